This is an optimization exercise on Yosys and OpenROAD, whose aim is small area and a short achievable clock period, not a production implementation. RTL that was checked went through simulation tests only; none was proved equivalent to the original. Runs are listed by start time; runs that overlapped did not see each other's results, and the first one shown may already differ from the original design. Not every run is shown, and edits may drop behaviour that the tests do not exercise. No functional check of the RTL was part of runs 7, 8, 15 and 16. No activity file was given, so power comes from the tool's default toggle rates.

==> design/flow/design.v <==
module acc_scale24 (
    input  wire [7:0] c,
    output wire [2:0] level
);
    wire [10:0] prod = c * 11'd5;
    wire [10:0] quot = prod / 11'd255;
    assign level = quot[2:0];
endmodule
module acc_rgb_code (
    input  wire [2:0] red,
    input  wire [2:0] green,
    input  wire [2:0] blue,
    output wire [7:0] code
);
    assign code = 8'd16 + 8'd36 * red + 8'd6 * green + blue;
endmodule
module acc_classify (
    input  wire [7:0]  code,
    output reg  [10:0] var_out
);
    wire [7:0] rem   = code - 8'd16;
    wire [7:0] red   = rem / 8'd36;
    wire [7:0] green = (rem / 8'd6) % 8'd6;
    wire [7:0] blue  = rem % 8'd6;
    wire [7:0] level = code - 8'd232;
    always @* begin
        if (code <= 8'd7)
            var_out = {2'd0, 6'd0, code[2:0]};
        else if (code <= 8'd15)
            var_out = {2'd1, 6'd0, code[2:0]};
        else if (code <= 8'd231)
            var_out = {2'd2, red[2:0], green[2:0], blue[2:0]};
        else
            var_out = {2'd3, 4'd0, level[4:0]};
    end
endmodule
module acc_var_encode (
    input  wire [10:0] var_in,
    output reg  [7:0]  code,
    output reg         illegal,
    output reg         range_err,
    output reg  [7:0]  bad_value
);
    wire [1:0] tag   = var_in[10:9];
    wire [2:0] red   = var_in[8:6];
    wire [2:0] green = var_in[5:3];
    wire [2:0] blue  = var_in[2:0];
    wire [4:0] level = var_in[4:0];
    wire [7:0] rgb_code;
    acc_rgb_code u_rgb (.red(red), .green(green), .blue(blue), .code(rgb_code));
    always @* begin
        code      = 8'd0;
        illegal   = 1'b0;
        range_err = 1'b0;
        bad_value = 8'd0;
        case (tag)
            2'd0: begin
                if (var_in[8:3] != 6'd0) illegal = 1'b1;
                else                     code = {5'd0, var_in[2:0]};
            end
            2'd1: begin
                if (var_in[8:3] != 6'd0) illegal = 1'b1;
                else                     code = 8'd8 + {5'd0, var_in[2:0]};
            end
            2'd2: begin
                if (red > 3'd5) begin
                    range_err = 1'b1;
                    bad_value = {5'd0, red};
                end else if (green > 3'd5) begin
                    range_err = 1'b1;
                    bad_value = {5'd0, green};
                end else if (blue > 3'd5) begin
                    range_err = 1'b1;
                    bad_value = {5'd0, blue};
                end else begin
                    code = rgb_code;
                end
            end
            default: begin
                if (var_in[8:5] != 4'd0) illegal = 1'b1;
                else if (level > 5'd23) begin
                    range_err = 1'b1;
                    bad_value = {3'd0, level};
                end else begin
                    code = 8'd232 + {3'd0, level};
                end
            end
        endcase
    end
endmodule
module acc (
    input  wire        clk,
    input  wire        rst,
    input  wire        req_valid,
    input  wire [31:0] req_word,
    output wire        rsp_valid,
    output wire [31:0] rsp_word
);
    localparam [3:0] ST_OK      = 4'd0;
    localparam [3:0] ST_RANGE   = 4'd1;
    localparam [3:0] ST_ILLEGAL = 4'd2;
    localparam [3:0] ST_END     = 4'd3;
    localparam [3:0] OP_ENC_NORMAL = 4'h1;
    localparam [3:0] OP_ENC_BRIGHT = 4'h2;
    localparam [3:0] OP_ENC_RGB    = 4'h3;
    localparam [3:0] OP_ENC_GREY   = 4'h4;
    localparam [3:0] OP_ENC_RGB24  = 4'h5;
    localparam [3:0] OP_ENC_VAR    = 4'h6;
    localparam [3:0] OP_CLASSIFY   = 4'h7;
    localparam [3:0] OP_FROMCODE   = 4'h8;
    localparam [3:0] OP_NEW_RGB    = 4'h9;
    localparam [3:0] OP_NEW_GREY   = 4'hA;
    localparam [3:0] OP_NEW_RGB24  = 4'hB;
    localparam [3:0] OP_SEQ_START  = 4'hC;
    localparam [3:0] OP_SEQ_NEXT   = 4'hD;
    wire [3:0] op    = req_word[31:28];
    wire [3:0] mbz   = req_word[27:24];
    wire [7:0] red   = req_word[23:16];
    wire [7:0] green = req_word[15:8];
    wire [7:0] blue  = req_word[7:0];
    wire [7:0] level = req_word[7:0];
    wire [7:0] code  = req_word[7:0];
    wire [2:0] idx   = req_word[2:0];
    wire [2:0] sel   = req_word[2:0];
    reg       seq_active;
    reg [7:0] seq_cur;
    reg [7:0] seq_last;
    reg       rgb_bad;
    reg [7:0] rgb_bad_value;
    always @* begin
        rgb_bad       = 1'b1;
        rgb_bad_value = 8'd0;
        if (red > 8'd5)        rgb_bad_value = red;
        else if (green > 8'd5) rgb_bad_value = green;
        else if (blue > 8'd5)  rgb_bad_value = blue;
        else                   rgb_bad = 1'b0;
    end
    wire grey_bad = level > 8'd23;
    wire [7:0] rgb_code;
    acc_rgb_code u_rgb_code (
        .red(red[2:0]), .green(green[2:0]), .blue(blue[2:0]), .code(rgb_code)
    );
    wire [2:0] s_red, s_green, s_blue;
    acc_scale24 u_scale_r (.c(red),   .level(s_red));
    acc_scale24 u_scale_g (.c(green), .level(s_green));
    acc_scale24 u_scale_b (.c(blue),  .level(s_blue));
    wire [7:0] rgb24_code;
    acc_rgb_code u_rgb24_code (
        .red(s_red), .green(s_green), .blue(s_blue), .code(rgb24_code)
    );
    wire [7:0] venc_code;
    wire       venc_illegal, venc_range;
    wire [7:0] venc_bad;
    acc_var_encode u_var_encode (
        .var_in(req_word[10:0]), .code(venc_code), .illegal(venc_illegal),
        .range_err(venc_range), .bad_value(venc_bad)
    );
    wire [10:0] cls_var;
    acc_classify u_classify (.code(code), .var_out(cls_var));
    reg  [3:0]  status;
    reg  [23:0] data;
    reg         do_start;
    reg         do_next;
    always @* begin
        status   = ST_OK;
        data     = 24'd0;
        do_start = 1'b0;
        do_next  = 1'b0;
        if (mbz != 4'd0) begin
            status = ST_ILLEGAL;
        end else begin
            case (op)
                OP_ENC_NORMAL: begin
                    if (req_word[23:3] != 21'd0) status = ST_ILLEGAL;
                    else                         data = {21'd0, idx};
                end
                OP_ENC_BRIGHT: begin
                    if (req_word[23:3] != 21'd0) status = ST_ILLEGAL;
                    else                         data = 24'd8 + {21'd0, idx};
                end
                OP_ENC_RGB: begin
                    if (rgb_bad) begin
                        status = ST_RANGE;
                        data   = {16'd0, rgb_bad_value};
                    end else begin
                        data = {16'd0, rgb_code};
                    end
                end
                OP_ENC_GREY: begin
                    if (req_word[23:8] != 16'd0) status = ST_ILLEGAL;
                    else if (grey_bad) begin
                        status = ST_RANGE;
                        data   = {16'd0, level};
                    end else begin
                        data = 24'd232 + {16'd0, level};
                    end
                end
                OP_ENC_RGB24: begin
                    data = {16'd0, rgb24_code};
                end
                OP_ENC_VAR: begin
                    if (req_word[23:11] != 13'd0 || venc_illegal) status = ST_ILLEGAL;
                    else if (venc_range) begin
                        status = ST_RANGE;
                        data   = {16'd0, venc_bad};
                    end else begin
                        data = {16'd0, venc_code};
                    end
                end
                OP_CLASSIFY: begin
                    if (req_word[23:8] != 16'd0) status = ST_ILLEGAL;
                    else                         data = {13'd0, cls_var};
                end
                OP_FROMCODE: begin
                    if (req_word[23:8] != 16'd0) status = ST_ILLEGAL;
                    else                         data = {16'd0, code};
                end
                OP_NEW_RGB: begin
                    if (rgb_bad) begin
                        status = ST_RANGE;
                        data   = {16'd0, rgb_bad_value};
                    end else begin
                        data = {13'd0, 2'd2, red[2:0], green[2:0], blue[2:0]};
                    end
                end
                OP_NEW_GREY: begin
                    if (req_word[23:8] != 16'd0) status = ST_ILLEGAL;
                    else if (grey_bad) begin
                        status = ST_RANGE;
                        data   = {16'd0, level};
                    end else begin
                        data = {13'd0, 2'd3, 4'd0, level[4:0]};
                    end
                end
                OP_NEW_RGB24: begin
                    data = {13'd0, 2'd2, s_red, s_green, s_blue};
                end
                OP_SEQ_START: begin
                    if (req_word[23:3] != 21'd0 || sel > 3'd4) status = ST_ILLEGAL;
                    else                                       do_start = 1'b1;
                end
                OP_SEQ_NEXT: begin
                    if (req_word[23:0] != 24'd0) status = ST_ILLEGAL;
                    else if (!seq_active)        status = ST_END;
                    else begin
                        data    = {16'd0, seq_cur};
                        do_next = 1'b1;
                    end
                end
                default: status = ST_ILLEGAL;
            endcase
        end
    end
    reg [7:0] sel_first, sel_last;
    always @* begin
        case (sel)
            3'd1:    begin sel_first = 8'd0;   sel_last = 8'd7;   end
            3'd2:    begin sel_first = 8'd8;   sel_last = 8'd15;  end
            3'd3:    begin sel_first = 8'd16;  sel_last = 8'd231; end
            3'd4:    begin sel_first = 8'd232; sel_last = 8'd255; end
            default: begin sel_first = 8'd0;   sel_last = 8'd255; end
        endcase
    end
    wire accept = req_valid && !rst;
    always @(posedge clk) begin
        if (rst) begin
            seq_active <= 1'b0;
            seq_cur    <= 8'd0;
            seq_last   <= 8'd0;
        end else if (accept && do_start) begin
            seq_active <= 1'b1;
            seq_cur    <= sel_first;
            seq_last   <= sel_last;
        end else if (accept && do_next) begin
            if (seq_cur == seq_last) seq_active <= 1'b0;
            else                     seq_cur    <= seq_cur + 8'd1;
        end
    end
    assign rsp_valid = accept;
    assign rsp_word  = {status, 4'd0, data};
endmodule
==> design/flow/run.sh <==
#!/bin/bash
# synth_recipe.tcl (not shown) runs the flow's synth.tcl, then flattens the netlist and writes it again
# the make line also repeats each setting of config.mk as NAME=value (left out here)
make -C /OpenROAD-flow-scripts/flow DESIGN_CONFIG=/design/flow/config.mk WORK_HOME=/design/flow/orfs CLKGATE_MAP_FILE= SYNTH_SCRIPT=/design/flow/synth_recipe.tcl finish
==> design/flow/config.mk <==
export PLATFORM = sky130hd
export DESIGN_NAME = acc
export DESIGN_NICKNAME = acc
export VERILOG_FILES = /design/flow/design.v
export SDC_FILE = /design/flow/constraint.sdc
export NUM_CORES = 4
export LEC_CHECK = 0
export CAP_MARGIN = 20
export CORE_MARGIN = 2
export CORE_UTILIZATION = 40
export SLEW_MARGIN = 20
==> design/flow/constraint.sdc <==
create_clock -name core_clock -period 11.0 [get_ports {clk}]
set_input_delay 2.2000 -clock core_clock [delete_from_list [all_inputs] [get_ports {clk}]]
set_output_delay 2.2000 -clock core_clock [all_outputs]
set_load 0.01 [all_outputs]
==> run summary, run 1 <==
Pwr Density=78.29 nW/µm²; CP endpoint kind=output port; FF-to-FF path depth=9; Nets=1185; worst-path fanout max=4; antenna violations before repair=0; CTS tree=built; initial core utilization=0.4100; Clock Skew=0.0001502 ns; hold_buf cts=0; crit path max-delay cell type=clkdlybuf4s50_1; CTS sink count=13; Slew headroom=0.3614; Worst Setup Path Type=in2out; Worst Hold Class=reg2reg; Row Count=47; Crit path top cell by count=a21o_1; Die W=134.4 µm; Mapped Area=6799 µm²; commonest register cell after synthesis=dfxtp_1; Final Core Density=0.4744; Final setup violation count=0; Max-Cap Viols=0; cell area after placement=7686 µm²; RSZ-0062 raised after global routing=true; commonest cells after routing, fill and taps aside=ha_1 (91), a21oi_1 (83), nand2_1 (81); vias in the first global route=6816; Yosys reg bits=13; Hold Crit Depth=2; boundary pin count=68; total routing usage reported by global routing=0.2319; Final Wtd Congestion=0.9798; ANT nets after route=0; I/O Buffers=48; EDFF count, synth=0; Slew @ Worst Pin=0.9506 ns; Skew-Pair Late Insertion Delay=0.23 ns; number of CTS-inserted buffers=3; hpwl dp=17020 µm; Peak VDD IR=0.08456 mV; Leakage Power=3.386 nW; core area=16580 µm²; vias=7447; CP required=8.80 ns; FFs w/ async S/R, synth=0; syn_area_per_cell=6.966 µm²; critical path launch point type=input port; max-slew violations=0; die area=18060 µm²; share of layout cells above drive strength 1=0.1046; Clock Tree Root=clkbuf_16; largest net degree at the start of global routing=38; count of cell types in the netlist=93; antenna cells=0; commonest non-fill, non-tap cell in the layout=ha_1; Max Fclk=0.09288 GHz; drt pass-1 iters=5; H-tree depth=1; Final min period=10.77 ns; first-pass GRT wire length=34780 µm; Die Y=134.4 µm; final hold vios=0; crit path DAT=8.57 ns; Final Cycle Share=0.9788; via density per instance=5.901; Seq/Total Area, Yosys=0.03828; Max clock buf depth=2; Area Growth Syn to Fin=15.72%; outcome=finished clean; DRC viols=0; GR Overflow Total=0; Iteration-0 DRC Markers=630; slowest stage delay, CP=0.54 ns; Ys Warns=3; wire per inst=16.99 µm; clk slew on worst S/H paths=0.04 ns; WL final=21440 µm; Post-Syn Instances=976; cell area after layout=7868 µm²
## synthesized netlist by cell type (6+ instances only)
master | count | area (µm²)
o31ai_1 | 6 | 45.04
a211oi_1 | 7 | 52.55
and2_1 | 7 | 43.79
mux2i_1 | 13 | 130.1
xnor2_1 | 33 | 289.0
a21oi_1 | 86 | 430.4
nor2_1 | 80 | 300.3
a31oi_1 | 19 | 118.9
and3_1 | 13 | 81.33
dfxtp_1 | 13 | 260.3
o21a_1 | 9 | 67.56
nor4_1 | 7 | 43.79
o21ai_0 | 65 | 325.3
clkbuf_1 | 24 | 90.09
buf_2 | 9 | 45.04
or4_1 | 7 | 52.55
nor2b_1 | 13 | 81.33
o22ai_1 | 7 | 43.79
nor3_1 | 18 | 90.09
ha_1 | 95 | 1189
a21o_1 | 28 | 210.2
nand3_1 | 43 | 215.2
a22oi_1 | 7 | 52.55
a221oi_1 | 8 | 70.07
xor2_1 | 18 | 157.7
fa_1 | 12 | 240.2
o211ai_1 | 11 | 82.58
nand2b_1 | 15 | 93.84
inv_1 | 60 | 225.2
buf_4 | 21 | 157.7
nand2_1 | 82 | 307.8
o21bai_1 | 10 | 75.07
nand4_1 | 18 | 112.6
or3_1 | 6 | 37.54
## final timing paths
path,startpoint,to,slack [ns]
max,req_word[9],rsp_word[7],0.23
min,seq_active,seq_active,0.49
max reg2reg,seq_cur[5],seq_cur[4],8.68
min reg2reg,seq_active,seq_active,0.49
## where the power goes
part	leakage [nW]	total, mW	switching (mW)	internal [mW]
clock	0.0382	0.0664	0.0178	0.0487
combinational	3.24	0.502	0.284	0.218
sequential	0.105	0.0473	0.0000000000344	0.0473
## logic make-up (layout without fill, tap and decap cells)
group | count (synthesis) | count (layout) | share of synthesized area
multiplexers | 17 | 17 | 0.02576
adder cells (fa/ha/maj) | 109 | 109 | 0.2131
flip-flops | 13 | 13 | 0.03828
other | 1 | 19 | 0.0005516
XOR/XNOR | 53 | 53 | 0.07048
AO/OA/AOI/OAI | 327 | 327 | 0.3208
buffers and inverters | 122 | 170 | 0.08392
AND/OR/NAND/NOR | 334 | 334 | 0.2472
## critical path, delay by kind of cell
family / cells / cell delay [ns]
adder cells (fa/ha/maj): 8 / 2.22
AO/OA/AOI/OAI: 12 / 1.82
AND/OR/NAND/NOR: 4 / 0.54
XOR/XNOR: 2 / 0.39
buffers and inverters: 5 / 1.23
multiplexers: 1 / 0.15
## state kept, by name (all words and copies together) (netlist names)
register    count
seq_active      1
seq_last        4
seq_cur         8
## metal layers
metal,vias up,global-route usage,routed length [µm]
met4,0,0.03041,280
li1,3714,-,-
met3,23,0.02305,1380
met2,242,0.3810,9615
met1,3468,0.3358,10160
met5,-,0,0
## stage by stage
stage / std cells / TNS, ns / setup WS (ns) / total power [mW] / hold WS, ns
after global routing: 1262 / -0.3217 / -0.1346 / 0.6799 / 0.5289
after detailed placement: 1256 / -0.1520 / -0.09659 / 0.5281 / 0.4851
after CTS: 1260 / 0 / 0.001090 / 0.6010 / 0.4909
after floorplan: 994 / 0 / 0.8947 / 0.4017 / 0.4571
final: 1262 / 0 / 0.2334 / 0.6159 / 0.4915
after global placement: 1256 / -0.01204 / -0.01204 / 0.5273 / 0.4850
## repair_timing
action | in CTS | in global routing
pin swaps | 2 | 6
endpoints found under the setup margin | 2 | 6
gates resized for setup | 5 | 20
setup buffers | 0 | 2
## final cells by class
cell class	count	area [µm²]
clock buffer	4	78.83
tap	220	275.3
sequential	13	260.3
timing repair buffer	103	895.9
inverter	63	236.5
fill	1735	8716
multi-input combinational	859	6121
==> run 2, diff against run 1 <==
==> design/flow/design.v (replaced) <==
module acc_scale24 (
    input  wire [7:0] c,
    output reg  [2:0] level
);
    always @* begin
        if      (c == 8'd255) level = 3'd5;
        else if (c >= 8'd204) level = 3'd4;
        else if (c >= 8'd153) level = 3'd3;
        else if (c >= 8'd102) level = 3'd2;
        else if (c >= 8'd51)  level = 3'd1;
        else                  level = 3'd0;
    end
endmodule
module acc_rgb_code (
    input  wire [2:0] red,
    input  wire [2:0] green,
    input  wire [2:0] blue,
    output wire [7:0] code
);
    assign code = 8'd16 + 8'd36 * red + 8'd6 * green + blue;
endmodule
module acc_classify (
    input  wire [7:0] code,
    output wire [2:0] red,
    output wire [2:0] green,
    output wire [2:0] blue
);
    wire [5:0] y = code[7:2];
    reg  [2:0] r;
    always @* begin
        if      (y >= 6'd49) r = 3'd5;
        else if (y >= 6'd40) r = 3'd4;
        else if (y >= 6'd31) r = 3'd3;
        else if (y >= 6'd22) r = 3'd2;
        else if (y >= 6'd13) r = 3'd1;
        else                 r = 3'd0;
    end
    wire [5:0] x   = y - 6'd4 - {r, 3'd0} - {3'd0, r};
    wire [5:0] rem = {x[3:0], code[1:0]};
    reg  [2:0] g, b;
    always @* begin
        if      (rem >= 6'd30) begin g = 3'd5; b = rem[2:0] - 3'd6; end
        else if (rem >= 6'd24) begin g = 3'd4; b = rem[2:0];        end
        else if (rem >= 6'd18) begin g = 3'd3; b = rem[2:0] - 3'd2; end
        else if (rem >= 6'd12) begin g = 3'd2; b = rem[2:0] - 3'd4; end
        else if (rem >= 6'd6)  begin g = 3'd1; b = rem[2:0] - 3'd6; end
        else                   begin g = 3'd0; b = rem[2:0];        end
    end
    assign red = r;
    assign green = g;
    assign blue = b;
endmodule
module acc_var_encode (
    input  wire [2:0] red,
    input  wire [2:0] green,
    input  wire [2:0] blue,
    output wire       range_err,
    output wire [2:0] bad_value
);
    wire rb = red[2] & red[1];
    wire gb = green[2] & green[1];
    wire bb = blue[2] & blue[1];
    assign range_err = rb | gb | bb;
    assign bad_value = rb ? red : gb ? green : blue;
endmodule
module acc (
    input  wire        clk,
    input  wire        rst,
    input  wire        req_valid,
    input  wire [31:0] req_word,
    output wire        rsp_valid,
    output wire [31:0] rsp_word
);
    wire [3:0] op = req_word[31:28];
    wire [7:0] r8 = req_word[23:16];
    wire [7:0] g8 = req_word[15:8];
    wire [7:0] b8 = req_word[7:0];
    reg       seq_active;
    reg       seq_sub;
    reg [7:0] seq_cur;
    wire mbz_ok = req_word[27:24] == 4'd0;
    wire op_nrm  = mbz_ok & (op == 4'h1);
    wire op_brt  = mbz_ok & (op == 4'h2);
    wire op_ergb = mbz_ok & (op == 4'h3);
    wire op_egry = mbz_ok & (op == 4'h4);
    wire op_e24  = mbz_ok & (op == 4'h5);
    wire op_evar = mbz_ok & (op == 4'h6);
    wire op_cls  = mbz_ok & (op == 4'h7);
    wire op_from = mbz_ok & (op == 4'h8);
    wire op_nrgb = mbz_ok & (op == 4'h9);
    wire op_ngry = mbz_ok & (op == 4'hA);
    wire op_n24  = mbz_ok & (op == 4'hB);
    wire op_strt = mbz_ok & (op == 4'hC);
    wire op_next = mbz_ok & (op == 4'hD);
    wire z_hi  = req_word[23:11] == 13'd0;
    wire z_8   = z_hi & (req_word[10:8] == 3'd0);
    wire z_3   = z_8 & (req_word[7:3] == 5'd0);
    wire z_all = z_3 & (req_word[2:0] == 3'd0);
    wire r_bad = (r8[7:3] != 5'd0) | (r8[2] & r8[1]);
    wire g_bad = (g8[7:3] != 5'd0) | (g8[2] & g8[1]);
    wire b_bad = (b8[7:3] != 5'd0) | (b8[2] & b8[1]);
    wire c_rng = r_bad | g_bad | b_bad;
    wire [7:0] c_bad = r_bad ? r8 : g_bad ? g8 : b8;
    wire l_bad = (b8[7:5] != 3'd0) | (b8[4] & b8[3]);
    wire [1:0] tag = req_word[10:9];
    wire       v_rng_rgb;
    wire [2:0] v_bad_rgb;
    acc_var_encode u_vchk (
        .red(req_word[8:6]), .green(req_word[5:3]), .blue(req_word[2:0]),
        .range_err(v_rng_rgb), .bad_value(v_bad_rgb)
    );
    wire v_ill = ~z_hi | (~tag[1] & (req_word[8:3] != 6'd0))
                       | (tag == 2'd3 & (req_word[8:5] != 4'd0));
    wire v_rng = (tag == 2'd2) ? v_rng_rgb : (tag == 2'd3) & req_word[4] & req_word[3];
    wire [2:0] s_r, s_g, s_b;
    acc_scale24 u_sr (.c(r8), .level(s_r));
    acc_scale24 u_sg (.c(g8), .level(s_g));
    acc_scale24 u_sb (.c(b8), .level(s_b));
    wire use_s = op_e24 | op_n24;
    wire [2:0] ch_r = use_s ? s_r : op_evar ? req_word[8:6] : r8[2:0];
    wire [2:0] ch_g = use_s ? s_g : op_evar ? req_word[5:3] : g8[2:0];
    wire [2:0] ch_b = use_s ? s_b : b8[2:0];
    wire [7:0] cube_code;
    acc_rgb_code u_code (.red(ch_r), .green(ch_g), .blue(ch_b), .code(cube_code));
    wire [2:0] k_r, k_g, k_b;
    acc_classify u_cls (.code(b8), .red(k_r), .green(k_g), .blue(k_b));
    reg [10:0] cls_var;
    always @* begin
        if (b8 < 8'd8)        cls_var = {2'd0, 6'd0, b8[2:0]};
        else if (b8 < 8'd16)  cls_var = {2'd1, 6'd0, b8[2:0]};
        else if (b8 < 8'd232) cls_var = {2'd2, k_r, k_g, k_b};
        else                  cls_var = {2'd3, 4'd0, b8[4] & b8[3], ~b8[3], b8[2:0]};
    end
    wire [7:0] l_code = {3'b111, b8[4] | b8[3], ~b8[3], b8[2:0]};
    wire [7:0] v_code = tag[1] ? {3'b111, req_word[4] | req_word[3], ~req_word[3], req_word[2:0]}
                               : {4'd0, tag[0], req_word[2:0]};
    wire illegal = ~(op_nrm | op_brt | op_ergb | op_egry | op_e24 | op_evar | op_cls |
                     op_from | op_nrgb | op_ngry | op_n24 | op_strt | op_next)
                 | ((op_nrm | op_brt) & ~z_3)
                 | ((op_egry | op_ngry | op_cls | op_from) & ~z_8)
                 | (op_evar & v_ill)
                 | (op_strt & (~z_3 | (req_word[2] & (req_word[1] | req_word[0]))))
                 | (op_next & ~z_all);
    wire rng = ((op_ergb | op_nrgb) & c_rng)
             | ((op_egry | op_ngry) & l_bad)
             | (op_evar & v_rng);
    wire sq_end = op_next & ~seq_active;
    wire st1 = illegal | sq_end;
    wire st0 = ~illegal & (rng | sq_end);
    reg [10:0] d;
    always @* begin
        d = 11'd0;
        if (op_nrm)  d = {8'd0, req_word[2:0]};
        if (op_brt)  d = {8'd1, req_word[2:0]};
        if (op_ergb | op_nrgb) begin
            if (c_rng)        d = {3'd0, c_bad};
            else if (op_ergb) d = {3'd0, cube_code};
            else              d = {2'd2, ch_r, ch_g, ch_b};
        end
        if (op_egry | op_ngry) begin
            if (l_bad)        d = {3'd0, b8};
            else if (op_egry) d = {3'd0, l_code};
            else              d = {2'd3, 4'd0, b8[4:0]};
        end
        if (op_e24)  d = {3'd0, cube_code};
        if (op_n24)  d = {2'd2, ch_r, ch_g, ch_b};
        if (op_evar) begin
            if (v_rng)       d = tag[0] ? {6'd0, req_word[4:0]} : {8'd0, v_bad_rgb};
            else if (tag == 2'd2) d = {3'd0, cube_code};
            else             d = {3'd0, v_code};
        end
        if (op_cls)  d = cls_var;
        if (op_from) d = {3'd0, b8};
        if (op_next) d = {3'd0, seq_cur};
        if (illegal | sq_end | op_strt) d = 11'd0;
    end
    wire accept  = req_valid & ~rst;
    wire do_strt = accept & op_strt & ~illegal;
    wire do_next = accept & op_next & z_all & seq_active;
    wire sel_sub = req_word[2] | req_word[1] | req_word[0];
    reg [7:0] first;
    always @* begin
        case (req_word[2:0])
            3'd2:    first = 8'd8;
            3'd3:    first = 8'd16;
            3'd4:    first = 8'd232;
            default: first = 8'd0;
        endcase
    end
    wire at_end = (seq_cur == 8'd255)
                | (seq_sub & ((seq_cur == 8'd7) | (seq_cur == 8'd15) | (seq_cur == 8'd231)));
    always @(posedge clk) begin
        if (rst)
            seq_active <= 1'b0;
        else if (do_strt)
            seq_active <= 1'b1;
        else if (do_next & at_end)
            seq_active <= 1'b0;
    end
    always @(posedge clk) begin
        if (do_strt) begin
            seq_cur <= first;
            seq_sub <= sel_sub;
        end else if (do_next & ~at_end) begin
            seq_cur <= seq_cur + 8'd1;
        end
    end
    assign rsp_valid = accept;
    assign rsp_word  = {2'b00, st1, st0, 17'd0, d};
endmodule
==> run 2 against run 1 <==
  * Power fell by 59%
  * Critical path depth shrank 13
  * Die area is 43% lower
  * Routed wire length shrank 26%
  * First-iteration DRC count is 2.7% lower
  * Flip-flop and latch count decreased by 3
==> run summary, run 2 <==
area leader, netlist=edfxtp_1; RSZ-0062 raised after global routing=false; compound-cell area share of the yosys netlist=0.3544 (+0.03361); total routing usage reported by global routing=0.3032 (+0.07131); Final setup violation count=0 (unchanged); critical path launch point type=input port; FFs w/ async S/R, synth=0 (unchanged); Row Count=35 (-26%); Clock Skew=0.001187 ns (+0.001037 ns); Clock Tree Root=clkbuf_8; commonest register cell after synthesis=edfxtp_1; Top reg by flops=seq_cur; die area=10370 µm² (-43%); Internal=0.1342 mW (-57%); post-cts repair resize count=0 (-5); largest net degree at the start of global routing=25 (-34%); Area Growth Syn to Fin=15.14%; via density per instance=6.571 (+11%); reg-to-reg slack, setup=8.95 ns (+0.27 ns); core area=9284 µm² (-44%); Peak VDD IR=0.07440 mV (-12%); GR Overflow Total=0 (unchanged); Simple-Gate Fraction of Synth Area=0.3004 (+0.05328); EDFF count, synth=9 (+9); drt pass-1 iters=6 (+1); area share of the largest cell type after synthesis=0.07061 (-0.1042); I/O Buffers=48 (unchanged); clk slew on worst S/H paths=0.05 ns (about the same); Nets=656 (-45%); syn_area_per_cell=6.680 µm² (-4.1%); Max-Cap Viols=0 (unchanged); combinational fraction of design power=0.656 (-0.159); number of CTS-inserted buffers=3 (unchanged); Pwr Density=57.43 nW/µm² (-27%); CP endpoint kind=output port; Clk pwr share=0.182 (+0.074); count of cell types in the netlist=80 (-14%); wire per inst=21.76 µm (+28%); max-slew violations=0 (unchanged); Die Y=101.8 µm (-24%); Mapped Area=3827 µm² (-44%); Skew-Pair Late Insertion Delay=0.24 ns (about the same); post-synthesis adder-cell area fraction=0.07650 (-0.1366); switch share=0.4697 (-0.02025); H-tree depth=1 (unchanged); Iteration-0 DRC Markers=613 (-2.7%); Psw=0.1189 mW (-61%); initial core utilization=0.4123 (+0.002275); Max Fclk=0.09779 GHz (+5.3%); WL final=15840 µm (-26%); hpwl dp=12280 µm (-28%); Slew @ Worst Pin=0.7914 ns (-0.1592 ns); share of layout cells above drive strength 1=0.07346 (-0.03115); top post-synthesis cells by area=edfxtp_1 (7.1%), ha_1 (5.6%), nand2_1 (5.1%); CTS tree=built; top cells by count, synth=nand2_1 (52), nor2_1 (51), o21ai_0 (38), a21oi_1 (35), clkbuf_1 (35); crit path DAT=8.03 ns (-0.54 ns); outcome=finished clean; final hold vios=0 (unchanged); vias in the first global route=4334 (-36%); commonest non-fill, non-tap cell in the layout=nand2_1; hold_buf cts=0 (unchanged); first-pass GRT wire length=24370 µm (-30%); Leakage Power=1.582 nW (-53%); commonest cells after routing, fill and taps aside=nand2_1 (52), nor2_1 (51), clkdlybuf4s50_1 (48); worst-path fanout max=15 (+11); boundary pin count=68 (unchanged); ANT nets after route=0 (unchanged); Ys Warns=3 (unchanged); mux cell area share after synthesis=0.03596 (+0.01020); DRC viols=0 (unchanged); Final Core Density=0.4747 (about the same); Worst Setup Path Type=in2out; number of setup buffers added after CTS=0 (unchanged); post-synthesis xor/xnor area fraction=0.04119 (-0.02929); Die W=101.8 µm (-24%); Seq/Total Area, Yosys=0.07584 (+0.03756); most common cell in the netlist=nand2_1; Final min period=10.23 ns (-0.5403 ns); Top Registers=seq_cur: 8 flops, seq_active: 1 flops, seq_sub: 1 flops; vias=4784 (-36%); Final Cycle Share=0.9297 (-0.04912); Post-Syn Instances=573 (-41%); Yosys reg bits=10 (-3); sequential share of power=0.162 (+0.085); Max clock buf depth=2 (unchanged); Total Neg Setup Slack=0 ns (unchanged); max reg flops=8 (unchanged); Final Wtd Congestion=1.059 (+8.1%); Worst Hold Class=reg2reg; antenna violations before repair=0 (unchanged); antenna cells=0 (unchanged); CTS sink count=10 (-3); largest family of logic cells by synthesized area=compound AO/OA/AOI/OAI gates; CP required=8.80 ns (about the same); Slew headroom=0.4684 (+0.1070)
-- run 2: through the flow --
stage | hold WS [ns] | cells | worst slack (ns) | area, µm² | power (mW)
final | 0.5285 | 728 | 0.7736 | 4407 | 0.2531
after global routing | 0.5549 | 728 | 0.2976 | 4407 | 0.2705
after CTS | 0.5322 | 728 | 0.8239 | 4407 | 0.2500
after detailed placement | 0.5190 | 724 | 0.8505 | 4352 | 0.2029
after global placement | 0.5090 | 724 | 0.9744 | 4352 | 0.2022
after floorplan | 0.4772 | 591 | 2.186 | 3895 | 0.1536
-- run 2: path summary, 6_finish.rpt --
check / start / endpoint / cells after the start
setup reg to reg: seq_cur[0] / seq_cur[0] / 8
hold reg to reg: seq_active / seq_active / 2
hold / removal: seq_active / seq_active / 2
setup / recovery: req_word[25] / rsp_word[4] / 19
-- run 2: cell type report --
type                       count  area [µm²]
clock buffer                   4       55.05
sequential                    10       290.3
multi-input combinational    492        3172
tap                          129       161.4
timing repair buffer          69       638.1
fill                        1013        4877
inverter                      24       90.09
-- run 2: cell families after synthesis --
kind of cell	count (synthesis)
AOI/OAI and AO/OA	195
xor gates and xnor gates	18
adders and majority gates	21
buffers and inverters	89
DFF	10
muxes	13
other	1
and+or+nand+nor	226
-- run 2: layer usage --
| metal | routed length [µm] | track usage | part of all wire |
|---|---|---|---|
| met1 | 6779 | 0.4315 | 0.43 |
| met2 | 6876 | 0.4651 | 0.43 |
| met4 | 682 | 0.1128 | 0.043 |
| met3 | 1505 | 0.04309 | 0.095 |
| met5 | 0 | 0 | 0 |
-- run 2: worst max-delay path, stage by stage --
cell and delay (ns):
clkdlybuf4s50_1 0.43, or4_1 0.79, o21ai_0 0.34, o32a_1 0.21, o22ai_1 0.08, a31oi_1 0.39, ha_1 0.25, fa_1 0.42
ha_1 0.31, inv_1 0.06, fa_1 0.44, xor2_1 0.18, or3b_2 0.47, a21oi_1 0.13, a31oi_1 0.05, o32ai_1 0.27
and3b_1 0.25, nor3_1 0.18, clkdlybuf4s50_1 0.57
-- run 2: power groups by stage --
| stage | logic [mW] | clock network [mW] | registers, mW |
|---|---|---|---|
| after floorplan | 0.112 | 0 | 0.0416 |
| after global placement | 0.161 | 0 | 0.0416 |
| after detailed placement | 0.161 | 0 | 0.0416 |
| after CTS | 0.163 | 0.0465 | 0.0409 |
| after global routing | 0.181 | 0.0488 | 0.0409 |
| final | 0.166 | 0.0461 | 0.0409 |
==> run 3, diff against run 2 <==
--- a/design/flow/config.mk
+++ b/design/flow/config.mk
@@ -5,6 +5,7 @@
 export SDC_FILE = /design/flow/constraint.sdc
 export NUM_CORES = 4
 export LEC_CHECK = 0
+export ABC_AREA = 1
 export CAP_MARGIN = 20
 export CORE_MARGIN = 2
 export CORE_UTILIZATION = 40
==> run 3 against run 2 <==
  * Sequential power about the same
  * First-iteration DRC count down 25%
  * Sequential share of layout area grew 0.49 points
  * Utilization decreased by 0.45 points
  * Critical endpoint is now rsp_word[7]
  * Worst setup slack better by 0.32 ns
  * Cell count up 8.9%
  * Still clean on timing, DRC and antenna
  * Count of clock-buffer cells in the layout fell by 1
==> run summary, run 3 <==
commonest non-fill, non-tap cell in the layout=nand2_1; hpwl dp=10610 µm (-14%); Skew-Pair Late Insertion Delay=0.24 ns (about the same); Seq/Total Area, Yosys=0.08086 (+0.005023); I/O Buffers=48 (unchanged); initial core utilization=0.4116 (-0.0006429); Max clock buf depth=2 (unchanged); DRC viols=0 (unchanged); Psw=0.1077 mW (-9.4%); Top Registers=seq_cur: 8 flops, seq_active: 1 flops, seq_sub: 1 flops; count of cell types in the netlist=52 (-35%); commonest register cell after synthesis=edfxtp_1; Final Cycle Share=0.9005 (-0.02921); crit path from=req_word[31]; slowest stage delay, CP=0.54 ns (-0.25 ns); Max-Cap Viols=0 (unchanged); compound-cell area share of the yosys netlist=0.2454 (-0.1090); commonest cells after routing, fill and taps aside=nand2_1 (170), inv_1 (93), nor2_1 (57); Yosys reg bits=10 (unchanged); Die Y=98.73 µm (-3.0%); Peak VDD IR=0.03071 mV (-59%); max reg flops=8 (unchanged); post-cts repair resize count=0 (unchanged); final hold vios=0 (unchanged); reg-to-reg slack, setup=8.88 ns (-0.07 ns); Final Core Density=0.4702 (-0.004505); number of CTS-inserted buffers=3 (unchanged); core area=8721 µm² (-6.1%); Total Neg Setup Slack=0 ns (unchanged); Clk pwr share=0.177 (-0.005); post-synthesis xor/xnor area fraction=0.02196 (-0.01923); switch share=0.4818 (+0.01206); Slew @ Worst Pin=0.8075 ns (+0.01616 ns); FF-to-FF path depth=6 (-2); antenna cells=0 (unchanged); Simple-Gate Fraction of Synth Area=0.3928 (+0.09239); die area=9748 µm² (-6.0%); Final setup violation count=0 (unchanged); via density per instance=5.614 (-15%); min-delay src=seq_active; Final min period=9.905 ns (-0.3213 ns); Clock Skew=0.002362 ns (+0.001175 ns); Pwr Density=54.55 nW/µm² (-5.0%); mux cell area share after synthesis=0.005577 (-0.03038); number of setup buffers added after CTS=0 (unchanged); post-synthesis adder-cell area fraction=0.08156 (+0.005066); Iteration-0 DRC Markers=460 (-25%); ANT nets after route=0 (unchanged); Final Wtd Congestion=1.004 (-5.1%); boundary pin count=68 (unchanged); top cells by count, synth=nand2_1 (170), inv_1 (93), nor2_1 (57), o21ai_0 (56), a21oi_1 (44); Crit path top cell by count=nand2_1; crit path max-delay cell type=clkdlybuf4s50_1; top post-synthesis cells by area=nand2_1 (18%), inv_1 (9.7%), o21ai_0 (7.8%); clk slew on worst S/H paths=0.05 ns (about the same); sequential share of power=0.183 (+0.021); EDFF count, synth=9 (unchanged); Die W=98.73 µm (-3.0%); critical path launch point type=input port; largest net degree at the start of global routing=17 (-32%); FFs w/ async S/R, synth=0 (unchanged); Ys Warns=3 (unchanged); Worst Setup Path Type=in2out; GR Overflow Total=0 (unchanged); vias=4452 (-6.9%); wire per inst=16.42 µm (-25%); vias in the first global route=4185 (-3.4%); Top reg by flops=seq_cur; total routing usage reported by global routing=0.2674 (-0.03576); Internal=0.1159 mW (-14%); antenna violations before repair=0 (unchanged); crit path DAT=7.71 ns (-0.32 ns); Area Growth Syn to Fin=14.22%; Row Count=34 (-2.9%); area leader, netlist=nand2_1; hold_buf cts=0 (unchanged); CP required=8.80 ns (about the same); most common cell in the netlist=nand2_1; worst-path fanout max=12 (-3); Clock Tree Root=clkbuf_8; Mapped Area=3590 µm² (-6.2%); Worst R2R Start=seq_cur[0]; drt pass-1 iters=5 (-1); largest family of logic cells by synthesized area=simple AND/OR/NAND/NOR gates; CP endpoint kind=output port; combinational fraction of design power=0.640 (-0.016); WL final=13020 µm (-18%); CTS sink count=10 (unchanged); CTS tree=built; Hold Crit Depth=2 (unchanged); area share of the largest cell type after synthesis=0.1778 (+0.1072); syn_area_per_cell=5.540 µm² (-17%); max-slew violations=0 (unchanged); H-tree depth=1 (unchanged); Post-Syn Instances=648 (+13%); Worst Hold Class=reg2reg; worst r2r dst=seq_cur[4]; Slew headroom=0.4580 (-0.01033); # fillers=963 (-4.9%); RSZ-0062 raised after global routing=false; Leakage Power=1.953 nW (+23%); hold path endpoint=seq_active; first-pass GRT wire length=21250 µm (-13%); share of layout cells above drive strength 1=0.06569 (-0.007762); Nets=742 (+13%); outcome=finished clean; Max Fclk=0.1010 GHz (+3.2%)
run 3: cell count changes after synthesis, sizes merged, moves of 12 or more:
cell / before / now
a31oi: 18 / 4
nor2b: 12 / 0
o21ai: 38 / 65
nand2: 52 / 177
nor2: 51 / 68
a21oi: 35 / 49
inv: 24 / 100
clkbuf: 35 / 5
nand3: 21 / 45
nor3: 27 / 8
nand2b: 12 / 0
run 3: power by group through the flow:
stage          sequential [mW]  clock [mW]  combinational [mW]
6_report                0.0409      0.0396               0.143
5_1_grt                 0.0408      0.0432               0.162
4_1_cts                 0.0409      0.0407               0.141
3_5_place_dp            0.0416           0               0.140
3_3_place_gp            0.0416           0               0.139
2_1_floorplan           0.0416           0               0.100
run 3: final cells by class:
class | instances | area [µm²] | share of cell area
multi-input combinational | 518 | 2754 | 0.6717
inverter | 105 | 395.4 | 0.09643
clock buffer | 3 | 41.29 | 0.01007
sequential | 10 | 290.3 | 0.07080
clock inverter | 1 | 3.754 | 0.0009155
timing repair buffer | 48 | 480.5 | 0.1172
tap | 108 | 135.1 | 0.03296
run 3: layer usage:
metal | vias to the layer above | global-route usage | part of all wire
met5 | - | 0 | 0
met4 | 0 | 0.07903 | 0.028
met3 | 23 | 0.02482 | 0.087
met2 | 231 | 0.4066 | 0.42
met1 | 2023 | 0.4003 | 0.47
li1 | 2175 | - | -
run 3: cells by family after synthesis:
| group | after synthesis |
|---|---|
| xor+xnor | 9 |
| flops | 10 |
| simple gates | 315 |
| mux | 2 |
| other cells | 1 |
| compound gates | 152 |
| buf+inv | 138 |
| fa+ha+maj | 21 |
run 3: how the worst max path moves through the flow:
stage / end / slack (ns) / depth (start not counted)
global placement: rsp_word[7] / 1.29 / 30
finish: rsp_word[7] / 1.09 / 31
global route: rsp_word[7] / 0.60 / 31
detailed placement: rsp_word[7] / 1.20 / 31
floorplan: rsp_word[7] / 3.02 / 30
CTS: rsp_word[7] / 1.17 / 31
run 3: through the flow:
step / instances / power (mW) / setup WS, ns / hold slack [ns] / area (µm²)
3_5_place_dp: 789 / 0.1816 / 1.201 / 0.4660 / 4055
5_1_grt: 793 / 0.2460 / 0.5981 / 0.4947 / 4100
6_report: 793 / 0.2236 / 1.095 / 0.4718 / 4100
2_1_floorplan: 666 / 0.1416 / 3.021 / 0.4471 / 3657
4_1_cts: 793 / 0.2221 / 1.169 / 0.4755 / 4100
3_3_place_gp: 789 / 0.1810 / 1.287 / 0.4628 / 4055
run 3: worst max-delay path, delay by kind of cell:
kind,cells,cell delay (ns)
buffers and inverters,5,1.59
AND/OR/NAND/NOR,15,1.48
adder cells (fa/ha/maj),4,1.35
AO/OA/AOI/OAI,6,0.93
XOR/XNOR,1,0.16
==> run 4, diff against run 3 <==
--- a/design/flow/config.mk
+++ b/design/flow/config.mk
@@ -9,4 +9,5 @@
 export CAP_MARGIN = 20
 export CORE_MARGIN = 2
 export CORE_UTILIZATION = 40
+export SETUP_SLACK_MARGIN = 2
 export SLEW_MARGIN = 20
==> run 4 against run 3 <==
  * Register-to-register slack improved by 0.04 ns
  * Maximum frequency rose by 12%
  * Synthesized cell count unchanged
  * Die area unchanged
  * Power is 1.8% higher
  * Non-clock buffer count increased by 7
  * Largest cell class unchanged
  * First-iteration DRC count is 13% lower
  * Cell count rose by 0.88%
  * Clock power hardly changed
  * Global-route usage rose by 0.19 points
  * Critical endpoint is now rsp_word[4]
  * Synthesized area unchanged
==> run summary, run 4 <==
share of layout cells above drive strength 1=0.09971 (+0.03402); Ys Warns=3 (unchanged); Worst R2R Start=seq_cur[0]; Worst Setup Path Type=in2out; Post-Syn Instances=648 (unchanged); DRC viols=0 (unchanged); Area Growth Syn to Fin=17.67%; Max clock buf depth=2 (unchanged); vias in the first global route=4231 (+1.1%); Nets=749 (+0.94%); fin cells=800 (+0.88%); antenna violations before repair=0 (unchanged); compound-cell area share of the yosys netlist=0.2454 (unchanged); Clock Skew=0.001921 ns (-0.0004412 ns); GR Overflow Total=0 (unchanged); via density per instance=5.608 (-0.12%); Iteration-0 DRC Markers=400 (-13%); Slew @ Worst Pin=0.7640 ns (-0.04350 ns); Final Wtd Congestion=1.004 (unchanged); Max Fclk=0.1126 GHz (+12%); ANT nets after route=0 (unchanged); max reg flops=8 (unchanged); mux cell area share after synthesis=0.005577 (unchanged); CTS tree=built; hold_buf cts=0 (unchanged); post-synthesis xor/xnor area fraction=0.02196 (unchanged); WL final=13220 µm (+1.5%); Die Y=98.73 µm (unchanged); clk slew on worst S/H paths=0.05 ns (about the same); top post-synthesis cells by area=nand2_1 (18%), inv_1 (9.7%), o21ai_0 (7.8%); core area=8721 µm² (unchanged); worst-path fanout max=7 (-5); commonest cells after routing, fill and taps aside=nand2_1 (167), inv_1 (90), nor2_1 (56); most common cell in the netlist=nand2_1; Seq/Total Area, Yosys=0.08086 (unchanged); Row Count=34 (unchanged); post-synthesis adder-cell area fraction=0.08156 (unchanged); largest family of logic cells by synthesized area=simple AND/OR/NAND/NOR gates; Top Registers=seq_cur: 8 flops, seq_active: 1 flops, seq_sub: 1 flops; FFs w/ async S/R, synth=0 (unchanged); max-slew violations=0 (unchanged); final hold vios=0 (unchanged); count of cell types in the netlist=52 (unchanged); Total Neg Setup Slack=0 ns (unchanged); critical path launch point type=input port; Die W=98.73 µm (unchanged); largest net degree at the start of global routing=14 (-3); number of CTS-inserted buffers=3 (unchanged); # fillers=954 (-0.93%); Peak VDD IR=0.03154 mV (+2.7%); EDFF count, synth=9 (unchanged); Final min period=8.880 ns (-1.025 ns); Leakage Power=2.080 nW (+6.5%); commonest non-fill, non-tap cell in the layout=nand2_1; Slew headroom=0.4872 (+0.02920); CTS sink count=10 (unchanged); initial core utilization=0.4116 (unchanged); CP endpoint kind=output port; outcome=finished clean; Critical Path End=rsp_word[4]; Yosys reg bits=10 (unchanged); drt pass-1 iters=7 (+2); Final Cycle Share=0.8073 (-0.09320); first-pass GRT wire length=21400 µm (+0.68%); boundary pin count=68 (unchanged); worst r2r dst=seq_cur[4]; die area=9748 µm² (unchanged); Top reg by flops=seq_cur; Pwr Density=53.92 nW/µm² (-1.2%); crit path DAT=6.68 ns (-1.03 ns); Simple-Gate Fraction of Synth Area=0.3928 (unchanged); area share of the largest cell type after synthesis=0.1778 (unchanged); Inst Count DP=789 (unchanged); vias=4486 (+0.76%); Clock Tree Root=clkbuf_8; H-tree depth=1 (unchanged); top cells by count, synth=nand2_1 (170), inv_1 (93), nor2_1 (57), o21ai_0 (56), a21oi_1 (44); total routing usage reported by global routing=0.2693 (+0.001919); antenna cells=0 (unchanged); Hold Slack=0.4720 ns (+0.0001540 ns); area leader, netlist=nand2_1; Max-Cap Viols=0 (unchanged); Skew-Pair Late Insertion Delay=0.24 ns (about the same); Worst Hold Class=reg2reg; Mapped Area=3590 µm² (unchanged); hpwl dp=10610 µm (unchanged); I/O Buffers=48 (unchanged); reg-to-reg slack, setup=8.92 ns (+0.04 ns); Final setup violation count=0 (unchanged); commonest register cell after synthesis=edfxtp_1; wire per inst=16.53 µm (+0.62%); FF-to-FF path depth=6 (unchanged); RSZ-0062 raised after global routing=true; syn_area_per_cell=5.540 µm² (unchanged); CP required=8.80 ns (about the same); crit path from=req_word[4]
run 4: logic make-up (layout without fill, tap and decap cells):
family	Yosys count	count (layout)
and+or+nand+nor	315	315
AOI/OAI and AO/OA	152	152
buffers and inverters	138	164
adders and majority gates	21	21
DFF	10	10
xor gates and xnor gates	9	9
muxes	2	2
other	1	19
run 4: repair_timing:
| action | CTS | global route |
|---|---|---|
| pin swaps | 3 | 6 |
| setup buffers | 6 | 1 |
| setup endpoints to repair | 6 | 7 |
| resized for setup | 20 | 27 |
run 4: metal layers:
layer	vias to the layer above	share of wire	track usage
met5	-	0	0
met4	0	0.018	0.07271
met3	20	0.090	0.03759
met2	231	0.43	0.4186
met1	2047	0.46	0.3907
li1	2188	-	-
run 4: where the power goes:
part | switching [mW] | internal (mW)
Clock | 0.0152 | 0.0245
Sequential | 0.000000896 | 0.0409
Combinational | 0.0948 | 0.0523
run 4: layout make-up:
class	instances	area [µm²]	area share
multi-input cells	518	2821	0.6680
inverters	105	399.1	0.09449
clock buffers	3	41.29	0.009775
clock inverters	1	3.754	0.0008886
well taps	108	135.1	0.03199
flip-flops and latches	10	290.3	0.06872
repair buffers	55	533.0	0.1262
run 4: metrics by stage:
step,utilization,cell area [µm²],setup WS [ns],total power [mW]
final,0.4844,4224,2.120,0.2277
after global routing,0.4844,4224,1.846,0.2498
after CTS,0.4773,4163,2.053,0.2226
after detailed placement,0.4650,4055,1.201,0.1816
after global placement,0.4650,4055,1.287,0.1810
after floorplan,-,3657,3.021,0.1416
run 4: how the worst min path moves through the flow:
stage                    start          to  cells past startpoint
floorplan           seq_active  seq_active                      2
global placement    seq_active  seq_active                      2
detailed placement  seq_active  seq_active                      2
CTS                 seq_active  seq_active                      2
global route        seq_active  seq_active                      2
finish              seq_active  seq_active                      2
run 4: worst max-delay path, cell delays in order:
cell and delay (ns):
clkdlybuf4s50_1 0.59, inv_1 0.31, nand2_1 0.11, o21ai_0 0.43, nand2_1 0.09, o21ai_0 0.21, fa_1 0.50, inv_1 0.07
ha_1 0.18, inv_1 0.06, fa_1 0.40, xnor2_1 0.34, a21oi_1 0.11, o21ai_0 0.08, nand2_1 0.07, nand3_1 0.07
nand2_1 0.07, o2111ai_1 0.13, nand2_1 0.09, inv_1 0.06, clkdlybuf4s50_1 0.52
==> run 5, diff against run 4 <==
--- a/design/flow/config.mk
+++ b/design/flow/config.mk
@@ -9,5 +9,5 @@
 export CAP_MARGIN = 20
 export CORE_MARGIN = 2
 export CORE_UTILIZATION = 40
-export SETUP_SLACK_MARGIN = 2
+export SETUP_SLACK_MARGIN = 4
 export SLEW_MARGIN = 20
==> run 5 against run 4 <==
  * Synthesized area stayed put
  * First-iteration DRC count grew 30%
  * Count of clock-buffer cells in the layout increased by 1
  * Synthesized cell count is the same
  * Sequential power hardly changed
  * Largest power group unchanged
  * Maximum frequency rose by 10%
==> run summary, run 5 <==
outcome=finished clean; antenna violations before repair=0 (unchanged); CP required=8.80 ns (about the same); Internal=0.1692 mW (+44%); Place WS=1.622 ns (+0.4203 ns); initial core utilization=0.4116 (unchanged); syn_area_per_cell=5.540 µm² (unchanged); # fillers=832 (-13%); commonest non-fill, non-tap cell in the layout=nand2_1; Max-Cap Viols=0 (unchanged); min-delay src=seq_active; Worst R2R Start=seq_cur[0]; Pwr Density=59.11 nW/µm² (+9.6%); GR Overflow Total=0 (unchanged); Psw=0.1474 mW (+34%); top cells by count, synth=nand2_1 (170), inv_1 (93), nor2_1 (57), o21ai_0 (56), a21oi_1 (44); Die Y=98.73 µm (unchanged); die area=9748 µm² (unchanged); Clock Tree Root=clkbuf_8; CP endpoint kind=output port; cell area after layout=5355 µm² (+27%); Max clock buf depth=2 (unchanged); sequential share of power=0.129 (-0.050); Top reg by flops=seq_cur; H-tree depth=1 (unchanged); combinational fraction of design power=0.720 (+0.074); RSZ-0062 raised after global routing=true; switch share=0.4655 (-0.01755); Clock Skew=0.001231 ns (-0.0006898 ns); most common cell in the netlist=nand2_1; area share of the largest cell type after synthesis=0.1778 (unchanged); Max Fclk=0.1241 GHz (+10%); worst-path fanout max=4 (-3); top post-synthesis cells by area=nand2_1 (18%), inv_1 (9.7%), o21ai_0 (7.8%); Total Neg Setup Slack=0 ns (unchanged); Top Registers=seq_cur: 8 flops, seq_active: 1 flops, seq_sub: 1 flops; drt pass-1 iters=8 (+1); largest net degree at the start of global routing=14 (unchanged); commonest register cell after synthesis=edfxtp_1; Crit path top cell by count=nand2_1; FFs w/ async S/R, synth=0 (unchanged); Die W=98.73 µm (unchanged); Row Count=34 (unchanged); vias in the first global route=4767 (+13%); crit path from=req_word[11]; Final Core Density=0.6141 (+0.1297); crit path max-delay cell type=fa_2; WL final=15250 µm (+15%); Seq/Total Area, Yosys=0.08086 (unchanged); via density per instance=5.580 (-0.49%); first-pass GRT wire length=24340 µm (+14%); Leakage Power=2.563 nW (+23%); CTS tree=built; max reg flops=8 (unchanged); Skew-Pair Late Insertion Delay=0.24 ns (about the same); Post-Syn Instances=648 (unchanged); Slew @ Worst Pin=0.6062 ns (-0.1578 ns); total routing usage reported by global routing=0.3068 (+0.03744); core area=8721 µm² (unchanged); commonest cells after routing, fill and taps aside=nand2_1 (141), buf_4 (77), inv_1 (71); I/O Buffers=48 (unchanged); EDFF count, synth=9 (unchanged); Peak VDD IR=0.05245 mV (+66%); total power=0.3165 mW (+39%); area leader, netlist=nand2_1; slowest stage delay, CP=0.38 ns (-0.21 ns); Inst Count DP=790 (+0.13%); Ys Warns=3 (unchanged); ANT nets after route=0 (unchanged); Clk pwr share=0.150 (-0.024); max-slew violations=0 (unchanged); Final setup violation count=0 (unchanged); Hold Slack=0.4787 ns (+0.006718 ns); count of cell types in the netlist=52 (unchanged); final hold vios=0 (unchanged); vias=4888 (+9.0%); wire per inst=17.41 µm (+5.3%); Final Cycle Share=0.7324 (-0.07482); DRC viols=0 (unchanged); cell area after placement=4160 µm² (+2.6%); fin worst setup slack=2.943 ns (+0.8230 ns); Iteration-0 DRC Markers=520 (+30%); Area Growth Syn to Fin=49.18%; number of CTS-inserted buffers=3 (unchanged); share of layout cells above drive strength 1=0.3620 (+0.2623); antenna cells=0 (unchanged); Mapped Area=3590 µm² (unchanged); fin cells=876 (+9.5%); Nets=825 (+10%); Final Wtd Congestion=0.9479 (-5.6%); critical path launch point type=input port; Yosys reg bits=10 (unchanged); clk slew on worst S/H paths=0.05 ns (about the same); Worst Setup Path Type=in2out; CTS sink count=10 (unchanged); Slew headroom=0.5927 (+0.1055); crit path DAT=5.86 ns (-0.82 ns); boundary pin count=68 (unchanged); hpwl dp=10840 µm (+2.2%); Worst Hold Class=reg2reg; Final min period=8.057 ns (-0.8230 ns)
## run 5: cell counts after synthesis
Identical to the previous run, type by type.
## run 5: path summary, 6_finish.rpt
path / slack [ns] / depth (start not counted) / endpoint
setup / recovery: 2.94 / 31 / rsp_word[7]
hold / removal: 0.48 / 2 / seq_active
setup reg to reg: 9.11 / 5 / seq_cur[7]
hold reg to reg: 0.48 / 2 / seq_active
## run 5: kinds of logic after synthesis
kind of cell,Yosys count,share of synthesized area
other,1,0.001045
AOI/OAI and AO/OA,152,0.2454
buffers and inverters,138,0.1708
xor gates and xnor gates,9,0.02196
adders and majority gates,21,0.08156
and+or+nand+nor,315,0.3928
DFF,10,0.08086
muxes,2,0.005577
## run 5: critical path: cells and delay by family
kind / cells / cell delay, ns
compound gates: 7 / 0.90
buf+inv: 4 / 0.36
xor+xnor: 1 / 0.17
fa+ha+maj: 4 / 1.07
simple gates: 15 / 1.14
## run 5: timing repair
item	in CTS	in global routing
resized for setup	311	36
setup endpoints to repair	13	22
hold buffers	0	0
endpoints found under the hold margin	0	0
setup buffers	77	5
pin swaps	64	47
## run 5: power by group through the flow
stage	combinational [mW]	clock (mW)	sequential, mW
final	0.228	0.0476	0.0409
after global routing	0.246	0.0492	0.0409
after CTS	0.204	0.0474	0.0409
after detailed placement	0.151	0	0.0416
after global placement	0.151	0	0.0416
after floorplan	0.109	0	0.0416
## run 5: metal layers
metal / part of all wire / routed length [µm] / up-vias / track usage
met5: 0 / 0 / - / 0
met4: 0.032 / 483 / 0 / 0.07482
met3: 0.086 / 1308 / 56 / 0.04113
met2: 0.45 / 6890 / 276 / 0.4966
met1: 0.43 / 6567 / 2209 / 0.4330
li1: - / - / 2347 / -
## run 5: area by class of cell
class | count | area, µm² | area share
sequential | 10 | 290.3 | 0.05421
clock buffer | 4 | 55.05 | 0.01028
inverter | 105 | 429.2 | 0.08014
tap | 108 | 135.1 | 0.02523
timing repair buffer | 131 | 1055 | 0.1970
multi-input combinational | 518 | 3391 | 0.6332
==> run 6, diff against run 5 <==
==> design/flow/flow/run.sh (new file) <==
#!/bin/bash
# Standard layout, with the port buffers made of plain buffers
# (sky130_fd_sc_hd__buf_2) instead of the resizer's default choice.
set -e
cp config.mk config.orig.mk
echo "export BUFFER_PORTS_ARGS = -buffer_cell sky130_fd_sc_hd__buf_2" >> config.mk
bash standard.sh > standard.log 2>&1
==> design/flow/standard.sh (new file) <==
#!/bin/bash
# synth_recipe.tcl (not shown) runs the flow's synth.tcl, then flattens the netlist and writes it again
# the make line also repeats each setting of config.mk as NAME=value (left out here)
make -C /OpenROAD-flow-scripts/flow DESIGN_CONFIG=/design/flow/config.mk WORK_HOME=/design/flow/orfs CLKGATE_MAP_FILE= SYNTH_SCRIPT=/design/flow/synth_recipe.tcl "${@:-finish}"
--- a/design/flow/config.mk
+++ b/design/flow/config.mk
@@ -9,5 +9,6 @@
 export CAP_MARGIN = 20
 export CORE_MARGIN = 2
 export CORE_UTILIZATION = 40
-export SETUP_SLACK_MARGIN = 4
+export SETUP_SLACK_MARGIN = 2
 export SLEW_MARGIN = 20
+export BUFFER_PORTS_ARGS = -buffer_cell sky130_fd_sc_hd__buf_2
removed: design/flow/run.sh
==> run 6 against run 5 <==
  * Critical path type unchanged
  * Design area decreased by 27%
  * Clock power fell by 15%
  * Sequential power about the same
  * Worst setup slack worse by 0.48 ns
  * Non-clock buffer count decreased by 79
  * Highest routed layer unchanged
  * Count of clock-buffer cells in the layout unchanged
  * Clock skew is 0.0044 ns higher
  * Synthesized cell count unchanged
==> run summary, run 6 <==
critical path launch point type=input port; GR Overflow Total=0 (unchanged); count of cell types in the netlist=52 (unchanged); hold_buf cts=0 (unchanged); Pwr Density=56.05 nW/µm² (-5.2%); RSZ-0062 raised after global routing=false; area leader, netlist=nand2_1; total routing usage reported by global routing=0.2744 (-0.03240); CTS sink count=10 (unchanged); cell area after layout=3919 µm² (-27%); Nets=746 (-9.6%); crit path max-delay cell type=fa_1; Final setup violation count=0 (unchanged); grt peak-use layer=met2; CTS tree=built; Row Count=34 (unchanged); Peak VDD IR=0.02670 mV (-49%); CP required=8.80 ns (about the same); Yosys reg bits=10 (unchanged); hold path endpoint=seq_active; number of CTS-inserted buffers=3 (unchanged); Mapped Area=3590 µm² (unchanged); top post-synthesis cells by area=nand2_1 (18%), inv_1 (9.7%), o21ai_0 (7.8%); commonest register cell after synthesis=edfxtp_1; max reg flops=8 (unchanged); share of layout cells above drive strength 1=0.1480 (-0.2139); first-pass GRT wire length=21660 µm (-11%); met1 usage=0.4131 (-0.01982); die area=9748 µm² (unchanged); worst-path fanout max=6 (+2); area occupied by multi-input gates=2779 µm² (-18%); Max-Cap Viols=0 (unchanged); CP endpoint kind=output port; Hold Crit Depth=2 (unchanged); DRC viols=0 (unchanged); crit path DAT=6.33 ns (+0.47 ns); hpwl dp=10930 µm (+0.89%); EDFF count, synth=9 (unchanged); Seq. cell area=290.3 µm² (unchanged); boundary pin count=68 (unchanged); clk slew on worst S/H paths=0.05 ns (about the same); Final Wtd Congestion=1.008 (+6.3%); Worst R2R Start=seq_cur[0]; drt pass-1 iters=5 (-3); final hold vios=0 (unchanged); Iteration-0 DRC Markers=367 (-29%); Ys Warns=3 (unchanged); Max Fclk=0.1172 GHz (-5.6%); core area=8721 µm² (unchanged); cell area after placement=3815 µm² (-8.3%); reg-to-reg slack, setup=8.94 ns (-0.17 ns); antenna violations before repair=0 (unchanged); Final min period=8.534 ns (+0.4776 ns); antenna cells=0 (unchanged); syn_area_per_cell=5.540 µm² (unchanged); Top reg by flops=seq_cur; vias in the first global route=4079 (-14%); commonest non-fill, non-tap cell in the layout=nand2_1; Leakage Power=2.005 nW (-22%); H-tree depth=1 (unchanged); met3 GRT Util=0.01844 (-0.02270); Top Registers=seq_cur: 8 flops, seq_active: 1 flops, seq_sub: 1 flops; # fillers=1002 (+20%); Slew headroom=0.5284 (-0.06436); Final Cycle Share=0.7759 (+0.04342); ANT nets after route=0 (unchanged); outcome=finished clean; area share of the largest cell type after synthesis=0.1778 (unchanged); Total Neg Setup Slack=0 ns (unchanged); commonest cells after routing, fill and taps aside=nand2_1 (168), inv_1 (92), nor2_1 (56); Clock Tree Root=clkbuf_8; Clock Skew=0.005595 ns (+0.004364 ns); Max clock buf depth=2 (unchanged); Area Growth Syn to Fin=9.167%; Post-Syn Instances=648 (unchanged); FF-to-FF path depth=6 (+1); largest net degree at the start of global routing=17 (+3); min-delay src=seq_active; vias=4412 (-9.7%); wire per inst=16.84 µm (-3.3%); FFs w/ async S/R, synth=0 (unchanged); worst r2r dst=seq_cur[5]; most common cell in the netlist=nand2_1; slowest stage delay, CP=0.37 ns (about the same); Slew @ Worst Pin=0.7027 ns (+0.09649 ns); met2 usage=0.4385 (-0.05808); Hold Slack=0.4729 ns (-0.005761 ns); WL final=13420 µm (-12%); initial core utilization=0.4116 (unchanged); Skew-Pair Late Insertion Delay=0.24 ns (about the same); top cells by count, synth=nand2_1 (170), inv_1 (93), nor2_1 (57), o21ai_0 (56), a21oi_1 (44); Die Y=98.73 µm (unchanged); Worst Setup Path Type=in2out; I/O Buffers=48 (unchanged); max-slew violations=0 (unchanged); Crit path top cell by count=nand2_1; Die W=98.73 µm (unchanged); Worst Hold Class=reg2reg; via density per instance=5.536 (-0.79%); Seq/Total Area, Yosys=0.08086 (unchanged)
-- run 6: cell counts after synthesis --
Identical to the previous run, type by type.
-- run 6: final cells by class --
| cell class | count | share of cell area |
|---|---|---|
| clock buffers | 4 | 0.01149 |
| inverters | 105 | 0.1019 |
| multi-input cells | 518 | 0.7091 |
| flip-flops and latches | 10 | 0.07407 |
| well taps | 108 | 0.03448 |
| repair buffers | 52 | 0.06897 |
-- run 6: timing repair --
action / 4_1_cts / 5_1_grt
setup buffers: 0 / 4
hold endpoints to repair: 0 / 0
resized for setup: 0 / 10
setup endpoints to repair: 0 / 5
-- run 6: worst max path at each step --
stage | start | endpoint | slack (ns) | depth (start not counted)
6_report | req_word[10] | rsp_word[7] | 2.47 | 30
5_1_grt | req_word[27] | rsp_word[7] | 2.04 | 31
4_1_cts | req_word[27] | rsp_word[7] | 2.02 | 31
3_5_place_dp | req_word[27] | rsp_word[7] | 2.04 | 31
3_3_place_gp | req_word[27] | rsp_word[7] | 2.24 | 31
2_1_floorplan | req_word[27] | rsp_word[7] | 3.02 | 30
-- run 6: layer usage --
metal,wire length [µm],part of all wire
met4,122,0.0091
met3,1024,0.076
met1,6344,0.47
met2,5932,0.44
met5,0,0
-- run 6: cells by family after synthesis --
logic type                 count (synthesis)  synth area share
AOI/OAI and AO/OA                        152            0.2454
DFF                                       10           0.08086
and+or+nand+nor                          315            0.3928
adders and majority gates                 21           0.08156
muxes                                      2          0.005577
buffers and inverters                    138            0.1708
other                                      1          0.001045
xor gates and xnor gates                   9           0.02196
-- run 6: where the power goes --
group          internal [mW]  switching, mW
registers             0.0409    0.000000909
clock network         0.0254         0.0152
logic                 0.0441         0.0940
-- run 6: metrics by stage --
step / power (mW) / cells / utilization / setup slack (ns)
after global placement: 0.1735 / 789 / 0.4374 / 2.245
final: 0.2196 / 797 / 0.4494 / 2.466
after floorplan: 0.1416 / 666 / - / 3.021
after CTS: 0.2168 / 793 / 0.4426 / 2.019
after global routing: 0.2403 / 797 / 0.4494 / 2.038
after detailed placement: 0.1753 / 789 / 0.4374 / 2.041
-- run 6: worst max-delay path: cells and delay by family --
| kind | cells | cell delay (ns) |
|---|---|---|
| buf+inv | 4 | 0.49 |
| fa+ha+maj | 4 | 1.21 |
| simple gates | 14 | 1.23 |
| compound gates | 7 | 1.05 |
| xor+xnor | 1 | 0.15 |
==> run 7, diff against run 6 <==
==> design/flow/design.v (replaced) <==
module acc_scale24 (
    input  wire [7:0] c,
    output reg  [2:0] level
);
    always @* begin
        if      (c == 8'd255) level = 3'd5;
        else if (c >= 8'd204) level = 3'd4;
        else if (c >= 8'd153) level = 3'd3;
        else if (c >= 8'd102) level = 3'd2;
        else if (c >= 8'd51)  level = 3'd1;
        else                  level = 3'd0;
    end
endmodule
module acc_rgb_code (
    input  wire [2:0] red,
    input  wire [2:0] green,
    input  wire [2:0] blue,
    output wire [7:0] code
);
    assign code = 8'd16 + 8'd36 * red + 8'd6 * green + blue;
endmodule
module acc_classify_cube (
    input  wire [7:0] code,
    output wire [2:0] red,
    output wire [2:0] green,
    output wire [2:0] blue
);
    wire [5:0] y = code[7:2];
    reg  [2:0] r;
    always @* begin
        if      (y >= 6'd49) r = 3'd5;
        else if (y >= 6'd40) r = 3'd4;
        else if (y >= 6'd31) r = 3'd3;
        else if (y >= 6'd22) r = 3'd2;
        else if (y >= 6'd13) r = 3'd1;
        else                 r = 3'd0;
    end
    wire [5:0] x   = y - 6'd4 - {r, 3'd0} - {3'd0, r};
    wire [5:0] rem = {x[3:0], code[1:0]};
    reg  [2:0] g, b;
    always @* begin
        if      (rem >= 6'd30) begin g = 3'd5; b = rem[2:0] - 3'd6; end
        else if (rem >= 6'd24) begin g = 3'd4; b = rem[2:0];        end
        else if (rem >= 6'd18) begin g = 3'd3; b = rem[2:0] - 3'd2; end
        else if (rem >= 6'd12) begin g = 3'd2; b = rem[2:0] - 3'd4; end
        else if (rem >= 6'd6)  begin g = 3'd1; b = rem[2:0] - 3'd6; end
        else                   begin g = 3'd0; b = rem[2:0];        end
    end
    assign red = r;
    assign green = g;
    assign blue = b;
endmodule
module acc_classify (
    input  wire [7:0]  code,
    output reg  [10:0] var_out
);
    wire [2:0] k_r, k_g, k_b;
    acc_classify_cube u_cube (.code(code), .red(k_r), .green(k_g), .blue(k_b));
    always @* begin
        if (code < 8'd8)        var_out = {2'd0, 6'd0, code[2:0]};
        else if (code < 8'd16)  var_out = {2'd1, 6'd0, code[2:0]};
        else if (code < 8'd232) var_out = {2'd2, k_r, k_g, k_b};
        else                    var_out = {2'd3, 4'd0, code[4] & code[3], ~code[3], code[2:0]};
    end
endmodule
module acc_var_encode (
    input  wire [8:0] rgb,
    output wire       range_err,
    output wire [2:0] bad_value
);
    wire rb = rgb[8] & rgb[7];
    wire gb = rgb[5] & rgb[4];
    wire bb = rgb[2] & rgb[1];
    assign range_err = rb | gb | bb;
    assign bad_value = {2'b11, rb ? rgb[6] : gb ? rgb[3] : rgb[0]};
endmodule
module acc (
    input  wire        clk,
    input  wire        rst,
    input  wire        req_valid,
    input  wire [31:0] req_word,
    output wire        rsp_valid,
    output wire [31:0] rsp_word
);
    wire [3:0] op = req_word[31:28];
    wire [7:0] r8 = req_word[23:16];
    wire [7:0] g8 = req_word[15:8];
    wire [7:0] b8 = req_word[7:0];
    reg       seq_active;
    reg       seq_sub;
    reg [7:0] seq_cur;
    wire o1 = op == 4'h1;
    wire o2 = op == 4'h2;
    wire o3 = op == 4'h3;
    wire o4 = op == 4'h4;
    wire o5 = op == 4'h5;
    wire o6 = op == 4'h6;
    wire o7 = op == 4'h7;
    wire o8 = op == 4'h8;
    wire o9 = op == 4'h9;
    wire oa = op == 4'hA;
    wire ob = op == 4'hB;
    wire oc = op == 4'hC;
    wire od = op == 4'hD;
    wire mbz_ok = req_word[27:24] == 4'd0;
    wire z_hi   = req_word[23:11] == 13'd0;
    wire z_8    = z_hi & (req_word[10:8] == 3'd0);
    wire z_3    = z_8 & (req_word[7:3] == 5'd0);
    wire z_all  = z_3 & (req_word[2:0] == 3'd0);
    wire l_c = mbz_ok;                  
    wire l_8 = mbz_ok & z_8;            
    wire l_3 = mbz_ok & z_3;            
    wire l_z = mbz_ok & z_all;          
    wire [1:0] tag = req_word[10:9];
    wire v_fmt = ~tag[1] ? (req_word[8:3] == 6'd0)
                         : (~tag[0] | (req_word[8:5] == 4'd0));
    wire l_v = mbz_ok & z_hi & v_fmt;
    wire       v_rgb_bad;
    wire [2:0] v_bad;
    acc_var_encode u_vchk (.rgb(req_word[8:0]), .range_err(v_rgb_bad), .bad_value(v_bad));
    wire v_grey_bad = req_word[4] & req_word[3];
    wire r_bad = (r8[7:3] != 5'd0) | (r8[2] & r8[1]);
    wire g_bad = (g8[7:3] != 5'd0) | (g8[2] & g8[1]);
    wire b_bad = (b8[7:3] != 5'd0) | (b8[2] & b8[1]);
    wire c_rng = r_bad | g_bad | b_bad;
    wire l_bad = (b8[7:5] != 3'd0) | (b8[4] & b8[3]);
    wire sel_ok = ~(req_word[2] & (req_word[1] | req_word[0]));
    wire legal = ((o1 | o2) & l_3) | ((o3 | o5 | o9 | ob) & l_c)
               | ((o4 | o7 | o8 | oa) & l_8) | (o6 & l_v)
               | (oc & l_3 & sel_ok) | (od & l_z);
    wire rng = ((o3 | o9) & c_rng) | ((o4 | oa) & l_bad)
             | (o6 & tag[1] & (tag[0] ? v_grey_bad : v_rgb_bad));
    wire sq_end = od & ~seq_active;
    wire st1 = ~legal | sq_end;
    wire st0 = legal & (rng | sq_end);
    wire [2:0] s_r, s_g, s_b;
    acc_scale24 u_sr (.c(r8), .level(s_r));
    acc_scale24 u_sg (.c(g8), .level(s_g));
    acc_scale24 u_sb (.c(b8), .level(s_b));
    wire [7:0] code_c, code_s, code_v;
    acc_rgb_code u_code_c (.red(r8[2:0]), .green(g8[2:0]), .blue(b8[2:0]), .code(code_c));
    acc_rgb_code u_code_s (.red(s_r), .green(s_g), .blue(s_b), .code(code_s));
    acc_rgb_code u_code_v (.red(req_word[8:6]), .green(req_word[5:3]), .blue(req_word[2:0]),
                           .code(code_v));
    wire [10:0] cls_var;
    acc_classify u_cls (.code(b8), .var_out(cls_var));
    wire [7:0] l_code = {3'b111, b8[4] | b8[3], ~b8[3], b8[2:0]};
    wire c_ok = ~c_rng;
    wire s_w8   = ((o1 | o2) & l_3) | (o8 & l_8) | ((o4 | oa) & l_8 & l_bad)
                | ((o3 | o9) & l_c & ~r_bad & ~g_bad & b_bad)
                | (o6 & l_v & (~tag[1] | (tag[0] & v_grey_bad)));
    wire s_b3   = (o2 & l_3) | (o6 & l_v & ~tag[1] & tag[0]);
    wire s_r8   = (o3 | o9) & l_c & r_bad;
    wire s_g8   = (o3 | o9) & l_c & ~r_bad & g_bad;
    wire s_cc   = o3 & l_c & c_ok;
    wire s_cs   = o5 & l_c;
    wire s_cv   = o6 & l_v & tag[1] & ~tag[0] & ~v_rgb_bad;
    wire s_vbad = o6 & l_v & tag[1] & ~tag[0] & v_rgb_bad;
    wire s_lc   = ((o4 & l_8 & ~l_bad) | (o6 & l_v & tag[1] & tag[0] & ~v_grey_bad));
    wire s_pg   = oa & l_8 & ~l_bad;
    wire s_pc   = o9 & l_c & c_ok;
    wire s_ps   = ob & l_c;
    wire s_cls  = o7 & l_8;
    wire s_seq  = od & l_z & seq_active;
    wire [10:0] d =
          ({11{s_w8}}   & {3'd0, b8})
        | ({11{s_b3}}   & 11'd8)
        | ({11{s_r8}}   & {3'd0, r8})
        | ({11{s_g8}}   & {3'd0, g8})
        | ({11{s_cc}}   & {3'd0, code_c})
        | ({11{s_cs}}   & {3'd0, code_s})
        | ({11{s_cv}}   & {3'd0, code_v})
        | ({11{s_vbad}} & {8'd0, v_bad})
        | ({11{s_lc}}   & {3'd0, l_code})
        | ({11{s_pg}}   & {2'd3, 4'd0, b8[4:0]})
        | ({11{s_pc}}   & {2'd2, r8[2:0], g8[2:0], b8[2:0]})
        | ({11{s_ps}}   & {2'd2, s_r, s_g, s_b})
        | ({11{s_cls}}  & cls_var)
        | ({11{s_seq}}  & {3'd0, seq_cur});
    wire accept  = req_valid & ~rst;
    wire do_strt = accept & oc & l_3 & sel_ok;
    wire do_next = accept & s_seq;
    wire sel_sub = req_word[2] | req_word[1] | req_word[0];
    reg [7:0] first;
    always @* begin
        case (req_word[2:0])
            3'd2:    first = 8'd8;
            3'd3:    first = 8'd16;
            3'd4:    first = 8'd232;
            default: first = 8'd0;
        endcase
    end
    wire at_end = (seq_cur == 8'd255)
                | (seq_sub & ((seq_cur == 8'd7) | (seq_cur == 8'd15) | (seq_cur == 8'd231)));
    always @(posedge clk) begin
        if (rst)
            seq_active <= 1'b0;
        else if (do_strt)
            seq_active <= 1'b1;
        else if (do_next & at_end)
            seq_active <= 1'b0;
    end
    always @(posedge clk) begin
        if (do_strt) begin
            seq_cur <= first;
            seq_sub <= sel_sub;
        end else if (do_next & ~at_end) begin
            seq_cur <= seq_cur + 8'd1;
        end
    end
    assign rsp_valid = accept;
    assign rsp_word  = {2'b00, st1, st0, 17'd0, d};
endmodule
==> design/flow/flow/run.sh (replaced) <==
#!/bin/bash
# The standard layout with two changes: synthesis maps adders with the
# rest of the logic (no full/half-adder cell extraction), and the port
# buffers are plain buffers (sky130_fd_sc_hd__buf_2).
set -e
echo "export BUFFER_PORTS_ARGS = -buffer_cell sky130_fd_sc_hd__buf_2" >> config.mk
bash standard.sh ADDER_MAP_FILE= finish > standard.log 2>&1
==> run 7 against run 6 <==
  * Still clean
  * Power decreased by 2.4%
  * Die area shrank 3.7%
  * Routed wire length shrank 8.5%
  * Clock skew fell by 0.0027 ns
  * Cell count up 0.50%
  * Critical path depth is 15 lower
  * Via count down 2.3%
  * Synthesized cell count increased by 1.2%
  * Global-route usage decreased by 2.0 points
  * Largest cell class unchanged
==> run summary, run 7 <==
number of setup buffers added after CTS=0 (unchanged); Clock Tree Root=clkbuf_8; crit-path leading delay family=simple AND/OR/NAND/NOR gates; Die W=96.87 µm (-1.9%); Top Registers=seq_cur: 8 flops, seq_active: 1 flops, seq_sub: 1 flops; max-slew violations=0 (unchanged); WL final=12280 µm (-8.5%); post-cts repair resize count=0 (unchanged); boundary pin count=68 (unchanged); I/O Buffers=48 (unchanged); share of layout cells above drive strength 1=0.1451 (-0.002926); Slew headroom=0.5914 (+0.06298); Clock Skew=0.002883 ns (-0.002712 ns); slowest stage delay, CP=0.49 ns (+0.12 ns); Post-Syn Instances=656 (+1.2%); Peak VDD IR=0.02903 mV (+8.7%); Area Growth Syn to Fin=7.399%; Worst R2R Start=seq_cur[1]; Buf+Inv Stages, Crit Path=4 (unchanged); worst-path fanout max=7 (+1); wire per inst=15.33 µm (-9.0%); Slew @ Worst Pin=0.6074 ns (-0.09535 ns); vias=4312 (-2.3%); FF-to-FF path depth=13 (+7); area leader, netlist=nand2_1; Max clock buf depth=2 (unchanged); hold_buf cts=0 (unchanged); largest net degree at the start of global routing=15 (-2); FFs w/ async S/R, synth=0 (unchanged); Leakage Power=1.992 nW (-0.66%); Row Count=33 (-2.9%); Pwr Density=57.84 nW/µm² (+3.2%); antenna cells=0 (unchanged); most common cell in the netlist=nand2_1; syn_area_per_cell=5.258 µm² (-5.1%); core area=8299 µm² (-4.8%); Max Fclk=0.1386 GHz (+18%); max reg flops=8 (unchanged); Max-Cap Viols=0 (unchanged); crit path DAT=5.01 ns (-1.32 ns); vias in the first global route=3987 (-2.3%); Ys Warns=4 (+1); crit path max-delay cell type=nor4_1; CP endpoint kind=output port; crit-path cells=buf_2 -> inv_1 -> o21ai_0 -> nor2_1 -> nand2_1 -> nor4_1 -> nand2_1 -> nor2_1 -> inv_1 -> o221ai_1 -> a21oi_1 -> o221ai_1 -> a21oi_1 -> nand2_1 -> buf_2; commonest non-fill, non-tap cell in the layout=nand2_1; die area=9383 µm² (-3.7%); RSZ-0062 raised after global routing=false; Total Neg Setup Slack=0 ns (unchanged); initial core utilization=0.4156 (+0.004028); total routing usage reported by global routing=0.2539 (-0.02050); cell area after layout=3705 µm² (-5.5%); hold path endpoint=seq_active; Iteration-0 DRC Markers=367 (unchanged); H-tree depth=1 (unchanged); final hold vios=0 (unchanged); top post-synthesis cells by area=nand2_1 (19%), inv_1 (11%), nor2_1 (10%); CP required=8.80 ns (about the same); fin cells=801 (+0.50%); GR Overflow Total=0 (unchanged); CTS sink count=10 (unchanged); first-pass GRT wire length=19730 µm (-8.9%); EDFF count, synth=9 (unchanged); number of CTS-inserted buffers=3 (unchanged); Final Cycle Share=0.6559 (-0.1200); Final min period=7.215 ns (-1.319 ns); Seq/Total Area, Yosys=0.08415 (+0.003285); worst r2r dst=seq_cur[7]; count of cell types in the netlist=50 (-3.8%); critical path launch point type=input port; fin worst setup slack=3.785 ns (+1.319 ns); Worst Hold Class=reg2reg; min-delay src=seq_active; Place WS=3.834 ns (+1.793 ns); Skew-Pair Late Insertion Delay=0.24 ns (about the same); Crit path top cell by count=nand2_1; Worst Setup Path Type=in2out; reg-to-reg slack, setup=8.76 ns (-0.18 ns); outcome=finished clean; Final Wtd Congestion=0.9992 (-0.82%); Top reg by flops=seq_cur; commonest register cell after synthesis=edfxtp_1; hpwl dp=10250 µm (-6.3%); Mapped Area=3450 µm² (-3.9%); Yosys reg bits=10 (unchanged); commonest cells after routing, fill and taps aside=nand2_1 (177), inv_1 (104), nor2_1 (92); clk slew on worst S/H paths=0.05 ns (about the same); Final setup violation count=0 (unchanged); Inst Count DP=797 (+1.0%); area share of the largest cell type after synthesis=0.1926 (+0.01484); top cells by count, synth=nand2_1 (177), inv_1 (104), nor2_1 (92), nand3_1 (50), a21oi_1 (33); DRC viols=0 (unchanged); antenna violations before repair=0 (unchanged); drt pass-1 iters=5 (unchanged); ANT nets after route=0 (unchanged); Nets=732 (-1.9%); cell area after placement=3660 µm² (-4.1%); Die Y=96.87 µm (-1.9%); Hold Crit Depth=2 (unchanged); via density per instance=5.383 (-2.8%); CTS tree=built
run 7: cell types whose count changed after synthesis, moves of 11 or more:
cell	previous run	this run
o21ai_0	56	15
nor2_1	57	92
ha_1	17	0
nor3_1	7	18
a21oi_1	44	33
inv_1	93	104
run 7: cell type report:
cell class	count	area, µm²
fill	966	4594
multi-input combinational	516	2545
inverter	118	452.9
sequential	10	290.3
timing repair buffer	48	240.2
tap	105	131.4
clock buffer	3	41.29
clock inverter	1	3.754
run 7: logic make-up (layout without fill, tap and decap cells):
| logic type | count (synthesis) | in the layout | synth area share |
|---|---|---|---|
| flops | 10 | 10 | 0.08415 |
| buf+inv | 148 | 170 | 0.1977 |
| simple gates | 386 | 386 | 0.5049 |
| xor+xnor | 9 | 9 | 0.02285 |
| other cells | 1 | 19 | 0.001087 |
| compound gates | 102 | 102 | 0.1893 |
run 7: per-layer routing:
metal / up-vias / GRT usage / share of wire
li1: 2167 / - / -
met5: - / 0 / 0
met3: 26 / 0.03324 / 0.072
met1: 1909 / 0.3471 / 0.45
met4: 0 / 0.06609 / 0.020
met2: 210 / 0.4209 / 0.45
run 7: worst max path at each step:
| stage | cells after the start | to | from |
|---|---|---|---|
| final | 15 | rsp_word[5] | req_word[18] |
| after global routing | 15 | rsp_word[5] | req_word[10] |
| after CTS | 15 | rsp_word[5] | req_word[18] |
| after detailed placement | 15 | rsp_word[5] | req_word[18] |
| after global placement | 15 | rsp_word[5] | req_word[10] |
| after floorplan | 20 | rsp_word[1] | req_word[7] |
run 7: stage by stage:
step | util | hold WS (ns) | power [mW]
final | 0.4464 | 0.5081 | 0.2143
after global routing | 0.4464 | 0.5620 | 0.2333
after CTS | 0.4464 | 0.5139 | 0.2117
after detailed placement | 0.4410 | 0.5078 | 0.1711
after global placement | 0.4410 | 0.4930 | 0.1697
after floorplan | - | 0.4601 | 0.1459
run 7: where the power goes:
group / internal, mW / leakage (nW) / switching, mW
Clock: 0.0246 / 0.0231 / 0.0164
Combinational: 0.0399 / 1.90 / 0.0924
Sequential: 0.0409 / 0.0699 / 0.00000000000623
run 7: tightest hold or removal path, stage by stage, from the launching register on:
cell	delay, ns
dfxtp_1	0.31
inv_1	0.07
o31ai_1	0.08
==> run 8, diff against run 7 <==
--- a/design/flow/config.mk
+++ b/design/flow/config.mk
@@ -9,6 +9,6 @@
 export CAP_MARGIN = 20
 export CORE_MARGIN = 2
 export CORE_UTILIZATION = 40
-export SETUP_SLACK_MARGIN = 2
+export SETUP_SLACK_MARGIN = 0
 export SLEW_MARGIN = 20
 export BUFFER_PORTS_ARGS = -buffer_cell sky130_fd_sc_hd__buf_2
==> run 8 against run 7 <==
  * Sequential share of layout area unchanged
  * Sequential power about the same
  * Clock skew did not move
  * Synthesized cell count is the same
  * Count of clock-buffer cells in the layout unchanged
  * Still clean on timing, DRC and antenna
  * Register-to-register slack barely moved
==> run summary, run 8 <==
max reg flops=8 (unchanged); critical path launch point type=input port; Clock Tree Root=clkbuf_8; share of layout cells above drive strength 1=0.1451 (unchanged); outcome=finished clean; Top Registers=seq_cur: 8 flops, seq_active: 1 flops, seq_sub: 1 flops; Row Count=33 (unchanged); I/O Buffers=48 (unchanged); Pwr Density=57.84 nW/µm² (unchanged); compound-cell area share of the yosys netlist=0.1893 (unchanged); Clock Skew=0.002883 ns (unchanged); largest family of logic cells by synthesized area=simple AND/OR/NAND/NOR gates; Slew @ Worst Pin=0.6074 ns (unchanged); commonest register cell after synthesis=edfxtp_1; Area Growth Syn to Fin=7.399% (unchanged); vias in the first global route=3987 (unchanged); vias=4312 (unchanged); initial core utilization=0.4156 (unchanged); Slew headroom=0.5914 (unchanged); Worst Hold Class=reg2reg; EDFF count, synth=9 (unchanged); WL final=12280 µm (unchanged); post-synthesis adder-cell area fraction=0 (unchanged); crit path max-delay cell type=nor4_1; largest net degree at the start of global routing=15 (unchanged); mux cell area share after synthesis=0 (unchanged); Max Fclk=0.1386 GHz (unchanged); # fillers=966 (unchanged); area share of the largest cell type after synthesis=0.1926 (unchanged); boundary pin count=68 (unchanged); final hold vios=0 (unchanged); slowest stage delay, CP=0.49 ns (about the same); CTS tree=built; number of setup buffers added after CTS=0 (unchanged); count of cell types in the netlist=50 (unchanged); CP endpoint kind=output port; Ys Warns=4 (unchanged); RSZ-0062 raised after global routing=false; met2 wire length=5576 µm (unchanged); via density per instance=5.383 (unchanged); die area=9383 µm² (unchanged); top post-synthesis cells by area=nand2_1 (19%), inv_1 (11%), nor2_1 (10%); M1 WL=5577 µm (unchanged); hpwl dp=10250 µm (unchanged); FFs w/ async S/R, synth=0 (unchanged); GR Overflow Total=0 (unchanged); Final setup violation count=0 (unchanged); top cells by count, synth=nand2_1 (177), inv_1 (104), nor2_1 (92), nand3_1 (50), a21oi_1 (33); max-slew violations=0 (unchanged); ANT nets after route=0 (unchanged); most common cell in the netlist=nand2_1; Leakage Power=1.992 nW (unchanged); clk slew on worst S/H paths=0.05 ns (about the same); Buf+Inv Stages, Crit Path=4 (unchanged); Top reg by flops=seq_cur; Iteration-0 DRC Markers=367 (unchanged); Seq/Total Area, Yosys=0.08415 (unchanged); area occupied by multi-input gates=2545 µm² (unchanged); syn_area_per_cell=5.258 µm² (unchanged); antenna violations before repair=0 (unchanged); Nets=732 (unchanged); first-pass GRT wire length=19730 µm (unchanged); H-tree depth=1 (unchanged); metal3 WL=882 µm (unchanged); Seq. cell area=290.3 µm² (unchanged); Mapped Area=3450 µm² (unchanged); crit path DAT=5.01 ns (about the same); Die W=96.87 µm (unchanged); Yosys reg bits=10 (unchanged); Post-Syn Instances=656 (unchanged); Final Cycle Share=0.6559 (unchanged); Max-Cap Viols=0 (unchanged); Top Metal Used=met4; Max clock buf depth=2 (unchanged); number of CTS-inserted buffers=3 (unchanged); worst-path fanout max=7 (unchanged); Final Wtd Congestion=0.9992 (unchanged); Worst Setup Path Type=in2out; Inst Count DP=797 (unchanged); Skew-Pair Late Insertion Delay=0.24 ns (about the same); wire per inst=15.33 µm (unchanged); Final min period=7.215 ns (unchanged); DRC viols=0 (unchanged); fin cells=801 (unchanged); total power=0.2143 mW (unchanged); post-cts repair resize count=0 (unchanged); antenna cells=0 (unchanged); commonest non-fill, non-tap cell in the layout=nand2_1; total routing usage reported by global routing=0.2539 (unchanged); crit-path leading delay family=simple AND/OR/NAND/NOR gates; Peak VDD IR=0.02903 mV (unchanged); drt pass-1 iters=5 (unchanged); Total Neg Setup Slack=0 ns (unchanged); core area=8299 µm² (unchanged); CTS sink count=10 (unchanged); hold_buf cts=0 (unchanged); post-synthesis xor/xnor area fraction=0.02285 (unchanged); area leader, netlist=nand2_1; crit-path cells=buf_2 -> inv_1 -> o21ai_0 -> nor2_1 -> nand2_1 -> nor4_1 -> nand2_1 -> nor2_1 -> inv_1 -> o221ai_1 -> a21oi_1 -> o221ai_1 -> a21oi_1 -> nand2_1 -> buf_2; Crit path top cell by count=nand2_1; CP required=8.80 ns (about the same); Die Y=96.87 µm (unchanged); commonest cells after routing, fill and taps aside=nand2_1 (177), inv_1 (104), nor2_1 (92); Simple-Gate Fraction of Synth Area=0.5049 (unchanged)
## run 8: area by class of cell
| class | count | share of cell area |
|---|---|---|
| Clock buffer | 3 | 0.01114 |
| Tap cell | 105 | 0.03546 |
| Sequential cell | 10 | 0.07835 |
| Timing Repair Buffer | 48 | 0.06484 |
| Multi-Input combinational cell | 516 | 0.6869 |
| Inverter | 118 | 0.1223 |
| Clock inverter | 1 | 0.001013 |
## run 8: stage by stage
step	setup WS, ns	utilization	hold slack (ns)	area, µm²
after floorplan	4.791	-	0.4601	3517
after global placement	3.787	0.4410	0.4930	3660
after detailed placement	3.834	0.4410	0.5078	3660
after CTS	3.828	0.4464	0.5139	3705
after global routing	3.584	0.4464	0.5620	3705
final	3.785	0.4464	0.5081	3705
## run 8: path summary, 6_finish.rpt
path / startpoint / endpoint / slack [ns] / cells past startpoint
max: req_word[18] / rsp_word[5] / 3.79 / 15
min: seq_active / seq_active / 0.51 / 2
max reg2reg: seq_cur[1] / seq_cur[7] / 8.76 / 13
min reg2reg: seq_active / seq_active / 0.51 / 2
## run 8: where the power goes
part	total [mW]	switching (mW)	leakage [nW]	internal [mW]
logic	0.132	0.0924	1.90	0.0399
clock network	0.0411	0.0164	0.0231	0.0246
registers	0.0409	0.00000000000623	0.0699	0.0409
## run 8: worst reg2reg max path, stage by stage (launching register included)
cell and delay (ns):
edfxtp_1 0.39, nand2_1 0.10, nor2_1 0.09, inv_1 0.10, nor2_1 0.17, nand2_1 0.10, nor2_1 0.17, nand2_1 0.12
nor2_1 0.10, inv_1 0.06, o21ai_0 0.10, inv_1 0.09, nand3_1 0.09, nand2_1 0.23
## run 8: layer usage
layer | vias up | GRT usage
li1 | 2167 | -
met1 | 1909 | 0.3471
met2 | 210 | 0.4209
met3 | 26 | 0.03324
met4 | 0 | 0.06609
met5 | - | 0
## run 8: cell families (layout without fill, tap and decap cells)
logic type | after synthesis | after routing
buf+inv | 148 | 170
xor+xnor | 9 | 9
flops | 10 | 10
compound gates | 102 | 102
other cells | 1 | 19
simple gates | 386 | 386
==> run 9, diff against run 8 <==
--- a/design/flow/design.v
+++ b/design/flow/design.v
@@ -137,11 +137,13 @@
     acc_scale24 u_sr (.c(r8), .level(s_r));
     acc_scale24 u_sg (.c(g8), .level(s_g));
     acc_scale24 u_sb (.c(b8), .level(s_b));
-    wire [7:0] code_c, code_s, code_v;
-    acc_rgb_code u_code_c (.red(r8[2:0]), .green(g8[2:0]), .blue(b8[2:0]), .code(code_c));
-    acc_rgb_code u_code_s (.red(s_r), .green(s_g), .blue(s_b), .code(code_s));
-    acc_rgb_code u_code_v (.red(req_word[8:6]), .green(req_word[5:3]), .blue(req_word[2:0]),
-                           .code(code_v));
+    wire use_s = (op == 4'h5) | (op == 4'hB);
+    wire use_v = op == 4'h6;
+    wire [2:0] ch_r = use_s ? s_r : use_v ? req_word[8:6] : r8[2:0];
+    wire [2:0] ch_g = use_s ? s_g : use_v ? req_word[5:3] : g8[2:0];
+    wire [2:0] ch_b = use_s ? s_b : b8[2:0];
+    wire [7:0] code;
+    acc_rgb_code u_code (.red(ch_r), .green(ch_g), .blue(ch_b), .code(code));
     wire [10:0] cls_var;
     acc_classify u_cls (.code(b8), .var_out(cls_var));
     wire [7:0] l_code = {3'b111, b8[4] | b8[3], ~b8[3], b8[2:0]};
@@ -152,14 +154,11 @@
     wire s_b3   = (o2 & l_3) | (o6 & l_v & ~tag[1] & tag[0]);
     wire s_r8   = (o3 | o9) & l_c & r_bad;
     wire s_g8   = (o3 | o9) & l_c & ~r_bad & g_bad;
-    wire s_cc   = o3 & l_c & c_ok;
-    wire s_cs   = o5 & l_c;
-    wire s_cv   = o6 & l_v & tag[1] & ~tag[0] & ~v_rgb_bad;
+    wire s_code = (o3 & l_c & c_ok) | (o5 & l_c) | (o6 & l_v & tag[1] & ~tag[0] & ~v_rgb_bad);
     wire s_vbad = o6 & l_v & tag[1] & ~tag[0] & v_rgb_bad;
     wire s_lc   = ((o4 & l_8 & ~l_bad) | (o6 & l_v & tag[1] & tag[0] & ~v_grey_bad));
     wire s_pg   = oa & l_8 & ~l_bad;
-    wire s_pc   = o9 & l_c & c_ok;
-    wire s_ps   = ob & l_c;
+    wire s_pack = (o9 & l_c & c_ok) | (ob & l_c);
     wire s_cls  = o7 & l_8;
     wire s_seq  = od & l_z & seq_active;
     wire [10:0] d =
@@ -167,14 +166,11 @@
         | ({11{s_b3}}   & 11'd8)
         | ({11{s_r8}}   & {3'd0, r8})
         | ({11{s_g8}}   & {3'd0, g8})
-        | ({11{s_cc}}   & {3'd0, code_c})
-        | ({11{s_cs}}   & {3'd0, code_s})
-        | ({11{s_cv}}   & {3'd0, code_v})
+        | ({11{s_code}} & {3'd0, code})
         | ({11{s_vbad}} & {8'd0, v_bad})
         | ({11{s_lc}}   & {3'd0, l_code})
         | ({11{s_pg}}   & {2'd3, 4'd0, b8[4:0]})
-        | ({11{s_pc}}   & {2'd2, r8[2:0], g8[2:0], b8[2:0]})
-        | ({11{s_ps}}   & {2'd2, s_r, s_g, s_b})
+        | ({11{s_pack}} & {2'd2, ch_r, ch_g, ch_b})
         | ({11{s_cls}}  & cls_var)
         | ({11{s_seq}}  & {3'd0, seq_cur});
     wire accept  = req_valid & ~rst;
--- a/design/flow/config.mk
+++ b/design/flow/config.mk
@@ -9,6 +9,5 @@
 export CAP_MARGIN = 20
 export CORE_MARGIN = 2
 export CORE_UTILIZATION = 40
-export SETUP_SLACK_MARGIN = 0
 export SLEW_MARGIN = 20
 export BUFFER_PORTS_ARGS = -buffer_cell sky130_fd_sc_hd__buf_2
==> run 9 against run 8 <==
  * Clock skew up 0.0019 ns
  * Power is 3.4% lower
  * Maximum frequency grew 7.7%
  * Non-clock buffer count stayed put
  * Die area shrank 9.6%
  * Cell count fell by 10%
  * Routed wire length shrank 18%
  * Sequential share of layout area increased by 0.75 points
  * Largest power group unchanged
  * Synthesized area is 10% lower
==> run summary, run 9 <==
max reg flops=8 (unchanged); WL final=10060 µm (-18%); CP required=8.80 ns (about the same); Seq/Total Area, Yosys=0.09355 (+0.009399); Pwr Density=61.24 nW/µm² (+5.9%); vias in the first global route=3559 (-11%); antenna cells=0 (unchanged); # fillers=881 (-8.8%); CP endpoint kind=output port; Top Registers=seq_cur: 8 flops, seq_active: 1 flops, seq_sub: 1 flops; Skew-Pair Late Insertion Delay=0.24 ns (about the same); Worst Setup Path Type=in2out; ANT nets after route=0 (unchanged); crit-path cells=buf_2 -> nand2_1 -> clkinv_1 -> nand2_1 -> nand2_4 -> inv_2 -> o21ai_0 -> o21ai_1 -> nand3b_1 -> nand2_1 -> nand2_2 -> nand2_1 -> nor2_1 -> nand2_1 -> nand3_1 -> nand3_1 -> nand2_1 -> buf_2; drt pass-1 iters=5 (unchanged); count of cell types in the netlist=46 (-8.0%); Slew headroom=0.5118 (-0.07955); EDFF count, synth=9 (unchanged); outcome=finished clean; Clock Skew=0.004744 ns (+0.001862 ns); CTS tree=built; slowest stage delay, CP=0.39 ns (-0.10 ns); final hold vios=0 (unchanged); crit path max-delay cell type=o21ai_1; Yosys reg bits=10 (unchanged); Crit path top cell by count=nand2_1; Psw=0.1018 mW (-6.5%); area share of the largest cell type after synthesis=0.1524 (-0.04018); switch share=0.4916 (-0.01637); largest net degree at the start of global routing=15 (unchanged); top cells by count, synth=nand2_1 (126), inv_1 (96), nor2_1 (79), nand3_1 (58), o21ai_0 (26); top post-synthesis cells by area=nand2_1 (15%), inv_1 (12%), nor2_1 (9.6%); Max Fclk=0.1493 GHz (+7.7%); via density per instance=5.274 (-2.0%); Post-Syn Instances=575 (-12%); crit path DAT=4.50 ns (-0.51 ns); initial core utilization=0.4079 (-0.007754); Top reg by flops=seq_cur; Die Y=92.08 µm (-4.9%); Worst Hold Class=reg2reg; I/O Buffers=48 (unchanged); Final min period=6.698 ns (-0.5170 ns); hpwl dp=8455 µm (-17%); Mapped Area=3103 µm² (-10%); Seq. cell area=290.3 µm² (unchanged); Leakage Power=1.914 nW (-3.9%); sequential share of power=0.198 (+0.007); syn_area_per_cell=5.396 µm² (+2.6%); DRC viols=0 (unchanged); hold_buf cts=0 (unchanged); Clock Tree Root=clkbuf_8; Final Wtd Congestion=1.002 (+0.24%); Nets=652 (-11%); GR Overflow Total=0 (unchanged); Final setup violation count=0 (unchanged); commonest cells after routing, fill and taps aside=nand2_1 (126), inv_1 (96), nor2_1 (79); CTS sink count=10 (unchanged); combinational fraction of design power=0.617 (about the same); Area Growth Syn to Fin=8.952%; die area=8478 µm² (-9.6%); commonest non-fill, non-tap cell in the layout=nand2_1; post-cts repair resize count=0 (unchanged); first-pass GRT wire length=16760 µm (-15%); antenna violations before repair=0 (unchanged); max-slew violations=0 (unchanged); vias=3787 (-12%); Ys Warns=4 (unchanged); Die W=92.08 µm (-4.9%); commonest register cell after synthesis=edfxtp_1; number of setup buffers added after CTS=0 (unchanged); Internal=0.1053 mW (-0.17%); Slew @ Worst Pin=0.7274 ns (+0.1200 ns); H-tree depth=1 (unchanged); critical path launch point type=input port; Max clock buf depth=2 (unchanged); Peak VDD IR=0.06372 mV (+120%); wire per inst=14.01 µm (-8.6%); FFs w/ async S/R, synth=0 (unchanged); Iteration-0 DRC Markers=431 (+17%); worst-path fanout max=14 (+7); Final Core Density=0.4444 (-0.001996); Clk pwr share=0.185 (-0.007); Total Neg Setup Slack=0 ns (unchanged); RSZ-0062 raised after global routing=false; area occupied by multi-input gates=2257 µm² (-11%); Final Cycle Share=0.6089 (-0.04700); area leader, netlist=nand2_1; core area=7607 µm² (-8.3%); boundary pin count=68 (unchanged); share of layout cells above drive strength 1=0.1786 (+0.03346); number of CTS-inserted buffers=3 (unchanged); Max-Cap Viols=0 (unchanged); clk slew on worst S/H paths=0.04 ns (about the same); most common cell in the netlist=nand2_1; total routing usage reported by global routing=0.2405 (-0.01339); Row Count=32 (-3.0%)
[run 9: final timing paths]
check                             startpoint           to  slack [ns]  depth (start not counted)
worst min register to register    seq_active   seq_active        0.56                          2
worst min-delay path              seq_active   seq_active        0.56                          2
worst max register to register    seq_cur[1]   seq_cur[0]        8.66                         13
worst max-delay path            req_word[29]  rsp_word[6]        4.30                         18
[run 9: power by group through the flow]
stage	Combinational (mW)	Sequential, mW	Clock, mW
4_1_cts	0.127	0.0409	0.0401
6_report	0.128	0.0409	0.0383
3_3_place_gp	0.125	0.0416	0
2_1_floorplan	0.102	0.0416	0
5_1_grt	0.145	0.0408	0.0416
3_5_place_dp	0.126	0.0416	0
[run 9: cell families (layout without fill, tap and decap cells)]
| group | Yosys count | in the layout | share of synthesized area |
|---|---|---|---|
| flip-flops | 10 | 10 | 0.09355 |
| buffers and inverters | 141 | 164 | 0.2008 |
| AO/OA/AOI/OAI | 102 | 102 | 0.2190 |
| other | 1 | 19 | 0.001209 |
| AND/OR/NAND/NOR | 317 | 317 | 0.4718 |
| XOR/XNOR | 4 | 4 | 0.01371 |
[run 9: layer usage]
metal | GRT usage | part of all wire | up-vias
met3 | 0.01726 | 0.061 | 27
met1 | 0.3195 | 0.45 | 1685
met5 | 0 | 0 | -
met4 | 0.08955 | 0.033 | 0
met2 | 0.4075 | 0.46 | 155
li1 | - | - | 1920
[run 9: critical path, delay by kind of cell]
family                 cells  cell delay (ns)
AOI/OAI and AO/OA          2             0.47
buffers and inverters      4             0.47
and+or+nand+nor           12             1.36
[run 9: layout make-up]
class                      instances  area share
clock buffer                       3     0.01221
timing repair buffer              48     0.07106
sequential                        10     0.08586
multi-input combinational        442      0.6677
inverter                         112      0.1244
tap                              102     0.03775
clock inverter                     1    0.001110
[run 9: through the flow]
step	instance area [µm²]	worst slack [ns]	hold WS, ns	power (mW)	std cells
after floorplan	3171	4.894	0.4813	0.1436	593
after global placement	3336	4.345	0.5434	0.1662	714
after detailed placement	3336	4.329	0.5488	0.1679	714
after CTS	3381	4.321	0.5615	0.2077	718
after global routing	3381	4.021	0.5985	0.2277	718
final	3381	4.302	0.5585	0.2070	718
==> run 10, diff against run 9 <==
--- a/design/flow/config.mk
+++ b/design/flow/config.mk
@@ -8,6 +8,7 @@
 export ABC_AREA = 1
 export CAP_MARGIN = 20
 export CORE_MARGIN = 2
-export CORE_UTILIZATION = 40
+export CORE_UTILIZATION = 70
+export CTS_BUF_LIST = sky130_fd_sc_hd__clkbuf_2
 export SLEW_MARGIN = 20
 export BUFFER_PORTS_ARGS = -buffer_cell sky130_fd_sc_hd__buf_2
==> run 10 against run 9 <==
  * Count of clock-buffer cells in the layout did not move
  * Synthesized area unchanged
  * Maximum frequency rose by 0.96%
  * Utilization grew 32 points
  * Clock power down 45%
  * Synthesized cell count did not move
  * Via count up 4.5%
==> run summary, run 10 <==
outcome=finished clean; commonest cells after routing, fill and taps aside=nand2_1 (126), inv_1 (96), nor2_1 (79); number of setup buffers added after CTS=0 (unchanged); Die Y=70.58 µm (-23%); share of layout cells above drive strength 1=0.1786 (unchanged); antenna cells=0 (unchanged); Final Cycle Share=0.6031 (-0.005809); Max-Cap Viols=0 (unchanged); wire per inst=13.91 µm (-0.67%); Worst R2R Start=seq_cur[1]; WL final=9294 µm (-7.6%); initial core utilization=0.7176 (+0.3097); crit path DAT=4.43 ns (-0.07 ns); first-pass GRT wire length=15290 µm (-8.8%); Top reg by flops=seq_cur; Leakage Power=1.904 nW (-0.48%); vias=3957 (+4.5%); hpwl dp=7718 µm (-8.7%); post-cts repair resize count=0 (unchanged); top cells by count, synth=nand2_1 (126), inv_1 (96), nor2_1 (79), nand3_1 (58), o21ai_0 (26); EDFF count, synth=9 (unchanged); Worst Hold Class=reg2reg; drt pass-1 iters=6 (+1); Ys Warns=4 (unchanged); Final setup violation count=0 (unchanged); GR Overflow Total=0 (unchanged); count of cell types in the netlist=46 (unchanged); Seq/Total Area, Yosys=0.09355 (unchanged); antenna violations before repair=0 (unchanged); area leader, netlist=nand2_1; commonest non-fill, non-tap cell in the layout=nand2_1; number of CTS-inserted buffers=3 (unchanged); clk slew on worst S/H paths=0.10 ns (+0.06 ns); commonest register cell after synthesis=edfxtp_1; syn_area_per_cell=5.396 µm² (unchanged); Mapped Area=3103 µm² (unchanged); Max clock buf depth=2 (unchanged); DRC viols=0 (unchanged); Inst Count DP=664 (-7.0%); max-slew violations=0 (unchanged); Row Count=24 (-25%); min-delay src=seq_active; Top Registers=seq_cur: 8 flops, seq_active: 1 flops, seq_sub: 1 flops; total power=0.1887 mW (-8.9%); fin cells=668 (-7.0%); cell area after layout=3292 µm² (-2.6%); hold_buf cts=0 (unchanged); Die W=70.58 µm (-23%); area share of the largest cell type after synthesis=0.1524 (unchanged); Slew headroom=0.5214 (+0.009543); total routing usage reported by global routing=0.3646 (+0.1241); Iteration-0 DRC Markers=450 (+4.4%); Skew-Pair Late Insertion Delay=0.25 ns (about the same); CTS sink count=10 (unchanged); Clock Skew=0.006234 ns (+0.001489 ns); Nets=652 (unchanged); Peak VDD IR=0.07155 mV (+12%); worst-path fanout max=14 (unchanged); die area=4982 µm² (-41%); I/O Buffers=48 (unchanged); CP required=8.80 ns (about the same); FFs w/ async S/R, synth=0 (unchanged); Total Neg Setup Slack=0 ns (unchanged); max reg flops=8 (unchanged); boundary pin count=68 (unchanged); ANT nets after route=0 (unchanged); core area=4324 µm² (-43%); CTS tree=built; most common cell in the netlist=nand2_1; Post-Syn Instances=575 (unchanged); Pwr Density=57.31 nW/µm² (-6.4%); CP endpoint kind=output port; via density per instance=5.924 (+12%); final hold vios=0 (unchanged); top post-synthesis cells by area=nand2_1 (15%), inv_1 (12%), nor2_1 (9.6%); largest net degree at the start of global routing=15 (unchanged); crit path from=req_word[29]; Final Wtd Congestion=1.141 (+14%); Clock Tree Root=clkbuf_2; Yosys reg bits=10 (unchanged); Worst Setup Path Type=in2out; Final min period=6.634 ns (-0.06390 ns); critical path launch point type=input port; Max Fclk=0.1507 GHz (+0.96%); Slew @ Worst Pin=0.7132 ns (-0.01422 ns); H-tree depth=1 (unchanged); RSZ-0062 raised after global routing=false; vias in the first global route=3557 (-0.056%); Area Growth Syn to Fin=6.089%; cell area after placement=3273 µm² (-1.9%); Final Core Density=0.7613 (+0.3169)
==> run 10: cell counts after synthesis <==
Identical to the previous run, type by type.
==> run 10: critical path, stage by stage <==
cell and delay (ns):
buf_2 0.12, nand2_1 0.12, clkinv_1 0.10, nand2_1 0.13
nand2_4 0.15, nand2_1 0.15, nand2_1 0.15, nor2_1 0.21
inv_2 0.07, nand2_2 0.08, nand2_2 0.08, nand2_1 0.10
nand2_2 0.08, nand2_1 0.13, inv_1 0.05, nand2_1 0.10
nand2_1 0.06, nand2_1 0.05, nand3_1 0.08, nand2_1 0.08
buf_2 0.12
==> run 10: final timing paths <==
check                endpoint  cells past startpoint  slack, ns
setup / recovery  rsp_word[5]                     21       4.37
hold / removal     seq_active                      2       0.53
setup reg to reg   seq_cur[0]                     13       8.53
hold reg to reg    seq_active                      2       0.53
==> run 10: per-layer routing <==
layer / GRT usage / wire (µm) / up-vias / part of all wire
met4: 0.1048 / 310 / 0 / 0.033
met1: 0.4589 / 3622 / 1740 / 0.39
met3: 0.05983 / 1026 / 42 / 0.11
met5: 0 / 0 / - / 0
li1: - / - / 1920 / -
met2: 0.6447 / 4334 / 255 / 0.47
==> run 10: per-stage QoR <==
step / setup WS (ns) / hold WS [ns]
6_report: 4.366 / 0.5297
5_1_grt: 4.096 / 0.5857
4_1_cts: 4.375 / 0.5292
3_5_place_dp: 4.367 / 0.5098
3_3_place_gp: 4.369 / 0.5234
2_1_floorplan: 4.894 / 0.4813
==> run 10: kinds of logic after synthesis <==
| family | count (synthesis) | synth area share |
|---|---|---|
| simple gates | 317 | 0.4718 |
| buf+inv | 141 | 0.2008 |
| compound gates | 102 | 0.2190 |
| flops | 10 | 0.09355 |
| xor+xnor | 4 | 0.01371 |
| other cells | 1 | 0.001209 |
==> run 10: area by class of cell <==
type | instances | area, µm²
multi-input combinational | 442 | 2257
fill | 384 | 1032
inverter | 112 | 420.4
sequential | 10 | 290.3
timing repair buffer | 48 | 240.2
tap | 52 | 65.06
clock buffer | 3 | 15.01
clock inverter | 1 | 3.754
==> run 10: report_power, final <==
group / switching (mW) / leakage, nW / internal [mW]
logic: 0.0869 / 1.82 / 0.0399
registers: 0.00000000000979 / 0.0699 / 0.0407
clock network: 0.0132 / 0.0140 / 0.00790
==> run 11, diff against run 10 <==
--- a/design/flow/config.mk
+++ b/design/flow/config.mk
@@ -9,6 +9,7 @@
 export CAP_MARGIN = 20
 export CORE_MARGIN = 2
 export CORE_UTILIZATION = 70
-export CTS_BUF_LIST = sky130_fd_sc_hd__clkbuf_2
+export CTS_BUF_LIST = sky130_fd_sc_hd__clkbuf_4
+export SETUP_SLACK_MARGIN = 5
 export SLEW_MARGIN = 20
 export BUFFER_PORTS_ARGS = -buffer_cell sky130_fd_sc_hd__buf_2
==> run 11 against run 10 <==
  * The flow now stops in clock tree synthesis
  * Synthesized cell count did not move
  * Synthesized area stayed put
==> run summary, run 11 <==
Row Count=24 (unchanged); CTS sink count=10 (unchanged); post-cts repair resize count=135 (+135); Die Y=70.58 µm (unchanged); top cells by count, synth=nand2_1 (126), inv_1 (96), nor2_1 (79), nand3_1 (58), o21ai_0 (26); Mapped Area=3103 µm² (unchanged); Yosys reg bits=10 (unchanged); commonest register cell after synthesis=edfxtp_1; FFs w/ async S/R, synth=0 (unchanged); Max clock buf depth=2 (unchanged); Final Wtd Congestion=1.047 (-8.2%); syn_area_per_cell=5.396 µm² (unchanged); number of setup buffers added after CTS=43 (+43); outcome=aborted with a tool error; cell area after placement=3369 µm² (+2.9%); EDFF count, synth=9 (unchanged); Post-Syn Instances=575 (unchanged); Seq/Total Area, Yosys=0.09355 (unchanged); failing step=clock tree synthesis; initial core utilization=0.7176 (unchanged); Ys Warns=4 (unchanged); Die W=70.58 µm (unchanged); error msg=[ERROR DPL-0033] detailed placement checks failed during check placement.; Clock Tree Root=clkbuf_4; I/O Buffers=48 (unchanged); area leader, netlist=nand2_1; most common cell in the netlist=nand2_1; area share of the largest cell type after synthesis=0.1524 (unchanged); hpwl dp=8132 µm (+5.4%); H-tree depth=1 (unchanged); boundary pin count=68 (unchanged); count of cell types in the netlist=46 (unchanged); top post-synthesis cells by area=nand2_1 (15%), inv_1 (12%), nor2_1 (9.6%); hold_buf cts=0 (unchanged); number of CTS-inserted buffers=3 (unchanged)
-- run 11: logic make-up after synthesis --
| kind of cell | Yosys count | synth area share |
|---|---|---|
| other | 1 | 0.001209 |
| buffers and inverters | 141 | 0.2008 |
| DFF | 10 | 0.09355 |
| xor gates and xnor gates | 4 | 0.01371 |
| and+or+nand+nor | 317 | 0.4718 |
| AOI/OAI and AO/OA | 102 | 0.2190 |
-- run 11: worst min-delay path by stage --
stage          depth (start not counted)          to  slack, ns
3_3_place_gp                           2  seq_active       0.52
3_5_place_dp                           2  seq_active       0.56
2_1_floorplan                          2  seq_active       0.48
-- run 11: power by group through the flow --
stage                     logic [mW]  clock network [mW]  registers [mW]
after global placement         0.125                   0          0.0416
after detailed placement       0.130                   0          0.0416
after floorplan                0.108                   0          0.0416
-- run 11: stage by stage --
step           total power, mW  setup slack (ns)  std cells  hold slack (ns)    util
2_1_floorplan           0.1495             4.964        593           0.4813       -
3_3_place_gp            0.1669             4.459        664           0.5184  0.7792
3_5_place_dp            0.1715             4.352        664           0.5642  0.7792
==> run 12, diff against run 11 <==
--- a/design/flow/config.mk
+++ b/design/flow/config.mk
@@ -8,7 +8,7 @@
 export ABC_AREA = 1
 export CAP_MARGIN = 20
 export CORE_MARGIN = 2
-export CORE_UTILIZATION = 70
+export CORE_UTILIZATION = 50
 export CTS_BUF_LIST = sky130_fd_sc_hd__clkbuf_4
 export SETUP_SLACK_MARGIN = 5
 export SLEW_MARGIN = 20
==> run 12 against run 11 <==
  * The run now finishes clean
  * Synthesized area did not move
  * Synthesized cell count did not move
==> run summary, run 12 <==
Die Y=82.78 µm (+17%); metal3 WL=1285 µm; Clock Tree Root=clkbuf_4; Mapped Area=3103 µm² (unchanged); max-slew violations=0; most common cell in the netlist=nand2_1; Stages on worst setup path=19; worst-path fanout max=5; FF-to-FF path depth=13; area occupied by multi-input gates=3043 µm²; max reg flops=8; number of CTS-inserted buffers=3 (unchanged); Pwr Density=60.52 nW/µm²; I/O Buffers=48 (unchanged); total power=0.2939 mW; commonest register cell after synthesis=edfxtp_1; share of layout cells above drive strength 1=0.4423; FFs w/ async S/R, synth=0 (unchanged); GR Overflow Total=0; EDFF count, synth=9 (unchanged); Worst Setup Path Type=in2out; Area Growth Syn to Fin=56.49%; Max Fclk=0.1496 GHz; Max-Cap Viols=0; die area=6852 µm²; WL final=13590 µm; critical path launch point type=input port; crit-path leading delay family=simple AND/OR/NAND/NOR gates; initial core utilization=0.5210 (-0.1966); Total Neg Setup Slack=0 ns; Post-Syn Instances=575 (unchanged); CTS tree=built; H-tree depth=1 (unchanged); Worst Hold Class=reg2reg; Yosys reg bits=10 (unchanged); Seq. cell area=290.3 µm²; antenna violations before repair=0; Slew @ Worst Pin=0.7714 ns; crit path max-delay cell type=o21ai_2; Top Registers=seq_cur: 8 flops, seq_active: 1 flops, seq_sub: 1 flops; Slew headroom=0.4823; hold_buf cts=0 (unchanged); via density per instance=6.047; worst r2r dst=seq_cur[5]; Final Cycle Share=0.6078; final hold vios=0; vias in the first global route=3839; outcome=finished clean; core area=5956 µm²; antenna cells=0; Final Wtd Congestion=1.046 (-0.11%); Final min period=6.686 ns; M1 WL=4918 µm; wire per inst=18.10 µm; top cells by count, synth=nand2_1 (126), inv_1 (96), nor2_1 (79), nand3_1 (58), o21ai_0 (26); cell area after placement=3398 µm² (+0.85%); CTS sink count=10 (unchanged); Max clock buf depth=2 (unchanged); commonest non-fill, non-tap cell in the layout=nand2_1; CP required=8.80 ns; count of cell types in the netlist=46 (unchanged); Die W=82.78 µm (+17%); area share of the largest cell type after synthesis=0.1524 (unchanged); CP endpoint kind=output port; Skew-Pair Late Insertion Delay=0.27 ns; Top reg by flops=seq_cur; hpwl dp=8265 µm (+1.6%); # fillers=388; cell area after layout=4856 µm²; clk slew on worst S/H paths=0.07 ns; Leakage Power=2.469 nW; crit-path cells=buf_6 -> nand2_4 -> clkinv_4 -> nand2_8 -> nand2_8 -> inv_2 -> o21ai_0 -> o21ai_2 -> nand3b_1 -> nand2_2 -> nand2_4 -> nand2_4 -> nor2_2 -> nand2_2 -> nand2_1 -> nand2_1 -> nand3_2 -> nand2_2 -> buf_6; crit path DAT=4.49 ns; Hold Crit Depth=2; area leader, netlist=nand2_1; drt pass-1 iters=12; Iteration-0 DRC Markers=626; slowest stage delay, CP=0.39 ns; Ys Warns=4 (unchanged); Row Count=28 (+17%); reg-to-reg slack, setup=8.61 ns; min-delay src=seq_active; Top Metal Used=met4; Nets=712; RSZ-0062 raised after global routing=true; vias=4541; top post-synthesis cells by area=nand2_1 (15%), inv_1 (12%), nor2_1 (9.6%); boundary pin count=68 (unchanged); Final Core Density=0.8153; Clock Skew=0.005248 ns; ANT nets after route=0; Final setup violation count=0; hold path endpoint=seq_active; total routing usage reported by global routing=0.3387; Worst R2R Start=seq_cur[1]; first-pass GRT wire length=18080 µm; commonest cells after routing, fill and taps aside=nand2_1 (83), inv_1 (77), nor2_1 (58); Buf+Inv Stages, Crit Path=4; syn_area_per_cell=5.396 µm² (unchanged); largest net degree at the start of global routing=14; DRC viols=0; met2 wire length=6517 µm; Seq/Total Area, Yosys=0.09355 (unchanged); Peak VDD IR=0.05401 mV
[run 12: how the worst max path moves through the flow]
stage / start / end / slack, ns
final: req_word[29] / rsp_word[6] / 4.31
after global routing: req_word[29] / rsp_word[6] / 4.08
after CTS: req_word[7] / rsp_word[1] / 4.63
after detailed placement: req_word[31] / rsp_word[6] / 4.37
after global placement: req_word[31] / rsp_word[6] / 4.41
after floorplan: req_word[10] / rsp_word[5] / 4.96
[run 12: tightest hold or removal path: stages, from the launching register on]
cell and delay [ns]:
dfxtp_1 0.37, inv_1 0.09, o31ai_1 0.07
[run 12: layer usage]
metal | track usage | vias to the layer above
met2 | 0.5927 | 351
met1 | 0.4299 | 2038
met5 | 0 | -
li1 | - | 2056
met3 | 0.03571 | 96
met4 | 0.1197 | 0
[run 12: layout make-up]
type                    count  share of cell area
well taps                  75             0.01932
flip-flops and latches     10             0.05978
repair buffers            107              0.1914
clock inverters             1           0.0007730
clock buffers               3            0.004638
multi-input cells         443              0.6266
inverters                 112             0.09740
[run 12: metrics by stage]
step	cells	hold WS [ns]	worst slack, ns
3_3_place_gp	687	0.5203	4.414
5_1_grt	751	0.6528	4.077
2_1_floorplan	593	0.4813	4.964
3_5_place_dp	687	0.5151	4.372
6_report	751	0.5824	4.314
4_1_cts	726	0.5436	4.627
[run 12: timing repair]
action	CTS	global route
endpoints found under the setup margin	13	13
setup buffers	34	25
resized for setup	119	125
gates cloned	1	0
pin swaps	48	63
[run 12: cell families (layout without fill, tap and decap cells)]
kind of cell	count (synthesis)	in the layout	share of synthesized area
AND/OR/NAND/NOR	317	318	0.4718
buffers and inverters	141	223	0.2008
AO/OA/AOI/OAI	102	102	0.2190
flip-flops	10	10	0.09355
XOR/XNOR	4	4	0.01371
other	1	19	0.001209
[run 12: power breakdown]
part / total [mW] / internal [mW] / switching [mW]
registers: 0.0408 / 0.0408 / 0.0000000000131
clock network: 0.0270 / 0.0131 / 0.0139
logic: 0.226 / 0.0859 / 0.140
total: 0.294 / 0.140 / 0.154
==> run 13, diff against run 12 <==
--- a/design/flow/config.mk
+++ b/design/flow/config.mk
@@ -8,8 +8,7 @@
 export ABC_AREA = 1
 export CAP_MARGIN = 20
 export CORE_MARGIN = 2
-export CORE_UTILIZATION = 50
+export CORE_UTILIZATION = 70
 export CTS_BUF_LIST = sky130_fd_sc_hd__clkbuf_4
-export SETUP_SLACK_MARGIN = 5
 export SLEW_MARGIN = 20
 export BUFFER_PORTS_ARGS = -buffer_cell sky130_fd_sc_hd__buf_2
==> run 13 against run 12 <==
  * Clock skew up 0.00073 ns
  * Via count is 12% lower
  * Cell count down 11%
  * Utilization fell by 5.2 points
  * Worst hold slack lost 0.056 ns
  * Global-route usage grew 2.7 points
  * Count of clock-buffer cells in the layout did not move
  * Critical path type unchanged
  * Largest cell class unchanged
==> run summary, run 13 <==
largest net degree at the start of global routing=15 (+1); Post-Syn Instances=575 (unchanged); reg-to-reg slack, setup=8.52 ns (-0.09 ns); crit path DAT=4.43 ns (-0.06 ns); Max Fclk=0.1507 GHz (+0.78%); Top reg by flops=seq_cur; max-slew violations=0 (unchanged); RSZ-0062 raised after global routing=false; area share of the largest cell type after synthesis=0.1524 (unchanged); Peak VDD IR=0.07635 mV (+41%); Hold Slack=0.5262 ns (-0.05616 ns); number of setup buffers added after CTS=0 (-100%); Leakage Power=1.906 nW (-23%); antenna cells=0 (unchanged); CP required=8.80 ns (about the same); fin cells=668 (-11%); syn_area_per_cell=5.396 µm² (unchanged); post-cts repair resize count=0 (-100%); core area=4324 µm² (-27%); met2 wire length=4329 µm (-34%); Yosys reg bits=10 (unchanged); Seq. cell area=290.3 µm² (unchanged); EDFF count, synth=9 (unchanged); FF-to-FF path depth=13 (unchanged); vias in the first global route=3562 (-7.2%); compound-cell area share of the yosys netlist=0.2190 (unchanged); Slew @ Worst Pin=0.7073 ns (-0.06410 ns); WL final=9357 µm (-31%); initial core utilization=0.7176 (+0.1966); antenna violations before repair=0 (unchanged); CTS sink count=10 (unchanged); critical path launch point type=input port; drt pass-1 iters=8 (-4); vias=3989 (-12%); commonest register cell after synthesis=edfxtp_1; count of cell types in the netlist=46 (unchanged); largest family of logic cells by synthesized area=simple AND/OR/NAND/NOR gates; share of layout cells above drive strength 1=0.1786 (-0.2637); Top Metal Used=met4; mux cell area share after synthesis=0 (unchanged); # fillers=380 (-2.1%); ANT nets after route=0 (unchanged); Die W=70.58 µm (-15%); boundary pin count=68 (unchanged); DRC viols=0 (unchanged); top cells by count, synth=nand2_1 (126), inv_1 (96), nor2_1 (79), nand3_1 (58), o21ai_0 (26); Final Wtd Congestion=1.141 (+9.1%); first-pass GRT wire length=15350 µm (-15%); I/O Buffers=48 (unchanged); final hold vios=0 (unchanged); Clock Skew=0.005974 ns (+0.0007263 ns); CTS tree=built; post-synthesis xor/xnor area fraction=0.01371 (unchanged); Mapped Area=3103 µm² (unchanged); CP endpoint kind=output port; Total Neg Setup Slack=0 ns (unchanged); Pwr Density=58.64 nW/µm² (-3.1%); Max-Cap Viols=0 (unchanged); cell area after placement=3273 µm² (-3.7%); hold_buf cts=0 (unchanged); Clock Tree Root=clkbuf_4; commonest non-fill, non-tap cell in the layout=nand2_1; worst r2r dst=seq_cur[6]; area occupied by multi-input gates=2257 µm² (-26%); Simple-Gate Fraction of Synth Area=0.4718 (unchanged); most common cell in the netlist=nand2_1; clk slew on worst S/H paths=0.06 ns (about the same); Final Core Density=0.7630 (-0.05232); Iteration-0 DRC Markers=447 (-29%); Worst R2R Start=seq_cur[1]; Ys Warns=4 (unchanged); max reg flops=8 (unchanged); slowest stage delay, CP=0.21 ns (-0.18 ns); metal3 WL=1099 µm (-14%); Final min period=6.634 ns (-0.05167 ns); cell area after layout=3299 µm² (-32%); number of CTS-inserted buffers=3 (unchanged); M1 WL=3577 µm (-27%); Skew-Pair Late Insertion Delay=0.26 ns (about the same); Top Registers=seq_cur: 8 flops, seq_active: 1 flops, seq_sub: 1 flops; Worst Setup Path Type=in2out; Nets=652 (-8.4%); GR Overflow Total=0 (unchanged); Final Cycle Share=0.6031 (-0.004697); Row Count=24 (-14%); worst-path fanout max=14 (+9); wire per inst=14.01 µm (-23%); Area Growth Syn to Fin=6.331%; commonest cells after routing, fill and taps aside=nand2_1 (126), inv_1 (96), nor2_1 (79); Inst Count DP=664 (-3.3%); via density per instance=5.972 (-1.2%); top post-synthesis cells by area=nand2_1 (15%), inv_1 (12%), nor2_1 (9.6%); Final setup violation count=0 (unchanged); crit path from=req_word[29]; Slew headroom=0.5253 (+0.04302); die area=4982 µm² (-27%); hpwl dp=7718 µm (-6.6%); crit-path cells=buf_2 -> nand2_1 -> clkinv_1 -> nand2_1 -> nand2_4 -> nand2_1 -> nand2_1 -> nor2_1 -> inv_2 -> nand2_2 -> nand2_2 -> nand2_1 -> nand2_2 -> nand2_1 -> inv_1 -> nand2_1 -> nand2_1 -> nand2_1 -> nand3_1 -> nand2_1 -> buf_2; Die Y=70.58 µm (-15%); crit path max-delay cell type=nor2_1; Max clock buf depth=2 (unchanged); Worst Hold Class=reg2reg; FFs w/ async S/R, synth=0 (unchanged); Crit path top cell by count=nand2_1; area leader, netlist=nand2_1; total routing usage reported by global routing=0.3660 (+0.02735); Seq/Total Area, Yosys=0.09355 (unchanged); outcome=finished clean; post-synthesis adder-cell area fraction=0 (unchanged); H-tree depth=1 (unchanged); Critical Path End=rsp_word[5]
run 13: cell families (layout without fill, tap and decap cells):
kind of cell | Yosys count | count (layout)
AOI/OAI and AO/OA | 102 | 102
xor gates and xnor gates | 4 | 4
buffers and inverters | 141 | 164
DFF | 10 | 10
other | 1 | 19
and+or+nand+nor | 317 | 317
run 13: critical path, delay by kind of cell:
family	cells	cell delay, ns
buffers and inverters	5	0.46
and+or+nand+nor	16	1.75
run 13: power by group:
part,switching [mW],internal (mW)
Sequential,0.00000000000993,0.0408
Clock,0.0128,0.0131
Combinational,0.0869,0.0399
Total,0.0997,0.0938
run 13: stage by stage:
| step | power (mW) | setup WS [ns] |
|---|---|---|
| finish | 0.1935 | 4.366 |
| detailed placement | 0.1659 | 4.367 |
| global route | 0.2100 | 4.096 |
| global placement | 0.1632 | 4.369 |
| floorplan | 0.1436 | 4.894 |
| CTS | 0.1914 | 4.375 |
run 13: layout make-up:
class                           instances  area share
Clock inverter                          1    0.001138
Clock buffer                            3    0.006826
Inverter                              112      0.1274
Sequential cell                        10     0.08798
Tap cell                               52     0.01972
Multi-Input combinational cell        442      0.6841
Timing Repair Buffer                   48     0.07281
run 13: routing by layer:
layer	up-vias	track usage
met5	-	0
met4	0	0.1111
met3	43	0.05983
met2	289	0.6436
met1	1735	0.4615
li1	1922	-
run 13: worst min-delay path by stage:
stage / cells past startpoint / end / start / slack [ns]
after floorplan: 2 / seq_active / seq_active / 0.48
after global placement: 2 / seq_active / seq_active / 0.52
after detailed placement: 2 / seq_active / seq_active / 0.51
after CTS: 2 / seq_active / seq_active / 0.52
after global routing: 2 / seq_active / seq_active / 0.58
final: 2 / seq_active / seq_active / 0.53
==> run 14, diff against run 13 <==
--- a/design/flow/config.mk
+++ b/design/flow/config.mk
@@ -8,7 +8,7 @@
 export ABC_AREA = 1
 export CAP_MARGIN = 20
 export CORE_MARGIN = 2
-export CORE_UTILIZATION = 70
+export CORE_UTILIZATION = 85
 export CTS_BUF_LIST = sky130_fd_sc_hd__clkbuf_4
 export SLEW_MARGIN = 20
 export BUFFER_PORTS_ARGS = -buffer_cell sky130_fd_sc_hd__buf_2
==> run 14 against run 13 <==
  * The flow now stops in global placement without I/O
  * Synthesized area is the same
  * Synthesized cell count is the same
==> run summary, run 14 <==
outcome=aborted with a tool error; failing step=global placement without I/O; error msg=[ERROR GPL-0301] Utilization 108.741 % exceeds 100%.; initial core utilization=0.9084 (+0.1908); Simple-Gate Fraction of Synth Area=0.4718 (unchanged); Row Count=21 (-13%); Ys Warns=4 (unchanged); post-synthesis adder-cell area fraction=0 (unchanged); mux cell area share after synthesis=0 (unchanged); area share of the largest cell type after synthesis=0.1524 (unchanged); largest family of logic cells by synthesized area=simple AND/OR/NAND/NOR gates; compound-cell area share of the yosys netlist=0.2190 (unchanged); EDFF count, synth=9 (unchanged); syn_area_per_cell=5.396 µm² (unchanged); top cells by count, synth=nand2_1 (126), inv_1 (96), nor2_1 (79), nand3_1 (58), o21ai_0 (26); commonest register cell after synthesis=edfxtp_1; Die W=64.42 µm (-8.7%); Yosys reg bits=10 (unchanged); top post-synthesis cells by area=nand2_1 (15%), inv_1 (12%), nor2_1 (9.6%); Post-Syn Instances=575 (unchanged); post-synthesis xor/xnor area fraction=0.01371 (unchanged); count of cell types in the netlist=46 (unchanged); Seq/Total Area, Yosys=0.09355 (unchanged); Die Y=64.42 µm (-8.7%); FFs w/ async S/R, synth=0 (unchanged); most common cell in the netlist=nand2_1; Mapped Area=3103 µm² (unchanged); area leader, netlist=nand2_1
## run 14: cell counts after synthesis
Identical to the previous run, type by type.
## run 14: cell families after synthesis
group	count (synthesis)
XOR/XNOR	4
buffers and inverters	141
flip-flops	10
AO/OA/AOI/OAI	102
AND/OR/NAND/NOR	317
other	1
==> run 15, diff against run 14 <==
--- a/design/flow/design.v
+++ b/design/flow/design.v
@@ -19,48 +19,269 @@
 );
     assign code = 8'd16 + 8'd36 * red + 8'd6 * green + blue;
 endmodule
-module acc_classify_cube (
-    input  wire [7:0] code,
-    output wire [2:0] red,
-    output wire [2:0] green,
-    output wire [2:0] blue
-);
-    wire [5:0] y = code[7:2];
-    reg  [2:0] r;
-    always @* begin
-        if      (y >= 6'd49) r = 3'd5;
-        else if (y >= 6'd40) r = 3'd4;
-        else if (y >= 6'd31) r = 3'd3;
-        else if (y >= 6'd22) r = 3'd2;
-        else if (y >= 6'd13) r = 3'd1;
-        else                 r = 3'd0;
-    end
-    wire [5:0] x   = y - 6'd4 - {r, 3'd0} - {3'd0, r};
-    wire [5:0] rem = {x[3:0], code[1:0]};
-    reg  [2:0] g, b;
-    always @* begin
-        if      (rem >= 6'd30) begin g = 3'd5; b = rem[2:0] - 3'd6; end
-        else if (rem >= 6'd24) begin g = 3'd4; b = rem[2:0];        end
-        else if (rem >= 6'd18) begin g = 3'd3; b = rem[2:0] - 3'd2; end
-        else if (rem >= 6'd12) begin g = 3'd2; b = rem[2:0] - 3'd4; end
-        else if (rem >= 6'd6)  begin g = 3'd1; b = rem[2:0] - 3'd6; end
-        else                   begin g = 3'd0; b = rem[2:0];        end
-    end
-    assign red = r;
-    assign green = g;
-    assign blue = b;
-endmodule
 module acc_classify (
     input  wire [7:0]  code,
     output reg  [10:0] var_out
 );
-    wire [2:0] k_r, k_g, k_b;
-    acc_classify_cube u_cube (.code(code), .red(k_r), .green(k_g), .blue(k_b));
     always @* begin
-        if (code < 8'd8)        var_out = {2'd0, 6'd0, code[2:0]};
-        else if (code < 8'd16)  var_out = {2'd1, 6'd0, code[2:0]};
-        else if (code < 8'd232) var_out = {2'd2, k_r, k_g, k_b};
-        else                    var_out = {2'd3, 4'd0, code[4] & code[3], ~code[3], code[2:0]};
+        case (code)
+            8'd0: var_out = 11'h000;
+            8'd1: var_out = 11'h001;
+            8'd2: var_out = 11'h002;
+            8'd3: var_out = 11'h003;
+            8'd4: var_out = 11'h004;
+            8'd5: var_out = 11'h005;
+            8'd6: var_out = 11'h006;
+            8'd7: var_out = 11'h007;
+            8'd8: var_out = 11'h200;
+            8'd9: var_out = 11'h201;
+            8'd10: var_out = 11'h202;
+            8'd11: var_out = 11'h203;
+            8'd12: var_out = 11'h204;
+            8'd13: var_out = 11'h205;
+            8'd14: var_out = 11'h206;
+            8'd15: var_out = 11'h207;
+            8'd16: var_out = 11'h400;
+            8'd17: var_out = 11'h401;
+            8'd18: var_out = 11'h402;
+            8'd19: var_out = 11'h403;
+            8'd20: var_out = 11'h404;
+            8'd21: var_out = 11'h405;
+            8'd22: var_out = 11'h408;
+            8'd23: var_out = 11'h409;
+            8'd24: var_out = 11'h40a;
+            8'd25: var_out = 11'h40b;
+            8'd26: var_out = 11'h40c;
+            8'd27: var_out = 11'h40d;
+            8'd28: var_out = 11'h410;
+            8'd29: var_out = 11'h411;
+            8'd30: var_out = 11'h412;
+            8'd31: var_out = 11'h413;
+            8'd32: var_out = 11'h414;
+            8'd33: var_out = 11'h415;
+            8'd34: var_out = 11'h418;
+            8'd35: var_out = 11'h419;
+            8'd36: var_out = 11'h41a;
+            8'd37: var_out = 11'h41b;
+            8'd38: var_out = 11'h41c;
+            8'd39: var_out = 11'h41d;
+            8'd40: var_out = 11'h420;
+            8'd41: var_out = 11'h421;
+            8'd42: var_out = 11'h422;
+            8'd43: var_out = 11'h423;
+            8'd44: var_out = 11'h424;
+            8'd45: var_out = 11'h425;
+            8'd46: var_out = 11'h428;
+            8'd47: var_out = 11'h429;
+            8'd48: var_out = 11'h42a;
+            8'd49: var_out = 11'h42b;
+            8'd50: var_out = 11'h42c;
+            8'd51: var_out = 11'h42d;
+            8'd52: var_out = 11'h440;
+            8'd53: var_out = 11'h441;
+            8'd54: var_out = 11'h442;
+            8'd55: var_out = 11'h443;
+            8'd56: var_out = 11'h444;
+            8'd57: var_out = 11'h445;
+            8'd58: var_out = 11'h448;
+            8'd59: var_out = 11'h449;
+            8'd60: var_out = 11'h44a;
+            8'd61: var_out = 11'h44b;
+            8'd62: var_out = 11'h44c;
+            8'd63: var_out = 11'h44d;
+            8'd64: var_out = 11'h450;
+            8'd65: var_out = 11'h451;
+            8'd66: var_out = 11'h452;
+            8'd67: var_out = 11'h453;
+            8'd68: var_out = 11'h454;
+            8'd69: var_out = 11'h455;
+            8'd70: var_out = 11'h458;
+            8'd71: var_out = 11'h459;
+            8'd72: var_out = 11'h45a;
+            8'd73: var_out = 11'h45b;
+            8'd74: var_out = 11'h45c;
+            8'd75: var_out = 11'h45d;
+            8'd76: var_out = 11'h460;
+            8'd77: var_out = 11'h461;
+            8'd78: var_out = 11'h462;
+            8'd79: var_out = 11'h463;
+            8'd80: var_out = 11'h464;
+            8'd81: var_out = 11'h465;
+            8'd82: var_out = 11'h468;
+            8'd83: var_out = 11'h469;
+            8'd84: var_out = 11'h46a;
+            8'd85: var_out = 11'h46b;
+            8'd86: var_out = 11'h46c;
+            8'd87: var_out = 11'h46d;
+            8'd88: var_out = 11'h480;
+            8'd89: var_out = 11'h481;
+            8'd90: var_out = 11'h482;
+            8'd91: var_out = 11'h483;
+            8'd92: var_out = 11'h484;
+            8'd93: var_out = 11'h485;
+            8'd94: var_out = 11'h488;
+            8'd95: var_out = 11'h489;
+            8'd96: var_out = 11'h48a;
+            8'd97: var_out = 11'h48b;
+            8'd98: var_out = 11'h48c;
+            8'd99: var_out = 11'h48d;
+            8'd100: var_out = 11'h490;
+            8'd101: var_out = 11'h491;
+            8'd102: var_out = 11'h492;
+            8'd103: var_out = 11'h493;
+            8'd104: var_out = 11'h494;
+            8'd105: var_out = 11'h495;
+            8'd106: var_out = 11'h498;
+            8'd107: var_out = 11'h499;
+            8'd108: var_out = 11'h49a;
+            8'd109: var_out = 11'h49b;
+            8'd110: var_out = 11'h49c;
+            8'd111: var_out = 11'h49d;
+            8'd112: var_out = 11'h4a0;
+            8'd113: var_out = 11'h4a1;
+            8'd114: var_out = 11'h4a2;
+            8'd115: var_out = 11'h4a3;
+            8'd116: var_out = 11'h4a4;
+            8'd117: var_out = 11'h4a5;
+            8'd118: var_out = 11'h4a8;
+            8'd119: var_out = 11'h4a9;
+            8'd120: var_out = 11'h4aa;
+            8'd121: var_out = 11'h4ab;
+            8'd122: var_out = 11'h4ac;
+            8'd123: var_out = 11'h4ad;
+            8'd124: var_out = 11'h4c0;
+            8'd125: var_out = 11'h4c1;
+            8'd126: var_out = 11'h4c2;
+            8'd127: var_out = 11'h4c3;
+            8'd128: var_out = 11'h4c4;
+            8'd129: var_out = 11'h4c5;
+            8'd130: var_out = 11'h4c8;
+            8'd131: var_out = 11'h4c9;
+            8'd132: var_out = 11'h4ca;
+            8'd133: var_out = 11'h4cb;
+            8'd134: var_out = 11'h4cc;
+            8'd135: var_out = 11'h4cd;
+            8'd136: var_out = 11'h4d0;
+            8'd137: var_out = 11'h4d1;
+            8'd138: var_out = 11'h4d2;
+            8'd139: var_out = 11'h4d3;
+            8'd140: var_out = 11'h4d4;
+            8'd141: var_out = 11'h4d5;
+            8'd142: var_out = 11'h4d8;
+            8'd143: var_out = 11'h4d9;
+            8'd144: var_out = 11'h4da;
+            8'd145: var_out = 11'h4db;
+            8'd146: var_out = 11'h4dc;
+            8'd147: var_out = 11'h4dd;
+            8'd148: var_out = 11'h4e0;
+            8'd149: var_out = 11'h4e1;
+            8'd150: var_out = 11'h4e2;
+            8'd151: var_out = 11'h4e3;
+            8'd152: var_out = 11'h4e4;
+            8'd153: var_out = 11'h4e5;
+            8'd154: var_out = 11'h4e8;
+            8'd155: var_out = 11'h4e9;
+            8'd156: var_out = 11'h4ea;
+            8'd157: var_out = 11'h4eb;
+            8'd158: var_out = 11'h4ec;
+            8'd159: var_out = 11'h4ed;
+            8'd160: var_out = 11'h500;
+            8'd161: var_out = 11'h501;
+            8'd162: var_out = 11'h502;
+            8'd163: var_out = 11'h503;
+            8'd164: var_out = 11'h504;
+            8'd165: var_out = 11'h505;
+            8'd166: var_out = 11'h508;
+            8'd167: var_out = 11'h509;
+            8'd168: var_out = 11'h50a;
+            8'd169: var_out = 11'h50b;
+            8'd170: var_out = 11'h50c;
+            8'd171: var_out = 11'h50d;
+            8'd172: var_out = 11'h510;
+            8'd173: var_out = 11'h511;
+            8'd174: var_out = 11'h512;
+            8'd175: var_out = 11'h513;
+            8'd176: var_out = 11'h514;
+            8'd177: var_out = 11'h515;
+            8'd178: var_out = 11'h518;
+            8'd179: var_out = 11'h519;
+            8'd180: var_out = 11'h51a;
+            8'd181: var_out = 11'h51b;
+            8'd182: var_out = 11'h51c;
+            8'd183: var_out = 11'h51d;
+            8'd184: var_out = 11'h520;
+            8'd185: var_out = 11'h521;
+            8'd186: var_out = 11'h522;
+            8'd187: var_out = 11'h523;
+            8'd188: var_out = 11'h524;
+            8'd189: var_out = 11'h525;
+            8'd190: var_out = 11'h528;
+            8'd191: var_out = 11'h529;
+            8'd192: var_out = 11'h52a;
+            8'd193: var_out = 11'h52b;
+            8'd194: var_out = 11'h52c;
+            8'd195: var_out = 11'h52d;
+            8'd196: var_out = 11'h540;
+            8'd197: var_out = 11'h541;
+            8'd198: var_out = 11'h542;
+            8'd199: var_out = 11'h543;
+            8'd200: var_out = 11'h544;
+            8'd201: var_out = 11'h545;
+            8'd202: var_out = 11'h548;
+            8'd203: var_out = 11'h549;
+            8'd204: var_out = 11'h54a;
+            8'd205: var_out = 11'h54b;
+            8'd206: var_out = 11'h54c;
+            8'd207: var_out = 11'h54d;
+            8'd208: var_out = 11'h550;
+            8'd209: var_out = 11'h551;
+            8'd210: var_out = 11'h552;
+            8'd211: var_out = 11'h553;
+            8'd212: var_out = 11'h554;
+            8'd213: var_out = 11'h555;
+            8'd214: var_out = 11'h558;
+            8'd215: var_out = 11'h559;
+            8'd216: var_out = 11'h55a;
+            8'd217: var_out = 11'h55b;
+            8'd218: var_out = 11'h55c;
+            8'd219: var_out = 11'h55d;
+            8'd220: var_out = 11'h560;
+            8'd221: var_out = 11'h561;
+            8'd222: var_out = 11'h562;
+            8'd223: var_out = 11'h563;
+            8'd224: var_out = 11'h564;
+            8'd225: var_out = 11'h565;
+            8'd226: var_out = 11'h568;
+            8'd227: var_out = 11'h569;
+            8'd228: var_out = 11'h56a;
+            8'd229: var_out = 11'h56b;
+            8'd230: var_out = 11'h56c;
+            8'd231: var_out = 11'h56d;
+            8'd232: var_out = 11'h600;
+            8'd233: var_out = 11'h601;
+            8'd234: var_out = 11'h602;
+            8'd235: var_out = 11'h603;
+            8'd236: var_out = 11'h604;
+            8'd237: var_out = 11'h605;
+            8'd238: var_out = 11'h606;
+            8'd239: var_out = 11'h607;
+            8'd240: var_out = 11'h608;
+            8'd241: var_out = 11'h609;
+            8'd242: var_out = 11'h60a;
+            8'd243: var_out = 11'h60b;
+            8'd244: var_out = 11'h60c;
+            8'd245: var_out = 11'h60d;
+            8'd246: var_out = 11'h60e;
+            8'd247: var_out = 11'h60f;
+            8'd248: var_out = 11'h610;
+            8'd249: var_out = 11'h611;
+            8'd250: var_out = 11'h612;
+            8'd251: var_out = 11'h613;
+            8'd252: var_out = 11'h614;
+            8'd253: var_out = 11'h615;
+            8'd254: var_out = 11'h616;
+            8'd255: var_out = 11'h617;
+        endcase
     end
 endmodule
 module acc_var_encode (
--- a/design/flow/config.mk
+++ b/design/flow/config.mk
@@ -8,7 +8,7 @@
 export ABC_AREA = 1
 export CAP_MARGIN = 20
 export CORE_MARGIN = 2
-export CORE_UTILIZATION = 85
+export CORE_UTILIZATION = 70
 export CTS_BUF_LIST = sky130_fd_sc_hd__clkbuf_4
 export SLEW_MARGIN = 20
 export BUFFER_PORTS_ARGS = -buffer_cell sky130_fd_sc_hd__buf_2
==> run 15 against run 14 <==
  * The run now finishes clean
  * Synthesized area grew 5.0%
  * Synthesized cell count grew 7.1%
==> run summary, run 15 <==
outcome=finished clean; antenna violations before repair=0; Max-Cap Viols=0; Worst R2R Start=seq_cur[0]; reg-to-reg slack, setup=8.95 ns; Internal=0.09271 mW; CP required=8.80 ns; # fillers=391; hold_buf cts=0; Worst Setup Path Type=in2out; sequential share of power=0.217; max-slew violations=0; Psw=0.09498 mW; Die W=72.21 µm (+12%); first-pass GRT wire length=17060 µm; Leakage Power=1.816 nW; commonest non-fill, non-tap cell in the layout=nand2_1; Final Core Density=0.7772; CTS sink count=10; Worst Hold Class=reg2reg; Final Wtd Congestion=1.079; fin worst setup slack=4.044 ns; top cells by count, synth=nand2_1 (159), inv_1 (86), nor2_1 (73), nand3_1 (44), o21ai_0 (39); Nets=688; crit path max-delay cell type=inv_1; worst r2r dst=seq_cur[4]; Slew headroom=0.5405; drt pass-1 iters=8; Top Registers=seq_cur: 8 flops, seq_active: 1 flops, seq_sub: 1 flops; area leader, netlist=nand2_1; FF-to-FF path depth=7; Place WS=4.148 ns; crit path from=req_word[5]; EDFF count, synth=9 (unchanged); Final setup violation count=0; Pwr Density=54.71 nW/µm²; slowest stage delay, CP=0.45 ns; Top reg by flops=seq_cur; clk slew on worst S/H paths=0.06 ns; critical path launch point type=input port; crit-path cells=buf_2 -> inv_1 -> nand2_1 -> nor2_1 -> nand2_1 -> nor3_2 -> nand2_1 -> nand2_1 -> inv_1 -> nor2_4 -> inv_1 -> o22ai_1 -> nor2_1 -> o21ai_0 -> o21bai_1 -> buf_2; vias in the first global route=3818; I/O Buffers=48; core area=4414 µm²; Row Count=24 (+14%); H-tree depth=1; commonest cells after routing, fill and taps aside=nand2_1 (159), inv_1 (86), nor2_1 (73); number of CTS-inserted buffers=3; Total Neg Setup Slack=0 ns; max reg flops=8; Post-Syn Instances=616 (+7.1%); Seq/Total Area, Yosys=0.08913 (-0.004420); Yosys reg bits=10 (unchanged); Max clock buf depth=2; initial core utilization=0.7378 (-0.1706); Skew-Pair Late Insertion Delay=0.26 ns; switch share=0.5060; ANT nets after route=0; largest net degree at the start of global routing=22; GR Overflow Total=0; Clock Skew=0.002312 ns; boundary pin count=68; FFs w/ async S/R, synth=0 (unchanged); worst-path fanout max=21; top post-synthesis cells by area=nand2_1 (18%), inv_1 (9.9%), nor2_1 (8.4%); number of setup buffers added after CTS=0; RSZ-0062 raised after global routing=false; Final min period=6.956 ns; CTS tree=built; Clk pwr share=0.153; Die Y=72.21 µm (+12%); min-delay src=seq_active; crit path DAT=4.76 ns; count of cell types in the netlist=46 (unchanged); Hold Crit Depth=2; Final Cycle Share=0.6324; DRC viols=0; area share of the largest cell type after synthesis=0.1833 (+0.03083); post-cts repair resize count=0; Peak VDD IR=0.07824 mV; hpwl dp=8495 µm; via density per instance=6.288; WL final=10470 µm; CP endpoint kind=output port; Area Growth Syn to Fin=5.340%; most common cell in the netlist=nand2_1; Mapped Area=3257 µm² (+5.0%); Max Fclk=0.1438 GHz; share of layout cells above drive strength 1=0.1580; Iteration-0 DRC Markers=730; Clock Tree Root=clkbuf_4; commonest register cell after synthesis=edfxtp_1; vias=4427; combinational fraction of design power=0.630; total routing usage reported by global routing=0.3994; Ys Warns=3 (-1); Crit path top cell by count=nand2_1; syn_area_per_cell=5.287 µm² (-2.0%); Slew @ Worst Pin=0.6846 ns; hold path endpoint=seq_active; final hold vios=0; wire per inst=14.87 µm; die area=5214 µm²; antenna cells=0
-- run 15: cell types whose count changed after synthesis, moves of 3 or more --
cell,before,now
a21oi_1,24,37
o31ai_1,8,3
nand3_1,58,44
a31oi_1,1,6
o311ai_0,0,3
o21ai_0,26,39
o22ai_1,7,12
clkbuf_1,1,5
nand2_1,126,159
inv_1,96,86
nor2_4,1,5
nor2_1,79,73
o2111ai_1,2,9
nand4_1,7,12
-- run 15: routing by layer --
metal | GRT usage | wire length [µm] | vias to the layer above
met5 | 0 | 0 | -
met4 | 0.1384 | 515 | 0
met3 | 0.06250 | 1348 | 84
met2 | 0.6361 | 4581 | 353
met1 | 0.5482 | 4019 | 1894
li1 | - | - | 2096
-- run 15: layout make-up --
class	instances	area, µm²	share of cell area
timing repair buffer	48	240.2	0.07002
inverter	99	371.6	0.1083
clock buffer	4	30.03	0.008753
multi-input combinational	491	2434	0.7093
tap	52	65.06	0.01896
sequential	10	290.3	0.08461
-- run 15: worst max-delay path by stage --
stage	cells past startpoint	endpoint	slack (ns)
detailed placement	16	rsp_word[4]	4.15
global route	16	rsp_word[4]	3.81
CTS	16	rsp_word[4]	4.15
floorplan	16	rsp_word[6]	4.95
finish	16	rsp_word[4]	4.04
global placement	16	rsp_word[4]	4.32
-- run 15: stage by stage --
stage	instance area [µm²]	power (mW)	std cells	hold slack [ns]
after floorplan	3324	0.1339	634	0.4776
after global placement	3401	0.1530	700	0.5076
after detailed placement	3401	0.1556	700	0.5186
after CTS	3431	0.1842	704	0.5190
after global routing	3431	0.2034	704	0.5603
final	3431	0.1877	704	0.5219
-- run 15: cell families after synthesis --
| logic type | after synthesis | share of synthesized area |
|---|---|---|
| AO/OA/AOI/OAI | 136 | 0.2551 |
| XOR/XNOR | 1 | 0.002690 |
| buffers and inverters | 133 | 0.1844 |
| flip-flops | 10 | 0.08913 |
| other | 1 | 0.001151 |
| AND/OR/NAND/NOR | 335 | 0.4675 |
-- run 15: power by group through the flow --
stage	clock network (mW)	logic (mW)	registers, mW
4_1_cts	0.0289	0.114	0.0408
2_1_floorplan	0	0.0923	0.0416
5_1_grt	0.0310	0.132	0.0408
3_5_place_dp	0	0.114	0.0416
3_3_place_gp	0	0.111	0.0416
6_report	0.0287	0.118	0.0408
-- run 15: worst max-delay path: cells and delay by family --
kind	cells	cell delay, ns
compound gates	3	0.39
buf+inv	5	0.98
simple gates	8	1.18
==> run 16, diff against run 15 <==
--- a/design/flow/design.v
+++ b/design/flow/design.v
@@ -15,9 +15,229 @@
     input  wire [2:0] red,
     input  wire [2:0] green,
     input  wire [2:0] blue,
-    output wire [7:0] code
+    output reg  [7:0] code
 );
-    assign code = 8'd16 + 8'd36 * red + 8'd6 * green + blue;
+    always @* begin
+        case ({red, green, blue})
+            9'o000: code = 8'd16;
+            9'o001: code = 8'd17;
+            9'o002: code = 8'd18;
+            9'o003: code = 8'd19;
+            9'o004: code = 8'd20;
+            9'o005: code = 8'd21;
+            9'o010: code = 8'd22;
+            9'o011: code = 8'd23;
+            9'o012: code = 8'd24;
+            9'o013: code = 8'd25;
+            9'o014: code = 8'd26;
+            9'o015: code = 8'd27;
+            9'o020: code = 8'd28;
+            9'o021: code = 8'd29;
+            9'o022: code = 8'd30;
+            9'o023: code = 8'd31;
+            9'o024: code = 8'd32;
+            9'o025: code = 8'd33;
+            9'o030: code = 8'd34;
+            9'o031: code = 8'd35;
+            9'o032: code = 8'd36;
+            9'o033: code = 8'd37;
+            9'o034: code = 8'd38;
+            9'o035: code = 8'd39;
+            9'o040: code = 8'd40;
+            9'o041: code = 8'd41;
+            9'o042: code = 8'd42;
+            9'o043: code = 8'd43;
+            9'o044: code = 8'd44;
+            9'o045: code = 8'd45;
+            9'o050: code = 8'd46;
+            9'o051: code = 8'd47;
+            9'o052: code = 8'd48;
+            9'o053: code = 8'd49;
+            9'o054: code = 8'd50;
+            9'o055: code = 8'd51;
+            9'o100: code = 8'd52;
+            9'o101: code = 8'd53;
+            9'o102: code = 8'd54;
+            9'o103: code = 8'd55;
+            9'o104: code = 8'd56;
+            9'o105: code = 8'd57;
+            9'o110: code = 8'd58;
+            9'o111: code = 8'd59;
+            9'o112: code = 8'd60;
+            9'o113: code = 8'd61;
+            9'o114: code = 8'd62;
+            9'o115: code = 8'd63;
+            9'o120: code = 8'd64;
+            9'o121: code = 8'd65;
+            9'o122: code = 8'd66;
+            9'o123: code = 8'd67;
+            9'o124: code = 8'd68;
+            9'o125: code = 8'd69;
+            9'o130: code = 8'd70;
+            9'o131: code = 8'd71;
+            9'o132: code = 8'd72;
+            9'o133: code = 8'd73;
+            9'o134: code = 8'd74;
+            9'o135: code = 8'd75;
+            9'o140: code = 8'd76;
+            9'o141: code = 8'd77;
+            9'o142: code = 8'd78;
+            9'o143: code = 8'd79;
+            9'o144: code = 8'd80;
+            9'o145: code = 8'd81;
+            9'o150: code = 8'd82;
+            9'o151: code = 8'd83;
+            9'o152: code = 8'd84;
+            9'o153: code = 8'd85;
+            9'o154: code = 8'd86;
+            9'o155: code = 8'd87;
+            9'o200: code = 8'd88;
+            9'o201: code = 8'd89;
+            9'o202: code = 8'd90;
+            9'o203: code = 8'd91;
+            9'o204: code = 8'd92;
+            9'o205: code = 8'd93;
+            9'o210: code = 8'd94;
+            9'o211: code = 8'd95;
+            9'o212: code = 8'd96;
+            9'o213: code = 8'd97;
+            9'o214: code = 8'd98;
+            9'o215: code = 8'd99;
+            9'o220: code = 8'd100;
+            9'o221: code = 8'd101;
+            9'o222: code = 8'd102;
+            9'o223: code = 8'd103;
+            9'o224: code = 8'd104;
+            9'o225: code = 8'd105;
+            9'o230: code = 8'd106;
+            9'o231: code = 8'd107;
+            9'o232: code = 8'd108;
+            9'o233: code = 8'd109;
+            9'o234: code = 8'd110;
+            9'o235: code = 8'd111;
+            9'o240: code = 8'd112;
+            9'o241: code = 8'd113;
+            9'o242: code = 8'd114;
+            9'o243: code = 8'd115;
+            9'o244: code = 8'd116;
+            9'o245: code = 8'd117;
+            9'o250: code = 8'd118;
+            9'o251: code = 8'd119;
+            9'o252: code = 8'd120;
+            9'o253: code = 8'd121;
+            9'o254: code = 8'd122;
+            9'o255: code = 8'd123;
+            9'o300: code = 8'd124;
+            9'o301: code = 8'd125;
+            9'o302: code = 8'd126;
+            9'o303: code = 8'd127;
+            9'o304: code = 8'd128;
+            9'o305: code = 8'd129;
+            9'o310: code = 8'd130;
+            9'o311: code = 8'd131;
+            9'o312: code = 8'd132;
+            9'o313: code = 8'd133;
+            9'o314: code = 8'd134;
+            9'o315: code = 8'd135;
+            9'o320: code = 8'd136;
+            9'o321: code = 8'd137;
+            9'o322: code = 8'd138;
+            9'o323: code = 8'd139;
+            9'o324: code = 8'd140;
+            9'o325: code = 8'd141;
+            9'o330: code = 8'd142;
+            9'o331: code = 8'd143;
+            9'o332: code = 8'd144;
+            9'o333: code = 8'd145;
+            9'o334: code = 8'd146;
+            9'o335: code = 8'd147;
+            9'o340: code = 8'd148;
+            9'o341: code = 8'd149;
+            9'o342: code = 8'd150;
+            9'o343: code = 8'd151;
+            9'o344: code = 8'd152;
+            9'o345: code = 8'd153;
+            9'o350: code = 8'd154;
+            9'o351: code = 8'd155;
+            9'o352: code = 8'd156;
+            9'o353: code = 8'd157;
+            9'o354: code = 8'd158;
+            9'o355: code = 8'd159;
+            9'o400: code = 8'd160;
+            9'o401: code = 8'd161;
+            9'o402: code = 8'd162;
+            9'o403: code = 8'd163;
+            9'o404: code = 8'd164;
+            9'o405: code = 8'd165;
+            9'o410: code = 8'd166;
+            9'o411: code = 8'd167;
+            9'o412: code = 8'd168;
+            9'o413: code = 8'd169;
+            9'o414: code = 8'd170;
+            9'o415: code = 8'd171;
+            9'o420: code = 8'd172;
+            9'o421: code = 8'd173;
+            9'o422: code = 8'd174;
+            9'o423: code = 8'd175;
+            9'o424: code = 8'd176;
+            9'o425: code = 8'd177;
+            9'o430: code = 8'd178;
+            9'o431: code = 8'd179;
+            9'o432: code = 8'd180;
+            9'o433: code = 8'd181;
+            9'o434: code = 8'd182;
+            9'o435: code = 8'd183;
+            9'o440: code = 8'd184;
+            9'o441: code = 8'd185;
+            9'o442: code = 8'd186;
+            9'o443: code = 8'd187;
+            9'o444: code = 8'd188;
+            9'o445: code = 8'd189;
+            9'o450: code = 8'd190;
+            9'o451: code = 8'd191;
+            9'o452: code = 8'd192;
+            9'o453: code = 8'd193;
+            9'o454: code = 8'd194;
+            9'o455: code = 8'd195;
+            9'o500: code = 8'd196;
+            9'o501: code = 8'd197;
+            9'o502: code = 8'd198;
+            9'o503: code = 8'd199;
+            9'o504: code = 8'd200;
+            9'o505: code = 8'd201;
+            9'o510: code = 8'd202;
+            9'o511: code = 8'd203;
+            9'o512: code = 8'd204;
+            9'o513: code = 8'd205;
+            9'o514: code = 8'd206;
+            9'o515: code = 8'd207;
+            9'o520: code = 8'd208;
+            9'o521: code = 8'd209;
+            9'o522: code = 8'd210;
+            9'o523: code = 8'd211;
+            9'o524: code = 8'd212;
+            9'o525: code = 8'd213;
+            9'o530: code = 8'd214;
+            9'o531: code = 8'd215;
+            9'o532: code = 8'd216;
+            9'o533: code = 8'd217;
+            9'o534: code = 8'd218;
+            9'o535: code = 8'd219;
+            9'o540: code = 8'd220;
+            9'o541: code = 8'd221;
+            9'o542: code = 8'd222;
+            9'o543: code = 8'd223;
+            9'o544: code = 8'd224;
+            9'o545: code = 8'd225;
+            9'o550: code = 8'd226;
+            9'o551: code = 8'd227;
+            9'o552: code = 8'd228;
+            9'o553: code = 8'd229;
+            9'o554: code = 8'd230;
+            9'o555: code = 8'd231;
+            default: code = 8'd0;
+        endcase
+    end
 endmodule
 module acc_classify (
     input  wire [7:0]  code,
==> run 16 against run 15 <==
  * Highest routed layer unchanged
  * Sequential power barely moved
  * Synthesized cell count grew 5.8%
  * Critical endpoint is now rsp_word[2]
  * Utilization fell by 0.49 points
==> run summary, run 16 <==
H-tree depth=1 (unchanged); outcome=finished clean; vias=4676 (+5.6%); GR Overflow Total=0 (unchanged); Inst Count DP=750 (+7.1%); Place WS=4.297 ns (+0.1495 ns); Iteration-0 DRC Markers=662 (-9.3%); Clock Tree Root=clkbuf_4; CP endpoint kind=output port; Peak VDD IR=0.07039 mV (-10%); Die W=74.86 µm (+3.7%); Max Fclk=0.1457 GHz (+1.4%); Clock Skew=0.002413 ns (+0.0001012 ns); I/O Buffers=48 (unchanged); Skew-Pair Late Insertion Delay=0.27 ns (about the same); reg-to-reg slack, setup=8.93 ns (-0.02 ns); hold path endpoint=seq_active; WL final=11140 µm (+6.4%); worst r2r dst=seq_cur[0]; Hold Crit Depth=3 (+1); CP required=8.80 ns (about the same); Final min period=6.862 ns (-0.09402 ns); Die Y=74.86 µm (+3.7%); ANT nets after route=0 (unchanged); FFs w/ async S/R, synth=0 (unchanged); RSZ-0062 raised after global routing=false; vias in the first global route=4000 (+4.8%); DRC viols=0 (unchanged); Max clock buf depth=2 (unchanged); top cells by count, synth=nand2_1 (184), inv_1 (78), nor2_1 (70), nand3_1 (66), o21ai_0 (33); hpwl dp=8845 µm (+4.1%); Leakage Power=1.927 nW (+6.1%); Final Cycle Share=0.6238 (-0.008547); Top reg by flops=seq_cur; via density per instance=6.202 (-1.4%); drt pass-1 iters=7 (-1); number of setup buffers added after CTS=0 (unchanged); grt peak-use layer=met2; Hold Slack=0.5671 ns (+0.04524 ns); Worst Setup Path Type=in2out; area occupied by multi-input gates=2689 µm² (+10%); number of CTS-inserted buffers=3 (unchanged); Slew headroom=0.5301 (-0.01045); Seq/Total Area, Yosys=0.08259 (-0.006536); clk slew on worst S/H paths=0.06 ns (about the same); count of cell types in the netlist=51 (+11%); Seq. cell area=290.3 µm² (unchanged); share of layout cells above drive strength 1=0.1776 (+0.01961); top post-synthesis cells by area=nand2_1 (20%), nand3_1 (9.4%), inv_1 (8.3%); core area=4786 µm² (+8.4%); crit path DAT=4.66 ns (-0.10 ns); fin cells=754 (+7.1%); Total Neg Setup Slack=0 ns (unchanged); boundary pin count=68 (unchanged); hold_buf cts=0 (unchanged); total routing usage reported by global routing=0.4056 (+0.006231); Worst Hold Class=reg2reg; Final Wtd Congestion=1.114 (+3.3%); initial core utilization=0.7344 (-0.003433); max-slew violations=0 (unchanged); wire per inst=14.77 µm (-0.62%); Mapped Area=3515 µm² (+7.9%); Final setup violation count=0 (unchanged); min-delay src=seq_active; Pwr Density=51.47 nW/µm² (-5.9%); CTS tree=built; Max-Cap Viols=0 (unchanged); worst-path fanout max=15 (-29%); fin worst setup slack=4.138 ns (+0.09402 ns); first-pass GRT wire length=18080 µm (+6.0%); FF-to-FF path depth=9 (+2); Row Count=25 (+4.2%); post-cts repair resize count=0 (unchanged); critical path launch point type=input port; syn_area_per_cell=5.391 µm² (+2.0%); met3 GRT Util=0.07631 (+0.01381); CTS sink count=10 (unchanged); Yosys reg bits=10 (unchanged); met2 usage=0.6559 (+0.01986); area leader, netlist=nand2_1; met1 usage=0.5183 (-0.02991); Slew @ Worst Pin=0.7006 ns (+0.01605 ns); Nets=723 (+5.1%); most common cell in the netlist=nand2_1; largest net degree at the start of global routing=19 (-14%); # fillers=434 (+11%); commonest cells after routing, fill and taps aside=nand2_1 (184), inv_1 (78), nor2_1 (70); area share of the largest cell type after synthesis=0.1965 (+0.01326); antenna cells=0 (unchanged); final hold vios=0 (unchanged); Top Registers=seq_cur: 8 flops, seq_active: 1 flops, seq_sub: 1 flops; max reg flops=8 (unchanged); commonest register cell after synthesis=edfxtp_1; Worst R2R Start=seq_cur[1]; EDFF count, synth=9 (unchanged); die area=5604 µm² (+7.5%); Post-Syn Instances=652 (+5.8%); Area Growth Syn to Fin=5.162%; Ys Warns=4 (+1); antenna violations before repair=0 (unchanged); commonest non-fill, non-tap cell in the layout=nand2_1
[run 16: cell count changes after synthesis, moves of 4 or more]
cell       previous run  this run
nand2_1             159       184
nand3_1              44        66
inv_1                86        78
o2111ai_1             9         1
a21oi_1              37        31
o21ai_0              39        33
nor3_1                6        11
nor3_2                1         6
nand4_1              12        16
o211ai_1              6        10
o221ai_1              1         5
o22ai_1              12         8
[run 16: how the worst max path moves through the flow]
stage                startpoint          end  slack (ns)  cells past startpoint
detailed placement  req_word[3]  rsp_word[4]        4.30                     15
global route        req_word[3]  rsp_word[4]        3.96                     15
finish              req_word[3]  rsp_word[2]        4.14                     13
floorplan           req_word[7]  rsp_word[3]        5.09                     14
CTS                 req_word[3]  rsp_word[4]        4.27                     15
global placement    req_word[3]  rsp_word[4]        4.29                     15
[run 16: per-stage QoR]
stage | total power, mW | instance area [µm²] | util
5_1_grt | 0.2043 | 3696 | 0.7723
4_1_cts | 0.1872 | 3691 | 0.7712
2_1_floorplan | 0.1359 | 3582 | -
6_report | 0.1902 | 3696 | 0.7723
3_5_place_dp | 0.1575 | 3661 | 0.7650
3_3_place_gp | 0.1561 | 3661 | 0.7650
[run 16: cell type report]
type	count	area share
Multi-Input combinational cell	529	0.7275
Sequential cell	10	0.07854
Timing Repair Buffer	48	0.06500
Inverter	96	0.09817
Tap cell	67	0.02268
Clock buffer	4	0.008125
[run 16: routing by layer]
layer / vias up / routed length, µm
met4: 0 / 670
met5: - / 0
met3: 97 / 1436
met1: 2005 / 4230
met2: 379 / 4802
li1: 2195 / -
[run 16: worst max-delay path, stage by stage]
cell and delay [ns]:
buf_2 0.15, inv_1 0.37, nand2_1 0.25, nor2_1 0.32, inv_1 0.15, nor2_4 0.18, nand3_1 0.27, inv_1 0.25
nand2_1 0.09, nand4_1 0.14, nor2_1 0.07, nand3_1 0.08, buf_2 0.12
[run 16: logic make-up (layout without fill, tap and decap cells)]
family | Yosys count | in the layout | share of synthesized area
XOR/XNOR | 1 | 1 | 0.004629
buffers and inverters | 131 | 148 | 0.1730
AND/OR/NAND/NOR | 395 | 395 | 0.5347
AO/OA/AOI/OAI | 114 | 114 | 0.2040
flip-flops | 10 | 10 | 0.08259
other | 1 | 19 | 0.001067
[run 16: power by group]
part           internal (mW)    switching (mW)  total [mW]
Clock                 0.0165            0.0120      0.0285
Combinational         0.0355            0.0854       0.121
Sequential            0.0408  0.00000000000615      0.0408
==> run 17, diff against run 16 <==
==> design/flow/design.v: back to that of run 9 <==
==> design/flow/flow/run.sh (replaced) <==
#!/bin/bash
# The standard layout with three changes: constant outputs share one tie cell
# (no repair_tie_fanout),
# rest of the logic (no full/half-adder cell extraction), and the port
# buffers are plain buffers (sky130_fd_sc_hd__buf_2).
set -e
echo "export BUFFER_PORTS_ARGS = -buffer_cell sky130_fd_sc_hd__buf_2" >> config.mk
bash standard.sh ADDER_MAP_FILE= SKIP_REPAIR_TIE_FANOUT=1 finish > standard.log 2>&1
==> run 17 against run 16 <==
  * Synthesized cell count shrank 12%
  * Critical path depth grew 10
  * Worst hold slack lost 0.014 ns
  * Largest power group unchanged
  * Highest routed layer unchanged
==> run summary, run 17 <==
outcome=finished clean; die area=4982 µm² (-11%); number of CTS-inserted buffers=3 (unchanged); top cells by count, synth=nand2_1 (126), inv_1 (96), nor2_1 (79), nand3_1 (58), o21ai_0 (26); Final Core Density=0.7474 (-0.02489); CTS tree=built; hpwl dp=7784 µm (-12%); max-slew violations=0 (unchanged); Slew @ Worst Pin=0.8271 ns (+0.1265 ns); Area Growth Syn to Fin=4.153%; antenna violations before repair=0 (unchanged); Worst R2R Start=seq_cur[1]; boundary pin count=68 (unchanged); DRC viols=0 (unchanged); Die Y=70.58 µm (-5.7%); Ys Warns=4 (unchanged); Top reg by flops=seq_cur; CP required=8.80 ns (about the same); post-synthesis adder-cell area fraction=0 (unchanged); Yosys reg bits=10 (unchanged); H-tree depth=1 (unchanged); clk slew on worst S/H paths=0.08 ns (+0.02 ns); met2 wire length=4157 µm (-13%); core area=4324 µm² (-9.6%); Row Count=24 (-4.0%); mux cell area share after synthesis=0 (unchanged); Max Fclk=0.1497 GHz (+2.8%); Slew headroom=0.4449 (-0.08522); Final setup violation count=0 (unchanged); top post-synthesis cells by area=nand2_1 (15%), inv_1 (12%), nor2_1 (9.6%); Max-Cap Viols=0 (unchanged); Top Metal Used=met4; crit path max-delay cell type=nand2_4; metal3 WL=1152 µm (-20%); Simple-Gate Fraction of Synth Area=0.4718 (-0.06294); CTS sink count=10 (unchanged); min-delay src=seq_active; share of layout cells above drive strength 1=0.1839 (+0.006363); Seq/Total Area, Yosys=0.09355 (+0.01096); M1 WL=3727 µm (-12%); drt pass-1 iters=5 (-2); via density per instance=6.102 (-1.6%); worst r2r dst=seq_cur[3]; largest family of logic cells by synthesized area=simple AND/OR/NAND/NOR gates; Mapped Area=3103 µm² (-12%); Iteration-0 DRC Markers=501 (-24%); EDFF count, synth=9 (unchanged); area share of the largest cell type after synthesis=0.1524 (-0.04409); max reg flops=8 (unchanged); Leakage Power=1.847 nW (-4.1%); final hold vios=0 (unchanged); Top Registers=seq_cur: 8 flops, seq_active: 1 flops, seq_sub: 1 flops; ANT nets after route=0 (unchanged); count of cell types in the netlist=46 (-9.8%); Final min period=6.678 ns (-0.1838 ns); worst-path fanout max=14 (-1); switch share=0.5218 (+0.009640); hold_buf cts=0 (unchanged); vias in the first global route=3566 (-11%); hold path endpoint=seq_active; post-cts repair resize count=0 (unchanged); largest net degree at the start of global routing=20 (+1); WL final=9419 µm (-15%); Clk pwr share=0.143 (-0.007); I/O Buffers=48 (unchanged); most common cell in the netlist=nand2_1; wire per inst=14.49 µm (-1.9%); Worst Hold Class=reg2reg; Peak VDD IR=0.06982 mV (-0.81%); Place WS=4.361 ns (+0.06389 ns); Final Wtd Congestion=1.035 (-7.2%); GR Overflow Total=0 (unchanged); commonest register cell after synthesis=edfxtp_1; compound-cell area share of the yosys netlist=0.2190 (+0.01496); reg-to-reg slack, setup=8.49 ns (-0.44 ns); Post-Syn Instances=575 (-12%); post-synthesis xor/xnor area fraction=0.01371 (+0.009082); first-pass GRT wire length=15400 µm (-15%); Crit path top cell by count=nand2_1; Clock Tree Root=clkbuf_4; syn_area_per_cell=5.396 µm² (+0.11%); Hold Crit Depth=2 (-1); Skew-Pair Late Insertion Delay=0.27 ns (about the same); fin worst setup slack=4.322 ns (+0.1838 ns); combinational fraction of design power=0.649 (+0.013); FFs w/ async S/R, synth=0 (unchanged); sequential share of power=0.208 (-0.006); total routing usage reported by global routing=0.3737 (-0.03193); Psw=0.1024 mW (+5.1%); Pwr Density=60.70 nW/µm² (+18%); Clock Skew=0.001351 ns (-0.001062 ns); cell area after layout=3232 µm² (-13%); slowest stage delay, CP=0.16 ns (-0.21 ns); RSZ-0062 raised after global routing=false; FF-to-FF path depth=13 (+4); antenna cells=0 (unchanged); critical path launch point type=input port; Final Cycle Share=0.6071 (-0.01671); vias=3966 (-15%); initial core utilization=0.7176 (-0.01679); commonest non-fill, non-tap cell in the layout=nand2_1; cell area after placement=3206 µm² (-12%); Total Neg Setup Slack=0 ns (unchanged); crit path DAT=4.48 ns (-0.18 ns); Max clock buf depth=2 (unchanged); commonest cells after routing, fill and taps aside=nand2_1 (126), inv_1 (96), nor2_1 (79); crit-path cells=buf_2 -> nand2_1 -> clkinv_1 -> nand2_1 -> nand2_4 -> nand2_1 -> inv_1 -> nand2_1 -> nand2_2 -> nand2_1 -> nand2_1 -> nand2_1 -> nand2_1 -> nand2_1 -> inv_2 -> nand2_2 -> nand2_1 -> nor2_1 -> nand3_1 -> nand4_1 -> nand2_1 -> nand2_1 -> buf_2; CP endpoint kind=output port; number of setup buffers added after CTS=0 (unchanged); Internal=0.09380 mW (+1.1%); Hold Slack=0.5529 ns (-0.01423 ns); Nets=634 (-12%); Worst Setup Path Type=in2out; area leader, netlist=nand2_1; Die W=70.58 µm (-5.7%)
run 17: cell type report:
cell class	count	area, µm²
multi-input cells	424	2190
fillers	414	1092
inverters	112	420.4
flip-flops and latches	10	290.3
repair buffers	48	240.2
well taps	52	65.06
clock buffers	3	22.52
clock inverters	1	3.754
run 17: metrics by stage:
| stage | std cells | total power, mW |
|---|---|---|
| finish | 650 | 0.1962 |
| global route | 650 | 0.2124 |
| CTS | 650 | 0.1937 |
| detailed placement | 646 | 0.1664 |
| global placement | 646 | 0.1631 |
| floorplan | 575 | 0.1436 |
run 17: power groups by stage:
stage / Sequential [mW] / Combinational [mW] / Clock (mW)
after floorplan: 0.0416 / 0.102 / 0
after global placement: 0.0416 / 0.121 / 0
after detailed placement: 0.0416 / 0.125 / 0
after CTS: 0.0407 / 0.125 / 0.0279
after global routing: 0.0407 / 0.142 / 0.0295
final: 0.0407 / 0.127 / 0.0281
run 17: worst max-delay path by stage:
stage	from	end	slack [ns]	cells past startpoint
2_1_floorplan	req_word[10]	rsp_word[5]	4.89	22
3_3_place_gp	req_word[29]	rsp_word[6]	4.41	19
3_5_place_dp	req_word[29]	rsp_word[7]	4.36	23
4_1_cts	req_word[29]	rsp_word[7]	4.36	23
5_1_grt	req_word[29]	rsp_word[5]	4.09	21
6_report	req_word[29]	rsp_word[7]	4.32	23
run 17: critical path, delay by kind of cell:
| family | cells | cell delay, ns |
|---|---|---|
| buffers and inverters | 5 | 0.44 |
| and+or+nand+nor | 18 | 1.83 |
run 17: cell families after synthesis:
logic type	count (synthesis)
other	1
AOI/OAI and AO/OA	102
DFF	10
and+or+nand+nor	317
buffers and inverters	141
xor gates and xnor gates	4
run 17: layer usage:
metal | vias up | global-route usage
li1 | 1901 | -
met1 | 1717 | 0.4797
met2 | 295 | 0.6342
met3 | 53 | 0.07265
met4 | 0 | 0.1216
met5 | - | 0
==> run 18, diff against run 17 <==
==> design/flow/flow/run.sh (replaced) <==
#!/bin/bash
# The standard layout with two changes: synthesis maps adders with the
# rest of the logic (no full/half-adder cell extraction), and the port
# buffers are plain buffers (sky130_fd_sc_hd__buf_1).
set -e
echo "export BUFFER_PORTS_ARGS = -buffer_cell sky130_fd_sc_hd__buf_1" >> config.mk
bash standard.sh ADDER_MAP_FILE= finish > standard.log 2>&1
--- a/design/flow/config.mk
+++ b/design/flow/config.mk
@@ -11,4 +11,4 @@
 export CORE_UTILIZATION = 70
 export CTS_BUF_LIST = sky130_fd_sc_hd__clkbuf_4
 export SLEW_MARGIN = 20
-export BUFFER_PORTS_ARGS = -buffer_cell sky130_fd_sc_hd__buf_2
+export BUFFER_PORTS_ARGS = -buffer_cell sky130_fd_sc_hd__buf_1
==> run 18 against run 17 <==
  * Synthesized cell count unchanged
  * First-iteration DRC count is 1.2% higher
  * Maximum frequency down 2.6%
  * Cell count grew 2.8%
  * Flip-flop and latch count is the same
  * Die area unchanged
  * Combinational power about the same
  * Clock skew about the same
  * Design area grew 0.23%
  * Power is 1.2% lower
  * Count of clock-buffer cells in the layout unchanged
  * Largest power group unchanged
==> run summary, run 18 <==
top post-synthesis cells by area=nand2_1 (15%), inv_1 (12%), nor2_1 (9.6%); crit path DAT=4.66 ns (+0.18 ns); max-slew violations=0 (unchanged); Clock Skew=0.001510 ns (+0.0001584 ns); Final Wtd Congestion=1.118 (+8.0%); Nets=652 (+2.8%); Crit path top cell by count=nand2_1; worst r2r dst=seq_cur[6]; Max clock buf depth=2 (unchanged); Max-Cap Viols=0 (unchanged); H-tree depth=1 (unchanged); slowest stage delay, CP=0.39 ns (+0.23 ns); Final min period=6.856 ns (+0.1780 ns); min-delay src=seq_active; die area=4982 µm² (unchanged); Mapped Area=3103 µm² (unchanged); clk slew on worst S/H paths=0.07 ns (about the same); Ys Warns=4 (unchanged); share of layout cells above drive strength 1=0.1006 (-0.08330); commonest cells after routing, fill and taps aside=nand2_1 (126), inv_1 (96), nor2_1 (79); commonest register cell after synthesis=edfxtp_1; Iteration-0 DRC Markers=507 (+1.2%); outcome=finished clean; Row Count=24 (unchanged); DRC viols=0 (unchanged); crit-path cells=buf_1 -> nand2_1 -> nand3_1 -> nand2_1 -> nor2_1 -> inv_1 -> nand2_4 -> nand3_4 -> nand2_2 -> nand2_1 -> nand2_2 -> nand2_2 -> nor2_4 -> nand2_1 -> nand2_1 -> nand2_1 -> nand2_2 -> nand2_1 -> nand2_1 -> nand3_1 -> nand2_1 -> buf_1; first-pass GRT wire length=15810 µm (+2.7%); Final setup violation count=0 (unchanged); Total Neg Setup Slack=0 ns (unchanged); Pwr Density=59.81 nW/µm² (-1.5%); Area Growth Syn to Fin=4.395%; vias=3965 (-0.025%); antenna cells=0 (unchanged); ANT nets after route=0 (unchanged); reg-to-reg slack, setup=8.69 ns (+0.20 ns); Hold Slack=0.5342 ns (-0.01863 ns); fin worst setup slack=4.144 ns (-0.1780 ns); via density per instance=5.936 (-2.7%); core area=4324 µm² (unchanged); count of cell types in the netlist=46 (unchanged); boundary pin count=68 (unchanged); post-cts repair resize count=0 (unchanged); wire per inst=14.05 µm (-3.1%); hold_buf cts=0 (unchanged); Post-Syn Instances=575 (unchanged); Slew headroom=0.5101 (+0.06519); CP required=8.80 ns (about the same); worst-path fanout max=9 (-5); critical path launch point type=input port; number of setup buffers added after CTS=0 (unchanged); CTS tree=built; FF-to-FF path depth=13 (unchanged); Hold Crit Depth=2 (unchanged); initial core utilization=0.7176 (unchanged); vias in the first global route=3537 (-0.81%); Final Cycle Share=0.6233 (+0.01618); Slew @ Worst Pin=0.7300 ns (-0.09713 ns); antenna violations before repair=0 (unchanged); Skew-Pair Late Insertion Delay=0.27 ns (about the same); area leader, netlist=nand2_1; Peak VDD IR=0.04769 mV (-32%); most common cell in the netlist=nand2_1; Leakage Power=1.755 nW (-5.0%); CTS sink count=10 (unchanged); Place WS=4.245 ns (-0.1159 ns); total routing usage reported by global routing=0.3783 (+0.004612); WL final=9383 µm (-0.38%); commonest non-fill, non-tap cell in the layout=nand2_1; RSZ-0062 raised after global routing=false; Worst Hold Class=reg2reg; Seq/Total Area, Yosys=0.09355 (unchanged); Max Fclk=0.1458 GHz (-2.6%); largest net degree at the start of global routing=15 (-25%); drt pass-1 iters=8 (+3); number of CTS-inserted buffers=3 (unchanged); I/O Buffers=48 (unchanged); hpwl dp=7689 µm (-1.2%); Top Registers=seq_cur: 8 flops, seq_active: 1 flops, seq_sub: 1 flops; crit path max-delay cell type=buf_1; Yosys reg bits=10 (unchanged); FFs w/ async S/R, synth=0 (unchanged); GR Overflow Total=0 (unchanged); syn_area_per_cell=5.396 µm² (unchanged); Die Y=70.58 µm (unchanged); Clock Tree Root=clkbuf_4; final hold vios=0 (unchanged); CP endpoint kind=output port; Top reg by flops=seq_cur; top cells by count, synth=nand2_1 (126), inv_1 (96), nor2_1 (79), nand3_1 (58), o21ai_0 (26); hold path endpoint=seq_active; Die W=70.58 µm (unchanged); Worst Setup Path Type=in2out; Worst R2R Start=seq_cur[1]; max reg flops=8 (unchanged); EDFF count, synth=9 (unchanged); area share of the largest cell type after synthesis=0.1524 (unchanged)
[run 18: cell types whose count changed in the layout (fill, tap and decap cells not counted), sizes merged]
cell | before | now
conb | 1 | 19
[run 18: worst max path at each step]
stage,from,to,depth (start not counted)
floorplan,req_word[10],rsp_word[5],22
global placement,req_word[3],rsp_word[1],22
detailed placement,req_word[3],rsp_word[1],22
CTS,req_word[3],rsp_word[1],22
global route,req_word[29],rsp_word[6],20
finish,req_word[3],rsp_word[1],22
[run 18: area by class of cell]
type,instances,area (µm²)
sequential,10,290.3
fill,401,1085
clock inverter,1,3.754
tap,52,65.06
inverter,112,420.4
multi-input combinational,442,2257
timing repair buffer,48,180.2
clock buffer,3,22.52
[run 18: worst max-delay path, delay by kind of cell]
kind                   cells  cell delay (ns)
buffers and inverters      3             0.66
and+or+nand+nor           19             1.79
[run 18: report_power, final]
part           total [mW]  leakage (nW)    switching (mW)  internal [mW]
Sequential         0.0408        0.0699  0.00000000000975         0.0408
Combinational       0.126          1.67            0.0883         0.0379
Clock              0.0267        0.0154            0.0136         0.0131
[run 18: per-layer routing]
| metal | GRT usage | vias up | share of wire |
|---|---|---|---|
| met3 | 0.05413 | 46 | 0.11 |
| met5 | 0 | - | 0 |
| met4 | 0.1216 | 0 | 0.031 |
| li1 | - | 1920 | - |
| met2 | 0.6415 | 295 | 0.46 |
| met1 | 0.4991 | 1704 | 0.40 |
[run 18: cell families after synthesis]
group,Yosys count,synth area share
and+or+nand+nor,317,0.4718
buffers and inverters,141,0.2008
AOI/OAI and AO/OA,102,0.2190
DFF,10,0.09355
xor gates and xnor gates,4,0.01371
other,1,0.001209
[run 18: stage by stage]
step / util / cells / total power, mW / instance area [µm²]
CTS: 0.7491 / 668 / 0.1912 / 3239
floorplan: - / 593 / 0.1436 / 3171
global route: 0.7491 / 668 / 0.2105 / 3239
finish: 0.7491 / 668 / 0.1938 / 3239
global placement: 0.7431 / 664 / 0.1608 / 3213
detailed placement: 0.7431 / 664 / 0.1646 / 3213
==> run 19, diff against run 18 <==
==> design/flow/flow/run.sh (replaced) <==
#!/bin/bash
# The standard layout with three changes: constant outputs share one tie cell
# (no repair_tie_fanout),
# rest of the logic (no full/half-adder cell extraction), and the port
# buffers are plain buffers (sky130_fd_sc_hd__buf_2).
set -e
echo "export BUFFER_PORTS_ARGS = -buffer_cell sky130_fd_sc_hd__buf_2" >> config.mk
bash standard.sh ADDER_MAP_FILE= SKIP_REPAIR_TIE_FANOUT=1 finish > standard.log 2>&1
--- a/design/flow/config.mk
+++ b/design/flow/config.mk
@@ -10,5 +10,6 @@
 export CORE_MARGIN = 2
 export CORE_UTILIZATION = 70
 export CTS_BUF_LIST = sky130_fd_sc_hd__clkbuf_4
+export SETUP_SLACK_MARGIN = 4.5
 export SLEW_MARGIN = 20
-export BUFFER_PORTS_ARGS = -buffer_cell sky130_fd_sc_hd__buf_1
+export BUFFER_PORTS_ARGS = -buffer_cell sky130_fd_sc_hd__buf_2
==> run 19 against run 18 <==
  * The run now fails in global routing
  * Synthesized area unchanged
  * Synthesized cell count unchanged
==> run summary, run 19 <==
outcome=aborted with a tool error; failing step=global routing; error msg=[ERROR GRT-0232] Routing congestion too high. Check the congestion heatmap in the GUI.; EDFF count, synth=9 (unchanged); top cells by count, synth=nand2_1 (126), inv_1 (96), nor2_1 (79), nand3_1 (58), o21ai_0 (26); compound-cell area share of the yosys netlist=0.2190 (unchanged); GR Overflow Total=654; boundary pin count=68 (unchanged); Die W=70.58 µm (unchanged); area leader, netlist=nand2_1; commonest register cell after synthesis=edfxtp_1; Simple-Gate Fraction of Synth Area=0.4718 (unchanged); FFs w/ async S/R, synth=0 (unchanged); mux cell area share after synthesis=0 (unchanged); total routing usage reported by global routing=1.061; Mapped Area=3103 µm² (unchanged); H-tree depth=1 (unchanged); Clock Tree Root=clkbuf_4; CTS sink count=10 (unchanged); Ys Warns=4 (unchanged); Final Wtd Congestion=1.035 (-7.4%); Inst Count DP=646 (-2.7%); hpwl dp=7784 µm (+1.2%); Post-Syn Instances=575 (unchanged); count of cell types in the netlist=46 (unchanged); Place WS=4.361 ns (+0.1159 ns); Max clock buf depth=2 (unchanged); I/O Buffers=48 (unchanged); initial core utilization=0.7176 (unchanged); Die Y=70.58 µm (unchanged); largest net degree at the start of global routing=20; WEP type=top-level output; Row Count=24 (unchanged); syn_area_per_cell=5.396 µm² (unchanged); largest family of logic cells by synthesized area=simple AND/OR/NAND/NOR gates; post-synthesis xor/xnor area fraction=0.01371 (unchanged); post-synthesis adder-cell area fraction=0 (unchanged); top post-synthesis cells by area=nand2_1 (15%), inv_1 (12%), nor2_1 (9.6%); hold_buf cts=0 (unchanged); most common cell in the netlist=nand2_1; GRT worst endpoint=rsp_word[2]; Seq/Total Area, Yosys=0.09355 (unchanged); Yosys reg bits=10 (unchanged); area share of the largest cell type after synthesis=0.1524 (unchanged); number of CTS-inserted buffers=3 (unchanged)
run 19: cell counts after synthesis:
Identical to the previous run, type by type.
run 19: cells by family after synthesis:
kind of cell              Yosys count
DFF                                10
and+or+nand+nor                   317
AOI/OAI and AO/OA                 102
buffers and inverters             141
other                               1
xor gates and xnor gates            4
run 19: how the worst max path moves through the flow:
stage                 startpoint           to  slack (ns)
floorplan           req_word[10]  rsp_word[5]        4.89
global placement    req_word[29]  rsp_word[6]        4.41
detailed placement  req_word[29]  rsp_word[7]        4.36
CTS                 req_word[12]  rsp_word[2]        4.50
run 19: routing by layer:
| layer | global-route usage | overflow |
|---|---|---|
| met5 | 0.2424 | 1 |
| met4 | 1.170 | 115 |
| met3 | 0.7009 | 8 |
| met2 | 1.546 | 528 |
| met1 | 0.9011 | 2 |
run 19: timing repair:
item                                    4_1_cts
pin swaps                                     8
gates resized for setup                      16
setup buffers                                 6
endpoints found under the setup margin        6
run 19: through the flow:
stage               utilization  hold slack (ns)  instance area, µm²
floorplan                     -           0.4813                3103
detailed placement       0.7413           0.5253                3206
CTS                      0.7734           0.5468                3344
global placement         0.7413           0.5308                3206
run 19: power groups by stage:
stage / Sequential [mW] / Clock (mW) / Combinational [mW]
3_3_place_gp: 0.0416 / 0 / 0.121
4_1_cts: 0.0407 / 0.0279 / 0.132
2_1_floorplan: 0.0416 / 0 / 0.102
3_5_place_dp: 0.0416 / 0 / 0.125
==> run 20, diff against run 19 <==
--- a/design/flow/config.mk
+++ b/design/flow/config.mk
@@ -10,6 +10,6 @@
 export CORE_MARGIN = 2
 export CORE_UTILIZATION = 70
 export CTS_BUF_LIST = sky130_fd_sc_hd__clkbuf_4
-export SETUP_SLACK_MARGIN = 4.5
+export SETUP_SLACK_MARGIN = 4.8
 export SLEW_MARGIN = 20
 export BUFFER_PORTS_ARGS = -buffer_cell sky130_fd_sc_hd__buf_2
==> run 20 against run 19 <==
  * The run again fails in global routing
  * Synthesized cell count unchanged
  * Synthesized area unchanged
==> run summary, run 20 <==
hpwl dp=7784 µm (unchanged); EDFF count, synth=9 (unchanged); area leader, netlist=nand2_1; most common cell in the netlist=nand2_1; top cells by count, synth=nand2_1 (126), inv_1 (96), nor2_1 (79), nand3_1 (58), o21ai_0 (26); Seq/Total Area, Yosys=0.09355 (unchanged); I/O Buffers=48 (unchanged); first-pass GRT wire length=28030 µm; number of CTS-inserted buffers=3 (unchanged); largest net degree at the start of global routing=20; Ys Warns=4 (unchanged); Row Count=24 (unchanged); H-tree depth=1 (unchanged); hold_buf cts=0 (unchanged); Post-Syn Instances=575 (unchanged); Clock Tree Root=clkbuf_4; Max clock buf depth=2 (unchanged); CTS sink count=10 (unchanged); FFs w/ async S/R, synth=0 (unchanged); error msg=[ERROR GRT-0116] Global routing finished with congestion. Check the congestion regions in the DRC Viewer.; vias in the first global route=5650; count of cell types in the netlist=46 (unchanged); Mapped Area=3103 µm² (unchanged); commonest register cell after synthesis=edfxtp_1; Die Y=70.58 µm (unchanged); boundary pin count=68 (unchanged); failing step=global routing; Yosys reg bits=10 (unchanged); top post-synthesis cells by area=nand2_1 (15%), inv_1 (12%), nor2_1 (9.6%); Inst Count DP=646 (unchanged); Final Wtd Congestion=1.035 (unchanged); initial core utilization=0.7176 (unchanged); total routing usage reported by global routing=0.7114; area share of the largest cell type after synthesis=0.1524 (unchanged); Die W=70.58 µm (unchanged); GR Overflow Total=23; cell area after placement=3206 µm² (unchanged); syn_area_per_cell=5.396 µm² (unchanged); outcome=aborted with a tool error
## run 20: cell counts after synthesis
No cell type changed its count.
## run 20: cell families after synthesis
logic type / after synthesis / synth area share
AO/OA/AOI/OAI: 102 / 0.2190
XOR/XNOR: 4 / 0.01371
AND/OR/NAND/NOR: 317 / 0.4718
flip-flops: 10 / 0.09355
other: 1 / 0.001209
buffers and inverters: 141 / 0.2008
## run 20: power by group through the flow
stage	combinational [mW]	clock, mW	sequential, mW
floorplan	0.102	0	0.0416
detailed placement	0.125	0	0.0416
global placement	0.121	0	0.0416
CTS	0.169	0.0279	0.0407
## run 20: layer usage
metal  overflow  track usage
met3          0       0.5342
met5          0       0.1010
met4         13       0.7484
met1          0       0.6678
met2         10       0.9382
## run 20: worst max path at each step
stage,depth (start not counted),slack (ns),end
after CTS,22,4.63,rsp_word[6]
after detailed placement,23,4.36,rsp_word[7]
after global placement,19,4.41,rsp_word[6]
after floorplan,22,4.89,rsp_word[5]
## run 20: through the flow
step                hold slack, ns    util  worst slack [ns]
floorplan                   0.4813       -             4.894
global placement            0.5308  0.7413             4.411
detailed placement          0.5253  0.7413             4.361
CTS                         0.5585  0.9502             4.632
## run 20: what timing repair did
action                     in CTS
setup endpoints to repair       9
resized for setup             136
setup buffers                  50
pin swaps                      49
==> run 21, diff against run 20 <==
--- a/design/flow/design.v
+++ b/design/flow/design.v
@@ -123,6 +123,7 @@
     wire g_bad = (g8[7:3] != 5'd0) | (g8[2] & g8[1]);
     wire b_bad = (b8[7:3] != 5'd0) | (b8[2] & b8[1]);
     wire c_rng = r_bad | g_bad | b_bad;
+    wire c_ok  = ~c_rng;
     wire l_bad = (b8[7:5] != 3'd0) | (b8[4] & b8[3]);
     wire sel_ok = ~(req_word[2] & (req_word[1] | req_word[0]));
     wire legal = ((o1 | o2) & l_3) | ((o3 | o5 | o9 | ob) & l_c)
@@ -137,8 +138,8 @@
     acc_scale24 u_sr (.c(r8), .level(s_r));
     acc_scale24 u_sg (.c(g8), .level(s_g));
     acc_scale24 u_sb (.c(b8), .level(s_b));
-    wire use_s = (op == 4'h5) | (op == 4'hB);
-    wire use_v = op == 4'h6;
+    wire use_s = (op[2] & ~op[1]) | (op[3] & op[1]);
+    wire use_v = op[2] & op[1];
     wire [2:0] ch_r = use_s ? s_r : use_v ? req_word[8:6] : r8[2:0];
     wire [2:0] ch_g = use_s ? s_g : use_v ? req_word[5:3] : g8[2:0];
     wire [2:0] ch_b = use_s ? s_b : b8[2:0];
@@ -147,21 +148,26 @@
     wire [10:0] cls_var;
     acc_classify u_cls (.code(b8), .var_out(cls_var));
     wire [7:0] l_code = {3'b111, b8[4] | b8[3], ~b8[3], b8[2:0]};
-    wire c_ok = ~c_rng;
-    wire s_w8   = ((o1 | o2) & l_3) | (o8 & l_8) | ((o4 | oa) & l_8 & l_bad)
-                | ((o3 | o9) & l_c & ~r_bad & ~g_bad & b_bad)
-                | (o6 & l_v & (~tag[1] | (tag[0] & v_grey_bad)));
-    wire s_b3   = (o2 & l_3) | (o6 & l_v & ~tag[1] & tag[0]);
-    wire s_r8   = (o3 | o9) & l_c & r_bad;
-    wire s_g8   = (o3 | o9) & l_c & ~r_bad & g_bad;
-    wire s_code = (o3 & l_c & c_ok) | (o5 & l_c) | (o6 & l_v & tag[1] & ~tag[0] & ~v_rgb_bad);
-    wire s_vbad = o6 & l_v & tag[1] & ~tag[0] & v_rgb_bad;
-    wire s_lc   = ((o4 & l_8 & ~l_bad) | (o6 & l_v & tag[1] & tag[0] & ~v_grey_bad));
-    wire s_pg   = oa & l_8 & ~l_bad;
-    wire s_pack = (o9 & l_c & c_ok) | (ob & l_c);
-    wire s_cls  = o7 & l_8;
-    wire s_seq  = od & l_z & seq_active;
-    wire [10:0] d =
+    wire dvalid = legal & ~oc & ~sq_end;
+    wire [3:0] o = op;
+    wire p_rgb  = ~o[2] & o[0] & (o[3] ^ o[1]);        
+    wire p_grey = ~o[0] & ((o[2] & ~o[1]) | (o[3] & o[1]));  
+    wire p_var  = o[2] & o[1] & ~o[0];                 
+    wire p_w    = (~o[3] & ~o[2] & (o[1] ^ o[0])) | (o[3] & ~o[2] & ~o[1] & ~o[0]);  
+    wire s_w8   = p_w | (p_grey & l_bad) | (p_rgb & ~r_bad & ~g_bad & b_bad)
+                | (p_var & (~tag[1] | (tag[0] & v_grey_bad)));
+    wire s_b3   = (~o[3] & ~o[2] & o[1] & ~o[0]) | (p_var & ~tag[1] & tag[0]);
+    wire s_r8   = p_rgb & r_bad;
+    wire s_g8   = p_rgb & ~r_bad & g_bad;
+    wire s_code = ~o[3] & ((~o[2] & o[1] & o[0] & c_ok) | (o[2] & ~o[1] & o[0]))
+                | (p_var & tag[1] & ~tag[0] & ~v_rgb_bad);
+    wire s_vbad = p_var & tag[1] & ~tag[0] & v_rgb_bad;
+    wire s_lc   = (o[2] & ~o[1] & ~o[0] & ~l_bad) | (p_var & tag[1] & tag[0] & ~v_grey_bad);
+    wire s_pg   = o[3] & o[1] & ~o[0] & ~l_bad;
+    wire s_pack = o[3] & ~o[2] & o[0] & (o[1] | c_ok);
+    wire s_cls  = o[2] & o[1] & o[0];
+    wire s_seq  = o[3] & o[2];
+    wire [10:0] dmux =
           ({11{s_w8}}   & {3'd0, b8})
         | ({11{s_b3}}   & 11'd8)
         | ({11{s_r8}}   & {3'd0, r8})
@@ -173,9 +179,10 @@
         | ({11{s_pack}} & {2'd2, ch_r, ch_g, ch_b})
         | ({11{s_cls}}  & cls_var)
         | ({11{s_seq}}  & {3'd0, seq_cur});
+    wire [10:0] d = {11{dvalid}} & dmux;
     wire accept  = req_valid & ~rst;
     wire do_strt = accept & oc & l_3 & sel_ok;
-    wire do_next = accept & s_seq;
+    wire do_next = accept & od & l_z & seq_active;
     wire sel_sub = req_word[2] | req_word[1] | req_word[0];
     reg [7:0] first;
     always @* begin
--- a/design/flow/config.mk
+++ b/design/flow/config.mk
@@ -10,6 +10,5 @@
 export CORE_MARGIN = 2
 export CORE_UTILIZATION = 70
 export CTS_BUF_LIST = sky130_fd_sc_hd__clkbuf_4
-export SETUP_SLACK_MARGIN = 4.8
 export SLEW_MARGIN = 20
 export BUFFER_PORTS_ARGS = -buffer_cell sky130_fd_sc_hd__buf_2
==> run 21 against run 20 <==
  * Now clean on timing, DRC and antenna
  * Synthesized area up 1.2%
  * Synthesized cell count increased by 1.9%
==> run summary, run 21 <==
outcome=finished clean; Area Growth Syn to Fin=3.028%; antenna cells=0; Slew headroom=0.4968; Skew-Pair Late Insertion Delay=0.28 ns; slowest stage delay, CP=0.51 ns; Die Y=70.98 µm (+0.57%); Pwr Density=71.78 nW/µm²; crit-path cells=buf_2 -> nor4_1 -> nor4b_1 -> nor3b_1 -> o21ai_1 -> nand3_1 -> a21o_1 -> nand3_1 -> a31oi_1 -> buf_2; max-slew violations=0; max reg flops=8; syn_area_per_cell=5.359 µm² (-0.69%); count of cell types in the netlist=50 (+8.7%); worst r2r dst=seq_cur[7]; Seq/Total Area, Yosys=0.09243 (-0.001118); Final Cycle Share=0.6376; hold_buf cts=0 (unchanged); most common cell in the netlist=nand2_1; Top reg by flops=seq_cur; fin cells=657; Worst Hold Class=reg2reg; Final min period=7.013 ns; FFs w/ async S/R, synth=0 (unchanged); DRC viols=0; CTS tree=built; Nets=641; Iteration-0 DRC Markers=465; Worst Setup Path Type=in2out; hpwl dp=7904 µm (+1.5%); I/O Buffers=48 (unchanged); Leakage Power=1.732 nW; Max clock buf depth=2 (unchanged); H-tree depth=1 (unchanged); Post-Syn Instances=586 (+1.9%); Mapped Area=3141 µm² (+1.2%); GR Overflow Total=0; largest net degree at the start of global routing=20; post-cts repair resize count=0 (-100%); via density per instance=6.143; area leader, netlist=nand2_1; vias in the first global route=3760; Final setup violation count=0; Total Neg Setup Slack=0 ns; clk slew on worst S/H paths=0.06 ns; initial core utilization=0.7263 (+0.008681); number of CTS-inserted buffers=3 (unchanged); worst-path fanout max=11; cell area after placement=3209 µm² (+0.12%); Final Core Density=0.7483; WL final=9798 µm; Max Fclk=0.1426 GHz; drt pass-1 iters=6; crit path DAT=4.81 ns; boundary pin count=68 (unchanged); Slew @ Worst Pin=0.7468 ns; Die W=70.98 µm (+0.57%); CTS sink count=10 (unchanged); CP endpoint kind=output port; reg-to-reg slack, setup=8.53 ns; CP required=8.80 ns; share of layout cells above drive strength 1=0.1851; Critical Path End=rsp_word[0]; commonest cells after routing, fill and taps aside=nand2_1 (150), inv_1 (80), nor2_1 (67); Clock Tree Root=clkbuf_4; crit-path leading delay family=simple AND/OR/NAND/NOR gates; top post-synthesis cells by area=nand2_1 (18%), inv_1 (9.6%), edfxtp_1 (8.6%); Final Wtd Congestion=1.061 (+2.6%); Max-Cap Viols=0; cell area after layout=3236 µm²; area share of the largest cell type after synthesis=0.1793 (+0.02686); Ys Warns=4 (unchanged); number of setup buffers added after CTS=0 (-100%); Clock Skew=0.01036 ns; crit path from=req_word[25]; Worst R2R Start=seq_cur[0]; Yosys reg bits=10 (unchanged); ANT nets after route=0; Peak VDD IR=0.05716 mV; Inst Count DP=653 (+1.1%); commonest register cell after synthesis=edfxtp_1; commonest non-fill, non-tap cell in the layout=nand2_1; EDFF count, synth=9 (unchanged); Top Registers=seq_cur: 8 flops, seq_active: 1 flops, seq_sub: 1 flops; Buf+Inv Stages, Crit Path=2; RSZ-0062 raised after global routing=false; critical path launch point type=input port; crit path max-delay cell type=nor4b_1; first-pass GRT wire length=16510 µm; FF-to-FF path depth=9; Stages on worst setup path=10; antenna violations before repair=0; wire per inst=14.91 µm; top cells by count, synth=nand2_1 (150), inv_1 (80), nor2_1 (67), nand3_1 (54), o21ai_0 (31); total power=0.2323 mW; total routing usage reported by global routing=0.3949; Row Count=24 (unchanged); vias=4036; final hold vios=0; # fillers=394; die area=5038 µm²; core area=4324 µm²
run 21: cell count changes after synthesis, sizes merged, moves of 3 or more:
cell    before  now
buf         27   31
a31oi        1    9
nand2      149  174
o21ai       38   41
o31ai        9    3
inv        111  100
o211ai       7    4
nor2        83   70
run 21: worst register-to-register path, stage by stage (launching register included):
cell	delay, ns
edfxtp_1	0.42
nand2_1	0.10
nor2_1	0.30
nand3_1	0.21
nor2_1	0.17
inv_1	0.07
nor2_1	0.16
inv_1	0.10
o221ai_1	0.27
o21ai_1	0.32
run 21: logic make-up (layout without fill, tap and decap cells):
family                    Yosys count  in the layout  share of synthesized area
AOI/OAI and AO/OA                 109            109                     0.2104
xor gates and xnor gates            2              2                   0.005579
buffers and inverters             135            154                     0.1980
DFF                                10             10                    0.09243
other                               1              1                   0.001194
and+or+nand+nor                   329            329                     0.4924
run 21: layout make-up:
type	count	area (µm²)	share of cell area
Clock inverter	1	3.754	0.001160
Clock buffer	3	22.52	0.006961
Tap cell	52	65.06	0.02011
Inverter	102	385.4	0.1191
Sequential cell	10	290.3	0.08971
Multi-Input combinational cell	441	2228	0.6887
Timing Repair Buffer	48	240.2	0.07425
run 21: routing by layer:
metal / wire [µm] / track usage / part of all wire / up-vias
met5: 0 / 0 / 0 / -
met4: 450 / 0.1656 / 0.046 / 0
met3: 953 / 0.04131 / 0.097 / 58
met2: 4442 / 0.6687 / 0.45 / 265
met1: 3952 / 0.5104 / 0.40 / 1761
li1: - / - / - / 1952
run 21: worst min path at each step:
stage,from,endpoint,slack [ns],cells after the start
finish,seq_active,seq_active,0.53,2
global route,seq_active,seq_active,0.54,2
CTS,seq_active,seq_active,0.52,2
detailed placement,seq_active,seq_active,0.49,2
global placement,seq_active,seq_active,0.47,2
floorplan,seq_active,seq_active,0.46,2
run 21: where the power goes:
part | switching (mW) | internal [mW] | leakage [nW]
registers | 0.000387 | 0.0411 | 0.0700
logic | 0.114 | 0.0501 | 1.65
clock network | 0.0139 | 0.0132 | 0.0154
run 21: stage by stage:
step           hold WS [ns]  setup WS, ns
2_1_floorplan        0.4571         4.781
3_3_place_gp         0.4718         4.221
3_5_place_dp         0.4878         4.132
4_1_cts              0.5179         4.101
5_1_grt              0.5443         3.685
6_report             0.5275         3.987
==> run 22, diff against run 21 <==
--- a/design/flow/design.v
+++ b/design/flow/design.v
@@ -123,7 +123,6 @@
     wire g_bad = (g8[7:3] != 5'd0) | (g8[2] & g8[1]);
     wire b_bad = (b8[7:3] != 5'd0) | (b8[2] & b8[1]);
     wire c_rng = r_bad | g_bad | b_bad;
-    wire c_ok  = ~c_rng;
     wire l_bad = (b8[7:5] != 3'd0) | (b8[4] & b8[3]);
     wire sel_ok = ~(req_word[2] & (req_word[1] | req_word[0]));
     wire legal = ((o1 | o2) & l_3) | ((o3 | o5 | o9 | ob) & l_c)
@@ -148,26 +147,21 @@
     wire [10:0] cls_var;
     acc_classify u_cls (.code(b8), .var_out(cls_var));
     wire [7:0] l_code = {3'b111, b8[4] | b8[3], ~b8[3], b8[2:0]};
-    wire dvalid = legal & ~oc & ~sq_end;
-    wire [3:0] o = op;
-    wire p_rgb  = ~o[2] & o[0] & (o[3] ^ o[1]);        
-    wire p_grey = ~o[0] & ((o[2] & ~o[1]) | (o[3] & o[1]));  
-    wire p_var  = o[2] & o[1] & ~o[0];                 
-    wire p_w    = (~o[3] & ~o[2] & (o[1] ^ o[0])) | (o[3] & ~o[2] & ~o[1] & ~o[0]);  
-    wire s_w8   = p_w | (p_grey & l_bad) | (p_rgb & ~r_bad & ~g_bad & b_bad)
-                | (p_var & (~tag[1] | (tag[0] & v_grey_bad)));
-    wire s_b3   = (~o[3] & ~o[2] & o[1] & ~o[0]) | (p_var & ~tag[1] & tag[0]);
-    wire s_r8   = p_rgb & r_bad;
-    wire s_g8   = p_rgb & ~r_bad & g_bad;
-    wire s_code = ~o[3] & ((~o[2] & o[1] & o[0] & c_ok) | (o[2] & ~o[1] & o[0]))
-                | (p_var & tag[1] & ~tag[0] & ~v_rgb_bad);
-    wire s_vbad = p_var & tag[1] & ~tag[0] & v_rgb_bad;
-    wire s_lc   = (o[2] & ~o[1] & ~o[0] & ~l_bad) | (p_var & tag[1] & tag[0] & ~v_grey_bad);
-    wire s_pg   = o[3] & o[1] & ~o[0] & ~l_bad;
-    wire s_pack = o[3] & ~o[2] & o[0] & (o[1] | c_ok);
-    wire s_cls  = o[2] & o[1] & o[0];
-    wire s_seq  = o[3] & o[2];
-    wire [10:0] dmux =
+    wire c_ok = ~c_rng;
+    wire s_w8   = ((o1 | o2) & l_3) | (o8 & l_8) | ((o4 | oa) & l_8 & l_bad)
+                | ((o3 | o9) & l_c & ~r_bad & ~g_bad & b_bad)
+                | (o6 & l_v & (~tag[1] | (tag[0] & v_grey_bad)));
+    wire s_b3   = (o2 & l_3) | (o6 & l_v & ~tag[1] & tag[0]);
+    wire s_r8   = (o3 | o9) & l_c & r_bad;
+    wire s_g8   = (o3 | o9) & l_c & ~r_bad & g_bad;
+    wire s_code = (o3 & l_c & c_ok) | (o5 & l_c) | (o6 & l_v & tag[1] & ~tag[0] & ~v_rgb_bad);
+    wire s_vbad = o6 & l_v & tag[1] & ~tag[0] & v_rgb_bad;
+    wire s_lc   = ((o4 & l_8 & ~l_bad) | (o6 & l_v & tag[1] & tag[0] & ~v_grey_bad));
+    wire s_pg   = oa & l_8 & ~l_bad;
+    wire s_pack = (o9 & l_c & c_ok) | (ob & l_c);
+    wire s_cls  = o7 & l_8;
+    wire s_seq  = od & l_z & seq_active;
+    wire [10:0] d =
           ({11{s_w8}}   & {3'd0, b8})
         | ({11{s_b3}}   & 11'd8)
         | ({11{s_r8}}   & {3'd0, r8})
@@ -179,10 +173,9 @@
         | ({11{s_pack}} & {2'd2, ch_r, ch_g, ch_b})
         | ({11{s_cls}}  & cls_var)
         | ({11{s_seq}}  & {3'd0, seq_cur});
-    wire [10:0] d = {11{dvalid}} & dmux;
     wire accept  = req_valid & ~rst;
     wire do_strt = accept & oc & l_3 & sel_ok;
-    wire do_next = accept & od & l_z & seq_active;
+    wire do_next = accept & s_seq;
     wire sel_sub = req_word[2] | req_word[1] | req_word[0];
     reg [7:0] first;
     always @* begin
==> run 22 against run 21 <==
  * Synthesized area fell by 5.4%
  * Routed wire length rose by 1.4%
  * Die area fell by 5.1%
  * Worst hold slack got worse by 0.011 ns
  * Sequential power fell by 2%
  * Global-route usage rose by 0.88 points
  * Clock skew fell by 0.0021 ns
  * Cell count fell by 1.7%
  * Sequential share of layout area rose by 0.35 points
  * Design area fell by 3.8%
  * Clock power rose by 1%
==> run summary, run 22 <==
Peak VDD IR=0.03670 mV (-36%); area occupied by multi-input gates=2087 µm² (-6.3%); commonest cells after routing, fill and taps aside=nand2_1 (158), inv_1 (102), nor2_1 (63); critical path launch point type=input port; most common cell in the netlist=nand2_1; Nets=632 (-1.4%); Mapped Area=2970 µm² (-5.4%); Skew-Pair Late Insertion Delay=0.28 ns (about the same); Slew headroom=0.4631 (-0.03371); Max Fclk=0.1460 GHz (+2.4%); commonest non-fill, non-tap cell in the layout=nand2_1; max-slew violations=0 (unchanged); Area Growth Syn to Fin=4.844%; Max-Cap Viols=0 (unchanged); DRC viols=0 (unchanged); Max clock buf depth=2 (unchanged); max reg flops=8 (unchanged); initial core utilization=0.7373 (+0.01099); wire per inst=15.37 µm (+3.1%); Final Wtd Congestion=1.131 (+6.6%); Seq. cell area=290.3 µm² (unchanged); Seq/Total Area, Yosys=0.09773 (+0.005295); die area=4780 µm² (-5.1%); area share of the largest cell type after synthesis=0.1997 (+0.02038); Worst Hold Class=reg2reg; Top Registers=seq_cur: 8 flops, seq_active: 1 flops, seq_sub: 1 flops; Pwr Density=65.76 nW/µm² (-8.4%); outcome=finished clean; Final setup violation count=0 (unchanged); Final Cycle Share=0.6226 (-0.01495); Internal=0.09416 mW (-9.8%); largest net degree at the start of global routing=20 (unchanged); CTS tree=built; Die W=69.14 µm (-2.6%); share of layout cells above drive strength 1=0.1409 (-0.04418); Die Y=69.14 µm (-2.6%); Clock Tree Root=clkbuf_4; count of cell types in the netlist=39 (-22%); final hold vios=0 (unchanged); hpwl dp=8037 µm (+1.7%); CTS sink count=10 (unchanged); combinational fraction of design power=0.667 (-0.038); post-cts repair resize count=0 (unchanged); Final min period=6.849 ns (-0.1644 ns); hold_buf cts=0 (unchanged); core area=4029 µm² (-6.8%); vias=4073 (+0.92%); top post-synthesis cells by area=nand2_1 (20%), inv_1 (13%), edfxtp_1 (9.1%); Psw=0.1106 mW (-13%); worst-path fanout max=8 (-3); Leakage Power=1.801 nW (+4.0%); # fillers=392 (-0.51%); drt pass-1 iters=9 (+3); Slew @ Worst Pin=0.7969 ns (+0.05004 ns); H-tree depth=1 (unchanged); Total Neg Setup Slack=0 ns (unchanged); total routing usage reported by global routing=0.4037 (+0.008775); clk slew on worst S/H paths=0.07 ns (about the same); Place WS=4.254 ns (+0.1211 ns); CP required=8.80 ns (about the same); ANT nets after route=0 (unchanged); number of setup buffers added after CTS=0 (unchanged); Clock Skew=0.008299 ns (-0.002062 ns); top cells by count, synth=nand2_1 (158), inv_1 (102), nor2_1 (63), nand3_1 (48), o21ai_0 (27); switch share=0.5402 (-0.01023); vias in the first global route=3614 (-3.9%); CP endpoint kind=output port; Post-Syn Instances=571 (-2.6%); Yosys reg bits=10 (unchanged); syn_area_per_cell=5.202 µm² (-2.9%); number of CTS-inserted buffers=3 (unchanged); crit path DAT=4.65 ns (-0.16 ns); area leader, netlist=nand2_1; Iteration-0 DRC Markers=618 (+33%); sequential share of power=0.199 (+0.020); WL final=9932 µm (+1.4%); via density per instance=6.305 (+2.6%); FFs w/ async S/R, synth=0 (unchanged); first-pass GRT wire length=16350 µm (-0.96%); boundary pin count=68 (unchanged); Row Count=23 (-4.2%); GR Overflow Total=0 (unchanged); Clk pwr share=0.134 (+0.018); antenna violations before repair=0 (unchanged); Worst Setup Path Type=in2out; Ys Warns=4 (unchanged); commonest register cell after synthesis=edfxtp_1; I/O Buffers=48 (unchanged); EDFF count, synth=9 (unchanged); RSZ-0062 raised after global routing=false; fin worst setup slack=4.151 ns (+0.1644 ns); Top reg by flops=seq_cur; antenna cells=0 (unchanged)
-- run 22: changes by cell type after synthesis, moves of 4 or more --
cell | previous run | this run
nand3b_1 | 0 | 5
nand3_1 | 54 | 48
nand2_1 | 150 | 158
nand2_4 | 6 | 1
inv_2 | 19 | 5
nor2_1 | 67 | 63
buf_4 | 27 | 21
nor3_1 | 7 | 11
nand2_2 | 18 | 13
o21ai_0 | 31 | 27
inv_1 | 80 | 102
-- run 22: critical path: stages --
cell and delay, ns:
buf_2 0.18, inv_2 0.08, o21ai_4 0.29, a21oi_1 0.13, o21ai_0 0.10, nand2_1 0.19, nor2_1 0.28, inv_1 0.11
nand2_1 0.10, nand2_1 0.09, a21oi_1 0.24, nor2_1 0.12, a21oi_1 0.18, nand3_1 0.09, nand3_1 0.09, nand2_1 0.04
buf_2 0.14
-- run 22: power by group through the flow --
stage               clock (mW)  combinational, mW  sequential [mW]
global placement             0              0.127           0.0416
global route            0.0303              0.152           0.0407
floorplan                    0              0.103           0.0416
finish                  0.0274              0.137           0.0408
detailed placement           0              0.131           0.0416
CTS                     0.0275              0.131           0.0408
-- run 22: per-layer routing --
layer,track usage,up-vias,part of all wire
met3,0.08333,65,0.13
met5,0,-,0
met1,0.5191,1749,0.38
met4,0.1678,0,0.048
met2,0.6538,357,0.44
li1,-,1902,-
-- run 22: logic make-up after synthesis --
group           Yosys count  synth area share
compound gates          103            0.2216
buf+inv                 135            0.1997
xor+xnor                  3          0.008847
flops                    10           0.09773
simple gates            319            0.4709
other cells               1          0.001262
-- run 22: worst paths after layout --
check,startpoint,to,slack (ns),depth (start not counted)
worst min register to register,seq_active,seq_active,0.52,2
worst max register to register,seq_cur[1],seq_cur[5],8.69,9
worst min-delay path,seq_active,seq_active,0.52,2
worst max-delay path,req_word[30],rsp_word[6],4.15,17
-- run 22: stage by stage --
stage / cells / hold slack (ns) / power (mW) / instance area [µm²] / utilization
after floorplan: 571 / 0.4593 / 0.1445 / 2970 / -
after global placement: 642 / 0.4807 / 0.1689 / 3088 / 0.7665
after detailed placement: 642 / 0.4994 / 0.1726 / 3088 / 0.7665
after CTS: 646 / 0.5101 / 0.1996 / 3114 / 0.7730
after global routing: 646 / 0.5383 / 0.2233 / 3114 / 0.7730
final: 646 / 0.5169 / 0.2048 / 3114 / 0.7730
-- run 22: final cells by class --
type / instances / share of cell area
tap: 50 / 0.02009
sequential: 10 / 0.09321
timing repair buffer: 48 / 0.07714
inverter: 108 / 0.1310
clock inverter: 1 / 0.001205
multi-input combinational: 426 / 0.6701
clock buffer: 3 / 0.007232
==> run 23, diff against run 22 <==
--- a/design/flow/config.mk
+++ b/design/flow/config.mk
@@ -5,7 +5,7 @@
 export SDC_FILE = /design/flow/constraint.sdc
 export NUM_CORES = 4
 export LEC_CHECK = 0
-export ABC_AREA = 1
+export ABC_AREA = 0
 export CAP_MARGIN = 20
 export CORE_MARGIN = 2
 export CORE_UTILIZATION = 70
==> run 23 against run 22 <==
  * Flip-flop and latch count stayed put
  * Maximum frequency decreased by 5.3%
  * Combinational power hardly changed
  * Sequential power is essentially flat
  * Synthesized area is 11% higher
  * Highest routed layer unchanged
  * Synthesized cell count fell by 12%
  * Still clean
  * Via count increased by 2.3%
==> run summary, run 23 <==
Final Cycle Share=0.6572 (+0.03462); Slew headroom=0.3523 (-0.1109); Yosys reg bits=10 (unchanged); wire per inst=19.37 µm (+26%); FFs w/ async S/R, synth=0 (unchanged); GR Overflow Total=0 (unchanged); Area Growth Syn to Fin=1.328%; clk slew on worst S/H paths=0.07 ns (about the same); H-tree depth=1 (unchanged); share of layout cells above drive strength 1=0.1375 (-0.003489); final hold vios=0 (unchanged); CTS tree=built; fin cells=554 (-14%); Die Y=72.63 µm (+5.0%); max reg flops=8 (unchanged); hold_buf cts=0 (unchanged); syn_area_per_cell=6.581 µm² (+27%); DRC viols=0 (unchanged); Max Fclk=0.1383 GHz (-5.3%); vias in the first global route=3621 (+0.19%); Final setup violation count=0 (unchanged); Skew-Pair Late Insertion Delay=0.27 ns (about the same); Worst Setup Path Type=in2out; total routing usage reported by global routing=0.4039 (about the same); top cells by count, synth=nand2_1 (57), nor2_1 (47), a21oi_1 (43), o21ai_0 (32), buf_4 (21); largest net degree at the start of global routing=32 (+60%); crit path from=req_word[25]; Top Registers=seq_cur: 8 flops, seq_active: 1 flops, seq_sub: 1 flops; number of CTS-inserted buffers=3 (unchanged); Nets=538 (-15%); max-slew violations=0 (unchanged); Leakage Power=1.274 nW (-29%); Seq/Total Area, Yosys=0.08805 (-0.009680); area leader, netlist=edfxtp_1; RSZ-0062 raised after global routing=false; outcome=finished clean; Iteration-0 DRC Markers=643 (+4.0%); critical path launch point type=input port; antenna violations before repair=0 (unchanged); hpwl dp=8165 µm (+1.6%); min-delay src=seq_active; die area=5275 µm² (+10%); commonest cells after routing, fill and taps aside=nand2_1 (57), buf_2 (48), nor2_1 (47); first-pass GRT wire length=17160 µm (+4.9%); vias=4167 (+2.3%); Slew @ Worst Pin=0.9634 ns (+0.1665 ns); fin worst setup slack=3.771 ns (-0.3808 ns); Top reg by flops=seq_cur; ANT nets after route=0 (unchanged); Final min period=7.229 ns (+0.3808 ns); Total Neg Setup Slack=0 ns (unchanged); Mapped Area=3297 µm² (+11%); area share of the largest cell type after synthesis=0.08197 (-0.1177); worst-path fanout max=9 (+1); Die W=72.63 µm (+5.0%); Max-Cap Viols=0 (unchanged); most common cell in the netlist=nand2_1; Worst Hold Class=reg2reg; number of setup buffers added after CTS=0 (unchanged); # fillers=364 (-7.1%); top post-synthesis cells by area=edfxtp_1 (8.2%), a21oi_1 (6.5%), nand2_1 (6.5%); Ys Warns=4 (unchanged); antenna cells=0 (unchanged); commonest non-fill, non-tap cell in the layout=nand2_1; crit path DAT=5.03 ns (+0.38 ns); CTS sink count=10 (unchanged); Pwr Density=61.53 nW/µm² (-6.4%); Worst R2R Start=seq_cur[0]; Peak VDD IR=0.04523 mV (+23%); WL final=10730 µm (+8.0%); Row Count=24 (+4.3%); CP required=8.80 ns (about the same); Clock Tree Root=clkbuf_4; Place WS=3.863 ns (-0.3903 ns); CP endpoint kind=output port; EDFF count, synth=9 (unchanged); boundary pin count=68 (unchanged); via density per instance=7.522 (+19%); Post-Syn Instances=501 (-12%); post-cts repair resize count=0 (unchanged); initial core utilization=0.7418 (+0.004569); Clock Skew=0.003924 ns (-0.004375 ns); commonest register cell after synthesis=edfxtp_1; core area=4444 µm² (+10%); drt pass-1 iters=5 (-4); I/O Buffers=48 (unchanged); Max clock buf depth=2 (unchanged); Final Wtd Congestion=1.071 (-5.3%); Inst Count DP=550 (-14%); count of cell types in the netlist=86 (+120%)
==> run 23: changes by cell type in the layout (fill, tap and decap cells not counted), sizes merged, moves of 6 or more <==
| cell | delta |
|---|---|
| a21o | +9 |
| a21oi | +17 |
| a31oi | +9 |
| and2 | +6 |
| and3 | +7 |
| inv | -92 |
| nand2 | -114 |
| nand2b | +9 |
| nand3 | -33 |
| nor2 | -19 |
| nor2b | +9 |
| nor3 | +6 |
| xnor2 | +14 |
==> run 23: layout make-up <==
type,count,area (µm²),share of cell area
clock inverters,1,3.754,0.001124
inverters,16,60.06,0.01798
clock buffers,3,22.52,0.006742
multi-input cells,424,2659,0.7959
flip-flops and latches,10,290.3,0.08689
well taps,52,65.06,0.01948
repair buffers,48,240.2,0.07191
==> run 23: cells by family (layout without fill, tap and decap cells) <==
family                   Yosys count  count (layout)  share of synthesized area
AND/OR/NAND/NOR                  211             211                     0.3207
AO/OA/AOI/OAI                    189             189                     0.4103
buffers and inverters             67              68                     0.1055
XOR/XNOR                          17              17                    0.05086
flip-flops                        10              10                    0.08805
multiplexers                       5               5                    0.02049
adder cells (fa/ha/maj)            1               1                   0.003036
other                              1               1                   0.001137
==> run 23: metrics by stage <==
step | area, µm² | utilization | total power [mW] | hold slack, ns
after floorplan | 3297 | - | 0.1478 | 0.4793
after global placement | 3314 | 0.7458 | 0.1710 | 0.5793
after detailed placement | 3314 | 0.7458 | 0.1745 | 0.5765
after CTS | 3341 | 0.7517 | 0.2002 | 0.6043
after global routing | 3341 | 0.7517 | 0.2173 | 0.6419
final | 3341 | 0.7517 | 0.2056 | 0.6290
==> run 23: report_power, final <==
part / switching (mW) / leakage, nW / internal [mW]
sequential: 0.0000000000189 / 0.0699 / 0.0408
combinational: 0.0905 / 1.19 / 0.0476
clock: 0.0136 / 0.0154 / 0.0131
==> run 23: routing by layer <==
layer / vias up / share of wire / global-route usage
met5: - / 0 / 0
met4: 0 / 0.050 / 0.1872
met3: 61 / 0.11 / 0.05663
met2: 334 / 0.45 / 0.6525
met1: 1877 / 0.39 / 0.5313
li1: 1895 / - / -
==> run 23: worst max-delay path, stage by stage <==
cell and delay, ns:
buf_2 0.10, nor4_1 0.55, and4_1 0.30, nand3_1 0.22, nor4_1 0.68, and2_1 0.39, a221oi_1 0.15, nand2_1 0.10
a21oi_1 0.06, o21ai_0 0.11, buf_2 0.18
==> run 23: worst paths after layout <==
path	slack, ns	cells past startpoint	endpoint
hold / removal	0.63	2	seq_active
setup reg to reg	8.68	6	seq_cur[7]
hold reg to reg	0.63	2	seq_active
setup / recovery	3.77	11	rsp_word[4]

==> separate check: timing with driven ports <==
In the flow no input, the clock included, has a driving cell. The finished layouts below were timed again as built, in two steps. Step 1 sets driving cells, clkbuf_16 on the clock port and buf_2 on the other inputs (assumed; they add their load-dependent delay and slew). Step 2 also shifts input and output timing later by t, the mid clock arrival at the registers, as if the neighbouring blocks saw the same clock. Three values: no drivers, after step 1, after step 2; two values: the first two.
run	t (ns)	slack for setup (ns)	worst register clock-pin slew, ns	worst data-port slew with drivers (ns)
run 1	0.258	0.233 / 0.208 / 0.208	0.04 / 0.04	0.04
run 2	0.266	0.774 / 0.744 / 0.744	0.05 / 0.05	0.04
run 3	0.256	1.095 / 1.071 / 1.071	0.05 / 0.05	0.03
run 4	0.256	2.120 / 2.091 / 2.091	0.05 / 0.05	0.04
run 5	0.261	2.943 / 2.894 / 2.894	0.05 / 0.05	0.06
run 6	0.262	2.466 / 2.442 / 2.442	0.05 / 0.05	0.03
run 7	0.265	3.785 / 3.764 / 3.764	0.05 / 0.05	0.03
run 8	0.265	3.785 / 3.764 / 3.764	0.05 / 0.05	0.03
run 9	0.257	4.302 / 4.280 / 4.280	0.05 / 0.05	0.03
run 10	0.265	4.366 / 4.347 / 4.347	0.11 / 0.11	0.04
run 12	0.287	4.314 / 4.276 / 4.276	0.07 / 0.07	0.07
run 13	0.274	4.366 / 4.347 / 4.347	0.07 / 0.07	0.04
run 15	0.282	4.044 / 4.026 / 4.026	0.06 / 0.06	0.03
run 16	0.282	4.138 / 4.120 / 4.120	0.06 / 0.06	0.03
run 17	0.294	4.322 / 4.303 / 4.303	0.08 / 0.08	0.03
run 18	0.284	4.144 / 4.114 / 4.114	0.07 / 0.07	0.03
run 21	0.293	3.987 / 3.960 / 3.960	0.07 / 0.07	0.04
run 22	0.293	4.151 / 4.132 / 4.132	0.07 / 0.07	0.04
run 23	0.284	3.771 / 3.751 / 3.751	0.07 / 0.07	0.03
After both steps setup and hold are still met in every run listed. The setup slack of run 5, which loses most, moves by -0.049 ns with the drivers and by -0.049 ns with both steps.
